Source: an optimization exercise on an open RTL-to-GDS flow (aim: small area and a short achievable clock period). Production flows keep margins and buffers that such runs may drop.
RTL that was checked went through simulation tests only; none was proved equivalent to the original.
Order is by start time. A run may have started before the one above it ended, and the first run may already hold edits.
Not every run is shown, and edits may drop behaviour that the tests do not exercise.
Function not checked in runs 3 to 7: the RTL went through the layout flow alone.
No activity file was given, so power comes from the tool's default toggle rates.

===== design/flow/design.v =====
module antibuee_proto (
    input              clk,
    input              rst,           
    input              ev_valid,
    input      [2:0]   ev_kind,       
    input      [7:0]   ev_op,         
    input      [7:0]   ev_data,       
    input              ev_wr_ok,      
    output reg         resp_valid,
    output reg [1:0]   resp_code,     
    output reg         tx_valid,
    output reg         tx_two,
    output reg [7:0]   tx_b0,
    output reg [7:0]   tx_b1,
    output reg         ack_valid,
    output reg [7:0]   ack_cmd,
    output reg         ack_success,
    output reg [3:0]   ack_reason,
    output reg         unk_valid,
    output reg [6:0]   raw_len,
    output     [511:0] raw_bytes,
    output reg         stat_valid,
    output     [223:0] stat_m,
    output     [29:0]  stat_s,
    output     [15:0]  stat_ts,
    output reg         terr_valid,
    output reg [7:0]   terr_op,
    output reg         conn_valid,
    output reg         conn_state
);
    localparam [15:0] TIMEOUT_STATUS = 16'd15;
    localparam [15:0] TIMEOUT_OTHER  = 16'd5;
    localparam [15:0] BOOT_DELAY     = 16'd8;
    localparam [15:0] STATUS_DELAY   = 16'd4;
    localparam        BUF_DEPTH      = 64;
    localparam [2:0] EV_ISSUE = 3'd0, EV_RX = 3'd1, EV_TICK = 3'd2,
                     EV_CONNECT = 3'd3, EV_DISCONNECT = 3'd4;
    localparam [1:0] ST_IDLE = 2'd0, ST_BOOT = 2'd1, ST_AWAIT = 2'd2;
    localparam [1:0] PH_START = 2'd0, PH_DATA = 2'd1, PH_ACK = 2'd2;
    localparam [1:0] R_ACCEPTED = 2'd0, R_INVALID = 2'd1, R_BUSY = 2'd2, R_TRANSPORT = 2'd3;
    localparam [3:0] RS_ACK = 4'd0, RS_HELLO_OLD = 4'd1, RS_HELLO_FIRST = 4'd2,
                     RS_STATUS = 4'd3, RS_TIMEOUT = 4'd4, RS_NAK = 4'd5,
                     RS_MALFORMED = 4'd6, RS_OVERFLOW = 4'd8;
    localparam [7:0] OP_HELLO = 8'h30, OP_DELTA = 8'h31, OP_OFFSET = 8'h32,
                     OP_FULL = 8'h36, OP_REGUL = 8'h37, OP_STATUS = 8'h38, OP_SAVE = 8'h39;
    reg        connected;
    reg [1:0]  state;
    reg [1:0]  boot_step;
    reg [15:0] boot_t0;
    reg [15:0] now;
    reg [7:0]  cmd;
    reg [15:0] start;
    reg [1:0]  phase;
    reg [6:0]  len;
    reg [7:0]  buf_mem [0:BUF_DEPTH-1];
    reg        sf_is_stat;    
    reg        sf_bad;        
    reg [2:0]  sf_idx;        
    reg        sf_any;        
    reg        sf_neg;        
    reg        sf_digits;     
    reg        sf_point;      
    reg        sf_fdig;       
    reg [5:0]  sf_scale;      
    reg [31:0] sf_acc;        
    reg [31:0] fld_m [0:6];
    reg [5:0]  fld_s [0:4];
    genvar gi;
    generate
        for (gi = 0; gi < BUF_DEPTH; gi = gi + 1) begin : g_raw
            assign raw_bytes[8*gi +: 8] = buf_mem[gi];
        end
        for (gi = 0; gi < 7; gi = gi + 1) begin : g_m
            assign stat_m[32*gi +: 32] = fld_m[gi];
        end
        for (gi = 0; gi < 5; gi = gi + 1) begin : g_s
            assign stat_s[6*gi +: 6] = fld_s[gi];
        end
    endgenerate
    assign stat_ts = now;
    reg        enc_ok;
    reg        enc_two;
    reg [7:0]  enc_b1;
    wire [15:0] full_prod = 16'd255 * {8'd0, ev_data};
    wire [15:0] full_scaled = full_prod / 16'd100;
    always @(*) begin
        enc_ok  = 1'b0;
        enc_two = 1'b0;
        enc_b1  = 8'h00;
        case (ev_op)
            OP_HELLO, OP_REGUL, OP_STATUS, OP_SAVE: enc_ok = 1'b1;
            OP_DELTA, OP_OFFSET: begin
                enc_ok  = (ev_data <= 8'd9);
                enc_two = 1'b1;
                enc_b1  = 8'h30 + ev_data;
            end
            OP_FULL: begin
                enc_ok  = (ev_data <= 8'd100);
                enc_two = 1'b1;
                enc_b1  = full_scaled[7:0];
            end
            default: ;
        endcase
    end
    wire [15:0] now_inc      = now + 16'd1;
    wire [15:0] elapsed      = now_inc - start;
    wire [15:0] boot_elapsed = now_inc - boot_t0;
    wire [15:0] cmd_timeout  = (cmd == OP_STATUS) ? TIMEOUT_STATUS : TIMEOUT_OTHER;
    wire        timeout_due  = elapsed > cmd_timeout;
    wire        hello_due    = (boot_step == 2'd1) && (boot_elapsed >= BOOT_DELAY);
    wire        status_due   = (boot_step == 2'd2) && (boot_elapsed >= STATUS_DELAY);
    wire [7:0] b         = ev_data;
    wire       b_marker  = (b == 8'h35) || (b == 8'h34);
    wire       is_rx     = ev_valid && (ev_kind == EV_RX);
    wire       in_sess   = (state == ST_AWAIT);
    wire       overflow  = (len == BUF_DEPTH[6:0]);
    wire       append    = is_rx && in_sess && !overflow;
    wire       complete  = append && b_marker && ((phase == PH_START) || (phase == PH_ACK));
    wire       sf_int_field = (sf_idx >= 3'd5);
    wire       sf_field_ok  = sf_digits && (!sf_point || sf_fdig);
    wire [31:0] sf_value    = sf_neg ? (32'd0 - sf_acc) : sf_acc;
    wire       stat_good    = sf_is_stat && !sf_bad && (sf_idx == 3'd6) && sf_field_ok;
    task resolve(input success, input [3:0] reason, input [6:0] rlen, input [15:0] t);
        begin
            ack_valid   <= 1'b1;
            ack_cmd     <= cmd;
            ack_success <= success;
            ack_reason  <= reason;
            raw_len     <= rlen;
            len         <= 7'd0;
            phase       <= PH_START;
            if (boot_step == 2'd2) begin
                state   <= ST_BOOT;
                boot_t0 <= t;
            end else begin
                state   <= ST_IDLE;
            end
        end
    endtask
    task payload_char(input [7:0] c);
        begin
            if (c == 8'h23) begin                      
                if (!sf_field_ok || sf_idx == 3'd6)
                    sf_bad <= 1'b1;
                fld_m[sf_idx] <= sf_value;
                if (sf_idx < 3'd5)
                    fld_s[sf_idx] <= sf_scale;
                if (sf_idx != 3'd6)
                    sf_idx <= sf_idx + 3'd1;
                sf_any    <= 1'b0;
                sf_neg    <= 1'b0;
                sf_digits <= 1'b0;
                sf_point  <= 1'b0;
                sf_fdig   <= 1'b0;
                sf_scale  <= 6'd0;
                sf_acc    <= 32'd0;
            end else if (c == 8'h2D) begin             
                if (sf_any)
                    sf_bad <= 1'b1;
                sf_any <= 1'b1;
                sf_neg <= 1'b1;
            end else if (c == 8'h2E) begin             
                if (sf_int_field || !sf_digits || sf_point)
                    sf_bad <= 1'b1;
                sf_any   <= 1'b1;
                sf_point <= 1'b1;
            end else if (c >= 8'h30 && c <= 8'h39) begin
                sf_any <= 1'b1;
                sf_acc <= sf_acc * 32'd10 + {28'd0, c[3:0]};
                if (sf_point) begin
                    sf_fdig  <= 1'b1;
                    sf_scale <= sf_scale + 6'd1;
                end else begin
                    sf_digits <= 1'b1;
                end
            end else begin
                sf_bad <= 1'b1;
            end
        end
    endtask
    task decoder_start(input is_stat);
        begin
            sf_is_stat <= is_stat;
            sf_bad     <= 1'b0;
            sf_idx     <= 3'd0;
            sf_any     <= 1'b0;
            sf_neg     <= 1'b0;
            sf_digits  <= 1'b0;
            sf_point   <= 1'b0;
            sf_fdig    <= 1'b0;
            sf_scale   <= 6'd0;
            sf_acc     <= 32'd0;
        end
    endtask
    always @(posedge clk) begin
        resp_valid <= 1'b0;
        tx_valid   <= 1'b0;
        ack_valid  <= 1'b0;
        unk_valid  <= 1'b0;
        stat_valid <= 1'b0;
        terr_valid <= 1'b0;
        conn_valid <= 1'b0;
        if (rst) begin
            connected  <= 1'b0;
            state      <= ST_IDLE;
            boot_step  <= 2'd0;
            boot_t0    <= 16'd0;
            now        <= 16'd0;
            cmd        <= 8'h00;
            start      <= 16'd0;
            phase      <= PH_START;
            len        <= 7'd0;
            resp_code  <= 2'd0;
            tx_two     <= 1'b0;
            tx_b0      <= 8'h00;
            tx_b1      <= 8'h00;
            ack_cmd    <= 8'h00;
            ack_success<= 1'b0;
            ack_reason <= 4'd0;
            raw_len    <= 7'd0;
            terr_op    <= 8'h00;
            conn_state <= 1'b0;
            decoder_start(1'b0);
        end else if (ev_valid) begin
            case (ev_kind)
                EV_ISSUE: begin
                    resp_valid <= 1'b1;
                    if (!enc_ok) begin
                        resp_code <= R_INVALID;
                    end else if (state != ST_IDLE) begin
                        resp_code <= R_BUSY;
                    end else if (!connected || !ev_wr_ok) begin
                        resp_code  <= R_TRANSPORT;
                        terr_valid <= 1'b1;
                        terr_op    <= ev_op;
                    end else begin
                        resp_code <= R_ACCEPTED;
                        tx_valid  <= 1'b1;
                        tx_two    <= enc_two;
                        tx_b0     <= ev_op;
                        tx_b1     <= enc_b1;
                        cmd       <= ev_op;
                        start     <= now;
                        len       <= 7'd0;
                        phase     <= PH_START;
                        state     <= ST_AWAIT;
                    end
                end
                EV_RX: begin
                    if (in_sess) begin
                        if (overflow) begin
                            resolve(1'b0, RS_OVERFLOW, len, now);
                        end else begin
                            buf_mem[len[5:0]] <= b;
                            len <= len + 7'd1;
                            if (len == 7'd0) begin
                                decoder_start(b == 8'h5B);
                            end else if (sf_is_stat) begin
                                if (phase == PH_ACK) begin
                                    if (b_marker) begin
                                        fld_m[sf_idx] <= sf_value;
                                        if (sf_idx < 3'd5)
                                            fld_s[sf_idx] <= sf_scale;
                                    end else begin
                                        sf_bad <= 1'b1;
                                        if (b != 8'h5D)
                                            payload_char(b);
                                    end
                                end else if (b != 8'h5D) begin
                                    payload_char(b);
                                end
                            end
                            case (phase)
                                PH_START: if (b == 8'h5B) phase <= PH_DATA;
                                PH_DATA:  if (b == 8'h5D) phase <= PH_ACK;
                                PH_ACK:   if (!b_marker && b != 8'h5D) phase <= PH_DATA;
                                default:  ;
                            endcase
                            if (complete) begin
                                if (phase == PH_START) begin
                                    if (len == 7'd0) begin
                                        if (b == 8'h35) resolve(1'b1, RS_ACK, 7'd1, now);
                                        else            resolve(1'b0, RS_NAK, 7'd1, now);
                                    end else if (len == 7'd1 && b == 8'h35 && buf_mem[0] == 8'h30) begin
                                        resolve(1'b1, RS_HELLO_FIRST, 7'd2, now);
                                    end else if (len == 7'd1 && b == 8'h35 && buf_mem[0] == 8'h33) begin
                                        resolve(1'b1, RS_HELLO_OLD, 7'd2, now);
                                    end else begin
                                        unk_valid <= 1'b1;
                                        raw_len   <= len + 7'd1;
                                        len       <= 7'd0;
                                        phase     <= PH_START;
                                    end
                                end else begin
                                    if (sf_is_stat) begin
                                        if (b == 8'h34) begin
                                            resolve(1'b0, RS_NAK, len + 7'd1, now);
                                        end else if (stat_good) begin
                                            resolve(1'b1, RS_STATUS, len + 7'd1, now);
                                            stat_valid <= 1'b1;
                                        end else begin
                                            resolve(1'b0, RS_MALFORMED, len + 7'd1, now);
                                        end
                                    end else begin
                                        unk_valid <= 1'b1;
                                        raw_len   <= len + 7'd1;
                                        len       <= 7'd0;
                                        phase     <= PH_START;
                                    end
                                end
                            end
                        end
                    end
                end
                EV_TICK: begin
                    now <= now_inc;
                    if (state == ST_AWAIT) begin
                        if (timeout_due)
                            resolve(1'b0, RS_TIMEOUT, len, now_inc);
                    end else if (state == ST_BOOT) begin
                        if (hello_due || status_due) begin
                            if (ev_wr_ok) begin
                                tx_valid  <= 1'b1;
                                tx_two    <= 1'b0;
                                tx_b0     <= hello_due ? OP_HELLO : OP_STATUS;
                                cmd       <= hello_due ? OP_HELLO : OP_STATUS;
                                start     <= now_inc;
                                len       <= 7'd0;
                                phase     <= PH_START;
                                state     <= ST_AWAIT;
                                boot_step <= hello_due ? 2'd2 : 2'd0;
                            end else begin
                                terr_valid <= 1'b1;
                                terr_op    <= hello_due ? OP_HELLO : OP_STATUS;
                                if (hello_due) begin
                                    boot_step <= 2'd2;
                                    boot_t0   <= now_inc;
                                end else begin
                                    boot_step <= 2'd0;
                                    state     <= ST_IDLE;
                                end
                            end
                        end
                    end
                end
                EV_CONNECT: begin
                    if (!connected) begin
                        connected  <= 1'b1;
                        state      <= ST_BOOT;
                        boot_step  <= 2'd1;
                        boot_t0    <= now;
                        len        <= 7'd0;
                        phase      <= PH_START;
                        conn_valid <= 1'b1;
                        conn_state <= 1'b1;
                    end
                end
                EV_DISCONNECT: begin
                    connected <= 1'b0;
                    state     <= ST_IDLE;
                    boot_step <= 2'd0;
                    len       <= 7'd0;
                    phase     <= PH_START;
                    if (connected) begin
                        conn_valid <= 1'b1;
                        conn_state <= 1'b0;
                    end
                end
                default: ;
            endcase
        end
    end
endmodule

===== design/flow/run.sh =====
#!/bin/bash
# synth_recipe.tcl (not shown) runs the flow's synth.tcl, then flattens the netlist and writes it again
# the make line also repeats each setting of config.mk as NAME=value (left out here)
make -C /OpenROAD-flow-scripts/flow DESIGN_CONFIG=/design/flow/config.mk WORK_HOME=/design/flow/orfs CLKGATE_MAP_FILE= SYNTH_SCRIPT=/design/flow/synth_recipe.tcl finish

===== design/flow/config.mk =====
export PLATFORM = sky130hd
export DESIGN_NAME = antibuee_proto
export DESIGN_NICKNAME = antibuee_proto
export VERILOG_FILES = /design/flow/design.v
export SDC_FILE = /design/flow/constraint.sdc
export NUM_CORES = 4
export LEC_CHECK = 0
export CAP_MARGIN = 20
export CORE_MARGIN = 2
export CORE_UTILIZATION = 40
export SLEW_MARGIN = 20

===== design/flow/constraint.sdc =====
create_clock -name core_clock -period 12.0 [get_ports {clk}]
set_input_delay 2.4000 -clock core_clock [delete_from_list [all_inputs] [get_ports {clk}]]
set_output_delay 2.4000 -clock core_clock [all_outputs]
set_load 0.01 [all_outputs]

==> flow_summary.yaml, run 1 <==
detailed_routing:
  dr.pass1.iters: 7
  wirelength_mm: 129
  drt_first_iter_violations: 2262
  drc: 0
  vias: 26800
  vias_per_cell: 5.21
  wire_per_inst_um: 25.1
  ant_nets: 0
cells_and_area:
  drive_gt1_share_pct: 7.19
  nNetsFinal: 3991
  fillerInstances: 8039
  syn_to_final_growth_pct: 35.4
worst_setup_path:
  slowest_stage: "fa_1"
  end_kind: "flop"
  worst_ep_required_time_ns: 12.55
  slowest_delay_ns: 0.86
  crit_type: "in2reg"
  worstPathArrival_ns: 11.79
  path_max_fanout: 11
  crit_top_cell: "fa_1"
  worstSetupStartpointType: "primary input"
clocking:
  cts_sinks: 931
  clk_pin_slew_ns: 0.06
  clkLatencyLatePin_ns: 0.70
  cts_hold_buf: 0
  ctsResizeCount: 0
  cts_max_path_buffers: 3
  root_buffer: "clkbuf_16"
  h-tree-depth: 3
  post-cts-setup-buffers: 0
  tritoncts: "built"
  cts_buffers: 98
synthesis:
  ys.flop_type: "edfxtp_1"
  yosys-top-cells-area: "edfxtp_1 59%, dfxtp_1 8.5%, ha_1 5.1%, nor2_1 3.0%, xnor2_1 2.5%"
  synth-edff-count: 766
  synthArstFlopShare_pct: 0
  ys_ff_latch: 931
  yosysWarnings: 1
  synth_seq_area_share_pct: 67.9
  synth_area_leader_cell: "edfxtp_1"
  synth_top_area_share_pct: 59.4
  synth.distinct_cells: 96
  synth_area_sq_um: 38700
  synthCells: 2849
  synth_area_per_cell_sq_um: 13.6
floorplan:
  rows: 114
  initial_core_util_pct: 40.2
  dieWidth_um: 315
  die-area_sq_um: 99300
  fp.coreArea_sq_um: 96300
  pin_count: 860
  dieHeight_um: 315
global_routing:
  grt.total_usage_pct: 25.1
  grt_start_max_net_pins: 71
  overflow: 0
  use_met2_pct: 41.7
  use_met3_pct: 5.61
  antenna_found_initial: 4
  grt_pass1_vias: 24800
  met1_usage_pct: 32.7
  busiest_layer: "met2"
  grt_pass1_wl_mm: 181
place:
  dp_hpwl_mm: 94.7
  routabilityCongestion: 0.855
  portBuffers: 859
sta:
  skew_ns: 0.0464
  fin_crit_ns: 11.24
  relSlewSlack_pct: 25.2
  setup_viol: 0
  finalSetupTns_ns: 0
  tightest_slew_ns: 1.11
  fin_crit_sh_pct: 93.6
  maxSlewViolCount: 0
  rsz0062_at_grt: "no"
  hold_violations: 0
  fmax_mhz: 89.0
worst_hold_path:
  hp-class: "reg2reg"
outcome:
  status: "complete, no violations"
flow_run:
  max_cap_violations: 0
[worst max-delay path: cells and delay by family]
family,cells,cell delay (ns)
AO/OA/AOI/OAI,15,4.00
XOR/XNOR,1,0.18
adder cells (fa/ha/maj),5,2.84
buffers and inverters,3,0.22
AND/OR/NAND/NOR,7,2.12
[Yosys cell counts (7+ instances only)]
master / instances
fa_1: 26
and2_1: 25
a21boi_0: 14
o21a_1: 18
and3_1: 26
nor2_1: 312
nand3b_1: 9
o31ai_1: 15
nand3_1: 55
nand2_1: 160
a21o_1: 30
xnor2_1: 110
o21ai_0: 113
o211a_1: 7
dfxtp_1: 165
mux2i_1: 23
xor2_1: 54
o211ai_1: 18
a31oi_1: 16
nor3_1: 46
a211o_1: 11
a22oi_1: 26
edfxtp_1: 766
ha_1: 157
nor3b_1: 10
nor4_1: 12
o41ai_1: 7
a211oi_1: 34
inv_1: 129
or3_1: 41
nor2b_1: 38
nand2b_1: 26
or4_1: 7
nand4_1: 14
a21oi_1: 114
or2_2: 7
clkbuf_1: 81
[placed cells by master (no fill, tap or decap), types with 23 or more instances in the layout]
cell             instances
a211oi_1                34
a21o_1                  30
a21oi_1                114
a22oi_1                 26
and2_1                  25
and3_1                  26
buf_4                   68
clkbuf_16               98
clkdlybuf4s50_1        850
dfxtp_1                165
edfxtp_1               766
fa_1                    26
ha_1                   157
inv_1                  129
mux2i_1                 23
nand2_1                160
nand2b_1                26
nand3_1                 55
nor2_1                 307
nor2b_1                 38
nor3_1                  44
o21ai_0                112
or3_1                   41
xnor2_1                110
xor2_1                  54
[registers in the layout, indices dropped and copies added (netlist names), 16 cells and up]
name,count
buf_mem,512
fld_m,224
now,16
start,16
boot_t0,16
fld_s,30
sf_acc,32
[cell type report]
type / count / area, sq um / share of cell area, %
sequential: 931 / 26300 / 50.2
multi-input combinational: 1698 / 11600 / 22.2
timing repair buffer: 927 / 9070 / 17.3
clock buffer: 115 / 2540 / 4.84
tap: 1276 / 1600 / 3.05
clock inverter: 68 / 778 / 1.48
inverter: 129 / 484 / 0.924
antenna: 2 / 5.00 / 0.00955
[layer usage]
metal | part of all wire [%] | routed length [um]
met1 | 42 | 53700
met2 | 49 | 63200
met3 | 6.7 | 8700
met4 | 2.8 | 3650
met5 | 0.0093 | 12
[final timing paths]
check | startpoint | to | slack [ns] | cells after the start
worst min register to register | ack_reason[1] | ack_reason[1] | 0.46 | 2
worst max-delay path | ev_data[5] | tx_b1[0] | 0.76 | 31
worst min-delay path | ack_reason[1] | ack_reason[1] | 0.46 | 2
worst max register to register | now[0] | start[12] | 5.13 | 25
[cell families after synthesis]
logic type	after synthesis	share of synthesized area [%]
adder cells (fa/ha/maj)	185	6.47
buffers and inverters	220	2.18
flip-flops	931	67.9
AND/OR/NAND/NOR	811	9.98
XOR/XNOR	168	3.89
AO/OA/AOI/OAI	510	8.91
multiplexers	24	0.624
[metrics by stage]
stage          util (%)  cells  hold slack, ns  setup slack (ns)  area (sq um)
2_1_floorplan         -   2849           0.435              1.24         38700
3_3_place_gp       51.0   4961           0.447             0.187         49100
3_5_place_dp       51.0   4961           0.450             0.136         49100
4_1_cts            54.4   5144           0.458             0.833         52400
5_1_grt            54.4   5144           0.486             0.255         52400
6_report           54.4   5146           0.456             0.763         52400
Power of run 1 is not shown: the default activity estimate is doubtful for this run.
==> run 2: changes to the inputs <==
==> design/flow/design.v (replaced) <==
module antibuee_proto (
    input              clk,
    input              rst,           
    input              ev_valid,
    input      [2:0]   ev_kind,       
    input      [7:0]   ev_op,         
    input      [7:0]   ev_data,       
    input              ev_wr_ok,      
    output reg         resp_valid,
    output reg [1:0]   resp_code,     
    output reg         tx_valid,
    output             tx_two,
    output     [7:0]   tx_b0,
    output     [7:0]   tx_b1,
    output reg         ack_valid,
    output     [7:0]   ack_cmd,
    output             ack_success,
    output reg [3:0]   ack_reason,
    output reg         unk_valid,
    output reg [6:0]   raw_len,
    output     [511:0] raw_bytes,
    output reg         stat_valid,
    output     [223:0] stat_m,
    output     [29:0]  stat_s,
    output     [15:0]  stat_ts,
    output reg         terr_valid,
    output     [7:0]   terr_op,
    output reg         conn_valid,
    output             conn_state
);
    localparam [2:0] EV_ISSUE = 3'd0, EV_RX = 3'd1, EV_TICK = 3'd2,
                     EV_CONNECT = 3'd3, EV_DISCONNECT = 3'd4;
    localparam [1:0] ST_IDLE = 2'd0, ST_BOOT = 2'd1, ST_AWAIT = 2'd2;
    localparam [1:0] PH_START = 2'd0, PH_DATA = 2'd1, PH_ACK = 2'd2;
    localparam [1:0] R_ACCEPTED = 2'd0, R_INVALID = 2'd1, R_BUSY = 2'd2, R_TRANSPORT = 2'd3;
    localparam [3:0] RS_ACK = 4'd0, RS_HELLO_OLD = 4'd1, RS_HELLO_FIRST = 4'd2,
                     RS_STATUS = 4'd3, RS_TIMEOUT = 4'd4, RS_NAK = 4'd5,
                     RS_MALFORMED = 4'd6, RS_OVERFLOW = 4'd8;
    localparam [3:0] OPL_HELLO = 4'h0, OPL_STATUS = 4'h8;
    reg        connected;
    reg [1:0]  state;
    reg        boot2;         
    reg [3:0]  tcnt;          
    reg [15:0] now;
    reg [3:0]  cmd;           
    reg [6:0]  prm;           
    reg [1:0]  phase;
    reg [6:0]  len;
    reg [7:0]  buf_mem [0:63];
    reg        sf_stat;       
    reg        sf_ok;         
    reg [2:0]  sf_idx;        
    reg        sf_neg;        
    reg [1:0]  sf_fst;        
    reg        sf_shp;        
    reg        sf_pdv;        
    reg [3:0]  sf_pd;
    reg [31:0] fm [0:6];      
    reg [5:0]  fs [0:4];      
    genvar gi;
    generate
        for (gi = 0; gi < 64; gi = gi + 1) begin : g_raw
            assign raw_bytes[8*gi +: 8] = buf_mem[gi];
        end
        for (gi = 0; gi < 7; gi = gi + 1) begin : g_m
            assign stat_m[32*gi +: 32] = fm[gi];
        end
        for (gi = 0; gi < 5; gi = gi + 1) begin : g_s
            assign stat_s[6*gi +: 6] = fs[gi];
        end
    endgenerate
    assign stat_ts     = now;
    assign conn_state  = connected;
    assign ack_success = ~ack_reason[3] & ~ack_reason[2];
    assign ack_cmd     = {4'h3, cmd};
    assign tx_b0       = {4'h3, cmd};
    assign terr_op     = {4'h3, cmd};
    assign tx_two      = ~cmd[3] & (cmd[1] ^ cmd[0]);
    function [7:0] full_enc(input [6:0] p);
        reg [19:0] t;
        begin
            t = p * 20'd5223;
            full_enc = t[18:11];
        end
    endfunction
    assign tx_b1 = cmd[2] ? full_enc(prm) : {4'h3, prm[3:0]};
    wire [7:0] b        = ev_data;
    wire       is_issue = ev_valid && (ev_kind == EV_ISSUE);
    wire       is_rx    = ev_valid && (ev_kind == EV_RX);
    wire       is_tick  = ev_valid && (ev_kind == EV_TICK);
    wire       is_conn  = ev_valid && (ev_kind == EV_CONNECT);
    wire       is_disc  = ev_valid && (ev_kind == EV_DISCONNECT);
    reg enc_ok;
    always @(*) begin
        case (ev_op)
            8'h30, 8'h37, 8'h38, 8'h39: enc_ok = 1'b1;
            8'h31, 8'h32:               enc_ok = (ev_data <= 8'd9);
            8'h36:                      enc_ok = (ev_data <= 8'd100);
            default:                    enc_ok = 1'b0;
        endcase
    end
    wire st_idle  = (state == ST_IDLE);
    wire st_boot  = (state == ST_BOOT);
    wire st_await = (state == ST_AWAIT);
    wire issue_ok   = is_issue && enc_ok && st_idle && connected && ev_wr_ok;
    wire issue_terr = is_issue && enc_ok && st_idle && !(connected && ev_wr_ok);
    wire cmd_status  = cmd[3] & ~cmd[0];
    wire timeout_due = st_await && (cmd_status ? (tcnt == 4'd15) : (tcnt >= 4'd5));
    wire hello_due   = st_boot && !boot2 && (tcnt >= 4'd7);
    wire status_due  = st_boot &&  boot2 && (tcnt >= 4'd3);
    wire auto_due    = is_tick && (hello_due || status_due);
    wire b_marker = (b[7:1] == 7'b0011010);        
    wire b_hash   = (b == 8'h23);
    wire b_minus  = (b == 8'h2D);
    wire b_point  = (b == 8'h2E);
    wire b_digit  = (b[7:4] == 4'h3) && (b[3:0] <= 4'd9);
    wire b_open   = (b == 8'h5B);
    wire b_close  = (b == 8'h5D);
    wire overflow = len[6];
    wire rx_sess  = is_rx && st_await;
    wire append   = rx_sess && !overflow;
    wire first    = append && (len == 7'd0);
    wire ph_start = (phase == PH_START);
    wire ph_data  = (phase == PH_DATA);
    wire ph_ack   = (phase == PH_ACK);
    wire complete = append && b_marker && (ph_start || ph_ack);
    wire b0_hello_first = (buf_mem[0] == 8'h30);
    wire b0_hello_old   = (buf_mem[0] == 8'h33);
    wire stat_good      = sf_ok && (sf_idx == 3'd6) && sf_fst[0];
    reg       c_resolve;
    reg [3:0] c_reason;
    always @(*) begin
        c_resolve = 1'b1;
        c_reason  = RS_NAK;
        if (ph_start) begin
            if (len == 7'd0) begin
                c_reason = b[0] ? RS_ACK : RS_NAK;
            end else if (len == 7'd1 && b[0] && b0_hello_first) begin
                c_reason = RS_HELLO_FIRST;
            end else if (len == 7'd1 && b[0] && b0_hello_old) begin
                c_reason = RS_HELLO_OLD;
            end else begin
                c_resolve = 1'b0;
            end
        end else begin
            if (!sf_stat)
                c_resolve = 1'b0;
            else if (!b[0])
                c_reason = RS_NAK;
            else if (stat_good)
                c_reason = RS_STATUS;
            else
                c_reason = RS_MALFORMED;
        end
    end
    wire rx_ovf   = rx_sess && overflow;
    wire tick_to  = is_tick && timeout_due;
    wire resolve  = (complete && c_resolve) || rx_ovf || tick_to;
    wire unknown  = complete && !c_resolve;
    wire pl_char  = append && !first && ph_data && !b_close;
    always @(posedge clk) begin
        resp_valid <= 1'b0;
        tx_valid   <= 1'b0;
        ack_valid  <= 1'b0;
        unk_valid  <= 1'b0;
        stat_valid <= 1'b0;
        terr_valid <= 1'b0;
        conn_valid <= 1'b0;
        prm        <= ev_data[6:0];
        resp_code  <= !enc_ok ? R_INVALID :
                      !st_idle ? R_BUSY :
                      !(connected && ev_wr_ok) ? R_TRANSPORT : R_ACCEPTED;
        raw_len    <= len + {6'd0, append};
        ack_reason <= tick_to ? RS_TIMEOUT : rx_ovf ? RS_OVERFLOW : c_reason;
        if (rst) begin
            connected <= 1'b0;
            state     <= ST_IDLE;
            boot2     <= 1'b0;
            now       <= 16'd0;
            phase     <= PH_START;
            len       <= 7'd0;
        end else begin
            if (is_tick) begin
                now  <= now + 16'd1;
                tcnt <= tcnt + 4'd1;
            end
            if (is_issue)
                resp_valid <= 1'b1;
            if (issue_ok || issue_terr)
                cmd <= ev_op[3:0];
            if (issue_ok) begin
                tx_valid <= 1'b1;
                tcnt     <= 4'd0;
                len      <= 7'd0;
                phase    <= PH_START;
                state    <= ST_AWAIT;
            end
            if (issue_terr)
                terr_valid <= 1'b1;
            if (append) begin
                len <= len + 7'd1;
                case (phase)
                    PH_START: if (b_open)   phase <= PH_DATA;
                    PH_DATA:  if (b_close)  phase <= PH_ACK;
                    default:  if (!b_close) phase <= PH_DATA;
                endcase
            end
            if (unknown) begin
                unk_valid <= 1'b1;
                len       <= 7'd0;
                phase     <= PH_START;
            end
            if (resolve) begin
                ack_valid <= 1'b1;
                len       <= 7'd0;
                phase     <= PH_START;
                if (complete && c_resolve && ph_ack && sf_stat && b[0] && stat_good)
                    stat_valid <= 1'b1;
                if (boot2) begin
                    state <= ST_BOOT;
                    tcnt  <= 4'd0;
                end else begin
                    state <= ST_IDLE;
                end
            end
            if (auto_due) begin
                cmd  <= hello_due ? OPL_HELLO : OPL_STATUS;
                tcnt <= 4'd0;
                if (ev_wr_ok) begin
                    tx_valid <= 1'b1;
                    len      <= 7'd0;
                    phase    <= PH_START;
                    state    <= ST_AWAIT;
                    boot2    <= hello_due;
                end else begin
                    terr_valid <= 1'b1;
                    boot2      <= hello_due;
                    if (!hello_due)
                        state <= ST_IDLE;
                end
            end
            if (is_conn && !connected) begin
                connected  <= 1'b1;
                state      <= ST_BOOT;
                boot2      <= 1'b0;
                tcnt       <= 4'd0;
                len        <= 7'd0;
                phase      <= PH_START;
                conn_valid <= 1'b1;
            end
            if (is_disc) begin
                connected  <= 1'b0;
                state      <= ST_IDLE;
                boot2      <= 1'b0;
                len        <= 7'd0;
                phase      <= PH_START;
                if (connected)
                    conn_valid <= 1'b1;
            end
        end
    end
    integer i;
    always @(posedge clk) begin
        for (i = 0; i < 64; i = i + 1)
            if (len == i)
                buf_mem[i] <= b;
    end
    wire [31:0] fm_mul = {fm[6][28:0], 3'b000} + {fm[6][30:0], 1'b0};
    wire [31:0] fm_add = fm_mul + (sf_neg ? (32'd0 - {28'd0, sf_pd}) : {28'd0, sf_pd});
    wire        fs_shift = sf_shp && (sf_idx <= 3'd4);
    always @(posedge clk) begin
        sf_shp <= 1'b0;
        sf_pdv <= 1'b0;
        sf_pd  <= b[3:0];
        if (first) begin
            sf_stat <= b_open;
            sf_ok   <= 1'b1;
            sf_idx  <= 3'd0;
            sf_neg  <= 1'b0;
            sf_fst  <= 2'b00;
        end else if (append && ph_ack && !b_marker) begin
            sf_ok <= 1'b0;
        end else if (pl_char) begin
            if (b_hash) begin
                if (!sf_fst[0] || sf_idx == 3'd6)
                    sf_ok <= 1'b0;
                sf_idx <= sf_idx + 3'd1;
                sf_neg <= 1'b0;
                sf_fst <= 2'b00;
                sf_shp <= 1'b1;
            end else if (b_minus) begin
                if (sf_fst != 2'b00 || sf_neg)
                    sf_ok <= 1'b0;
                sf_neg <= 1'b1;
            end else if (b_point) begin
                if (sf_fst != 2'b01 || sf_idx >= 3'd5)
                    sf_ok <= 1'b0;
                sf_fst <= 2'b10;
            end else if (b_digit) begin
                sf_fst <= {sf_fst[1], 1'b1};
                sf_pdv <= 1'b1;
            end else begin
                sf_ok <= 1'b0;
            end
        end
        if (first) begin
            fm[6] <= 32'd0;
        end else if (sf_shp) begin
            fm[6] <= 32'd0;
        end else if (sf_pdv) begin
            fm[6] <= fm_add;
        end
        if (sf_shp) begin
            fm[0] <= fm[1];
            fm[1] <= fm[2];
            fm[2] <= fm[3];
            fm[3] <= fm[4];
            fm[4] <= fm[5];
            fm[5] <= fm[6];
        end
        if (first || fs_shift)
            fs[4] <= 6'd0;
        else if (pl_char && b_digit && sf_fst[1])
            fs[4] <= fs[4] + 6'd1;
        if (fs_shift) begin
            fs[0] <= fs[1];
            fs[1] <= fs[2];
            fs[2] <= fs[3];
            fs[3] <= fs[4];
        end
    end
endmodule
==> run 2 against run 1 <==
  * Still clean on timing, DRC and antenna
  * Count of clock-buffer cells in the layout down 6
  * Core utilization is 2.5 points higher
  * Sequential share of layout area rose by 5.7 points
  * Maximum frequency is 35% higher
  * Clock skew shrank 0.018 ns
  * Setup slack gained 2.9 ns
  * Synthesized cell count decreased by 39%
  * Worst hold slack worse by 0.018 ns
  * Global-route usage fell by 0.77 points
  * Critical endpoint is now tx_b1[6]
  * Highest routed layer is now met4
==> flow_summary.yaml, run 2 <==
worst_setup_path:
  path_delay_family: "adder cells"
  worst_ep_required_time_ns: 9.60
  slowest_stage: "fa_1"
  crit_chain: "inv_1 -> ha_1 -> fa_1 -> fa_1 -> ha_1 -> ha_1 -> a21o_1 -> a21o_1 -> a221oi_2 -> o21ai_1 -> and4_1 -> a2111oi_4 -> nor2_1 -> or3_1 -> and3_1 -> clkdlybuf4s50_1"
  crit_top_cell: "ha_1"
  path_buf_inv: 2
  worstPathArrival_ns: 5.95
  crit_type: "reg2out"
  path_max_fanout: 6
  end_kind: "output pin"
  worstSetupStartpointType: "flop"
  slowest_delay_ns: 0.49
place:
  portBuffers: 847
  dp_slack_ns: 4.25
  routabilityCongestion: 0.861
  dp_hpwl_mm: 72.6
cells_and_area:
  nNetsFinal: 2829
  final_common_cell: "clkdlybuf4s50_1"
  layout_common_cells: "839 x clkdlybuf4s50_1, 737 x edfxtp_1, 173 x nor2_1"
  fillerInstances: 5892
  multi_input_area_sq_um: 6000
  syn_to_final_growth_pct: 41.1
  regArea_sq_um: 24200
  largest_reg_flops: 512
  drive_gt1_share_pct: 7.38
clocking:
  post-cts-setup-buffers: 0
  clkLatencyLatePin_ns: 0.65
  cts_sinks: 840
  cts_max_path_buffers: 3
  ctsResizeCount: 0
  tritoncts: "built"
  root_buffer: "clkbuf_16"
  h-tree-depth: 3
  clk_pin_slew_ns: 0.06
  cts_hold_buf: 0
  cts_buffers: 90
synthesis:
  synthArstFlopShare_pct: 0
  synth_top_area_share_pct: 72.2
  muxShareOfSynthArea_pct: 0.816
  synth_seq_area_share_pct: 78.9
  synth_common_cells: "737 x edfxtp_1, 175 x nor2_1, 103 x dfxtp_1"
  synthAdderAreaFrac_pct: 6.77
  ys.flop_type: "edfxtp_1"
  synth_most_common_cell: "edfxtp_1"
  synth-edff-count: 737
  synthCells: 1742
  synth_xor_area_share_pct: 1.89
  synth_area_leader_cell: "edfxtp_1"
  yosys-top-cells-area: "edfxtp_1 72%, dfxtp_1 6.7%, ha_1 4.1%, fa_1 2.6%, nor2_1 2.1%"
  synthSimpleGateAreaFrac_pct: 6.22
  ys_ff_latch: 840
  yosysWarnings: 4
  synth_compound_gate_area_share_pct: 3.62
  synth_area_sq_um: 30700
  synth_area_per_cell_sq_um: 17.6
  synth_comb_area_leader: "adder cells"
  synth.distinct_cells: 78
global_routing:
  overflow: 0
  antenna_found_initial: 4
  grt.total_usage_pct: 24.3
  grt_start_max_net_pins: 81
  grt_pass1_wl_mm: 137
  grt_pass1_vias: 18300
sta:
  skew_ns: 0.0286
  setup_viol: 0
  finalSetupTns_ns: 0
  rsz0062_at_grt: "no"
  hold_violations: 0
  relSlewSlack_pct: 29.2
  maxSlewViolCount: 0
  fin_ws_ns: 3.65
  fmax_mhz: 120
  fin_crit_sh_pct: 69.6
  tightest_slew_ns: 1.06
  fin_crit_ns: 8.35
power:
  power_leakage_nw: 15.2
  power_density_nw_per_um2: 145
  peakVddDrop_mv: 0.105
floorplan:
  rows: 101
  pin_count: 860
  fp.coreArea_sq_um: 75900
  initial_core_util_pct: 40.4
  die-area_sq_um: 78900
  dieWidth_um: 281
  dieHeight_um: 281
detailed_routing:
  ant_nets: 0
  dr.pass1.iters: 5
  vias_per_cell: 5.02
  drc: 0
  drt_first_iter_violations: 1603
  vias: 18900
  wire_per_inst_um: 26.2
  wirelength_mm: 98.9
worst_hold_path:
  hp-class: "reg2reg"
outcome:
  status: "complete, no violations"
flow_run:
  max_cap_violations: 0
[run 2: cell count changes after synthesis, sizes merged, moves of 30 or more]
cell,before,now
inv,129,52
xnor2,111,41
nor3,50,15
dfxtp,165,103
a211oi,40,8
nor2,313,176
nand2,160,80
a21oi,114,51
or3,42,9
xor2,56,25
nand3,55,25
clkbuf,81,21
ha,157,101
o21ai,120,36
[run 2: cell type report]
type                       count  area share [%]
antenna                        4          0.0231
multi-input combinational    806            13.9
inverter                      53           0.489
clock buffer                 109            5.37
sequential                   840            55.9
timing repair buffer         874            20.0
clock inverter                54            1.32
tap                         1030            2.98
[run 2: cell families (layout without fill, tap and decap cells)]
group | Yosys count | count (layout)
flops | 840 | 840
simple gates | 397 | 397
compound gates | 164 | 164
fa+ha+maj | 142 | 142
buf+inv | 106 | 1090
xor+xnor | 66 | 66
mux | 25 | 25
other cells | 2 | 16
[run 2: final timing paths]
path | to | cells after the start | startpoint | slack [ns]
setup / recovery | tx_b1[6] | 16 | prm[1] | 3.65
hold / removal | fm[4][11] | 0 | fm[5][11] | 0.44
setup reg to reg | fm[6][28] | 15 | prm[0] | 7.07
hold reg to reg | fm[4][11] | 0 | fm[5][11] | 0.44
[run 2: report_power, final]
| part | switching [mW] | leakage, nW | internal (mW) |
|---|---|---|---|
| combinational | 0.217 | 6.18 | 0.156 |
| sequential | 0.0189 | 7.67 | 3.17 |
| clock | 1.15 | 1.39 | 1.56 |
[run 2: per-stage QoR]
step                      cell area [sq um]  power (mW)  util [%]  cells  hold slack (ns)
after floorplan                       30700        3.48         -   1752            0.461
after CTS                             43200        6.34      56.9   3764            0.429
after global routing                  43300        6.50      57.0   3769            0.442
after detailed placement              40300        3.62      53.1   3601            0.432
final                                 43300        6.28      57.0   3770            0.438
after global placement                40300        3.62      53.1   3601            0.430
[run 2: metal layers]
| layer | up-vias | track usage, % | share of wire (%) |
|---|---|---|---|
| met5 | - | 0 | 0 |
| met4 | 0 | 7.05 | 2.6 |
| met3 | 141 | 5.65 | 7.5 |
| met2 | 776 | 41.6 | 50 |
| met1 | 9687 | 30.8 | 40 |
| li1 | 8316 | - | - |
==> run 3: changes to the inputs <==
--- a/design/flow/design.v
+++ b/design/flow/design.v
@@ -11,13 +11,13 @@
     output reg         tx_valid,
     output             tx_two,
     output     [7:0]   tx_b0,
-    output     [7:0]   tx_b1,
+    output reg [7:0]   tx_b1,
     output reg         ack_valid,
     output     [7:0]   ack_cmd,
     output             ack_success,
     output reg [3:0]   ack_reason,
     output reg         unk_valid,
-    output reg [6:0]   raw_len,
+    output     [6:0]   raw_len,
     output     [511:0] raw_bytes,
     output reg         stat_valid,
     output     [223:0] stat_m,
@@ -43,9 +43,10 @@
     reg [3:0]  tcnt;          
     reg [15:0] now;
     reg [3:0]  cmd;           
-    reg [6:0]  prm;           
     reg [1:0]  phase;
-    reg [6:0]  len;
+    reg [6:0]  len_q;         
+    reg        len_clr;       
+    wire [6:0] len = len_clr ? 7'd0 : len_q;
     reg [7:0]  buf_mem [0:63];
     reg        sf_stat;       
     reg        sf_ok;         
@@ -54,7 +55,7 @@
     reg [1:0]  sf_fst;        
     reg        sf_shp;        
     reg        sf_pdv;        
-    reg [3:0]  sf_pd;
+    reg [4:0]  sf_pd;         
     reg [31:0] fm [0:6];      
     reg [5:0]  fs [0:4];      
     genvar gi;
@@ -70,6 +71,7 @@
         end
     endgenerate
     assign stat_ts     = now;
+    assign raw_len     = len_q;
     assign conn_state  = connected;
     assign ack_success = ~ack_reason[3] & ~ack_reason[2];
     assign ack_cmd     = {4'h3, cmd};
@@ -77,13 +79,113 @@
     assign terr_op     = {4'h3, cmd};
     assign tx_two      = ~cmd[3] & (cmd[1] ^ cmd[0]);
     function [7:0] full_enc(input [6:0] p);
-        reg [19:0] t;
         begin
-            t = p * 20'd5223;
-            full_enc = t[18:11];
+            case (p)
+                7'd0: full_enc = 8'd0;
+                7'd1: full_enc = 8'd2;
+                7'd2: full_enc = 8'd5;
+                7'd3: full_enc = 8'd7;
+                7'd4: full_enc = 8'd10;
+                7'd5: full_enc = 8'd12;
+                7'd6: full_enc = 8'd15;
+                7'd7: full_enc = 8'd17;
+                7'd8: full_enc = 8'd20;
+                7'd9: full_enc = 8'd22;
+                7'd10: full_enc = 8'd25;
+                7'd11: full_enc = 8'd28;
+                7'd12: full_enc = 8'd30;
+                7'd13: full_enc = 8'd33;
+                7'd14: full_enc = 8'd35;
+                7'd15: full_enc = 8'd38;
+                7'd16: full_enc = 8'd40;
+                7'd17: full_enc = 8'd43;
+                7'd18: full_enc = 8'd45;
+                7'd19: full_enc = 8'd48;
+                7'd20: full_enc = 8'd51;
+                7'd21: full_enc = 8'd53;
+                7'd22: full_enc = 8'd56;
+                7'd23: full_enc = 8'd58;
+                7'd24: full_enc = 8'd61;
+                7'd25: full_enc = 8'd63;
+                7'd26: full_enc = 8'd66;
+                7'd27: full_enc = 8'd68;
+                7'd28: full_enc = 8'd71;
+                7'd29: full_enc = 8'd73;
+                7'd30: full_enc = 8'd76;
+                7'd31: full_enc = 8'd79;
+                7'd32: full_enc = 8'd81;
+                7'd33: full_enc = 8'd84;
+                7'd34: full_enc = 8'd86;
+                7'd35: full_enc = 8'd89;
+                7'd36: full_enc = 8'd91;
+                7'd37: full_enc = 8'd94;
+                7'd38: full_enc = 8'd96;
+                7'd39: full_enc = 8'd99;
+                7'd40: full_enc = 8'd102;
+                7'd41: full_enc = 8'd104;
+                7'd42: full_enc = 8'd107;
+                7'd43: full_enc = 8'd109;
+                7'd44: full_enc = 8'd112;
+                7'd45: full_enc = 8'd114;
+                7'd46: full_enc = 8'd117;
+                7'd47: full_enc = 8'd119;
+                7'd48: full_enc = 8'd122;
+                7'd49: full_enc = 8'd124;
+                7'd50: full_enc = 8'd127;
+                7'd51: full_enc = 8'd130;
+                7'd52: full_enc = 8'd132;
+                7'd53: full_enc = 8'd135;
+                7'd54: full_enc = 8'd137;
+                7'd55: full_enc = 8'd140;
+                7'd56: full_enc = 8'd142;
+                7'd57: full_enc = 8'd145;
+                7'd58: full_enc = 8'd147;
+                7'd59: full_enc = 8'd150;
+                7'd60: full_enc = 8'd153;
+                7'd61: full_enc = 8'd155;
+                7'd62: full_enc = 8'd158;
+                7'd63: full_enc = 8'd160;
+                7'd64: full_enc = 8'd163;
+                7'd65: full_enc = 8'd165;
+                7'd66: full_enc = 8'd168;
+                7'd67: full_enc = 8'd170;
+                7'd68: full_enc = 8'd173;
+                7'd69: full_enc = 8'd175;
+                7'd70: full_enc = 8'd178;
+                7'd71: full_enc = 8'd181;
+                7'd72: full_enc = 8'd183;
+                7'd73: full_enc = 8'd186;
+                7'd74: full_enc = 8'd188;
+                7'd75: full_enc = 8'd191;
+                7'd76: full_enc = 8'd193;
+                7'd77: full_enc = 8'd196;
+                7'd78: full_enc = 8'd198;
+                7'd79: full_enc = 8'd201;
+                7'd80: full_enc = 8'd204;
+                7'd81: full_enc = 8'd206;
+                7'd82: full_enc = 8'd209;
+                7'd83: full_enc = 8'd211;
+                7'd84: full_enc = 8'd214;
+                7'd85: full_enc = 8'd216;
+                7'd86: full_enc = 8'd219;
+                7'd87: full_enc = 8'd221;
+                7'd88: full_enc = 8'd224;
+                7'd89: full_enc = 8'd226;
+                7'd90: full_enc = 8'd229;
+                7'd91: full_enc = 8'd232;
+                7'd92: full_enc = 8'd234;
+                7'd93: full_enc = 8'd237;
+                7'd94: full_enc = 8'd239;
+                7'd95: full_enc = 8'd242;
+                7'd96: full_enc = 8'd244;
+                7'd97: full_enc = 8'd247;
+                7'd98: full_enc = 8'd249;
+                7'd99: full_enc = 8'd252;
+                7'd100: full_enc = 8'd255;
+                default: full_enc = 8'bx;
+            endcase
         end
     endfunction
-    assign tx_b1 = cmd[2] ? full_enc(prm) : {4'h3, prm[3:0]};
     wire [7:0] b        = ev_data;
     wire       is_issue = ev_valid && (ev_kind == EV_ISSUE);
     wire       is_rx    = ev_valid && (ev_kind == EV_RX);
@@ -166,19 +268,20 @@
         stat_valid <= 1'b0;
         terr_valid <= 1'b0;
         conn_valid <= 1'b0;
-        prm        <= ev_data[6:0];
+        tx_b1      <= ev_op[2] ? full_enc(ev_data[6:0]) : {4'h3, ev_data[3:0]};
         resp_code  <= !enc_ok ? R_INVALID :
                       !st_idle ? R_BUSY :
                       !(connected && ev_wr_ok) ? R_TRANSPORT : R_ACCEPTED;
-        raw_len    <= len + {6'd0, append};
         ack_reason <= tick_to ? RS_TIMEOUT : rx_ovf ? RS_OVERFLOW : c_reason;
+        len_q      <= len + {6'd0, append};
+        len_clr    <= 1'b0;
         if (rst) begin
             connected <= 1'b0;
             state     <= ST_IDLE;
             boot2     <= 1'b0;
             now       <= 16'd0;
             phase     <= PH_START;
-            len       <= 7'd0;
+            len_clr   <= 1'b1;
         end else begin
             if (is_tick) begin
                 now  <= now + 16'd1;
@@ -191,14 +294,13 @@
             if (issue_ok) begin
                 tx_valid <= 1'b1;
                 tcnt     <= 4'd0;
-                len      <= 7'd0;
+                len_clr  <= 1'b1;
                 phase    <= PH_START;
                 state    <= ST_AWAIT;
             end
             if (issue_terr)
                 terr_valid <= 1'b1;
             if (append) begin
-                len <= len + 7'd1;
                 case (phase)
                     PH_START: if (b_open)   phase <= PH_DATA;
                     PH_DATA:  if (b_close)  phase <= PH_ACK;
@@ -207,12 +309,12 @@
             end
             if (unknown) begin
                 unk_valid <= 1'b1;
-                len       <= 7'd0;
+                len_clr   <= 1'b1;
                 phase     <= PH_START;
             end
             if (resolve) begin
                 ack_valid <= 1'b1;
-                len       <= 7'd0;
+                len_clr   <= 1'b1;
                 phase     <= PH_START;
                 if (complete && c_resolve && ph_ack && sf_stat && b[0] && stat_good)
                     stat_valid <= 1'b1;
@@ -228,7 +330,7 @@
                 tcnt <= 4'd0;
                 if (ev_wr_ok) begin
                     tx_valid <= 1'b1;
-                    len      <= 7'd0;
+                    len_clr  <= 1'b1;
                     phase    <= PH_START;
                     state    <= ST_AWAIT;
                     boot2    <= hello_due;
@@ -244,7 +346,7 @@
                 state      <= ST_BOOT;
                 boot2      <= 1'b0;
                 tcnt       <= 4'd0;
-                len        <= 7'd0;
+                len_clr    <= 1'b1;
                 phase      <= PH_START;
                 conn_valid <= 1'b1;
             end
@@ -252,7 +354,7 @@
                 connected  <= 1'b0;
                 state      <= ST_IDLE;
                 boot2      <= 1'b0;
-                len        <= 7'd0;
+                len_clr    <= 1'b1;
                 phase      <= PH_START;
                 if (connected)
                     conn_valid <= 1'b1;
@@ -266,12 +368,12 @@
                 buf_mem[i] <= b;
     end
     wire [31:0] fm_mul = {fm[6][28:0], 3'b000} + {fm[6][30:0], 1'b0};
-    wire [31:0] fm_add = fm_mul + (sf_neg ? (32'd0 - {28'd0, sf_pd}) : {28'd0, sf_pd});
+    wire [31:0] fm_add = fm_mul + {{27{sf_pd[4]}}, sf_pd};
     wire        fs_shift = sf_shp && (sf_idx <= 3'd4);
     always @(posedge clk) begin
         sf_shp <= 1'b0;
         sf_pdv <= 1'b0;
-        sf_pd  <= b[3:0];
+        sf_pd  <= sf_neg ? (5'd0 - {1'b0, b[3:0]}) : {1'b0, b[3:0]};
         if (first) begin
             sf_stat <= b_open;
             sf_ok   <= 1'b1;
==> design/flow/flow/run.sh (new file) <==
#!/bin/bash
# Standard ORFS layout, with the port buffers made of the smallest buffer cell
# and clock tree synthesis without dummy loads.
set -euo pipefail
cd "$(dirname "$0")/.."
export BUFFER_PORTS_ARGS="-buffer_cell sky130_fd_sc_hd__buf_1"
export CTS_ARGS="-sink_clustering_enable -repair_clock_nets -dont_use_dummy_load"
bash standard.sh > orfs_make.log 2>&1
==> design/flow/standard.sh (new file) <==
#!/bin/bash
# synth_recipe.tcl (not shown) runs the flow's synth.tcl, then flattens the netlist and writes it again
# the make line also repeats each setting of config.mk as NAME=value (left out here)
make -C /OpenROAD-flow-scripts/flow DESIGN_CONFIG=/design/flow/config.mk WORK_HOME=/design/flow/orfs CLKGATE_MAP_FILE= SYNTH_SCRIPT=/design/flow/synth_recipe.tcl "${@:-finish}"
removed: design/flow/run.sh
==> run 3 against run 2 <==
  * Final cell count fell by 3.1%
  * Count of clock-buffer cells in the layout decreased by 22
  * Worst hold slack got worse by 0.040 ns
  * Global-route usage is 1.0 points lower
  * Combinational power shrank 37%
  * Synthesized area fell by 1.1%
  * Largest power group unchanged
  * Final area shrank 15%
  * Flip-flop and latch count unchanged
  * Maximum frequency up 79%
  * Still clean on timing, DRC and antenna
  * Critical path depth down 6
  * Critical endpoint is now tcnt[0]
  * Routed wire length shrank 5.1%
==> flow_summary.yaml, run 3 <==
outcome:
  status: "complete, no violations"
global_routing:
  antenna_found_initial: 2
  grt_pass1_wl_mm: 132
  grt_start_max_net_pins: 69
  grt.total_usage_pct: 23.3
  grt_pass1_vias: 18600
  overflow: 0
synthesis:
  synth-edff-count: 737
  synthAdderAreaFrac_pct: 4.22
  synth_xor_area_share_pct: 1.62
  synth_most_common_cell: "edfxtp_1"
  synth_area_leader_cell: "edfxtp_1"
  synthArstFlopShare_pct: 0
  synth_compound_gate_area_share_pct: 4.82
  synthCells: 1787
  yosys-top-cells-area: "edfxtp_1 73%, dfxtp_1 6.8%, nor2_1 2.3%, ha_1 2.3%, fa_1 1.9%"
  muxShareOfSynthArea_pct: 1.20
  ys.flop_type: "edfxtp_1"
  synth_area_per_cell_sq_um: 17.0
  synth_comb_area_leader: "simple AND/OR/NAND/NOR gates"
  synth.distinct_cells: 69
  synthSimpleGateAreaFrac_pct: 6.79
  synth_common_cells: "737 x edfxtp_1, 186 x nor2_1, 103 x dfxtp_1"
  synth_area_sq_um: 30300
  synth_top_area_share_pct: 73.0
  yosysWarnings: 4
  ys_ff_latch: 840
  synth_seq_area_share_pct: 79.8
floorplan:
  die-area_sq_um: 78000
  initial_core_util_pct: 40.6
  rows: 100
  dieHeight_um: 279
  fp.coreArea_sq_um: 74700
  dieWidth_um: 279
  pin_count: 860
worst_setup_path:
  end_kind: "flop"
  r2r_slack_ns: 8.02
  worstPathArrival_ns: 5.03
  crit_chain: "buf_2 -> inv_1 -> ha_1 -> nor2_1 -> o21ai_1 -> a31oi_1 -> o32ai_1 -> nand4_1 -> o2111ai_1 -> nor2_1"
  path_max_fanout: 9
  r2r-end: "fm[6][20]"
  worst_ep_required_time_ns: 12.37
  slowest_stage: "o32ai_1"
  slowest_delay_ns: 0.50
  r2r_cells: 10
  timing.rr.start: "sf_pd[4]"
  crit_type: "in2reg"
  crit_top_cell: "nor2_1"
  worstSetupStartpointType: "primary input"
clocking:
  post-cts-setup-buffers: 0
  cts_buffers: 87
  cts_sinks: 840
  tritoncts: "built"
  clkLatencyLatePin_ns: 0.63
  cts_hold_buf: 0
  ctsResizeCount: 0
  cts_max_path_buffers: 3
  root_buffer: "clkbuf_16"
  h-tree-depth: 3
  clk_pin_slew_ns: 0.05
sta:
  setup_viol: 0
  skew_ns: 0.0724
  fin_crit_sh_pct: 38.8
  maxSlewViolCount: 0
  fin_ws_ns: 7.34
  hold_violations: 0
  relSlewSlack_pct: 26.1
  rsz0062_at_grt: "no"
  tightest_slew_ns: 1.10
  fmax_mhz: 215
  fin_crit_ns: 4.66
  finalSetupTns_ns: 0
cells_and_area:
  drive_gt1_share_pct: 5.04
  finish.instance_area_sq_um: 36800
  nNetsFinal: 2790
  final_common_cell: "buf_1"
  layout_common_cells: "839 x buf_1, 737 x edfxtp_1, 184 x nor2_1"
  syn_to_final_growth_pct: 21.3
  largest_reg_flops: 512
detailed_routing:
  drt_first_iter_violations: 1754
  vias_per_cell: 5.25
  drc: 0
  vias: 19200
  ant_nets: 0
  dr.pass1.iters: 6
  wire_per_inst_um: 25.7
  wirelength_mm: 93.9
place:
  portBuffers: 847
  routabilityCongestion: 0.899
  dp_hpwl_mm: 68.6
  postPlaceCellArea_sq_um: 34600
  dp_slack_ns: 6.77
worst_hold_path:
  whs_path_depth: 0
  hold_start: "fm[5][31]"
  hp-class: "reg2reg"
  min_to: "fm[4][31]"
power:
  power_leakage_nw: 11.8
  switchingPower_mw: 1.15
  total_power_mw: 5.68
  p_sw_share_pct: 20.3
  power_density_nw_per_um2: 154
  power_frac_comb_pct: 4.1
  peakVddDrop_mv: 0.116
  seqPwrFrac_pct: 56.3
  power.internal_mw: 4.52
  power_frac_clock_pct: 39.5
flow_run:
  max_cap_violations: 0
-- run 3: worst max-delay path, delay by kind of cell --
kind,cells,cell delay [ns]
buffers and inverters,2,0.47
adder cells (fa/ha/maj),1,0.39
AO/OA/AOI/OAI,4,1.22
AND/OR/NAND/NOR,3,0.55
-- run 3: stage by stage --
step	instances	hold WS, ns	utilization (%)
after floorplan	1797	0.441	-
after global placement	3563	0.430	46.3
after detailed placement	3563	0.432	46.3
after CTS	3650	0.397	49.2
after global routing	3651	0.399	49.2
final	3652	0.398	49.2
-- run 3: cells by family after synthesis --
group | Yosys count
DFF | 840
buffers and inverters | 101
muxes | 31
adders and majority gates | 85
xor gates and xnor gates | 56
and+or+nand+nor | 433
other | 2
AOI/OAI and AO/OA | 239
-- run 3: cell type report --
class / count / area, sq um
Fill cell: 6420 / 37900
Antenna cell: 2 / 5.00
Tap cell: 969 / 1210
Multi-Input combinational cell: 856 / 5720
Sequential cell: 840 / 24200
Timing Repair Buffer: 869 / 3360
Inverter: 29 / 109
Clock buffer: 87 / 2180
-- run 3: routing by layer --
metal  up-vias  global-route usage (%)  wire length [um]
met1      9732                    29.6             37400
li1       8412                       -                 -
met4         0                    7.25              2440
met3       136                    5.10              7020
met5         -                       0                 0
met2       906                    39.8             47100
-- run 3: worst max-delay path by stage --
stage          startpoint        to  slack (ns)  depth (start not counted)
2_1_floorplan      sf_shp  fs[4][0]        4.73                          4
3_3_place_gp   ev_data[1]   tcnt[2]        6.80                         10
3_5_place_dp   ev_data[1]   tcnt[0]        6.77                         10
4_1_cts        ev_data[1]    cmd[1]        7.45                         10
5_1_grt        ev_data[1]   tcnt[0]        7.17                         10
6_report       ev_data[1]   tcnt[0]        7.34                         10
-- run 3: power by group through the flow --
stage / clock (mW) / sequential (mW) / combinational, mW
floorplan: 0 / 3.25 / 0.143
global placement: 0 / 3.26 / 0.229
detailed placement: 0 / 3.26 / 0.233
CTS: 2.29 / 3.20 / 0.234
global route: 2.40 / 3.20 / 0.258
finish: 2.24 / 3.20 / 0.235
==> run 4: changes to the inputs <==
--- a/design/flow/config.mk
+++ b/design/flow/config.mk
@@ -5,7 +5,9 @@
 export SDC_FILE = /design/flow/constraint.sdc
 export NUM_CORES = 4
 export LEC_CHECK = 0
+export ABC_CLOCK_PERIOD_IN_PS = 4000
 export CAP_MARGIN = 20
 export CORE_MARGIN = 2
-export CORE_UTILIZATION = 40
+export CORE_UTILIZATION = 60
+export PLACE_DENSITY = 0.7
 export SLEW_MARGIN = 20
==> run 4 against run 3 <==
  * Synthesized cell count unchanged
  * Synthesized area unchanged
  * The flow now stops in I/O pin placement (3_2_place_iop)
==> flow_summary.yaml, run 4 <==
outcome:
  status: "did not finish"
  stop_stage: "I/O pin placement (3_2_place_iop)"
  error: "[ERROR PPL-0024] Number of IO pins (860) exceeds maximum number of available positions (822). Increase the die perimeter from 915.20um to 1169.60um."
synthesis:
  ys.flop_type: "edfxtp_1"
  synth.distinct_cells: 69
  synthArstFlopShare_pct: 0
  synth_most_common_cell: "edfxtp_1"
  synth_area_leader_cell: "edfxtp_1"
  synth-edff-count: 737
  synth_top_area_share_pct: 73.0
  yosys-top-cells-area: "edfxtp_1 73%, dfxtp_1 6.8%, nor2_1 2.3%, ha_1 2.3%, fa_1 1.9%"
  ys_ff_latch: 840
  synth_area_per_cell_sq_um: 17.0
  synth_area_sq_um: 30300
  synth_seq_area_share_pct: 79.8
  synthCells: 1787
  synth_common_cells: "737 x edfxtp_1, 186 x nor2_1, 103 x dfxtp_1"
  yosysWarnings: 4
floorplan:
  rows: 82
  initial_core_util_pct: 60.6
  dieWidth_um: 229
  dieHeight_um: 229
==> run 4: cells by family after synthesis <==
kind of cell | after synthesis | share of synthesized area (%)
multiplexers | 31 | 1.20
adder cells (fa/ha/maj) | 85 | 4.22
AO/OA/AOI/OAI | 239 | 4.82
XOR/XNOR | 56 | 1.62
AND/OR/NAND/NOR | 433 | 6.79
buffers and inverters | 101 | 1.54
flip-flops | 840 | 79.8
other | 2 | 0.0248
==> run 5: changes to the inputs <==
--- a/design/flow/design.v
+++ b/design/flow/design.v
@@ -40,7 +40,8 @@
     reg        connected;
     reg [1:0]  state;
     reg        boot2;         
-    reg [3:0]  tcnt;          
+    reg [3:0]  acnt;          
+    reg [2:0]  bcnt;          
     reg [15:0] now;
     reg [3:0]  cmd;           
     reg [1:0]  phase;
@@ -207,9 +208,9 @@
     wire issue_ok   = is_issue && enc_ok && st_idle && connected && ev_wr_ok;
     wire issue_terr = is_issue && enc_ok && st_idle && !(connected && ev_wr_ok);
     wire cmd_status  = cmd[3] & ~cmd[0];
-    wire timeout_due = st_await && (cmd_status ? (tcnt == 4'd15) : (tcnt >= 4'd5));
-    wire hello_due   = st_boot && !boot2 && (tcnt >= 4'd7);
-    wire status_due  = st_boot &&  boot2 && (tcnt >= 4'd3);
+    wire timeout_due = st_await && (cmd_status ? (acnt == 4'd15) : (acnt >= 4'd5));
+    wire hello_due   = st_boot && !boot2 && (bcnt == 3'd7);
+    wire status_due  = st_boot &&  boot2 && (bcnt >= 3'd3);
     wire auto_due    = is_tick && (hello_due || status_due);
     wire b_marker = (b[7:1] == 7'b0011010);        
     wire b_hash   = (b == 8'h23);
@@ -275,6 +276,16 @@
         ack_reason <= tick_to ? RS_TIMEOUT : rx_ovf ? RS_OVERFLOW : c_reason;
         len_q      <= len + {6'd0, append};
         len_clr    <= 1'b0;
+        if (!st_await)
+            acnt <= 4'd0;
+        else if (is_tick)
+            acnt <= acnt + 4'd1;
+        if (!st_boot || (is_tick && (hello_due || status_due)))
+            bcnt <= 3'd0;
+        else if (is_tick)
+            bcnt <= bcnt + 3'd1;
+        if (!st_await)
+            cmd <= st_idle ? ev_op[3:0] : boot2 ? OPL_STATUS : OPL_HELLO;
         if (rst) begin
             connected <= 1'b0;
             state     <= ST_IDLE;
@@ -283,17 +294,12 @@
             phase     <= PH_START;
             len_clr   <= 1'b1;
         end else begin
-            if (is_tick) begin
-                now  <= now + 16'd1;
-                tcnt <= tcnt + 4'd1;
-            end
+            if (is_tick)
+                now <= now + 16'd1;
             if (is_issue)
                 resp_valid <= 1'b1;
-            if (issue_ok || issue_terr)
-                cmd <= ev_op[3:0];
             if (issue_ok) begin
                 tx_valid <= 1'b1;
-                tcnt     <= 4'd0;
                 len_clr  <= 1'b1;
                 phase    <= PH_START;
                 state    <= ST_AWAIT;
@@ -320,14 +326,11 @@
                     stat_valid <= 1'b1;
                 if (boot2) begin
                     state <= ST_BOOT;
-                    tcnt  <= 4'd0;
                 end else begin
                     state <= ST_IDLE;
                 end
             end
             if (auto_due) begin
-                cmd  <= hello_due ? OPL_HELLO : OPL_STATUS;
-                tcnt <= 4'd0;
                 if (ev_wr_ok) begin
                     tx_valid <= 1'b1;
                     len_clr  <= 1'b1;
@@ -345,7 +348,6 @@
                 connected  <= 1'b1;
                 state      <= ST_BOOT;
                 boot2      <= 1'b0;
-                tcnt       <= 4'd0;
                 len_clr    <= 1'b1;
                 phase      <= PH_START;
                 conn_valid <= 1'b1;
==> design/flow/config.mk (replaced) <==
export PLATFORM = sky130hd
export DESIGN_NAME = antibuee_proto
export DESIGN_NICKNAME = antibuee_proto
export VERILOG_FILES = /design/flow/design.v
export SDC_FILE = /design/flow/constraint.sdc
export NUM_CORES = 4
export LEC_CHECK = 0
export CAP_MARGIN = 20
export CORE_MARGIN = 2
export CORE_UTILIZATION = 40
export SLEW_MARGIN = 20
==> run 5 against run 4 <==
  * Now clean on timing, DRC and antenna
  * Synthesized area up 0.55%
  * Synthesized cell count increased by 0.45%
==> flow_summary.yaml, run 5 <==
sta:
  rsz0062_at_grt: "no"
  relSlewSlack_pct: 25.6
  fin_crit_sh_pct: 37.6
  hold_violations: 0
  fmax_mhz: 221
  maxSlewViolCount: 0
  tightest_slew_ns: 1.11
  setup_viol: 0
  fin_crit_ns: 4.52
  skew_ns: 0.0737
  finalSetupTns_ns: 0
synthesis:
  synth.distinct_cells: 83
  yosys-top-cells-area: "edfxtp_1 72%, dfxtp_1 7.2%, ha_1 2.4%, nor2_1 2.2%, fa_1 1.9%"
  synth_seq_area_share_pct: 79.4
  synthArstFlopShare_pct: 0
  synth_area_per_cell_sq_um: 17.0
  yosysWarnings: 4
  synth_most_common_cell: "edfxtp_1"
  synthCells: 1795
  synth_top_area_share_pct: 72.2
  ys.flop_type: "edfxtp_1"
  ys_ff_latch: 843
  synth_area_leader_cell: "edfxtp_1"
  synth_area_sq_um: 30500
  synth_common_cells: "733 x edfxtp_1, 177 x nor2_1, 110 x dfxtp_1"
  synth-edff-count: 733
worst_hold_path:
  hold_start: "fm[3][28]"
  min_to: "fm[2][28]"
  hp-class: "reg2reg"
  whs_path_depth: 0
cells_and_area:
  nNetsFinal: 2801
  layout_common_cells: "839 x buf_1, 733 x edfxtp_1, 175 x nor2_1"
  drive_gt1_share_pct: 5.65
  final_core_util_pct: 48.8
  fillerInstances: 6502
  final_common_cell: "buf_1"
  regArea_sq_um: 24200
  largest_reg_flops: 512
  syn_to_final_growth_pct: 21.2
  multi_input_area_sq_um: 5860
detailed_routing:
  wirelength_mm: 93.8
  ant_nets: 0
  drc: 0
  vias_per_cell: 5.31
  vias: 19500
  dr.pass1.iters: 5
  wire_per_inst_um: 25.6
  drt_first_iter_violations: 1543
place:
  dp_hpwl_mm: 68.8
  portBuffers: 847
  routabilityCongestion: 0.881
global_routing:
  grt_pass1_vias: 18300
  grt_start_max_net_pins: 100
  grt.total_usage_pct: 22.9
  grt_pass1_wl_mm: 131
  antenna_found_initial: 4
  overflow: 0
power:
  p_sw_share_pct: 20.3
  power_density_nw_per_um2: 153
  power_frac_comb_pct: 3.7
  seqPwrFrac_pct: 56.3
  power_frac_clock_pct: 39.9
  switchingPower_mw: 1.15
  peakVddDrop_mv: 0.0982
  power_leakage_nw: 11.9
  power.internal_mw: 4.51
floorplan:
  pin_count: 860
  fp.coreArea_sq_um: 75700
  dieHeight_um: 280
  initial_core_util_pct: 40.3
  die-area_sq_um: 78400
  dieWidth_um: 280
  rows: 101
clocking:
  h-tree-depth: 3
  ctsResizeCount: 0
  post-cts-setup-buffers: 0
  cts_max_path_buffers: 3
  cts_buffers: 87
  cts_hold_buf: 0
  clk_pin_slew_ns: 0.06
  root_buffer: "clkbuf_16"
  clkLatencyLatePin_ns: 0.63
  tritoncts: "built"
  cts_sinks: 843
outcome:
  status: "complete, no violations"
worst_setup_path:
  end_kind: "flop"
  r2r_cells: 10
  worstSetupStartpointType: "primary input"
  slowest_delay_ns: 0.46
  r2r-end: "fm[6][27]"
  path_max_fanout: 12
  crit_chain: "clkbuf_2 -> inv_1 -> ha_1 -> o21ba_2 -> o21ai_1 -> o221ai_2 -> nand4_2 -> or3_4 -> a221o_1 -> a21oi_2"
  worst_ep_required_time_ns: 12.52
  worstPathArrival_ns: 5.04
  slowest_stage: "or3_4"
  timing.rr.start: "sf_pd[4]"
  crit_type: "in2reg"
  r2r_slack_ns: 8.37
flow_run:
  max_cap_violations: 0
-- run 5: cell types whose count changed after synthesis, moves of 7 or more --
cell,delta
o211ai_1,+7
dfxtp_1,+7
nor2b_1,-11
nor2_1,-9
o21ai_0,-8
nand3_1,+9
nand4_1,-8
a21oi_1,-21
a31oi_1,+13
nand2_1,+9
mux2i_1,-7
-- run 5: metrics by stage --
| stage | total power [mW] | setup slack, ns | cell area [sq um] | hold slack, ns | instances |
|---|---|---|---|---|---|
| floorplan | 3.38 | 4.73 | 30500 | 0.441 | 1805 |
| global placement | 3.46 | 6.92 | 34800 | 0.430 | 3580 |
| detailed placement | 3.46 | 6.88 | 34800 | 0.433 | 3580 |
| CTS | 5.71 | 7.52 | 36900 | 0.405 | 3667 |
| global route | 5.83 | 7.33 | 36900 | 0.419 | 3668 |
| finish | 5.67 | 7.48 | 37000 | 0.408 | 3670 |
-- run 5: cells by family after synthesis --
| kind of cell | count (synthesis) | synth area share [%] |
|---|---|---|
| multiplexers | 26 | 1.07 |
| adder cells (fa/ha/maj) | 87 | 4.28 |
| flip-flops | 843 | 79.4 |
| buffers and inverters | 100 | 1.54 |
| other | 2 | 0.0246 |
| AND/OR/NAND/NOR | 442 | 6.93 |
| XOR/XNOR | 59 | 1.69 |
| AO/OA/AOI/OAI | 236 | 5.04 |
-- run 5: area by class of cell --
cell class                      count  area share, %
Sequential cell                   843           65.5
Multi-Input combinational cell    862           15.9
Timing Repair Buffer              867           9.07
Clock buffer                       87           5.89
Tap cell                          978           3.31
Inverter                           30          0.308
Antenna cell                        3         0.0203
-- run 5: worst max-delay path: cells and delay by family --
kind / cells / cell delay [ns]
compound gates: 5 / 1.03
simple gates: 2 / 0.63
fa+ha+maj: 1 / 0.40
buf+inv: 2 / 0.56
-- run 5: routing by layer --
| layer | routed length [um] | vias to the layer above | share of wire (%) | GRT usage (%) |
|---|---|---|---|---|
| li1 | - | 8487 | - | - |
| met1 | 37200 | 9919 | 40 | 29.8 |
| met2 | 47000 | 944 | 50 | 38.9 |
| met3 | 7480 | 137 | 8.0 | 4.80 |
| met4 | 2130 | 0 | 2.3 | 6.40 |
| met5 | 0 | - | 0 | 0 |
-- run 5: worst max path at each step --
stage | start | end | slack, ns | cells after the start
floorplan | sf_shp | fs[4][0] | 4.73 | 4
global route | ev_data[1] | state[1] | 7.33 | 10
global placement | ev_data[1] | state[1] | 6.92 | 10
finish | ev_data[1] | state[1] | 7.48 | 10
CTS | ev_data[1] | state[1] | 7.52 | 10
detailed placement | ev_data[1] | state[1] | 6.88 | 10
-- run 5: power groups by stage --
stage / combinational, mW / clock [mW] / sequential (mW)
6_report: 0.212 / 2.26 / 3.19
5_1_grt: 0.232 / 2.41 / 3.19
4_1_cts: 0.212 / 2.31 / 3.19
3_5_place_dp: 0.211 / 0 / 3.25
3_3_place_gp: 0.208 / 0 / 3.25
2_1_floorplan: 0.127 / 0 / 3.25
==> run 6: changes to the inputs <==
--- a/design/flow/design.v
+++ b/design/flow/design.v
@@ -193,12 +193,15 @@
     wire       is_tick  = ev_valid && (ev_kind == EV_TICK);
     wire       is_conn  = ev_valid && (ev_kind == EV_CONNECT);
     wire       is_disc  = ev_valid && (ev_kind == EV_DISCONNECT);
+    wire [7:0] p = ev_data;
+    wire p_le9   = ~|p[7:4] & (~p[3] | ~|p[2:1]);
+    wire p_le100 = ~p[7] & (~p[6] | ~p[5] | (~p[4] & ~p[3] & (~p[2] | ~|p[1:0])));
     reg enc_ok;
     always @(*) begin
         case (ev_op)
             8'h30, 8'h37, 8'h38, 8'h39: enc_ok = 1'b1;
-            8'h31, 8'h32:               enc_ok = (ev_data <= 8'd9);
-            8'h36:                      enc_ok = (ev_data <= 8'd100);
+            8'h31, 8'h32:               enc_ok = p_le9;
+            8'h36:                      enc_ok = p_le100;
             default:                    enc_ok = 1'b0;
         endcase
     end
@@ -208,15 +211,15 @@
     wire issue_ok   = is_issue && enc_ok && st_idle && connected && ev_wr_ok;
     wire issue_terr = is_issue && enc_ok && st_idle && !(connected && ev_wr_ok);
     wire cmd_status  = cmd[3] & ~cmd[0];
-    wire timeout_due = st_await && (cmd_status ? (acnt == 4'd15) : (acnt >= 4'd5));
+    wire timeout_due = st_await && (cmd_status ? (&acnt) : (acnt[3] | acnt[2] & (acnt[1] | acnt[0])));
     wire hello_due   = st_boot && !boot2 && (bcnt == 3'd7);
-    wire status_due  = st_boot &&  boot2 && (bcnt >= 3'd3);
+    wire status_due  = st_boot &&  boot2 && (bcnt[2] | &bcnt[1:0]);
     wire auto_due    = is_tick && (hello_due || status_due);
     wire b_marker = (b[7:1] == 7'b0011010);        
     wire b_hash   = (b == 8'h23);
     wire b_minus  = (b == 8'h2D);
     wire b_point  = (b == 8'h2E);
-    wire b_digit  = (b[7:4] == 4'h3) && (b[3:0] <= 4'd9);
+    wire b_digit  = (b[7:4] == 4'h3) && (~b[3] | ~|b[2:1]);
     wire b_open   = (b == 8'h5B);
     wire b_close  = (b == 8'h5D);
     wire overflow = len[6];
@@ -369,9 +372,30 @@
             if (len == i)
                 buf_mem[i] <= b;
     end
-    wire [31:0] fm_mul = {fm[6][28:0], 3'b000} + {fm[6][30:0], 1'b0};
-    wire [31:0] fm_add = fm_mul + {{27{sf_pd[4]}}, sf_pd};
-    wire        fs_shift = sf_shp && (sf_idx <= 3'd4);
+    function [31:0] bk_add(input [31:0] a, input [31:0] b);
+        reg [31:0] g, p;
+        integer l, i;
+        begin
+            g = a & b;
+            p = a ^ b;
+            for (l = 1; l < 32; l = l * 2)
+                for (i = 2 * l - 1; i < 32; i = i + 2 * l) begin
+                    g[i] = g[i] | (p[i] & g[i-l]);
+                    p[i] = p[i] & p[i-l];
+                end
+            for (l = 8; l >= 1; l = l / 2)
+                for (i = 3 * l - 1; i < 32; i = i + 2 * l)
+                    g[i] = g[i] | (p[i] & g[i-l]);
+            bk_add = a ^ b ^ {g[30:0], 1'b0};
+        end
+    endfunction
+    wire [31:0] fm_x8  = {fm[6][28:0], 3'b000};
+    wire [31:0] fm_x2  = {fm[6][30:0], 1'b0};
+    wire [31:0] fm_d   = {{27{sf_pd[4]}}, sf_pd};
+    wire [31:0] fm_cs  = fm_x8 ^ fm_x2 ^ fm_d;
+    wire [31:0] fm_cc  = (fm_x8 & fm_x2) | (fm_x8 & fm_d) | (fm_x2 & fm_d);
+    wire [31:0] fm_add = bk_add(fm_cs, {fm_cc[30:0], 1'b0});
+    wire        fs_shift = sf_shp && ~(sf_idx[2] & (sf_idx[1] | sf_idx[0]));
     always @(posedge clk) begin
         sf_shp <= 1'b0;
         sf_pdv <= 1'b0;
@@ -397,7 +421,7 @@
                     sf_ok <= 1'b0;
                 sf_neg <= 1'b1;
             end else if (b_point) begin
-                if (sf_fst != 2'b01 || sf_idx >= 3'd5)
+                if (sf_fst != 2'b01 || (sf_idx[2] & (sf_idx[1] | sf_idx[0])))
                     sf_ok <= 1'b0;
                 sf_fst <= 2'b10;
             end else if (b_digit) begin
==> design/flow/flow/run.sh (replaced) <==
#!/bin/bash
# Standard ORFS layout, with the port buffers made of the smallest buffer cell,
# clock tree synthesis without dummy loads, and timing repair aiming at a
# shorter period than the constraint (the constraint itself is unchanged).
set -euo pipefail
cd "$(dirname "$0")/.."
export BUFFER_PORTS_ARGS="-buffer_cell sky130_fd_sc_hd__buf_1"
export CTS_ARGS="-sink_clustering_enable -repair_clock_nets -dont_use_dummy_load -buf_list sky130_fd_sc_hd__clkbuf_8 -root_buf sky130_fd_sc_hd__clkbuf_16 -sink_clustering_size 12 -sink_clustering_max_diameter 80"
export SETUP_SLACK_MARGIN=7.8
bash standard.sh > orfs_make.log 2>&1
==> run 6 against run 5 <==
  * Still clean
  * Sequential power about the same
  * Clock skew increased by 0.0046 ns
  * Count of clock-buffer cells in the layout decreased by 5
  * Global-route usage increased by 0.083 points
  * Clock power decreased by about 30%
  * Synthesized cell count decreased by 5.2%
  * Register-to-register slack got worse by 0.31 ns
  * Worst hold slack got worse by 0.0017 ns
  * Core utilization decreased by 0.81 points
  * Routed wire length decreased by 0.90%
  * Final area decreased by 3.1%
  * Critical path type unchanged
==> flow_summary.yaml, run 6 <==
clocking:
  clk_pin_slew_ns: 0.10
  cts_sinks: 843
  clkLatencyLatePin_ns: 0.61
  cts_buffers: 82
  cts_max_path_buffers: 3
  root_buffer: "clkbuf_16"
  tritoncts: "built"
  h-tree-depth: 3
detailed_routing:
  wire_per_inst_um: 26.1
  dr.pass1.iters: 7
  wirelength_mm: 93.0
  drt_first_iter_violations: 1773
  vias_per_cell: 5.20
  vias: 18600
  drc: 0
  ant_nets: 0
global_routing:
  grt.total_usage_pct: 23.0
  grt_pass1_wl_mm: 129
  antenna_found_initial: 0
  grt_pass1_vias: 17900
  overflow: 0
  grt_start_max_net_pins: 85
power:
  power_leakage_nw: 11.5
  power_density_nw_per_um2: 140
  total_power_mw: 5.02
  peakVddDrop_mv: 0.0856
synthesis:
  synthArstFlopShare_pct: 0
  synth-edff-count: 733
  synth.distinct_cells: 68
  synth_top_area_share_pct: 73.0
  yosysWarnings: 4
  yosys-top-cells-area: "edfxtp_1 73%, dfxtp_1 7.3%, fa_1 2.9%, ha_1 2.3%, nor2_1 2.2%"
  synth_area_sq_um: 30200
  synthCells: 1701
  synth_area_leader_cell: "edfxtp_1"
  synth_common_cells: "733 x edfxtp_1, 178 x nor2_1, 110 x dfxtp_1"
  synth_area_per_cell_sq_um: 17.7
  synth_seq_area_share_pct: 80.3
  ys_ff_latch: 843
  ys.flop_type: "edfxtp_1"
  synth_most_common_cell: "edfxtp_1"
place:
  postPlaceCellArea_sq_um: 34400
  dp.cells: 3479
  dp_hpwl_mm: 67.9
  portBuffers: 847
  routabilityCongestion: 0.934
  dp_slack_ns: 6.96
sta:
  holdWs_ns: 0.406
  hold_violations: 0
  relSlewSlack_pct: 24.4
  fmax_mhz: 241
  fin_ws_ns: 7.85
  finalSetupTns_ns: 0
  fin_crit_sh_pct: 34.6
  rsz0062_at_grt: "no"
  tightest_slew_ns: 1.13
  fin_crit_ns: 4.15
  maxSlewViolCount: 0
  setup_viol: 0
  skew_ns: 0.0783
worst_setup_path:
  slowest_stage: "mux4_2"
  worst_ep_required_time_ns: 12.50
  crit_top_cell: "o21ai_0"
  path_delay_family: "compound AO/OA/AOI/OAI gates"
  cp-endpoint: "tx_b1[0]"
  r2r-end: "fm[6][31]"
  timing.rr.start: "sf_pd[4]"
  r2r_slack_ns: 8.06
  slowest_delay_ns: 0.50
  worstPathArrival_ns: 4.65
  crit_type: "in2reg"
  cp.depth: 10
  worstSetupStartpointType: "primary input"
  path_max_fanout: 12
  r2r_cells: 14
  startpoint: "ev_data[0]"
  crit_chain: "buf_2 -> buf_4 -> clkinvlp_4 -> ha_4 -> nand2b_1 -> o21ai_0 -> mux4_2 -> o21ai_0 -> nand3_1 -> o221ai_1"
  path_buf_inv: 3
  end_kind: "flop"
worst_hold_path:
  hold_start: "fm[5][25]"
  hp-class: "reg2reg"
cells_and_area:
  multi_input_area_sq_um: 5530
  regArea_sq_um: 24200
  largest_reg_flops: 512
  finish.instance_area_sq_um: 35800
  final_common_cell: "buf_1"
  fillerInstances: 6459
  drive_gt1_share_pct: 5.69
  nNetsFinal: 2722
  final_core_util_pct: 48.0
  syn_to_final_growth_pct: 18.7
  instances_no_fill: 3568
  layout_common_cells: "839 x buf_1, 733 x edfxtp_1, 176 x nor2_1"
  n_antenna_cell: 0
flow_run:
  max_cap_violations: 0
floorplan:
  pin_count: 860
  dieWidth_um: 279
  die-area_sq_um: 77600
  initial_core_util_pct: 40.4
  fp.coreArea_sq_um: 74600
  rows: 100
  dieHeight_um: 279
outcome:
  status: "complete, no violations"
[run 6: area by class of cell]
type | instances | area share, %
Clock buffer | 82 | 3.44
Inverter | 42 | 0.465
Multi-Input combinational cell | 759 | 15.4
Sequential cell | 843 | 67.7
Tap cell | 969 | 3.39
Timing Repair Buffer | 873 | 9.60
[run 6: logic make-up after synthesis]
group                    count (synthesis)  synth area share, %
multiplexers                            37                 1.48
XOR/XNOR                                53                 1.54
other                                    2               0.0249
buffers and inverters                  109                 1.70
flip-flops                             843                 80.3
AO/OA/AOI/OAI                          161                 3.50
AND/OR/NAND/NOR                        398                 6.32
adder cells (fa/ha/maj)                 98                 5.14
[run 6: metal layers]
metal	vias to the layer above	track usage (%)	share of wire, %
li1	8039	-	-
met3	140	5.57	7.6
met4	0	6.48	2.5
met5	-	0	0
met1	9520	29.4	40
met2	863	39.1	50
[run 6: timing repair]
item	in CTS	in global routing
setup buffers	0	7
setup endpoints to repair	14	50
pin swaps	0	3
gates resized for setup	6	9
hold buffers	0	0
[run 6: worst min-delay path by stage]
stage	end	slack, ns	cells past startpoint
3_3_place_gp	fm[0][14]	0.43	0
3_5_place_dp	fm[2][31]	0.43	0
4_1_cts	fm[4][25]	0.41	0
2_1_floorplan	bcnt[1]	0.44	2
5_1_grt	fm[4][25]	0.41	0
6_report	fm[4][25]	0.41	0
[run 6: report_power, final]
group | internal [mW] | switching [mW]
Combinational | 0.0898 | 0.148
Clock | 0.679 | 0.908
Sequential | 3.18 | 0.0152
Total | 3.94 | 1.07
==> run 7: changes to the inputs <==
==> design/flow/flow/run.sh (replaced) <==
#!/bin/bash
# Standard ORFS layout, with the port buffers made of the smallest buffer cell,
# clock tree synthesis without dummy loads, and timing repair aiming at a
# shorter period than the constraint (the constraint itself is unchanged).
set -euo pipefail
cd "$(dirname "$0")/.."
export BUFFER_PORTS_ARGS="-buffer_cell sky130_fd_sc_hd__buf_1"
export CTS_ARGS="-sink_clustering_enable -repair_clock_nets -dont_use_dummy_load"
export SETUP_SLACK_MARGIN=7.8
bash standard.sh > orfs_make.log 2>&1
==> run 7 against run 6 <==
  * Sequential power barely moved
  * Setup slack improved by 0.082 ns
  * Synthesized cell count did not move
  * Flip-flop and latch count did not move
  * Non-clock buffer count fell by 2
  * First-iteration DRC count fell by 3.4%
  * Routed wire length fell by 0.15%
  * Combinational power barely moved
  * Sequential share of layout area fell by 1.7 points
  * Clock skew barely moved
  * Final cell count barely moved
  * Clock power rose by 42%
==> flow_summary.yaml, run 7 <==
outcome:
  status: "complete, no violations"
worst_setup_path:
  r2r_cells: 14
  path_max_fanout: 12
  worstPathArrival_ns: 4.56
  r2r_slack_ns: 8.02
  end_kind: "flop"
  worst_ep_required_time_ns: 12.49
  worstSetupStartpointType: "primary input"
  crit_type: "in2reg"
synthesis:
  synth_top_area_share_pct: 73.0
  ys.flop_type: "edfxtp_1"
  synth_area_per_cell_sq_um: 17.7
  synthCells: 1701
  synth_area_leader_cell: "edfxtp_1"
  synth_most_common_cell: "edfxtp_1"
  synthArstFlopShare_pct: 0
  ys_ff_latch: 843
  synth_seq_area_share_pct: 80.3
  synth_common_cells: "733 x edfxtp_1, 178 x nor2_1, 110 x dfxtp_1"
  yosys-top-cells-area: "edfxtp_1 73%, dfxtp_1 7.3%, fa_1 2.9%, ha_1 2.3%, nor2_1 2.2%"
  synth-edff-count: 733
  synth_area_sq_um: 30200
  synth.distinct_cells: 68
  yosysWarnings: 4
detailed_routing:
  drt_first_iter_violations: 1713
  drc: 0
  dr.pass1.iters: 5
  ant_nets: 0
  wire_per_inst_um: 26.0
  vias: 18600
  vias_per_cell: 5.21
  wirelength_mm: 92.8
cells_and_area:
  n_antenna_cell: 0
  layout_common_cells: "839 x buf_1, 733 x edfxtp_1, 176 x nor2_1"
  syn_to_final_growth_pct: 21.7
  final_common_cell: "buf_1"
  nNetsFinal: 2725
  fillerInstances: 6336
  largest_reg_flops: 512
  regArea_sq_um: 24200
  drive_gt1_share_pct: 5.80
  multi_input_area_sq_um: 5510
power:
  power_density_nw_per_um2: 155
  power_leakage_nw: 11.9
  peakVddDrop_mv: 0.116
sta:
  rsz0062_at_grt: "yes"
  hold_violations: 0
  holdWs_ns: 0.382
  setup_viol: 0
  maxSlewViolCount: 0
  skew_ns: 0.0784
  fin_crit_sh_pct: 33.9
  fmax_mhz: 246
  relSlewSlack_pct: 24.1
  tightest_slew_ns: 1.13
  finalSetupTns_ns: 0
  fin_crit_ns: 4.07
floorplan:
  fp.coreArea_sq_um: 74600
  rows: 100
  dieWidth_um: 279
  pin_count: 860
  die-area_sq_um: 77600
  initial_core_util_pct: 40.4
  dieHeight_um: 279
place:
  portBuffers: 847
  routabilityCongestion: 0.934
  dp_hpwl_mm: 67.9
worst_hold_path:
  hp-class: "reg2reg"
  whs_path_depth: 0
clocking:
  clkLatencyLatePin_ns: 0.65
  h-tree-depth: 3
  cts_buffers: 87
  cts_hold_buf: 0
  root_buffer: "clkbuf_16"
  clk_pin_slew_ns: 0.06
  cts_max_path_buffers: 3
  cts_sinks: 843
  tritoncts: "built"
global_routing:
  grt_pass1_wl_mm: 129
  grt_start_max_net_pins: 85
  overflow: 0
  grt_pass1_vias: 17900
  grt.total_usage_pct: 23.0
  antenna_found_initial: 2
flow_run:
  max_cap_violations: 0
[run 7: cell counts after synthesis]
No cell type changed its count.
[run 7: where the power goes]
| part | internal, mW | switching [mW] | leakage, nW |
|---|---|---|---|
| Clock | 1.27 | 0.990 | 1.07 |
| Sequential | 3.18 | 0.0154 | 7.45 |
| Combinational | 0.0889 | 0.148 | 3.37 |
| Total | 4.54 | 1.15 | 11.9 |
[run 7: repair_timing]
action                                  in CTS  in global routing
endpoints found under the setup margin      14                 48
setup buffers                                0                  5
resized for setup                            6                  9
[run 7: final cells by class]
type / instances / area share [%]
sequential: 843 / 66.0
multi-input combinational: 759 / 15.0
timing repair buffer: 871 / 9.29
clock buffer: 87 / 5.93
tap: 969 / 3.30
inverter: 42 / 0.453
[run 7: cells by family (layout without fill, tap and decap cells)]
family,after synthesis,after routing,share of synthesized area [%]
AO/OA/AOI/OAI,161,161,3.50
XOR/XNOR,53,53,1.54
adder cells (fa/ha/maj),98,98,5.14
buffers and inverters,109,1000,1.70
flip-flops,843,843,80.3
multiplexers,37,37,1.48
other,2,12,0.0249
AND/OR/NAND/NOR,398,398,6.32
[run 7: stage by stage]
step | instance area, sq um | setup slack, ns | util (%) | power [mW] | cells
3_3_place_gp | 34400 | 7.01 | 46.1 | 3.48 | 3479
5_1_grt | 36700 | 7.80 | 49.2 | 5.86 | 3571
4_1_cts | 36600 | 7.81 | 49.1 | 5.73 | 3566
2_1_floorplan | 30200 | 7.84 | - | 3.40 | 1711
3_5_place_dp | 34400 | 6.96 | 46.1 | 3.49 | 3479
6_report | 36700 | 7.93 | 49.2 | 5.69 | 3571
[run 7: worst max-delay path, stage by stage]
cell	delay (ns)
buf_2	0.08
buf_4	0.22
clkinvlp_4	0.22
buf_4	0.18
ha_1	0.20
nand2_1	0.17
o21ai_0	0.15
mux4_2	0.47
o21ai_0	0.22
nand3_1	0.11
o221ai_1	0.13
[run 7: final timing paths]
| path | startpoint | to |
|---|---|---|
| worst min register to register | fm[2][16] | fm[1][16] |
| worst max register to register | sf_pd[4] | fm[6][31] |
| worst max-delay path | ev_data[0] | tx_b1[0] |
| worst min-delay path | fm[2][16] | fm[1][16] |
[run 7: metal layers]
layer / up-vias / wire length, um / track usage (%) / share of wire [%]
met2: 894 / 45900 / 38.6 / 49
li1: 8062 / - / - / -
met3: 128 / 8040 / 6.22 / 8.7
met1: 9508 / 36500 / 29.1 / 39
met4: 0 / 2390 / 7.11 / 2.6
met5: - / 0 / 0 / 0
==> run 8: changes to the inputs <==
--- a/design/flow/design.v
+++ b/design/flow/design.v
@@ -9,7 +9,7 @@
     output reg         resp_valid,
     output reg [1:0]   resp_code,     
     output reg         tx_valid,
-    output             tx_two,
+    output reg         tx_two,
     output     [7:0]   tx_b0,
     output reg [7:0]   tx_b1,
     output reg         ack_valid,
@@ -78,7 +78,6 @@
     assign ack_cmd     = {4'h3, cmd};
     assign tx_b0       = {4'h3, cmd};
     assign terr_op     = {4'h3, cmd};
-    assign tx_two      = ~cmd[3] & (cmd[1] ^ cmd[0]);
     function [7:0] full_enc(input [6:0] p);
         begin
             case (p)
@@ -289,6 +288,7 @@
             bcnt <= bcnt + 3'd1;
         if (!st_await)
             cmd <= st_idle ? ev_op[3:0] : boot2 ? OPL_STATUS : OPL_HELLO;
+        tx_two <= st_idle & ~ev_op[3] & (ev_op[1] ^ ev_op[0]);
         if (rst) begin
             connected <= 1'b0;
             state     <= ST_IDLE;
--- a/design/flow/flow/run.sh
+++ b/design/flow/flow/run.sh
@@ -5,6 +5,6 @@
 set -euo pipefail
 cd "$(dirname "$0")/.."
 export BUFFER_PORTS_ARGS="-buffer_cell sky130_fd_sc_hd__buf_1"
-export CTS_ARGS="-sink_clustering_enable -repair_clock_nets -dont_use_dummy_load"
-export SETUP_SLACK_MARGIN=7.8
+export CTS_ARGS="-sink_clustering_enable -repair_clock_nets -dont_use_dummy_load -buf_list sky130_fd_sc_hd__clkbuf_8 -root_buf sky130_fd_sc_hd__clkbuf_16 -sink_clustering_size 12 -sink_clustering_max_diameter 80"
+export SETUP_SLACK_MARGIN=8.3
 bash standard.sh > orfs_make.log 2>&1
==> run 8 against run 7 <==
  * Still clean on timing, DRC and antenna
  * Die area grew 0.10%
  * Final area grew 0.74%
  * Synthesized cell count shrank 0.53%
  * Register-to-register slack gained 0.46 ns
  * Worst hold slack gained 0.038 ns
  * Power shrank 11%
  * Sequential share of layout area shrank 0.27 points
  * Core utilization grew 0.37 points
  * Setup slack gained 0.080 ns
  * Sequential power is essentially flat
  * Clock skew grew 0.024 ns
  * Flip-flop and latch count grew 1
  * Critical path type unchanged
  * Critical endpoint is now state[1]
  * Largest power group unchanged
==> flow_summary.yaml, run 8 <==
outcome:
  status: "complete, no violations"
clocking:
  cts_max_path_buffers: 3
  tritoncts: "built"
  cts_sinks: 844
  h-tree-depth: 3
  cts_hold_buf: 0
  cts_buffers: 82
  clk_pin_slew_ns: 0.09
  root_buffer: "clkbuf_16"
  clkLatencyLatePin_ns: 0.61
synthesis:
  synth_area_leader_cell: "edfxtp_1"
  synthArstFlopShare_pct: 0
  synth_most_common_cell: "edfxtp_1"
  ys.flop_type: "edfxtp_1"
  synth_common_cells: "733 x edfxtp_1, 163 x nor2_1, 111 x dfxtp_1"
  ys_ff_latch: 844
  synth_area_sq_um: 30200
  synthCells: 1692
  synth_top_area_share_pct: 72.9
  yosys-top-cells-area: "edfxtp_1 73%, dfxtp_1 7.4%, fa_1 2.9%, ha_1 2.4%, nor2_1 2.0%"
  synth_area_per_cell_sq_um: 17.8
  synth-edff-count: 733
  synth_seq_area_share_pct: 80.3
  synth.distinct_cells: 77
  yosysWarnings: 4
cells_and_area:
  nNetsFinal: 2774
  largest_reg_flops: 512
  multi_input_area_sq_um: 5940
  syn_to_final_growth_pct: 22.5
  layout_common_cells: "803 x buf_1, 733 x edfxtp_1, 159 x nor2_1"
  final_common_cell: "buf_1"
  fillerInstances: 6429
  regArea_sq_um: 24300
  finish.instance_area_sq_um: 37000
  drive_gt1_share_pct: 13.6
  final_core_util_pct: 49.6
worst_hold_path:
  min_to: "fm[3][9]"
  whs_path_depth: 0
  hp-class: "reg2reg"
  hold_start: "fm[4][9]"
global_routing:
  grt_pass1_vias: 18400
  overflow: 0
  grt_pass1_wl_mm: 134
  grt_start_max_net_pins: 87
  antenna_found_initial: 3
  grt.total_usage_pct: 23.8
worst_setup_path:
  path_max_fanout: 2
  worstSetupStartpointType: "primary input"
  worst_ep_required_time_ns: 12.56
  timing.rr.start: "fm[6][1]"
  r2r_slack_ns: 8.48
  r2r-end: "fm[6][31]"
  r2r_cells: 16
  worstPathArrival_ns: 4.54
  crit_type: "in2reg"
  end_kind: "flop"
sta:
  rsz0062_at_grt: "yes"
  fmax_mhz: 251
  setup_viol: 0
  relSlewSlack_pct: 24.8
  skew_ns: 0.102
  maxSlewViolCount: 0
  fin_crit_ns: 3.99
  fin_crit_sh_pct: 33.2
  tightest_slew_ns: 1.12
  finalSetupTns_ns: 0
  hold_violations: 0
power:
  seqPwrFrac_pct: 62.8
  total_power_mw: 5.09
  power_density_nw_per_um2: 138
  peakVddDrop_mv: 0.102
  power_frac_clock_pct: 31.2
  switchingPower_mw: 1.10
  power_frac_comb_pct: 6.0
  power.internal_mw: 3.98
  p_sw_share_pct: 21.7
  power_leakage_nw: 12.1
floorplan:
  dieHeight_um: 279
  pin_count: 860
  initial_core_util_pct: 40.5
  dieWidth_um: 279
  fp.coreArea_sq_um: 74600
  die-area_sq_um: 77700
  rows: 100
detailed_routing:
  drc: 0
  wirelength_mm: 96.0
  vias_per_cell: 5.20
  vias: 18800
  ant_nets: 0
  dr.pass1.iters: 5
  wire_per_inst_um: 26.5
  drt_first_iter_violations: 1883
flow_run:
  max_cap_violations: 0
place:
  postPlaceCellArea_sq_um: 34500
  dp_hpwl_mm: 68.2
  portBuffers: 847
  routabilityCongestion: 0.967
-- run 8: cell types whose count changed in the layout (fill, tap and decap cells not counted), moves of 11 or more --
cell	previous run	this run
a21oi_2	0	13
buf_1	839	803
buf_2	3	22
buf_4	23	63
buf_6	1	16
clkbuf_16	87	11
clkbuf_2	1	13
clkbuf_8	1	74
dfxtp_1	107	66
dfxtp_2	0	39
nand2b_1	27	11
nand4_1	22	11
nor2_1	176	159
o21ai_0	37	16
-- run 8: cells by family (layout without fill, tap and decap cells) --
logic type	after synthesis	after routing	share of synthesized area, %
multiplexers	36	36	1.45
XOR/XNOR	51	51	1.48
AND/OR/NAND/NOR	391	391	6.36
adder cells (fa/ha/maj)	102	102	5.30
AO/OA/AOI/OAI	156	156	3.42
other	2	13	0.0249
buffers and inverters	110	1055	1.70
flip-flops	844	844	80.3
-- run 8: through the flow --
step,setup slack [ns],cells,hold slack (ns)
final,8.01,3617,0.420
after global routing,7.96,3617,0.438
after CTS,8.02,3598,0.408
after detailed placement,6.29,3466,0.432
after global placement,6.39,3466,0.431
after floorplan,7.76,1702,0.440
-- run 8: critical path, stage by stage --
cell and delay [ns]:
clkbuf_16 0.13, buf_16 0.13, clkinvlp_4 0.09, buf_6 0.10, ha_4 0.13, inv_4 0.04, ha_4 0.14, o311a_1 0.30
a211o_1 0.26, o221ai_4 0.23, nand4_4 0.14, a221o_1 0.35, a21oi_2 0.11
-- run 8: layer usage --
layer,part of all wire (%),GRT usage (%)
met1,39,30.5
met2,49,39.4
met3,8.6,6.46
met4,3.6,8.01
met5,0,0
-- run 8: repair_timing --
action / 4_1_cts / 5_1_grt
gates cloned: 2 / 0
pin swaps: 24 / 31
setup buffers: 48 / 17
gates resized for setup: 140 / 75
setup endpoints to repair: 136 / 62
-- run 8: worst max-delay path by stage --
stage,start,endpoint,slack (ns),cells after the start
after floorplan,ev_data[1],state[1],7.76,10
after global placement,ev_data[0],tx_b1[2],6.39,10
after detailed placement,ev_data[0],tx_b1[2],6.29,10
after CTS,ev_data[0],state[1],8.02,13
after global routing,ev_data[0],state[1],7.96,13
final,ev_data[0],state[1],8.01,13
-- run 8: layout make-up --
type,instances,area share [%]
well taps,969,3.28
multi-input cells,748,16.1
flip-flops and latches,844,65.7
diodes,1,0.00677
repair buffers,930,11.1
inverters,43,0.474
clock buffers,82,3.33
-- run 8: power by group through the flow --
stage / Sequential (mW) / Clock [mW] / Combinational [mW]
finish: 3.20 / 1.58 / 0.305
global placement: 3.26 / 0 / 0.255
global route: 3.20 / 1.72 / 0.340
CTS: 3.20 / 1.63 / 0.291
detailed placement: 3.26 / 0 / 0.261
floorplan: 3.26 / 0 / 0.170
==> run 9: changes to the inputs <==
==> design/flow/flow/run.sh (replaced) <==
#!/bin/bash
# Standard ORFS layout, with the port buffers made of the smallest buffer cell,
# clock tree synthesis without dummy loads, and timing repair aiming at a
# shorter period than the constraint (the constraint itself is unchanged).
set -euo pipefail
cd "$(dirname "$0")/.."
export BUFFER_PORTS_ARGS="-buffer_cell sky130_fd_sc_hd__buf_1"
export CTS_ARGS="-sink_clustering_enable -repair_clock_nets -dont_use_dummy_load -buf_list sky130_fd_sc_hd__clkbuf_16 -sink_clustering_size 24 -sink_clustering_max_diameter 100"
export SETUP_SLACK_MARGIN=8.3
bash standard.sh > orfs_make.log 2>&1
==> run 9 against run 8 <==
  * Sequential share of layout area is essentially flat
  * Critical path type unchanged
  * Count of clock-buffer cells in the layout fell by 38
  * Register-to-register slack worse by 0.03 ns
  * Routed wire length down 0.38%
  * Via count fell by 0.26%
  * Final area is the same
  * Still clean on timing, DRC and antenna
  * Core utilization stayed put
  * Largest cell class unchanged
  * Synthesized cell count unchanged
==> flow_summary.yaml, run 9 <==
worst_setup_path:
  crit_chain: "clkbuf_16 -> buf_16 -> buf_4 -> buf_6 -> buf_6 -> buf_6 -> buf_12 -> ha_4 -> nand2_4 -> nor4_4 -> or4_4 -> nor2_4 -> or2_4 -> o21ai_2"
  end_kind: "flop"
  worstSetupStartpointType: "primary input"
  slowest_stage: "or4_4"
  slowest_delay_ns: 0.54
  worstPathArrival_ns: 4.47
  worst_ep_required_time_ns: 12.46
  r2r_slack_ns: 8.45
  crit_type: "in2reg"
  crit_top_cell: "buf_6"
  path_max_fanout: 6
power:
  peakVddDrop_mv: 0.144
  power_leakage_nw: 12.0
  power_density_nw_per_um2: 136
  total_power_mw: 5.04
clocking:
  cts_max_path_buffers: 3
  clk_pin_slew_ns: 0.09
  tritoncts: "built"
  root_buffer: "clkbuf_16"
  clkLatencyLatePin_ns: 0.61
  h-tree-depth: 2
  cts_hold_buf: 0
  cts_buffers: 44
  cts_sinks: 844
global_routing:
  grt_pass1_wl_mm: 132
  antenna_found_initial: 1
  grt.total_usage_pct: 23.6
  grt_start_max_net_pins: 87
  grt_pass1_vias: 18000
  overflow: 0
cells_and_area:
  syn_to_final_growth_pct: 22.5
  nNetsFinal: 2740
  finish.instance_area_sq_um: 37000
  drive_gt1_share_pct: 12.9
  largest_reg_flops: 512
  final_common_cell: "buf_1"
  layout_common_cells: "798 x buf_1, 733 x edfxtp_1, 158 x nor2_1"
  final_core_util_pct: 49.6
sta:
  fin_ws_ns: 7.99
  rsz0062_at_grt: "yes"
  maxSlewViolCount: 0
  fin_crit_sh_pct: 33.4
  hold_violations: 0
  skew_ns: 0.0776
  relSlewSlack_pct: 25.6
  fin_crit_ns: 4.01
  fmax_mhz: 250
  finalSetupTns_ns: 0
  setup_viol: 0
  tightest_slew_ns: 1.12
synthesis:
  synthArstFlopShare_pct: 0
  synth_most_common_cell: "edfxtp_1"
  synthAdderAreaFrac_pct: 5.30
  ys.flop_type: "edfxtp_1"
  synth_area_per_cell_sq_um: 17.8
  synthSimpleGateAreaFrac_pct: 6.36
  synth.distinct_cells: 77
  synth_comb_area_leader: "simple AND/OR/NAND/NOR gates"
  synth_common_cells: "733 x edfxtp_1, 163 x nor2_1, 111 x dfxtp_1"
  synth_compound_gate_area_share_pct: 3.42
  synth_seq_area_share_pct: 80.3
  synth_top_area_share_pct: 72.9
  synth-edff-count: 733
  synth_area_leader_cell: "edfxtp_1"
  synth_area_sq_um: 30200
  yosys-top-cells-area: "edfxtp_1 73%, dfxtp_1 7.4%, fa_1 2.9%, ha_1 2.4%, nor2_1 2.0%"
  synth_xor_area_share_pct: 1.48
  yosysWarnings: 4
  muxShareOfSynthArea_pct: 1.45
  synthCells: 1692
  ys_ff_latch: 844
floorplan:
  dieWidth_um: 279
  pin_count: 860
  dieHeight_um: 279
  initial_core_util_pct: 40.5
  die-area_sq_um: 77700
  fp.coreArea_sq_um: 74600
  rows: 100
place:
  dp_slack_ns: 6.29
  portBuffers: 847
  postPlaceCellArea_sq_um: 34500
  routabilityCongestion: 0.967
  dp_hpwl_mm: 68.2
detailed_routing:
  dr.pass1.iters: 5
  wire_per_inst_um: 26.7
  ant_nets: 0
  drc: 0
  wirelength_mm: 95.6
  vias: 18800
  vias_per_cell: 5.24
  drt_first_iter_violations: 1827
worst_hold_path:
  hp-class: "reg2reg"
flow_run:
  max_cap_violations: 0
outcome:
  status: "complete, no violations"
run 9: path summary, 6_finish.rpt:
| path | start | depth (start not counted) | to |
|---|---|---|---|
| hold / removal | fm[5][28] | 0 | fm[4][28] |
| setup / recovery | ev_data[0] | 14 | sf_fst[1] |
| hold reg to reg | fm[5][28] | 0 | fm[4][28] |
| setup reg to reg | fm[6][1] | 16 | fm[6][31] |
run 9: cell type report:
type,count,area [sq um]
Antenna cell,1,2.50
Multi-Input combinational cell,748,5990
Fill cell,6400,37600
Tap cell,969,1210
Clock buffer,44,1100
Sequential cell,844,24300
Inverter,43,175
Timing Repair Buffer,934,4190
run 9: power breakdown:
part / internal (mW) / switching (mW)
logic: 0.130 / 0.181
registers: 3.18 / 0.0166
clock network: 0.655 / 0.875
run 9: repair_timing:
item | 4_1_cts | 5_1_grt
hold endpoints to repair | 0 | 0
setup buffers | 46 | 24
gates cloned | 2 | 0
pin swaps | 22 | 48
endpoints found under the setup margin | 138 | 65
gates resized for setup | 136 | 97
run 9: stage by stage:
stage                     hold slack (ns)  cells
after floorplan                     0.440   1702
after global placement              0.431   3466
after detailed placement            0.432   3466
after CTS                           0.421   3558
after global routing                0.432   3583
final                               0.431   3583
run 9: metal layers:
layer | vias to the layer above | global-route usage, % | routed length, um
li1 | 8066 | - | -
met1 | 9589 | 30.5 | 37300
met2 | 952 | 39.6 | 47200
met3 | 155 | 5.82 | 8200
met4 | 0 | 6.78 | 2980
met5 | - | 0 | 0
run 9: logic make-up (layout without fill, tap and decap cells):
logic type | count (synthesis) | after routing
AOI/OAI and AO/OA | 156 | 156
xor gates and xnor gates | 51 | 51
adders and majority gates | 102 | 102
buffers and inverters | 110 | 1021
DFF | 844 | 844
muxes | 36 | 36
other | 2 | 13
and+or+nand+nor | 391 | 391
run 9: worst max-delay path, delay by kind of cell:
family / cells / cell delay [ns]
simple gates: 5 / 1.02
buf+inv: 7 / 0.82
fa+ha+maj: 1 / 0.17
compound gates: 1 / 0.05
==> run 10: changes to the inputs <==
--- a/design/flow/design.v
+++ b/design/flow/design.v
@@ -56,7 +56,7 @@
     reg [1:0]  sf_fst;        
     reg        sf_shp;        
     reg        sf_pdv;        
-    reg [4:0]  sf_pd;         
+    reg [3:0]  sf_pd;         
     reg [31:0] fm [0:6];      
     reg [5:0]  fs [0:4];      
     genvar gi;
@@ -391,15 +391,15 @@
     endfunction
     wire [31:0] fm_x8  = {fm[6][28:0], 3'b000};
     wire [31:0] fm_x2  = {fm[6][30:0], 1'b0};
-    wire [31:0] fm_d   = {{27{sf_pd[4]}}, sf_pd};
+    wire [31:0] fm_d   = {{28{sf_neg}}, sf_pd ^ {4{sf_neg}}};
     wire [31:0] fm_cs  = fm_x8 ^ fm_x2 ^ fm_d;
     wire [31:0] fm_cc  = (fm_x8 & fm_x2) | (fm_x8 & fm_d) | (fm_x2 & fm_d);
-    wire [31:0] fm_add = bk_add(fm_cs, {fm_cc[30:0], 1'b0});
+    wire [31:0] fm_add = bk_add(fm_cs, {fm_cc[30:0], sf_neg});
     wire        fs_shift = sf_shp && ~(sf_idx[2] & (sf_idx[1] | sf_idx[0]));
     always @(posedge clk) begin
         sf_shp <= 1'b0;
         sf_pdv <= 1'b0;
-        sf_pd  <= sf_neg ? (5'd0 - {1'b0, b[3:0]}) : {1'b0, b[3:0]};
+        sf_pd  <= b[3:0];
         if (first) begin
             sf_stat <= b_open;
             sf_ok   <= 1'b1;
--- a/design/flow/flow/run.sh
+++ b/design/flow/flow/run.sh
@@ -6,5 +6,5 @@
 cd "$(dirname "$0")/.."
 export BUFFER_PORTS_ARGS="-buffer_cell sky130_fd_sc_hd__buf_1"
 export CTS_ARGS="-sink_clustering_enable -repair_clock_nets -dont_use_dummy_load -buf_list sky130_fd_sc_hd__clkbuf_16 -sink_clustering_size 24 -sink_clustering_max_diameter 100"
-export SETUP_SLACK_MARGIN=8.3
+export SETUP_SLACK_MARGIN=8.6
 bash standard.sh > orfs_make.log 2>&1
==> run 10 against run 9 <==
  * Still clean on timing, DRC and antenna
  * Flip-flop and latch count shrank 1
  * Via count increased by 5.3%
  * Core utilization increased by 5.7 points
  * Routed wire length rose by 3.7%
  * Global-route usage rose by 0.46 points
  * Non-clock buffer count increased by 174
  * Final area up 12%
  * Synthesized cell count is 2.1% higher
  * Clock skew decreased by 0.022 ns
  * Register-to-register slack lost 0.11 ns
  * Die area up 0.47%
  * Sequential power about the same
  * Critical path type is now reg2out
==> flow_summary.yaml, run 10 <==
detailed_routing:
  met2WireLength_mm: 50.4
  wl_met3_mm: 7.59
  dr.pass1.iters: 5
  met1_length_mm: 38.1
  drt_first_iter_violations: 1797
  ant_nets: 0
  vias_per_cell: 5.22
  wirelength_mm: 99.2
  vias: 19800
  routed.top_layer: "met4"
  wire_per_inst_um: 26.2
  drc: 0
power:
  power_density_nw_per_um2: 119
  power_frac_comb_pct: 4.9
  power_frac_clock_pct: 30.7
  p_sw_share_pct: 20.6
  peakVddDrop_mv: 0.123
  power_leakage_nw: 15.7
  seqPwrFrac_pct: 64.4
  switchingPower_mw: 1.02
  power.internal_mw: 3.90
flow_run:
  max_cap_violations: 0
synthesis:
  synthArstFlopShare_pct: 0
  synth_area_leader_cell: "edfxtp_1"
  synth-edff-count: 733
  synth.distinct_cells: 77
  synth_seq_area_share_pct: 79.8
  synth_top_area_share_pct: 72.6
  ys_ff_latch: 843
  yosysWarnings: 4
  synth_common_cells: "733 x edfxtp_1, 162 x nor2_1, 110 x dfxtp_1"
  synth_most_common_cell: "edfxtp_1"
  yosys-top-cells-area: "edfxtp_1 73%, dfxtp_1 7.3%, fa_1 2.8%, ha_1 2.5%, nor2_1 2.0%"
  synth_area_sq_um: 30300
  ys.flop_type: "edfxtp_1"
  synthCells: 1727
  synth_area_per_cell_sq_um: 17.6
sta:
  tightest_slew_ns: 1.12
  relSlewSlack_pct: 24.9
  setup_viol: 0
  fmax_mhz: 270
  finalSetupTns_ns: 0
  maxSlewViolCount: 0
  fin_crit_ns: 3.71
  fin_crit_sh_pct: 30.9
  skew_ns: 0.0555
  hold_violations: 0
  rsz0062_at_grt: "yes"
floorplan:
  initial_core_util_pct: 40.6
  fp.coreArea_sq_um: 74700
  rows: 100
  dieWidth_um: 279
  die-area_sq_um: 78000
  pin_count: 860
  dieHeight_um: 279
worst_setup_path:
  end_kind: "output pin"
  worst_ep_required_time_ns: 9.60
  crit_type: "reg2out"
  path_buf_inv: 1
  r2r_cells: 16
  worstSetupStartpointType: "flop"
  path_max_fanout: 3
  slowest_delay_ns: 0.53
  crit_chain: "clkbuf_2"
  r2r_slack_ns: 8.34
  r2r-end: "fm[6][31]"
  worstPathArrival_ns: 1.31
  timing.rr.start: "sf_neg"
  slowest_stage: "edfxtp_1"
  path_delay_family: "flip-flops"
place:
  portBuffers: 847
  postPlaceCellArea_sq_um: 35000
  dp_hpwl_mm: 65.9
  routabilityCongestion: 0.877
cells_and_area:
  syn_to_final_growth_pct: 36.2
  fillerInstances: 5934
  layout_common_cells: "733 x edfxtp_1, 380 x clkbuf_2, 223 x buf_4"
  multi_input_area_sq_um: 6600
  drive_gt1_share_pct: 48.2
  regArea_sq_um: 24400
  largest_reg_flops: 512
  final_common_cell: "edfxtp_1"
  final_core_util_pct: 55.3
  nNetsFinal: 2940
  finish.instance_area_sq_um: 41300
clocking:
  clkLatencyLatePin_ns: 0.60
  cts_sinks: 843
  root_buffer: "clkbuf_16"
  tritoncts: "built"
  cts_max_path_buffers: 3
  h-tree-depth: 2
  cts_buffers: 43
  clk_pin_slew_ns: 0.09
global_routing:
  grt.total_usage_pct: 24.1
  overflow: 0
  grt_pass1_vias: 18800
  grt_start_max_net_pins: 88
  antenna_found_initial: 4
  grt_pass1_wl_mm: 136
worst_hold_path:
  min_to: "fm[4][21]"
  hp-class: "reg2reg"
  whs_path_depth: 0
  hold_start: "fm[5][21]"
outcome:
  status: "complete, no violations"
run 10: logic make-up (layout without fill, tap and decap cells):
| group | Yosys count | after routing | share of synthesized area, % |
|---|---|---|---|
| compound gates | 181 | 181 | 3.87 |
| simple gates | 395 | 396 | 6.47 |
| mux | 29 | 29 | 1.09 |
| flops | 843 | 843 | 79.8 |
| xor+xnor | 52 | 52 | 1.50 |
| fa+ha+maj | 103 | 103 | 5.31 |
| buf+inv | 122 | 1196 | 1.90 |
| other cells | 2 | 13 | 0.0248 |
run 10: per-stage QoR:
stage          instances  setup slack [ns]  hold slack [ns]  total power [mW]
3_5_place_dp        3495              7.01            0.431              3.41
6_report            3782              8.29            0.433              4.92
5_1_grt             3781              8.23            0.455              5.05
2_1_floorplan       1737              7.84            0.437              3.34
3_3_place_gp        3495              7.04            0.430              3.41
4_1_cts             3706              8.24            0.441              4.92
run 10: worst max-delay path by stage:
| stage | start | to | slack (ns) | cells after the start |
|---|---|---|---|---|
| 2_1_floorplan | sf_shp | fs[4][1] | 7.84 | 4 |
| 3_3_place_gp | ev_data[1] | tx_b1[2] | 7.04 | 8 |
| 3_5_place_dp | ev_data[1] | tx_b1[2] | 7.01 | 8 |
| 4_1_cts | cmd[2] | ack_cmd[2] | 8.24 | 1 |
| 5_1_grt | sf_neg | fm[6][31] | 8.23 | 16 |
| 6_report | cmd[1] | ack_cmd[1] | 8.29 | 1 |
run 10: final cells by class:
class / instances / area share, %
diodes: 1 / 0.00606
clock buffers: 43 / 2.61
inverters: 45 / 0.482
multi-input cells: 773 / 16.0
flip-flops and latches: 843 / 59.2
well taps: 969 / 2.94
repair buffers: 1108 / 18.8
run 10: repair_timing:
action | CTS | global route
cloned | 9 | 0
setup buffers | 159 | 74
setup endpoints to repair | 977 | 883
resized for setup | 851 | 551
pin swaps | 57 | 47
hold buffers | 0 | 0
run 10: per-layer routing:
metal  global-route usage (%)  vias up
met5                        0        -
met4                     7.40        0
met3                     5.54      167
met2                     41.3      959
met1                     30.3    10100
li1                         -     8528
run 10: power groups by stage:
stage | clock network, mW | registers (mW) | logic, mW
2_1_floorplan | 0 | 3.24 | 0.0948
3_3_place_gp | 0 | 3.24 | 0.164
3_5_place_dp | 0 | 3.24 | 0.167
4_1_cts | 1.54 | 3.17 | 0.216
5_1_grt | 1.63 | 3.17 | 0.256
6_report | 1.51 | 3.17 | 0.241
==> run 11: changes to the inputs <==
--- a/design/flow/flow/run.sh
+++ b/design/flow/flow/run.sh
@@ -6,5 +6,5 @@
 cd "$(dirname "$0")/.."
 export BUFFER_PORTS_ARGS="-buffer_cell sky130_fd_sc_hd__buf_1"
 export CTS_ARGS="-sink_clustering_enable -repair_clock_nets -dont_use_dummy_load -buf_list sky130_fd_sc_hd__clkbuf_16 -sink_clustering_size 24 -sink_clustering_max_diameter 100"
-export SETUP_SLACK_MARGIN=8.6
+export SETUP_SLACK_MARGIN=8.3
 bash standard.sh > orfs_make.log 2>&1
==> run 11 against run 10 <==
  * Register-to-register slack improved by 0.07 ns
  * Combinational power fell by 26%
  * Critical endpoint is now tx_b0[0]
  * Clock power about the same
  * Synthesized cell count unchanged
  * Final cell count down 5.3%
  * First-iteration DRC count decreased by 4.7%
  * Sequential power hardly changed
  * Setup slack worse by 0.0072 ns
  * Sequential share of layout area grew 7.2 points
  * Non-clock buffer count decreased by 201
  * Largest cell class unchanged
  * Worst hold slack improved by 0.0072 ns
  * Still clean on timing, DRC and antenna
==> flow_summary.yaml, run 11 <==
outcome:
  status: "complete, no violations"
sta:
  fin_crit_ns: 3.72
  relSlewSlack_pct: 24.7
  rsz0062_at_grt: "yes"
  fmax_mhz: 269
  hold_violations: 0
  fin_crit_sh_pct: 31.0
  finalSetupTns_ns: 0
  maxSlewViolCount: 0
  setup_viol: 0
  fin_ws_ns: 8.28
  tightest_slew_ns: 1.13
  holdWs_ns: 0.440
  skew_ns: 0.0392
synthesis:
  synth_seq_area_share_pct: 79.8
  yosys-top-cells-area: "edfxtp_1 73%, dfxtp_1 7.3%, fa_1 2.8%, ha_1 2.5%, nor2_1 2.0%"
  synthCells: 1727
  ys_ff_latch: 843
  synth_area_sq_um: 30300
  synthArstFlopShare_pct: 0
  synth_area_leader_cell: "edfxtp_1"
  synth_most_common_cell: "edfxtp_1"
  synth_area_per_cell_sq_um: 17.6
  yosysWarnings: 4
  synth_top_area_share_pct: 72.6
  ys.flop_type: "edfxtp_1"
  synth-edff-count: 733
  synth.distinct_cells: 77
  synth_common_cells: "733 x edfxtp_1, 162 x nor2_1, 110 x dfxtp_1"
cells_and_area:
  largest_reg_flops: 512
  layout_common_cells: "821 x buf_1, 733 x edfxtp_1, 160 x nor2_1"
  drive_gt1_share_pct: 9.92
  nNetsFinal: 2739
  final_core_util_pct: 49.0
  final_common_cell: "buf_1"
  syn_to_final_growth_pct: 20.6
clocking:
  cts_hold_buf: 0
  tritoncts: "built"
  h-tree-depth: 2
  root_buffer: "clkbuf_16"
  cts_max_path_buffers: 3
  cts_sinks: 843
  clk_pin_slew_ns: 0.10
  clkLatencyLatePin_ns: 0.57
  cts_buffers: 43
global_routing:
  grt_pass1_wl_mm: 128
  grt_start_max_net_pins: 86
  grt_pass1_vias: 17900
  antenna_found_initial: 3
  grt.total_usage_pct: 22.5
  overflow: 0
worst_setup_path:
  r2r_cells: 16
  worstSetupStartpointType: "flop"
  path_buf_inv: 1
  path_delay_family: "flip-flops"
  worst_ep_required_time_ns: 9.60
  crit_type: "reg2out"
  crit_chain: "buf_2"
  path_max_fanout: 4
  worstPathArrival_ns: 1.32
  slowest_stage: "edfxtp_1"
  cp.depth: 1
  slowest_delay_ns: 0.54
  end_kind: "output pin"
power:
  power.internal_mw: 3.87
  seqPwrFrac_pct: 65.5
  power_leakage_nw: 11.9
  power_frac_comb_pct: 3.7
  switchingPower_mw: 0.981
  p_sw_share_pct: 20.2
  power_density_nw_per_um2: 133
  power_frac_clock_pct: 30.8
  peakVddDrop_mv: 0.110
detailed_routing:
  drc: 0
  wire_per_inst_um: 25.8
  ant_nets: 0
  dr.pass1.iters: 5
  vias: 18700
  vias_per_cell: 5.22
  wirelength_mm: 92.2
  drt_first_iter_violations: 1712
place:
  dp_slack_ns: 6.97
  portBuffers: 847
  routabilityCongestion: 0.903
  dp_hpwl_mm: 66.7
floorplan:
  initial_core_util_pct: 40.6
  pin_count: 860
  dieWidth_um: 279
  die-area_sq_um: 78000
  rows: 100
  fp.coreArea_sq_um: 74700
  dieHeight_um: 279
flow_run:
  max_cap_violations: 0
worst_hold_path:
  hp-class: "reg2reg"
  whs_path_depth: 0
## run 11: timing repair
action,CTS,global route
resized for setup,62,51
setup endpoints to repair,103,41
pin swaps,4,14
gates cloned,2,1
setup buffers,19,20
## run 11: cell type report
cell class / instances / area [sq um]
well taps: 969 / 1210
diodes: 2 / 5.00
inverters: 45 / 184
clock buffers: 43 / 1080
fillers: 6423 / 38100
repair buffers: 907 / 3820
flip-flops and latches: 843 / 24300
multi-input cells: 773 / 6010
## run 11: layer usage
| metal | global-route usage, % | vias up | wire length, um |
|---|---|---|---|
| li1 | - | 8110 | - |
| met1 | 28.9 | 9617 | 36300 |
| met2 | 38.4 | 816 | 46300 |
| met3 | 4.31 | 141 | 6550 |
| met4 | 7.50 | 0 | 3080 |
| met5 | 0 | - | 0 |
## run 11: per-stage QoR
| stage | std cells | total power [mW] | cell area (sq um) |
|---|---|---|---|
| final | 3582 | 4.85 | 36600 |
| after detailed placement | 3495 | 3.41 | 34800 |
| after global placement | 3494 | 3.41 | 34700 |
| after floorplan | 1737 | 3.33 | 30700 |
| after global routing | 3580 | 5.00 | 36600 |
| after CTS | 3559 | 4.88 | 36200 |
## run 11: power groups by stage
stage	combinational, mW	sequential [mW]	clock, mW
after global placement	0.160	3.25	0
after CTS	0.170	3.18	1.53
after global routing	0.194	3.18	1.63
after floorplan	0.0903	3.24	0
after detailed placement	0.162	3.25	0
final	0.179	3.18	1.50
## run 11: cells by family after synthesis
family,after synthesis,share of synthesized area [%]
DFF,843,79.8
buffers and inverters,122,1.90
adders and majority gates,103,5.31
other,2,0.0248
muxes,29,1.09
xor gates and xnor gates,52,1.50
and+or+nand+nor,395,6.47
AOI/OAI and AO/OA,181,3.87
## run 11: worst paths after layout
check                               start   endpoint  slack [ns]
worst min register to register  fm[5][25]  fm[4][25]        0.44
worst min-delay path            fm[5][25]  fm[4][25]        0.44
worst max register to register     sf_neg  fm[6][31]        8.41
worst max-delay path               cmd[0]   tx_b0[0]        8.28
==> run 12: changes to the inputs <==
--- a/design/flow/design.v
+++ b/design/flow/design.v
@@ -56,7 +56,6 @@
     reg [1:0]  sf_fst;        
     reg        sf_shp;        
     reg        sf_pdv;        
-    reg [3:0]  sf_pd;         
     reg [31:0] fm [0:6];      
     reg [5:0]  fs [0:4];      
     genvar gi;
@@ -271,7 +270,7 @@
         stat_valid <= 1'b0;
         terr_valid <= 1'b0;
         conn_valid <= 1'b0;
-        tx_b1      <= ev_op[2] ? full_enc(ev_data[6:0]) : {4'h3, ev_data[3:0]};
+        tx_b1      <= (ev_op[2] && !ev_kind[0]) ? full_enc(ev_data[6:0]) : {4'h3, ev_data[3:0]};
         resp_code  <= !enc_ok ? R_INVALID :
                       !st_idle ? R_BUSY :
                       !(connected && ev_wr_ok) ? R_TRANSPORT : R_ACCEPTED;
@@ -372,6 +371,7 @@
             if (len == i)
                 buf_mem[i] <= b;
     end
+    wire [3:0]  sf_pd = tx_b1[3:0];    
     function [31:0] bk_add(input [31:0] a, input [31:0] b);
         reg [31:0] g, p;
         integer l, i;
@@ -399,7 +399,6 @@
     always @(posedge clk) begin
         sf_shp <= 1'b0;
         sf_pdv <= 1'b0;
-        sf_pd  <= b[3:0];
         if (first) begin
             sf_stat <= b_open;
             sf_ok   <= 1'b1;
--- a/design/flow/flow/run.sh
+++ b/design/flow/flow/run.sh
@@ -6,5 +6,5 @@
 cd "$(dirname "$0")/.."
 export BUFFER_PORTS_ARGS="-buffer_cell sky130_fd_sc_hd__buf_1"
 export CTS_ARGS="-sink_clustering_enable -repair_clock_nets -dont_use_dummy_load -buf_list sky130_fd_sc_hd__clkbuf_16 -sink_clustering_size 24 -sink_clustering_max_diameter 100"
-export SETUP_SLACK_MARGIN=8.3
+export SETUP_SLACK_MARGIN=8.2
 bash standard.sh > orfs_make.log 2>&1
==> run 12 against run 11 <==
  * Combinational power is essentially flat
  * Clock power is essentially flat
  * Routed wire length shrank 5.5%
  * Global-route usage shrank 1.1 points
  * Critical path type is now in2reg
  * Maximum frequency shrank 1.4%
  * Sequential share of layout area grew 0.76 points
  * Flip-flop and latch count shrank 4
  * Worst hold slack lost 0.018 ns
  * Setup slack lost 0.052 ns
  * Final area shrank 1.6%
==> flow_summary.yaml, run 12 <==
clocking:
  clk_pin_slew_ns: 0.09
  cts_max_path_buffers: 3
  h-tree-depth: 2
  cts_sinks: 839
  tritoncts: "built"
  root_buffer: "clkbuf_16"
  cts_buffers: 44
  cts_hold_buf: 0
  clkLatencyLatePin_ns: 0.59
global_routing:
  antenna_found_initial: 2
  overflow: 0
  grt_start_max_net_pins: 84
  grt_pass1_vias: 17300
  grt_pass1_wl_mm: 122
  grt.total_usage_pct: 21.4
synthesis:
  synthAdderAreaFrac_pct: 5.33
  synth_top_area_share_pct: 72.8
  synth_compound_gate_area_share_pct: 3.41
  yosysWarnings: 4
  synth_area_sq_um: 30200
  synth_seq_area_share_pct: 79.8
  synthCells: 1699
  ys_ff_latch: 839
  muxShareOfSynthArea_pct: 1.70
  yosys-top-cells-area: "edfxtp_1 73%, dfxtp_1 7.0%, fa_1 2.8%, ha_1 2.5%, nor2_1 2.0%"
  synthSimpleGateAreaFrac_pct: 6.33
  synth.distinct_cells: 82
  synth_common_cells: "733 x edfxtp_1, 164 x nor2_1, 106 x dfxtp_1"
  synth_area_leader_cell: "edfxtp_1"
  synth_comb_area_leader: "simple AND/OR/NAND/NOR gates"
  ys.flop_type: "edfxtp_1"
  synthArstFlopShare_pct: 0
  synth-edff-count: 733
  synth_area_per_cell_sq_um: 17.8
  synth_xor_area_share_pct: 1.59
  synth_most_common_cell: "edfxtp_1"
detailed_routing:
  wire_per_inst_um: 24.7
  ant_nets: 0
  drt_first_iter_violations: 1539
  vias_per_cell: 5.15
  dr.pass1.iters: 5
  vias: 18200
  wirelength_mm: 87.2
  drc: 0
sta:
  hold_violations: 0
  rsz0062_at_grt: "yes"
  relSlewSlack_pct: 24.8
  fin_crit_ns: 3.77
  finalSetupTns_ns: 0
  maxSlewViolCount: 0
  skew_ns: 0.0656
  fin_crit_sh_pct: 31.4
  fmax_mhz: 265
  setup_viol: 0
  tightest_slew_ns: 1.13
worst_hold_path:
  hp-class: "reg2reg"
cells_and_area:
  drive_gt1_share_pct: 6.43
  final_common_cell: "buf_1"
  fillerInstances: 6497
  syn_to_final_growth_pct: 19.1
  finish.instance_area_sq_um: 36000
  layout_common_cells: "835 x buf_1, 733 x edfxtp_1, 161 x nor2_1"
  nNetsFinal: 2694
  largest_reg_flops: 512
floorplan:
  dieWidth_um: 279
  rows: 100
  pin_count: 860
  initial_core_util_pct: 40.5
  dieHeight_um: 279
  fp.coreArea_sq_um: 74700
  die-area_sq_um: 77800
place:
  portBuffers: 847
  dp_hpwl_mm: 63.2
  postPlaceCellArea_sq_um: 34500
  routabilityCongestion: 0.902
worst_setup_path:
  path_max_fanout: 34
  slowest_stage: "or4_1"
  worstSetupStartpointType: "primary input"
  crit_chain: "clkbuf_4 -> nand2b_1 -> or4_1 -> o31ai_1 -> o22a_1 -> nor2b_1"
  r2r_slack_ns: 8.23
  end_kind: "flop"
  worst_ep_required_time_ns: 12.50
  crit_type: "in2reg"
  worstPathArrival_ns: 4.27
  slowest_delay_ns: 0.65
power:
  peakVddDrop_mv: 0.0911
  power_leakage_nw: 11.7
  power_density_nw_per_um2: 134
outcome:
  status: "complete, no violations"
flow_run:
  max_cap_violations: 0
run 12: layout make-up:
class	instances	area, sq um	area share (%)
clock buffer	44	1100	3.06
inverter	48	190	0.528
timing repair buffer	881	3560	9.88
tap	969	1210	3.37
antenna	1	2.50	0.00695
multi-input combinational	754	5780	16.0
sequential	839	24200	67.1
run 12: report_power, final:
group	switching [mW]	internal, mW	total, mW
Combinational	0.114	0.0667	0.181
Sequential	0.00661	3.16	3.16
Clock	0.842	0.654	1.50
Total	0.963	3.88	4.84
run 12: cell families after synthesis:
| kind of cell | count (synthesis) |
|---|---|
| other | 2 |
| adders and majority gates | 103 |
| muxes | 41 |
| xor gates and xnor gates | 55 |
| and+or+nand+nor | 384 |
| AOI/OAI and AO/OA | 159 |
| DFF | 839 |
| buffers and inverters | 116 |
run 12: critical path: cells and delay by family:
family	cells	cell delay, ns
buffers and inverters	1	0.29
and+or+nand+nor	3	1.07
AOI/OAI and AO/OA	2	0.47
run 12: metal layers:
metal  global-route usage [%]  vias to the layer above  routed length (um)
met3                     4.73                      155                6530
met5                        0                        -                   0
li1                         -                     7983                   -
met4                     7.40                        0                3220
met1                     27.4                     9205               34100
met2                     36.0                      855               43400
run 12: what timing repair did:
| action | in CTS | in global routing |
|---|---|---|
| setup buffers | 9 | 10 |
| pin swaps | 1 | 17 |
| gates cloned | 0 | 0 |
| setup endpoints to repair | 48 | 34 |
| gates resized for setup | 22 | 37 |
run 12: worst paths after layout:
path | startpoint | endpoint | cells after the start
worst min register to register | fm[4][11] | fm[3][11] | 0
worst max register to register | sf_neg | fm[6][31] | 15
worst max-delay path | ev_data[5] | phase[0] | 6
worst min-delay path | fm[4][11] | fm[3][11] | 0
run 12: stage by stage:
step           utilization, %  cells  hold slack (ns)  power, mW  worst slack [ns]
4_1_cts                  47.9   3525            0.433       4.87              8.08
3_5_place_dp             46.2   3472            0.433       3.40              7.17
5_1_grt                  48.2   3536            0.423       4.99              8.05
6_report                 48.2   3536            0.422       4.84              8.23
3_3_place_gp             46.2   3472            0.428       3.39              7.17
2_1_floorplan               -   1709            0.452       3.33              7.99
==> run 13: changes to the inputs <==
--- a/design/flow/flow/run.sh
+++ b/design/flow/flow/run.sh
@@ -6,5 +6,5 @@
 cd "$(dirname "$0")/.."
 export BUFFER_PORTS_ARGS="-buffer_cell sky130_fd_sc_hd__buf_1"
 export CTS_ARGS="-sink_clustering_enable -repair_clock_nets -dont_use_dummy_load -buf_list sky130_fd_sc_hd__clkbuf_16 -sink_clustering_size 24 -sink_clustering_max_diameter 100"
-export SETUP_SLACK_MARGIN=8.2
+export SETUP_SLACK_MARGIN=8.4
 bash standard.sh > orfs_make.log 2>&1
==> run 13 against run 12 <==
  * Critical path depth is 5 lower
  * Core utilization is 1.8 points higher
  * Global-route usage is 0.31 points higher
  * Highest routed layer unchanged
  * Maximum frequency is 1.1% higher
  * Worst hold slack worse by 0.047 ns
  * Synthesized area stayed put
  * Sequential power hardly changed
  * Final area is 3.7% higher
  * Setup slack better by 0.042 ns
  * Largest power group unchanged
  * Count of clock-buffer cells in the layout stayed put
  * Power is 0.29% higher
==> flow_summary.yaml, run 13 <==
global_routing:
  grt.total_usage_pct: 21.7
  grt_pass1_wl_mm: 124
  overflow: 0
  grt_pass1_vias: 17700
  antenna_found_initial: 0
  grt_start_max_net_pins: 83
worst_setup_path:
  path_delay_family: "flip-flops"
  path_buf_inv: 1
  path_max_fanout: 1
  worstSetupStartpointType: "flop"
  worstPathArrival_ns: 1.33
  slowest_stage: "edfxtp_1"
  worst_ep_required_time_ns: 9.60
  end_kind: "output pin"
  r2r-end: "fm[6][31]"
  timing.rr.start: "sf_neg"
  slowest_delay_ns: 0.54
  r2r_slack_ns: 8.41
  r2r_cells: 15
  crit_type: "reg2out"
  crit_chain: "buf_6"
power:
  power_frac_comb_pct: 4.0
  p_sw_share_pct: 20.1
  switchingPower_mw: 0.976
  power_frac_clock_pct: 31.0
  total_power_mw: 4.85
  power_density_nw_per_um2: 130
  seqPwrFrac_pct: 65.0
  peakVddDrop_mv: 0.124
  power_leakage_nw: 12.7
  power.internal_mw: 3.88
synthesis:
  synth_top_area_share_pct: 72.8
  synth.distinct_cells: 82
  yosysWarnings: 4
  synth_area_leader_cell: "edfxtp_1"
  yosys-top-cells-area: "edfxtp_1 73%, dfxtp_1 7.0%, fa_1 2.8%, ha_1 2.5%, nor2_1 2.0%"
  synth_area_sq_um: 30200
  ys.flop_type: "edfxtp_1"
  synth_common_cells: "733 x edfxtp_1, 164 x nor2_1, 106 x dfxtp_1"
  synthArstFlopShare_pct: 0
  synth_most_common_cell: "edfxtp_1"
  ys_ff_latch: 839
  synth_seq_area_share_pct: 79.8
  synthCells: 1699
  synth_area_per_cell_sq_um: 17.8
  synth-edff-count: 733
sta:
  fin_crit_sh_pct: 31.1
  maxSlewViolCount: 0
  fin_crit_ns: 3.73
  hold_violations: 0
  skew_ns: 0.0607
  rsz0062_at_grt: "yes"
  fmax_mhz: 268
  setup_viol: 0
  tightest_slew_ns: 1.11
  relSlewSlack_pct: 25.9
  finalSetupTns_ns: 0
clocking:
  root_buffer: "clkbuf_16"
  cts_sinks: 839
  clk_pin_slew_ns: 0.09
  cts_max_path_buffers: 3
  tritoncts: "built"
  h-tree-depth: 2
  cts_buffers: 44
  clkLatencyLatePin_ns: 0.58
floorplan:
  initial_core_util_pct: 40.5
  die-area_sq_um: 77800
  dieHeight_um: 279
  pin_count: 860
  rows: 100
  dieWidth_um: 279
  fp.coreArea_sq_um: 74700
detailed_routing:
  drc: 0
  dr.pass1.iters: 6
  wire_per_inst_um: 24.7
  wirelength_mm: 88.6
  ant_nets: 0
  vias: 18500
  vias_per_cell: 5.14
  drt_first_iter_violations: 1774
worst_hold_path:
  whs_path_depth: 0
  min_to: "fm[3][9]"
  hp-class: "reg2reg"
  hold_start: "fm[4][9]"
cells_and_area:
  final_common_cell: "edfxtp_1"
  nNetsFinal: 2752
  layout_common_cells: "733 x edfxtp_1, 658 x buf_1, 162 x nor2_1"
  fillerInstances: 6357
  largest_reg_flops: 512
  drive_gt1_share_pct: 18.1
  syn_to_final_growth_pct: 23.5
place:
  portBuffers: 847
  dp_hpwl_mm: 63.8
  routabilityCongestion: 0.898
outcome:
  status: "complete, no violations"
flow_run:
  max_cap_violations: 0
==> run 13: cell counts after synthesis <==
Identical to the previous run, type by type.
==> run 13: cell type report <==
type / count / area [sq um] / area share, %
repair buffers: 939 / 4480 / 12.0
inverters: 48 / 193 / 0.516
flip-flops and latches: 839 / 24300 / 65.1
well taps: 969 / 1210 / 3.25
diodes: 1 / 2.50 / 0.00670
multi-input cells: 754 / 6030 / 16.1
clock buffers: 44 / 1100 / 2.95
==> run 13: through the flow <==
stage               util [%]  hold slack [ns]  worst slack (ns)  area [sq um]  std cells
floorplan                  -            0.452              7.99         30400       1709
global placement        46.3            0.429              7.23         34600       3474
detailed placement      46.3            0.431              7.20         34600       3474
CTS                     49.0            0.378              8.25         36600       3553
global route            50.0            0.377              8.22         37300       3593
finish                  50.0            0.375              8.27         37300       3594
==> run 13: timing repair <==
| action | in CTS | in global routing |
|---|---|---|
| setup buffers | 35 | 39 |
| gates cloned | 0 | 0 |
| hold buffers | 0 | 0 |
| endpoints found under the setup margin | 202 | 198 |
| endpoints found under the hold margin | 0 | 0 |
| resized for setup | 277 | 170 |
| pin swaps | 19 | 20 |
==> run 13: worst max-delay path by stage <==
stage                             start       endpoint  slack, ns  cells past startpoint
final                     buf_mem[8][4]  raw_bytes[68]       8.27                      1
after global routing             sf_neg      fm[6][31]       8.22                     16
after CTS                 buf_mem[8][4]  raw_bytes[68]       8.25                      1
after detailed placement     ev_data[1]       tx_b1[2]       7.20                      9
after global placement       ev_data[1]       tx_b1[2]       7.23                      9
after floorplan              ev_data[1]       tx_b1[0]       7.99                      8
==> run 13: power by group through the flow <==
stage	Combinational, mW	Sequential (mW)	Clock [mW]
CTS	0.183	3.16	1.54
floorplan	0.0975	3.23	0
global route	0.212	3.16	1.64
global placement	0.162	3.23	0
detailed placement	0.166	3.23	0
finish	0.195	3.15	1.50
==> run 13: kinds of logic after synthesis <==
kind of cell	share of synthesized area, %
DFF	79.8
xor gates and xnor gates	1.59
and+or+nand+nor	6.33
buffers and inverters	1.83
adders and majority gates	5.33
AOI/OAI and AO/OA	3.41
other	0.0248
muxes	1.70
==> run 13: metal layers <==
layer | GRT usage, % | share of wire, % | routed length [um]
met1 | 27.3 | 39 | 34400
met3 | 4.45 | 7.1 | 6270
met5 | 0 | 0 | 0
met2 | 37.5 | 51 | 45200
met4 | 6.89 | 3.1 | 2740
==> run 14: changes to the inputs <==
--- a/design/flow/flow/run.sh
+++ b/design/flow/flow/run.sh
@@ -6,5 +6,6 @@
 cd "$(dirname "$0")/.."
 export BUFFER_PORTS_ARGS="-buffer_cell sky130_fd_sc_hd__buf_1"
 export CTS_ARGS="-sink_clustering_enable -repair_clock_nets -dont_use_dummy_load -buf_list sky130_fd_sc_hd__clkbuf_16 -sink_clustering_size 24 -sink_clustering_max_diameter 100"
-export SETUP_SLACK_MARGIN=8.4
+export SETUP_SLACK_MARGIN=8.3
+export PLACE_PINS_ARGS="-min_distance 1 -min_distance_in_tracks"
 bash standard.sh > orfs_make.log 2>&1
--- a/design/flow/config.mk
+++ b/design/flow/config.mk
@@ -7,5 +7,5 @@
 export LEC_CHECK = 0
 export CAP_MARGIN = 20
 export CORE_MARGIN = 2
-export CORE_UTILIZATION = 40
+export CORE_UTILIZATION = 55
 export SLEW_MARGIN = 20
==> run 14 against run 13 <==
  * Still clean
  * Combinational power fell by 2%
  * Routed wire length decreased by 5.6%
  * Maximum frequency decreased by 1.5%
  * Critical path depth increased by 8
  * Sequential power about the same
  * Power decreased by 1.3%
  * Setup slack worse by 0.057 ns
  * Synthesized area did not move
  * Final area decreased by 3.7%
  * Flip-flop and latch count unchanged
  * Core utilization rose by 16 points
  * Largest power group unchanged
  * Highest routed layer unchanged
==> flow_summary.yaml, run 14 <==
sta:
  holdWs_ns: 0.448
  rsz0062_at_grt: "yes"
  fin_crit_sh_pct: 31.5
  maxSlewViolCount: 0
  relSlewSlack_pct: 25.0
  tightest_slew_ns: 1.12
  setup_viol: 0
  finalSetupTns_ns: 0
  fin_crit_ns: 3.78
  hold_violations: 0
  fmax_mhz: 264
  skew_ns: 0.0917
worst_setup_path:
  slowest_stage: "mux4_2"
  path_buf_inv: 2
  path_delay_family: "multiplexers"
  end_kind: "flop"
  slowest_delay_ns: 0.48
  crit_type: "in2reg"
  worstSetupStartpointType: "primary input"
  timing.rr.start: "sf_neg"
  worstPathArrival_ns: 4.19
  crit_chain: "buf_16 -> clkinvlp_4 -> ha_4 -> nand2b_4 -> o21a_1 -> mux4_2 -> nor2_2 -> a311oi_1 -> a211o_1"
  r2r_slack_ns: 8.35
  path_max_fanout: 8
  worst_ep_required_time_ns: 12.41
  startpoint: "ev_data[1]"
synthesis:
  synthCells: 1699
  synth_seq_area_share_pct: 79.8
  synth-edff-count: 733
  ys.flop_type: "edfxtp_1"
  synth.distinct_cells: 82
  yosys-top-cells-area: "edfxtp_1 73%, dfxtp_1 7.0%, fa_1 2.8%, ha_1 2.5%, nor2_1 2.0%"
  synth_area_leader_cell: "edfxtp_1"
  yosysWarnings: 4
  ys_ff_latch: 839
  synth_most_common_cell: "edfxtp_1"
  synth_top_area_share_pct: 72.8
  synth_area_per_cell_sq_um: 17.8
  synthArstFlopShare_pct: 0
  synth_common_cells: "733 x edfxtp_1, 164 x nor2_1, 106 x dfxtp_1"
  synth_area_sq_um: 30200
place:
  portBuffers: 847
  routabilityCongestion: 0.919
  dp_hpwl_mm: 58.9
detailed_routing:
  wirelength_mm: 83.7
  dr.pass1.iters: 5
  ant_nets: 0
  drc: 0
  vias: 18200
  drt_first_iter_violations: 1299
  vias_per_cell: 5.58
  wire_per_inst_um: 25.6
floorplan:
  rows: 85
  die-area_sq_um: 56900
  fp.coreArea_sq_um: 54100
  dieHeight_um: 239
  initial_core_util_pct: 55.9
  pin_count: 860
  dieWidth_um: 239
clocking:
  cts_max_path_buffers: 3
  clk_pin_slew_ns: 0.10
  clkLatencyLatePin_ns: 0.61
  cts_buffers: 41
  tritoncts: "built"
  h-tree-depth: 2
  cts_sinks: 839
  root_buffer: "clkbuf_16"
flow_run:
  max_cap_violations: 0
global_routing:
  grt_pass1_wl_mm: 118
  grt_pass1_vias: 17300
  grt_start_max_net_pins: 84
  overflow: 0
  grt.total_usage_pct: 28.6
  antenna_found_initial: 0
power:
  peakVddDrop_mv: 0.0965
  power_leakage_nw: 11.9
  power_density_nw_per_um2: 133
  total_power_mw: 4.79
outcome:
  status: "complete, no violations"
cells_and_area:
  layout_common_cells: "806 x buf_1, 733 x edfxtp_1, 163 x nor2_1"
  fillerInstances: 3958
  largest_reg_flops: 512
  final_common_cell: "buf_1"
  syn_to_final_growth_pct: 18.9
  nNetsFinal: 2701
  n_antenna_cell: 0
  drive_gt1_share_pct: 9.21
worst_hold_path:
  hp-class: "reg2reg"
  hold_start: "fm[2][1]"
run 14: cell counts after synthesis:
Identical to the previous run, type by type.
run 14: worst paths after layout:
path | end | depth (start not counted)
worst max-delay path | tx_b1[0] | 9
worst min-delay path | fm[1][1] | 0
worst max register to register | fm[6][31] | 16
worst min register to register | fm[1][1] | 0
run 14: logic make-up (layout without fill, tap and decap cells):
group	count (synthesis)	after routing	synth area share [%]
xor gates and xnor gates	55	55	1.59
AOI/OAI and AO/OA	159	159	3.41
buffers and inverters	116	980	1.83
muxes	41	41	1.70
and+or+nand+nor	384	384	6.33
other	2	12	0.0248
DFF	839	839	79.8
adders and majority gates	103	103	5.33
run 14: area by class of cell:
| class | instances | area (sq um) | area share (%) |
|---|---|---|---|
| flip-flops and latches | 839 | 24200 | 67.3 |
| multi-input cells | 754 | 5920 | 16.4 |
| repair buffers | 891 | 3770 | 10.5 |
| clock buffers | 41 | 1030 | 2.85 |
| well taps | 696 | 871 | 2.42 |
| inverters | 48 | 193 | 0.536 |
run 14: where the power goes:
group / leakage [nW] / switching [mW] / internal (mW)
clock network: 0.505 / 0.827 / 0.612
logic: 3.85 / 0.117 / 0.0744
registers: 7.52 / 0.00601 / 3.16
run 14: metrics by stage:
step,utilization (%),setup slack (ns),area [sq um],instances
3_3_place_gp,63.2,7.07,34200,3200
4_1_cts,65.8,8.30,35600,3256
3_5_place_dp,63.2,7.00,34200,3200
2_1_floorplan,-,7.99,30400,1709
6_report,66.4,8.22,36000,3269
5_1_grt,66.4,8.13,36000,3269
run 14: worst register-to-register path, stage by stage (launching register included):
cell and delay (ns):
dfxtp_4 0.43, buf_6 0.18, buf_16 0.19, fa_1 0.44, ha_1 0.39, a21oi_1 0.11
o21ai_1 0.32, inv_1 0.08, o21ai_1 0.24, a31oi_4 0.07, o41ai_4 0.30, fa_2 0.29
xnor2_2 0.11, xnor2_1 0.14, xnor2_1 0.14, mux2i_1 0.09, nor2_1 0.11
run 14: layer usage:
| metal | GRT usage, % | wire, um | up-vias |
|---|---|---|---|
| li1 | - | - | 7992 |
| met1 | 35.7 | 30900 | 9099 |
| met2 | 44.3 | 38100 | 950 |
| met3 | 10.2 | 9410 | 205 |
| met4 | 15.0 | 5180 | 0 |
| met5 | 0 | 0 | - |
run 14: what timing repair did:
item / CTS / global route
gates resized for setup: 82 / 67
setup endpoints to repair: 86 / 50
pin swaps: 4 / 20
hold buffers: 0 / 0
setup buffers: 14 / 13
gates cloned: 1 / 0
==> run 15: changes to the inputs <==
==> design/flow/flow/run.sh (replaced) <==
#!/bin/bash
# Standard ORFS layout, with the port buffers made of the smallest buffer cell,
# clock tree synthesis without dummy loads, and timing repair aiming at a
# shorter period than the constraint (the constraint itself is unchanged).
set -euo pipefail
cd "$(dirname "$0")/.."
export BUFFER_PORTS_ARGS="-buffer_cell sky130_fd_sc_hd__buf_1"
export CTS_ARGS="-sink_clustering_enable -repair_clock_nets -dont_use_dummy_load -buf_list sky130_fd_sc_hd__clkbuf_16 -sink_clustering_size 30 -sink_clustering_max_diameter 120"
export SETUP_SLACK_MARGIN=8.3
bash standard.sh > orfs_make.log 2>&1
--- a/design/flow/config.mk
+++ b/design/flow/config.mk
@@ -7,5 +7,5 @@
 export LEC_CHECK = 0
 export CAP_MARGIN = 20
 export CORE_MARGIN = 2
-export CORE_UTILIZATION = 55
+export CORE_UTILIZATION = 40
 export SLEW_MARGIN = 20
==> run 15 against run 14 <==
  * Maximum frequency about the same
  * Highest routed layer unchanged
  * Final area increased by 0.78%
  * Count of clock-buffer cells in the layout down 5
  * Sequential share of layout area down 0.49 points
  * Routed wire length rose by 5.9%
  * Die area increased by 37%
  * Core utilization is 18 points lower
  * Worst hold slack got worse by 0.065 ns
  * Global-route usage is 6.9 points lower
  * Via count increased by 0.62%
  * Largest power group unchanged
  * First-iteration DRC count grew 14%
  * Synthesized cell count did not move
==> flow_summary.yaml, run 15 <==
outcome:
  status: "complete, no violations"
synthesis:
  synth_area_leader_cell: "edfxtp_1"
  synth_top_area_share_pct: 72.8
  synth_common_cells: "733 x edfxtp_1, 164 x nor2_1, 106 x dfxtp_1"
  ys_ff_latch: 839
  synth-edff-count: 733
  synthCells: 1699
  synth_area_sq_um: 30200
  synth_most_common_cell: "edfxtp_1"
  synth_area_per_cell_sq_um: 17.8
  yosysWarnings: 4
  yosys-top-cells-area: "edfxtp_1 73%, dfxtp_1 7.0%, fa_1 2.8%, ha_1 2.5%, nor2_1 2.0%"
  synth_seq_area_share_pct: 79.8
  synthArstFlopShare_pct: 0
  synth.distinct_cells: 82
  ys.flop_type: "edfxtp_1"
worst_setup_path:
  crit_type: "in2reg"
  worstPathArrival_ns: 4.20
  path_max_fanout: 8
  end_kind: "flop"
  r2r_cells: 16
  worstSetupStartpointType: "primary input"
  worst_ep_required_time_ns: 12.41
floorplan:
  dieWidth_um: 279
  pin_count: 860
  die-area_sq_um: 77800
  initial_core_util_pct: 40.5
  fp.coreArea_sq_um: 74700
  dieHeight_um: 279
  rows: 100
power:
  peakVddDrop_mv: 0.104
  power_leakage_nw: 11.8
  power_density_nw_per_um2: 130
detailed_routing:
  drt_first_iter_violations: 1486
  vias: 18400
  wire_per_inst_um: 25.0
  drc: 0
  vias_per_cell: 5.17
  dr.pass1.iters: 7
  ant_nets: 0
  wirelength_mm: 88.6
sta:
  fmax_mhz: 264
  holdWs_ns: 0.382
  fin_crit_sh_pct: 31.5
  tightest_slew_ns: 1.12
  setup_viol: 0
  rsz0062_at_grt: "yes"
  hold_violations: 0
  maxSlewViolCount: 0
  finalSetupTns_ns: 0
  relSlewSlack_pct: 24.8
  skew_ns: 0.0696
  fin_crit_ns: 3.78
clocking:
  cts_hold_buf: 0
  clkLatencyLatePin_ns: 0.57
  cts_sinks: 839
  h-tree-depth: 2
  root_buffer: "clkbuf_16"
  cts_buffers: 36
  clk_pin_slew_ns: 0.10
  cts_max_path_buffers: 3
  tritoncts: "built"
cells_and_area:
  syn_to_final_growth_pct: 19.8
  n_antenna_cell: 0
  layout_common_cells: "826 x buf_1, 733 x edfxtp_1, 163 x nor2_1"
  largest_reg_flops: 512
  regArea_sq_um: 24200
  final_common_cell: "buf_1"
  fillerInstances: 6425
  multi_input_area_sq_um: 5900
  drive_gt1_share_pct: 8.72
  nNetsFinal: 2707
global_routing:
  antenna_found_initial: 1
  grt_start_max_net_pins: 88
  grt_pass1_vias: 17600
  grt.total_usage_pct: 21.7
  grt_pass1_wl_mm: 125
  overflow: 0
place:
  routabilityCongestion: 0.909
  portBuffers: 847
  dp_hpwl_mm: 63.1
worst_hold_path:
  whs_path_depth: 0
  hp-class: "reg2reg"
flow_run:
  max_cap_violations: 0
[run 15: cell counts after synthesis]
No cell type changed its count.
[run 15: through the flow]
| stage | worst slack (ns) | utilization, % | power, mW | cell area, sq um | cells |
|---|---|---|---|---|---|
| finish | 8.22 | 48.5 | 4.73 | 36200 | 3548 |
| global route | 8.10 | 48.5 | 4.86 | 36200 | 3548 |
| CTS | 8.30 | 48.1 | 4.75 | 35900 | 3529 |
| detailed placement | 7.02 | 46.2 | 3.40 | 34500 | 3473 |
| global placement | 7.06 | 46.2 | 3.39 | 34500 | 3473 |
| floorplan | 7.99 | - | 3.33 | 30400 | 1709 |
[run 15: timing repair]
action,4_1_cts,5_1_grt
endpoints found under the hold margin,0,0
cloned,3,1
pin swaps,8,18
gates resized for setup,79,41
endpoints found under the setup margin,90,38
setup buffers,17,18
[run 15: layer usage]
| layer | GRT usage (%) | share of wire (%) | vias to the layer above |
|---|---|---|---|
| met5 | 0 | 0 | - |
| met4 | 4.88 | 2.6 | 0 |
| met2 | 38.5 | 52 | 839 |
| met3 | 4.23 | 6.8 | 130 |
| met1 | 27.4 | 39 | 9391 |
| li1 | - | - | 8000 |
[run 15: cells by family (layout without fill, tap and decap cells)]
| kind of cell | count (synthesis) | count (layout) | share of synthesized area (%) |
|---|---|---|---|
| other | 2 | 12 | 0.0248 |
| DFF | 839 | 839 | 79.8 |
| adders and majority gates | 103 | 103 | 5.33 |
| buffers and inverters | 116 | 986 | 1.83 |
| muxes | 41 | 41 | 1.70 |
| and+or+nand+nor | 384 | 384 | 6.33 |
| AOI/OAI and AO/OA | 159 | 159 | 3.41 |
| xor gates and xnor gates | 55 | 55 | 1.59 |
[run 15: worst max-delay path: stages]
cell        delay (ns)
clkbuf_16         0.14
clkinvlp_4        0.18
buf_6             0.17
ha_4              0.17
nand2b_1          0.15
o21ai_0           0.11
o21ai_0           0.15
mux4_2            0.50
o22ai_2           0.15
a21oi_1           0.08
[run 15: path summary, 6_finish.rpt]
check	slack [ns]	end	startpoint
max	8.22	tx_b1[2]	ev_data[1]
min	0.38	fm[3][10]	fm[4][10]
max reg2reg	8.32	fm[6][31]	sf_neg
min reg2reg	0.38	fm[3][10]	fm[4][10]
[run 15: cell type report]
cell class / instances / share of cell area [%]
multi-input cells: 754 / 16.3
clock buffers: 36 / 2.49
repair buffers: 902 / 10.6
flip-flops and latches: 839 / 66.8
inverters: 48 / 0.525
well taps: 969 / 3.34
[run 15: report_power, final]
| part | leakage, nW | total [mW] | internal (mW) | switching (mW) |
|---|---|---|---|---|
| clock network | 0.444 | 1.37 | 0.543 | 0.830 |
| registers | 7.52 | 3.16 | 3.16 | 0.00680 |
| logic | 3.86 | 0.191 | 0.0722 | 0.119 |
| total | 11.8 | 4.73 | 3.77 | 0.956 |
==> run 16: changes to the inputs <==
==> design/flow/flow/run.sh (replaced) <==
#!/bin/bash
# Standard ORFS layout, with the port buffers made of the smallest buffer cell,
# clock tree synthesis without dummy loads, and timing repair aiming at a
# shorter period than the constraint (the constraint itself is unchanged).
set -euo pipefail
cd "$(dirname "$0")/.."
export BUFFER_PORTS_ARGS="-buffer_cell sky130_fd_sc_hd__buf_1"
export CTS_ARGS="-sink_clustering_enable -repair_clock_nets -dont_use_dummy_load -buf_list sky130_fd_sc_hd__clkbuf_16 -sink_clustering_size 18 -sink_clustering_max_diameter 80"
export SETUP_SLACK_MARGIN=8.3
bash standard.sh > orfs_make.log 2>&1
==> run 16 against run 15 <==
  * Clock skew is 0.0082 ns lower
  * Largest power group unchanged
  * Via count is 0.13% higher
  * Highest routed layer unchanged
  * Critical path depth is 1 lower
==> flow_summary.yaml, run 16 <==
cells_and_area:
  fillerInstances: 6406
  largest_reg_flops: 512
  final_common_cell: "buf_1"
  layout_common_cells: "809 x buf_1, 733 x edfxtp_1, 163 x nor2_1"
  syn_to_final_growth_pct: 21.4
  drive_gt1_share_pct: 9.86
  nNetsFinal: 2724
  n_antenna_cell: 0
  instances_no_fill: 3565
clocking:
  cts_sinks: 839
  cts_buffers: 55
  tritoncts: "built"
  clkLatencyLatePin_ns: 0.61
  root_buffer: "clkbuf_16"
  cts_max_path_buffers: 3
  h-tree-depth: 2
  clk_pin_slew_ns: 0.07
synthesis:
  synth_xor_area_share_pct: 1.59
  ys_ff_latch: 839
  synth_comb_area_leader: "simple AND/OR/NAND/NOR gates"
  synth_area_sq_um: 30200
  synthCells: 1699
  ys.flop_type: "edfxtp_1"
  muxShareOfSynthArea_pct: 1.70
  synthAdderAreaFrac_pct: 5.33
  synth_most_common_cell: "edfxtp_1"
  yosys-top-cells-area: "edfxtp_1 73%, dfxtp_1 7.0%, fa_1 2.8%, ha_1 2.5%, nor2_1 2.0%"
  synthSimpleGateAreaFrac_pct: 6.33
  synth_compound_gate_area_share_pct: 3.41
  synth_top_area_share_pct: 72.8
  synth_area_leader_cell: "edfxtp_1"
  synthArstFlopShare_pct: 0
  yosysWarnings: 4
  synth.distinct_cells: 82
  synth-edff-count: 733
  synth_area_per_cell_sq_um: 17.8
  synth_common_cells: "733 x edfxtp_1, 164 x nor2_1, 106 x dfxtp_1"
  synth_seq_area_share_pct: 79.8
sta:
  fmax_mhz: 263
  maxSlewViolCount: 0
  fin_crit_sh_pct: 31.7
  skew_ns: 0.0614
  finalSetupTns_ns: 0
  tightest_slew_ns: 1.10
  relSlewSlack_pct: 26.9
  fin_crit_ns: 3.80
  rsz0062_at_grt: "yes"
  setup_viol: 0
  hold_violations: 0
detailed_routing:
  drt_first_iter_violations: 1682
  wire_per_inst_um: 24.7
  dr.pass1.iters: 5
  vias: 18400
  ant_nets: 0
  wirelength_mm: 88.2
  vias_per_cell: 5.16
  drc: 0
worst_setup_path:
  crit_chain: "clkbuf_16 -> clkinvlp_4 -> ha_4 -> nand2b_4 -> o21a_1 -> mux4_2 -> nor2_1 -> a311oi_1 -> a211o_1"
  worstSetupStartpointType: "primary input"
  end_kind: "flop"
  crit_type: "in2reg"
  path_max_fanout: 8
  slowest_stage: "mux4_2"
  path_delay_family: "multiplexers"
  r2r_cells: 16
  slowest_delay_ns: 0.46
  cp.depth: 9
  worstPathArrival_ns: 4.24
  worst_ep_required_time_ns: 12.44
  path_buf_inv: 2
worst_hold_path:
  hp-class: "reg2reg"
  whs_path_depth: 0
floorplan:
  initial_core_util_pct: 40.5
  fp.coreArea_sq_um: 74700
  dieWidth_um: 279
  dieHeight_um: 279
  pin_count: 860
  rows: 100
  die-area_sq_um: 77800
global_routing:
  antenna_found_initial: 0
  overflow: 0
  grt.total_usage_pct: 21.8
  grt_pass1_vias: 17700
  grt_pass1_wl_mm: 125
  grt_start_max_net_pins: 88
flow_run:
  max_cap_violations: 0
power:
  total_power_mw: 5.05
  peakVddDrop_mv: 0.112
  power_leakage_nw: 12.1
  power_density_nw_per_um2: 137
outcome:
  status: "complete, no violations"
place:
  routabilityCongestion: 0.909
  portBuffers: 847
  dp.cells: 3473
  dp_hpwl_mm: 63.1
[run 16: cell count changes in the layout (fill, tap and decap cells not counted), sizes merged]
cell / delta
buf: -4
clkbuf: +21
[run 16: layout make-up]
| type | count | area, sq um | area share, % |
|---|---|---|---|
| clock buffer | 55 | 1380 | 3.75 |
| tap | 969 | 1210 | 3.30 |
| timing repair buffer | 900 | 3840 | 10.5 |
| sequential | 839 | 24200 | 65.9 |
| multi-input combinational | 754 | 5880 | 16.0 |
| inverter | 48 | 193 | 0.525 |
[run 16: metal layers]
| metal | GRT usage, % | share of wire [%] | vias up |
|---|---|---|---|
| li1 | - | - | 8046 |
| met1 | 27.5 | 38 | 9347 |
| met2 | 38.3 | 51 | 861 |
| met3 | 4.49 | 7.4 | 129 |
| met4 | 5.46 | 2.7 | 0 |
| met5 | 0 | 0 | - |
[run 16: power breakdown]
part	internal (mW)	switching (mW)
combinational	0.0722	0.118
sequential	3.16	0.00674
clock	0.807	0.887
total	4.03	1.01
[run 16: final timing paths]
kind / from / to / slack [ns]
setup reg to reg: sf_neg / fm[6][31] / 8.31
setup / recovery: ev_data[1] / tx_b1[0] / 8.20
hold reg to reg: fm[3][24] / fm[2][24] / 0.44
hold / removal: fm[3][24] / fm[2][24] / 0.44
[run 16: worst register-to-register path, delay by kind of cell (launching register included)]
kind,cells,cell delay (ns)
and+or+nand+nor,1,0.12
buffers and inverters,2,0.27
muxes,1,0.08
adders and majority gates,3,1.21
xor gates and xnor gates,3,0.48
DFF,1,0.38
AOI/OAI and AO/OA,6,1.10
[run 16: cell families after synthesis]
family                   after synthesis
AO/OA/AOI/OAI                        159
XOR/XNOR                              55
adder cells (fa/ha/maj)              103
buffers and inverters                116
flip-flops                           839
multiplexers                          41
other                                  2
AND/OR/NAND/NOR                      384
[run 16: repair_timing]
item	4_1_cts	5_1_grt
endpoints found under the hold margin	0	0
endpoints found under the setup margin	97	43
pin swaps	5	16
hold buffers	0	0
gates cloned	3	0
resized for setup	83	49
setup buffers	14	20
[run 16: stage by stage]
step	util [%]	hold slack (ns)	cell area [sq um]	setup slack [ns]
finish	49.1	0.444	36700	8.20
global route	49.1	0.450	36700	8.10
CTS	48.7	0.432	36400	8.30
detailed placement	46.2	0.430	34500	7.02
global placement	46.2	0.427	34500	7.06
floorplan	-	0.452	30400	7.99
==> run 17: changes to the inputs <==
==> design/flow/flow/run.sh (replaced) <==
#!/bin/bash
# Standard ORFS layout, with the port buffers made of the smallest buffer cell,
# clock tree synthesis without dummy loads, and timing repair aiming at a
# shorter period than the constraint (the constraint itself is unchanged).
set -euo pipefail
cd "$(dirname "$0")/.."
export BUFFER_PORTS_ARGS="-buffer_cell sky130_fd_sc_hd__buf_1"
export CTS_ARGS="-sink_clustering_enable -repair_clock_nets -dont_use_dummy_load -buf_list sky130_fd_sc_hd__clkbuf_16 -sink_clustering_size 24 -sink_clustering_max_diameter 100"
export SETUP_SLACK_MARGIN=8.3
bash standard.sh > orfs_make.log 2>&1
==> run 17 against run 16 <==
  * Maximum frequency grew 3.1%
  * Sequential power is essentially flat
  * Worst hold slack lost 0.042 ns
  * Largest power group unchanged
  * Sequential share of layout area grew 0.63 points
  * Flip-flop and latch count is the same
  * Non-clock buffer count grew 1
  * Count of clock-buffer cells in the layout shrank 11
  * Critical endpoint is now fm[6][31]
  * Routed wire length shrank 0.28%
  * Clock skew grew 0.00081 ns
  * Highest routed layer unchanged
  * Critical path depth grew 6
==> flow_summary.yaml, run 17 <==
worst_setup_path:
  timing.rr.start: "tx_b1[3]"
  r2r_cells: 15
  worstSetupStartpointType: "flop"
  worst_ep_required_time_ns: 12.50
  worstPathArrival_ns: 4.19
  r2r_slack_ns: 8.31
  r2r-end: "fm[6][31]"
  crit_type: "reg2reg"
  end_kind: "flop"
  path_max_fanout: 4
synthesis:
  synth_most_common_cell: "edfxtp_1"
  yosysWarnings: 4
  synth_common_cells: "733 x edfxtp_1, 164 x nor2_1, 106 x dfxtp_1"
  synth_top_area_share_pct: 72.8
  synthCells: 1699
  synth_area_sq_um: 30200
  synth_area_leader_cell: "edfxtp_1"
  synth_area_per_cell_sq_um: 17.8
  synth-edff-count: 733
  synth_seq_area_share_pct: 79.8
  synthArstFlopShare_pct: 0
  synth.distinct_cells: 82
  ys_ff_latch: 839
  ys.flop_type: "edfxtp_1"
  yosys-top-cells-area: "edfxtp_1 73%, dfxtp_1 7.0%, fa_1 2.8%, ha_1 2.5%, nor2_1 2.0%"
cells_and_area:
  finish.instance_area_sq_um: 36400
  instances_no_fill: 3555
  layout_common_cells: "819 x buf_1, 733 x edfxtp_1, 163 x nor2_1"
  n_antenna_cell: 0
  syn_to_final_growth_pct: 20.2
  drive_gt1_share_pct: 8.89
  nNetsFinal: 2714
  final_core_util_pct: 48.7
  largest_reg_flops: 512
  final_common_cell: "buf_1"
power:
  power_density_nw_per_um2: 134
  power_frac_clock_pct: 31.1
  p_sw_share_pct: 20.1
  total_power_mw: 4.86
  power_frac_comb_pct: 3.9
  power_leakage_nw: 11.9
  peakVddDrop_mv: 0.117
  seqPwrFrac_pct: 65.1
  switchingPower_mw: 0.977
  power.internal_mw: 3.88
floorplan:
  fp.coreArea_sq_um: 74700
  dieWidth_um: 279
  pin_count: 860
  initial_core_util_pct: 40.5
  rows: 100
  dieHeight_um: 279
  die-area_sq_um: 77800
clocking:
  h-tree-depth: 2
  cts_buffers: 44
  cts_max_path_buffers: 3
  root_buffer: "clkbuf_16"
  tritoncts: "built"
  clk_pin_slew_ns: 0.09
  clkLatencyLatePin_ns: 0.60
  cts_hold_buf: 0
  cts_sinks: 839
sta:
  fmax_mhz: 271
  fin_crit_ns: 3.69
  skew_ns: 0.0622
  fin_crit_sh_pct: 30.7
  setup_viol: 0
  fin_ws_ns: 8.31
  rsz0062_at_grt: "yes"
  finalSetupTns_ns: 0
  tightest_slew_ns: 1.12
  maxSlewViolCount: 0
  holdWs_ns: 0.401
  hold_violations: 0
  relSlewSlack_pct: 24.9
detailed_routing:
  vias: 18300
  dr.pass1.iters: 5
  wire_per_inst_um: 24.7
  wirelength_mm: 88.0
  ant_nets: 0
  vias_per_cell: 5.16
  drt_first_iter_violations: 1465
  drc: 0
place:
  postPlaceCellArea_sq_um: 34500
  dp_slack_ns: 7.02
  dp_hpwl_mm: 63.1
  routabilityCongestion: 0.909
  portBuffers: 847
  dp.cells: 3473
worst_hold_path:
  min_to: "fm[3][10]"
  hold_start: "fm[4][10]"
  whs_path_depth: 0
  hp-class: "reg2reg"
global_routing:
  overflow: 0
  grt_start_max_net_pins: 88
  grt.total_usage_pct: 21.7
  antenna_found_initial: 1
  grt_pass1_vias: 17600
  grt_pass1_wl_mm: 125
outcome:
  status: "complete, no violations"
flow_run:
  max_cap_violations: 0
[run 17: layer usage]
layer  vias up  global-route usage (%)  wire length (um)
met3       112                    4.14              6210
met5         -                       0                 0
met2       823                    38.3             45300
met4         0                    5.25              2250
li1       8023                       -                 -
met1      9370                    27.6             34200
[run 17: kinds of logic (layout without fill, tap and decap cells)]
| kind of cell | after synthesis | count (layout) | share of synthesized area (%) |
|---|---|---|---|
| adders and majority gates | 103 | 103 | 5.33 |
| DFF | 839 | 839 | 79.8 |
| and+or+nand+nor | 384 | 384 | 6.33 |
| muxes | 41 | 41 | 1.70 |
| xor gates and xnor gates | 55 | 55 | 1.59 |
| other | 2 | 12 | 0.0248 |
| buffers and inverters | 116 | 993 | 1.83 |
| AOI/OAI and AO/OA | 159 | 159 | 3.41 |
[run 17: area by class of cell]
cell class	count	area (sq um)
clock buffer	44	1100
fill	6442	38300
inverter	48	193
multi-input combinational	754	5820
sequential	839	24200
tap	969	1210
timing repair buffer	901	3840
[run 17: power by group through the flow]
stage | Combinational (mW) | Clock (mW) | Sequential (mW)
4_1_cts | 0.179 | 1.54 | 3.16
3_3_place_gp | 0.162 | 0 | 3.23
3_5_place_dp | 0.166 | 0 | 3.23
5_1_grt | 0.205 | 1.63 | 3.16
2_1_floorplan | 0.0978 | 0 | 3.23
6_report | 0.187 | 1.51 | 3.16
[run 17: worst max-delay path by stage]
stage	from	end	slack, ns
finish	tx_b1[3]	fm[6][31]	8.31
global route	sf_neg	fm[6][31]	8.07
CTS	sf_neg	fm[6][31]	8.22
detailed placement	ev_data[2]	tx_b1[3]	7.02
global placement	ev_data[2]	tx_b1[3]	7.06
floorplan	ev_data[1]	tx_b1[0]	7.99
[run 17: worst max-delay path, cell delays in order, from the launching register on]
cell      delay, ns
dfxtp_4        0.38
xor2_2         0.18
fa_1           0.52
ha_4           0.30
o211ai_1       0.08
o21a_2         0.22
a221o_1        0.37
o21ai_4        0.24
a31oi_4        0.13
o41ai_4        0.27
fa_2           0.28
xnor2_2        0.07
xnor2_1        0.22
xnor2_1        0.14
mux2i_1        0.08
nor2_1         0.12
[run 17: repair_timing]
action,4_1_cts,5_1_grt
gates resized for setup,77,39
gates cloned,3,0
endpoints found under the hold margin,0,0
pin swaps,4,14
setup endpoints to repair,91,50
setup buffers,14,21
==> run 18: changes to the inputs <==
--- a/design/flow/config.mk
+++ b/design/flow/config.mk
@@ -8,4 +8,5 @@
 export CAP_MARGIN = 20
 export CORE_MARGIN = 2
 export CORE_UTILIZATION = 40
+export GPL_TIMING_DRIVEN = 0
 export SLEW_MARGIN = 20
==> run 18 against run 17 <==
  * Power is 0.37% higher
  * Routed wire length is 0.16% lower
  * Via count is 1.0% higher
  * Worst hold slack better by 0.032 ns
  * Critical endpoint is now tx_b0[3]
  * Sequential power hardly changed
  * Critical path type is now reg2out
  * Still clean on timing, DRC and antenna
  * Clock power hardly changed
  * Setup slack worse by 0.080 ns
  * Global-route usage hardly changed
==> flow_summary.yaml, run 18 <==
cells_and_area:
  layout_common_cells: "806 x buf_1, 733 x edfxtp_1, 162 x nor2_1"
  multi_input_area_sq_um: 5930
  final_common_cell: "buf_1"
  regArea_sq_um: 24200
  instances_no_fill: 3618
  syn_to_final_growth_pct: 22.7
  nNetsFinal: 2777
  drive_gt1_share_pct: 10.8
  largest_reg_flops: 512
  n_antenna_cell: 0
  fillerInstances: 6339
global_routing:
  grt.total_usage_pct: 21.7
  grt_pass1_vias: 17900
  overflow: 0
  grt_start_max_net_pins: 51
  grt_pass1_wl_mm: 124
  antenna_found_initial: 0
synthesis:
  synth_area_leader_cell: "edfxtp_1"
  synth_area_sq_um: 30200
  synthArstFlopShare_pct: 0
  ys_ff_latch: 839
  synth_most_common_cell: "edfxtp_1"
  synth.distinct_cells: 82
  synthCells: 1699
  yosysWarnings: 4
  synth_seq_area_share_pct: 79.8
  synth_area_per_cell_sq_um: 17.8
  synth-edff-count: 733
  synth_common_cells: "733 x edfxtp_1, 164 x nor2_1, 106 x dfxtp_1"
  ys.flop_type: "edfxtp_1"
  yosys-top-cells-area: "edfxtp_1 73%, dfxtp_1 7.0%, fa_1 2.8%, ha_1 2.5%, nor2_1 2.0%"
  synth_top_area_share_pct: 72.8
floorplan:
  dieHeight_um: 279
  die-area_sq_um: 77800
  initial_core_util_pct: 40.5
  rows: 100
  dieWidth_um: 279
  fp.coreArea_sq_um: 74700
  pin_count: 860
power:
  switchingPower_mw: 0.986
  total_power_mw: 4.88
  power_leakage_nw: 12.3
  power_frac_comb_pct: 4.6
  power_frac_clock_pct: 30.6
  power.internal_mw: 3.89
  peakVddDrop_mv: 0.104
  power_density_nw_per_um2: 131
  seqPwrFrac_pct: 64.8
  p_sw_share_pct: 20.2
worst_hold_path:
  hp-class: "reg2reg"
  hold_start: "fm[5][29]"
  min_to: "fm[4][29]"
  whs_path_depth: 0
worst_setup_path:
  worst_ep_required_time_ns: 9.60
  timing.rr.start: "sf_neg"
  path_max_fanout: 4
  worstSetupStartpointType: "flop"
  end_kind: "output pin"
  r2r_slack_ns: 8.32
  worstPathArrival_ns: 1.37
  crit_type: "reg2out"
  r2r-end: "fm[6][31]"
  r2r_cells: 16
sta:
  setup_viol: 0
  rsz0062_at_grt: "yes"
  fin_crit_sh_pct: 31.4
  relSlewSlack_pct: 27.2
  fin_crit_ns: 3.77
  finalSetupTns_ns: 0
  hold_violations: 0
  maxSlewViolCount: 0
  fmax_mhz: 265
  holdWs_ns: 0.433
  skew_ns: 0.0664
  tightest_slew_ns: 1.09
detailed_routing:
  wl_met3_mm: 6.53
  drc: 0
  wirelength_mm: 87.8
  dr.pass1.iters: 5
  ant_nets: 0
  routed.top_layer: "met5"
  met1_length_mm: 33.6
  vias: 18500
  vias_per_cell: 5.12
  met2WireLength_mm: 44.1
  drt_first_iter_violations: 1701
  wire_per_inst_um: 24.3
place:
  dp_hpwl_mm: 65.1
  portBuffers: 846
  dp.cells: 3545
  routabilityCongestion: 0.914
outcome:
  status: "complete, no violations"
clocking:
  clkLatencyLatePin_ns: 0.60
  h-tree-depth: 2
  cts_hold_buf: 0
  clk_pin_slew_ns: 0.09
  cts_buffers: 43
  tritoncts: "built"
  root_buffer: "clkbuf_16"
  cts_sinks: 839
  cts_max_path_buffers: 3
flow_run:
  max_cap_violations: 0
-- run 18: cell count changes in the layout (fill, tap and decap cells not counted), moves of 4 or more --
cell,delta
clkbuf_1,+20
buf_12,+14
buf_2,+14
buf_1,-13
buf_6,+10
dfxtp_1,+10
clkbuf_2,+7
dfxtp_2,-5
dfxtp_4,-5
buf_4,+4
-- run 18: kinds of logic after synthesis --
kind of cell,count (synthesis),synth area share [%]
buffers and inverters,116,1.83
adders and majority gates,103,5.33
and+or+nand+nor,384,6.33
other,2,0.0248
xor gates and xnor gates,55,1.59
muxes,41,1.70
DFF,839,79.8
AOI/OAI and AO/OA,159,3.41
-- run 18: worst max path at each step --
stage                           from   endpoint  slack, ns  cells after the start
final                         cmd[3]   tx_b0[3]       8.23                      2
after global routing          sf_neg  fm[6][31]       8.11                     16
after CTS                     sf_neg  fm[6][31]       8.20                     16
after detailed placement  ev_data[1]   fs[4][1]       6.92                      9
after global placement    ev_data[1]   fs[4][1]       2.53                      9
after floorplan           ev_data[1]   tx_b1[0]       7.99                      8
-- run 18: timing repair --
item,in CTS,in global routing
setup endpoints to repair,88,64
cloned,2,0
resized for setup,100,70
pin swaps,18,25
setup buffers,18,10
-- run 18: cell type report --
type | count | area share, %
tap | 969 | 3.27
sequential | 839 | 65.2
clock buffer | 43 | 2.90
multi-input combinational | 754 | 16.0
inverter | 48 | 0.516
buffer | 68 | 1.23
timing repair buffer | 897 | 11.0
-- run 18: per-layer routing --
metal  track usage (%)  vias up
li1                  -     8168
met5              1.19        -
met4              7.98        2
met1              27.1     9329
met2              37.0      856
met3              4.77      162
-- run 18: stage by stage --
step | util [%] | worst slack [ns] | instance area (sq um)
floorplan | - | 7.99 | 30400
global placement | 46.6 | 2.53 | 34800
detailed placement | 47.2 | 6.92 | 35200
CTS | 49.3 | 8.20 | 36900
global route | 49.7 | 8.11 | 37100
finish | 49.7 | 8.23 | 37100
-- run 18: power by group through the flow --
| stage | registers (mW) | logic, mW | clock network (mW) |
|---|---|---|---|
| floorplan | 3.23 | 0.0978 | 0 |
| global placement | 3.24 | 0.174 | 0 |
| detailed placement | 3.23 | 0.191 | 0 |
| CTS | 3.16 | 0.213 | 1.51 |
| global route | 3.16 | 0.240 | 1.61 |
| finish | 3.16 | 0.222 | 1.49 |
-- run 18: worst max-delay path: stages, from the launching register on --
cell and delay [ns]:
edfxtp_1 0.48, buf_4 0.18, buf_6 0.11
==> run 19: changes to the inputs <==
==> design/flow/config.mk (replaced) <==
export PLATFORM = sky130hd
export DESIGN_NAME = antibuee_proto
export DESIGN_NICKNAME = antibuee_proto
export VERILOG_FILES = /design/flow/design.v
export SDC_FILE = /design/flow/constraint.sdc
export NUM_CORES = 4
export LEC_CHECK = 0
export CAP_MARGIN = 5
export CORE_MARGIN = 2
export CORE_UTILIZATION = 40
export SLEW_MARGIN = 5
==> run 19 against run 18 <==
  * Still clean
  * Setup slack gained 0.075 ns
  * Combinational power fell by 16%
  * Die area did not move
  * Worst hold slack worse by 0.032 ns
  * Clock skew is 0.0012 ns lower
  * Maximum frequency up 2.0%
  * Routed wire length rose by 0.32%
  * Clock power hardly changed
  * Power down 0.32%
  * Critical path depth increased by 14
  * Largest cell class unchanged
==> flow_summary.yaml, run 19 <==
place:
  dp.cells: 3473
  dp_slack_ns: 7.02
  portBuffers: 847
  routabilityCongestion: 0.909
  dp_hpwl_mm: 63.1
sta:
  setup_viol: 0
  rsz0062_at_grt: "yes"
  fin_crit_ns: 3.69
  fmax_mhz: 271
  skew_ns: 0.0651
  fin_crit_sh_pct: 30.8
  hold_violations: 0
  maxSlewViolCount: 0
  fin_ws_ns: 8.31
  finalSetupTns_ns: 0
  relSlewSlack_pct: 24.6
  tightest_slew_ns: 1.13
floorplan:
  pin_count: 860
  fp.coreArea_sq_um: 74700
  rows: 100
  initial_core_util_pct: 40.5
  dieHeight_um: 279
  dieWidth_um: 279
  die-area_sq_um: 77800
synthesis:
  synth-edff-count: 733
  synth_seq_area_share_pct: 79.8
  ys.flop_type: "edfxtp_1"
  synth.distinct_cells: 82
  ys_ff_latch: 839
  yosysWarnings: 4
  synth_top_area_share_pct: 72.8
  synth_area_leader_cell: "edfxtp_1"
  synthArstFlopShare_pct: 0
  synth_common_cells: "733 x edfxtp_1, 164 x nor2_1, 106 x dfxtp_1"
  synthCells: 1699
  synth_area_sq_um: 30200
  yosys-top-cells-area: "edfxtp_1 73%, dfxtp_1 7.0%, fa_1 2.8%, ha_1 2.5%, nor2_1 2.0%"
  synth_area_per_cell_sq_um: 17.8
  synth_most_common_cell: "edfxtp_1"
clocking:
  cts_hold_buf: 0
  cts_sinks: 839
  clk_pin_slew_ns: 0.09
  root_buffer: "clkbuf_16"
  clkLatencyLatePin_ns: 0.60
  tritoncts: "built"
  cts_buffers: 44
  cts_max_path_buffers: 3
  h-tree-depth: 2
global_routing:
  grt.total_usage_pct: 21.7
  overflow: 0
  grt_pass1_vias: 17600
  grt_pass1_wl_mm: 125
  antenna_found_initial: 1
  grt_start_max_net_pins: 88
detailed_routing:
  dr.pass1.iters: 8
  wirelength_mm: 88.1
  wire_per_inst_um: 24.8
  vias_per_cell: 5.16
  drc: 0
  vias: 18300
  drt_first_iter_violations: 1450
  ant_nets: 0
cells_and_area:
  largest_reg_flops: 512
  drive_gt1_share_pct: 8.82
  nNetsFinal: 2714
  final_common_cell: "buf_1"
  layout_common_cells: "819 x buf_1, 733 x edfxtp_1, 164 x nor2_1"
  fillerInstances: 6440
  final_core_util_pct: 48.7
  syn_to_final_growth_pct: 20.2
  n_antenna_cell: 0
  instances_no_fill: 3555
outcome:
  status: "complete, no violations"
worst_setup_path:
  end_kind: "flop"
  crit_type: "reg2reg"
  worstPathArrival_ns: 4.19
  r2r_cells: 16
  worst_ep_required_time_ns: 12.50
  path_max_fanout: 5
  worstSetupStartpointType: "flop"
power:
  peakVddDrop_mv: 0.117
  power_density_nw_per_um2: 134
  total_power_mw: 4.86
  power_leakage_nw: 11.9
flow_run:
  max_cap_violations: 0
worst_hold_path:
  hp-class: "reg2reg"
  whs_path_depth: 0
run 19: metrics by stage:
stage                     instance area, sq um  hold WS [ns]
final                                    36400         0.401
after global routing                     36400         0.421
after CTS                                36100         0.412
after detailed placement                 34500         0.430
after global placement                   34500         0.427
after floorplan                          30400         0.452
run 19: repair_timing:
action / CTS / global route
setup endpoints to repair: 91 / 50
resized for setup: 77 / 39
gates cloned: 3 / 0
pin swaps: 4 / 14
setup buffers: 14 / 21
run 19: final timing paths:
| path | from | end | slack, ns |
|---|---|---|---|
| worst max-delay path | sf_neg | fm[6][31] | 8.31 |
| worst min-delay path | fm[4][10] | fm[3][10] | 0.40 |
| worst max register to register | sf_neg | fm[6][31] | 8.31 |
| worst min register to register | fm[4][10] | fm[3][10] | 0.40 |
run 19: critical path, stage by stage, from the launching register on:
cell	delay [ns]
dfxtp_4	0.38
buf_12	0.14
buf_12	0.13
fa_1	0.46
ha_1	0.35
a21oi_1	0.18
o21ai_0	0.12
a221oi_2	0.33
o21ai_4	0.15
a31oi_4	0.19
o41ai_4	0.09
fa_2	0.39
xnor2_2	0.14
xnor2_1	0.22
xnor2_1	0.14
mux2i_1	0.08
nor2_1	0.12
run 19: cell type report:
class                      instances  area, sq um  share of cell area [%]
timing repair buffer             901         3840                    10.6
tap                              969         1210                    3.33
clock buffer                      44         1100                    3.03
sequential                       839        24200                    66.6
multi-input combinational        754         5810                    16.0
inverter                          48          193                   0.530
run 19: routing by layer:
layer | part of all wire (%) | wire length [um] | up-vias | GRT usage, %
met5 | 0 | 0 | - | 0
met2 | 52 | 45400 | 820 | 38.3
met3 | 6.8 | 5970 | 108 | 4.14
met4 | 2.5 | 2180 | 0 | 5.25
met1 | 39 | 34500 | 9389 | 27.6
li1 | - | - | 8025 | -
run 19: where the power goes:
group	internal, mW	switching [mW]	total [mW]
Combinational	0.0711	0.116	0.187
Clock	0.655	0.857	1.51
Sequential	3.16	0.00672	3.16
run 19: kinds of logic (layout without fill, tap and decap cells):
group,count (synthesis),count (layout),synth area share [%]
other cells,2,12,0.0248
xor+xnor,55,55,1.59
simple gates,384,384,6.33
fa+ha+maj,103,103,5.33
flops,839,839,79.8
mux,41,41,1.70
buf+inv,116,993,1.83
compound gates,159,159,3.41
==> run 20: changes to the inputs <==
==> design/flow/flow/run.sh (replaced) <==
#!/bin/bash
# Standard ORFS layout, with the port buffers made of the smallest buffer cell,
# clock tree synthesis without dummy loads, and timing repair aiming at a
# shorter period than the constraint (the constraint itself is unchanged)
# from placement on.
set -euo pipefail
cd "$(dirname "$0")/.."
export BUFFER_PORTS_ARGS="-buffer_cell sky130_fd_sc_hd__buf_1"
export CTS_ARGS="-sink_clustering_enable -repair_clock_nets -dont_use_dummy_load -buf_list sky130_fd_sc_hd__clkbuf_16 -sink_clustering_size 24 -sink_clustering_max_diameter 100"
bash standard.sh synth floorplan > orfs_make_floorplan.log 2>&1
export SETUP_SLACK_MARGIN=8.3
bash standard.sh > orfs_make.log 2>&1
--- a/design/flow/config.mk
+++ b/design/flow/config.mk
@@ -5,7 +5,7 @@
 export SDC_FILE = /design/flow/constraint.sdc
 export NUM_CORES = 4
 export LEC_CHECK = 0
-export CAP_MARGIN = 5
+export CAP_MARGIN = 20
 export CORE_MARGIN = 2
 export CORE_UTILIZATION = 40
-export SLEW_MARGIN = 5
+export SLEW_MARGIN = 20
==> run 20 against run 19 <==
  * Critical endpoint is now tx_b1[0]
  * Largest power group unchanged
  * Routed wire length hardly changed
  * Sequential power barely moved
  * Final cell count decreased by 0.28%
  * Global-route usage barely moved
  * Non-clock buffer count shrank 9
  * Still clean
  * Synthesized cell count is the same
  * Core utilization shrank 0.16 points
  * Register-to-register slack improved by 0.08 ns
  * Critical path type is now in2reg
  * Via count fell by 0.42%
  * Final area shrank 0.32%
==> flow_summary.yaml, run 20 <==
cells_and_area:
  largest_reg_flops: 512
  n_antenna_cell: 0
  nNetsFinal: 2704
  final_common_cell: "buf_1"
  drive_gt1_share_pct: 8.81
  fillerInstances: 6398
  layout_common_cells: "809 x buf_1, 733 x edfxtp_1, 162 x nor2_1"
  instances_no_fill: 3545
  syn_to_final_growth_pct: 19.9
sta:
  rsz0062_at_grt: "yes"
  skew_ns: 0.0814
  setup_viol: 0
  hold_violations: 0
  fin_crit_ns: 3.75
  fmax_mhz: 267
  fin_crit_sh_pct: 31.3
  relSlewSlack_pct: 31.2
  finalSetupTns_ns: 0
  holdWs_ns: 0.429
  maxSlewViolCount: 0
  tightest_slew_ns: 1.03
worst_setup_path:
  path_max_fanout: 8
  worst_ep_required_time_ns: 12.50
  crit_type: "in2reg"
  worstSetupStartpointType: "primary input"
  worstPathArrival_ns: 4.25
  r2r_slack_ns: 8.39
  end_kind: "flop"
synthesis:
  yosys-top-cells-area: "edfxtp_1 73%, dfxtp_1 7.0%, fa_1 2.8%, ha_1 2.5%, nor2_1 2.0%"
  synthCells: 1699
  synth_top_area_share_pct: 72.8
  synth-edff-count: 733
  synth_area_leader_cell: "edfxtp_1"
  yosysWarnings: 4
  synth_area_per_cell_sq_um: 17.8
  ys.flop_type: "edfxtp_1"
  synth_most_common_cell: "edfxtp_1"
  synthArstFlopShare_pct: 0
  synth_common_cells: "733 x edfxtp_1, 164 x nor2_1, 106 x dfxtp_1"
  ys_ff_latch: 839
  synth_area_sq_um: 30200
  synth.distinct_cells: 82
  synth_seq_area_share_pct: 79.8
detailed_routing:
  vias: 18300
  wire_per_inst_um: 24.9
  wirelength_mm: 88.2
  dr.pass1.iters: 7
  ant_nets: 0
  drt_first_iter_violations: 1538
  vias_per_cell: 5.15
  drc: 0
clocking:
  h-tree-depth: 2
  clk_pin_slew_ns: 0.10
  cts_max_path_buffers: 3
  root_buffer: "clkbuf_16"
  cts_buffers: 43
  cts_hold_buf: 0
  cts_sinks: 839
  tritoncts: "built"
  clkLatencyLatePin_ns: 0.60
power:
  power_density_nw_per_um2: 133
  p_sw_share_pct: 20.1
  power_frac_comb_pct: 3.8
  peakVddDrop_mv: 0.103
  power.internal_mw: 3.86
  seqPwrFrac_pct: 65.4
  power_frac_clock_pct: 30.9
  power_leakage_nw: 11.9
  total_power_mw: 4.84
  switchingPower_mw: 0.974
floorplan:
  dieHeight_um: 279
  dieWidth_um: 279
  fp.coreArea_sq_um: 74700
  die-area_sq_um: 77800
  rows: 100
  initial_core_util_pct: 40.5
  pin_count: 860
place:
  dp_hpwl_mm: 63.8
  portBuffers: 847
  routabilityCongestion: 0.873
  dp.cells: 3478
global_routing:
  grt_pass1_vias: 17400
  grt.total_usage_pct: 21.6
  grt_pass1_wl_mm: 123
  grt_start_max_net_pins: 92
  antenna_found_initial: 1
  overflow: 0
worst_hold_path:
  hp-class: "reg2reg"
flow_run:
  max_cap_violations: 0
outcome:
  status: "complete, no violations"
-- run 20: metal layers --
metal	share of wire (%)	up-vias	wire length [um]	global-route usage, %
met5	0.045	-	40	0.375
met4	3.9	2	3450	8.01
li1	-	7999	-	-
met2	50	825	44100	36.8
met1	39	9287	34300	27.2
met3	7.2	152	6310	4.76
-- run 20: layout make-up --
cell class,count,area (sq um),area share (%)
clock buffer,43,1080,2.97
inverter,48,188,0.518
multi-input combinational,754,5830,16.1
sequential,839,24200,66.8
tap,969,1210,3.34
timing repair buffer,892,3740,10.3
-- run 20: worst max-delay path, cell delays in order --
cell	delay [ns]
clkbuf_16	0.13
clkinvlp_4	0.10
buf_4	0.15
ha_4	0.27
nand2b_4	0.16
o21a_1	0.14
mux4_2	0.48
nor2_2	0.11
a311oi_1	0.06
a211o_1	0.24
-- run 20: cells by family after synthesis --
group,after synthesis,share of synthesized area [%]
mux,41,1.70
other cells,2,0.0248
simple gates,384,6.33
flops,839,79.8
xor+xnor,55,1.59
fa+ha+maj,103,5.33
compound gates,159,3.41
buf+inv,116,1.83
-- run 20: through the flow --
| stage | cell area [sq um] | utilization (%) | setup slack [ns] |
|---|---|---|---|
| 2_1_floorplan | 30300 | - | 5.98 |
| 3_3_place_gp | 34500 | 46.2 | 7.05 |
| 3_5_place_dp | 34500 | 46.2 | 7.03 |
| 4_1_cts | 36000 | 48.2 | 8.20 |
| 5_1_grt | 36300 | 48.5 | 8.21 |
| 6_report | 36300 | 48.5 | 8.25 |
-- run 20: path summary, 6_finish.rpt --
kind,start,end,cells after the start
min,fs[3][0],fs[2][0],0
max reg2reg,sf_neg,fm[6][31],17
max,ev_data[1],tx_b1[0],10
min reg2reg,fs[3][0],fs[2][0],0
-- run 20: repair_timing --
action / 4_1_cts / 5_1_grt
cloned: 1 / 0
setup buffers: 16 / 7
resized for setup: 91 / 58
setup endpoints to repair: 88 / 69
pin swaps: 13 / 11
-- run 20: power groups by stage --
stage | registers (mW) | logic [mW] | clock network, mW
finish | 3.16 | 0.182 | 1.49
global route | 3.16 | 0.199 | 1.62
CTS | 3.16 | 0.172 | 1.52
detailed placement | 3.23 | 0.164 | 0
global placement | 3.23 | 0.161 | 0
floorplan | 3.23 | 0.0946 | 0
==> run 21: changes to the inputs <==
==> design/flow/run.sh (new file) <==
#!/bin/bash
# synth_recipe.tcl (not shown) runs the flow's synth.tcl, then flattens the netlist and writes it again
# the make line also repeats each setting of config.mk as NAME=value (left out here)
make -C /OpenROAD-flow-scripts/flow DESIGN_CONFIG=/design/flow/config.mk WORK_HOME=/design/flow/orfs CLKGATE_MAP_FILE= SYNTH_SCRIPT=/design/flow/synth_recipe.tcl finish
--- a/design/flow/config.mk
+++ b/design/flow/config.mk
@@ -8,4 +8,5 @@
 export CAP_MARGIN = 20
 export CORE_MARGIN = 2
 export CORE_UTILIZATION = 40
+export SETUP_SLACK_MARGIN = 5
 export SLEW_MARGIN = 20
removed: design/flow/flow/run.sh
removed: design/flow/standard.sh
==> run 21 against run 20 <==
  * Core utilization up 8.5 points
  * First-iteration DRC count up 5.3%
  * Critical path depth up 5
  * Synthesized area unchanged
  * Global-route usage up 2.4 points
==> flow_summary.yaml, run 21 <==
outcome:
  status: "complete, no violations"
global_routing:
  grt.total_usage_pct: 24.0
  grt_pass1_vias: 18000
  overflow: 0
  antenna_found_initial: 0
  grt_pass1_wl_mm: 135
  grt_start_max_net_pins: 85
synthesis:
  synth_area_per_cell_sq_um: 17.8
  synth_seq_area_share_pct: 79.8
  yosysWarnings: 4
  ys.flop_type: "edfxtp_1"
  synth-edff-count: 733
  yosys-top-cells-area: "edfxtp_1 73%, dfxtp_1 7.0%, fa_1 2.8%, ha_1 2.5%, nor2_1 2.0%"
  synth_top_area_share_pct: 72.8
  synthArstFlopShare_pct: 0
  synth_most_common_cell: "edfxtp_1"
  synth_common_cells: "733 x edfxtp_1, 164 x nor2_1, 106 x dfxtp_1"
  synth_area_sq_um: 30200
  synthCells: 1699
  ys_ff_latch: 839
  synth_area_leader_cell: "edfxtp_1"
  synth.distinct_cells: 82
worst_setup_path:
  worstPathArrival_ns: 5.25
  timing.rr.start: "sf_neg"
  r2r_slack_ns: 7.26
  r2r-end: "fm[6][31]"
  crit_chain: "xor2_1 -> fa_1 -> ha_1 -> o211ai_1 -> o21a_1 -> a221o_1 -> o21ai_2 -> a31oi_2 -> o41ai_2 -> fa_1 -> xnor2_1 -> xnor2_1 -> xnor2_1 -> mux2i_1 -> nor2_1"
  crit_type: "reg2reg"
  cp-endpoint: "fm[6][31]"
  r2r_cells: 15
  end_kind: "flop"
  slowest_delay_ns: 1.06
  startpoint: "sf_neg"
  worstSetupStartpointType: "flop"
  crit_top_cell: "xnor2_1"
  worst_ep_required_time_ns: 12.50
  slowest_stage: "dfxtp_2"
  path_max_fanout: 35
detailed_routing:
  vias: 18500
  wire_per_inst_um: 26.5
  drc: 0
  dr.pass1.iters: 5
  drt_first_iter_violations: 1619
  vias_per_cell: 5.09
  ant_nets: 0
  wirelength_mm: 96.3
clocking:
  clkLatencyLatePin_ns: 0.64
  clk_pin_slew_ns: 0.06
  h-tree-depth: 3
  root_buffer: "clkbuf_16"
  cts_max_path_buffers: 3
  post-cts-setup-buffers: 0
  cts_hold_buf: 0
  tritoncts: "built"
  cts_buffers: 86
  cts_sinks: 839
  ctsResizeCount: 0
flow_run:
  max_cap_violations: 0
worst_hold_path:
  hp-class: "reg2reg"
  hold_start: "fm[4][1]"
cells_and_area:
  n_antenna_cell: 0
  fillerInstances: 5747
  drive_gt1_share_pct: 6.95
  final_common_cell: "clkdlybuf4s50_1"
  final_core_util_pct: 57.0
  multi_input_area_sq_um: 5620
  syn_to_final_growth_pct: 40.7
  regArea_sq_um: 24100
  layout_common_cells: "839 x clkdlybuf4s50_1, 733 x edfxtp_1, 161 x nor2_1"
  largest_reg_flops: 512
  nNetsFinal: 2717
floorplan:
  dieHeight_um: 279
  dieWidth_um: 279
  initial_core_util_pct: 40.5
  fp.coreArea_sq_um: 74700
  rows: 100
  pin_count: 860
  die-area_sq_um: 77800
sta:
  maxSlewViolCount: 0
  relSlewSlack_pct: 25.9
  tightest_slew_ns: 1.11
  fin_crit_sh_pct: 39.5
  fin_crit_ns: 4.74
  skew_ns: 0.0400
  fmax_mhz: 211
  rsz0062_at_grt: "no"
  hold_violations: 0
  fin_ws_ns: 7.26
  setup_viol: 0
  finalSetupTns_ns: 0
power:
  total_power_mw: 6.01
  peakVddDrop_mv: 0.136
  power_density_nw_per_um2: 141
  power_leakage_nw: 14.7
place:
  portBuffers: 847
  dp_slack_ns: 6.91
  dp_hpwl_mm: 70.2
  routabilityCongestion: 0.866
## run 21: cell counts after synthesis
Identical to the previous run, type by type.
## run 21: worst min path at each step
| stage | endpoint | slack [ns] | depth (start not counted) |
|---|---|---|---|
| after floorplan | state[0] | 0.45 | 2 |
| after global placement | fm[0][6] | 0.43 | 0 |
| after detailed placement | fm[0][24] | 0.43 | 0 |
| after CTS | fm[4][14] | 0.43 | 0 |
| after global routing | fm[3][28] | 0.44 | 0 |
| final | fm[3][1] | 0.43 | 0 |
## run 21: where the power goes
part           switching (mW)  leakage (nW)  internal [mW]
registers             0.00676          7.53           3.16
clock network            1.14          1.39           1.52
logic                   0.113          5.77         0.0662
## run 21: metrics by stage
step                cell area (sq um)  hold slack, ns  instances
floorplan                       30300           0.452       1709
global placement                39700           0.432       3472
detailed placement              39700           0.433       3472
CTS                             42600           0.429       3631
global route                    42600           0.443       3631
finish                          42600           0.427       3631
## run 21: layout make-up
class	count	share of cell area (%)
clock inverters	50	1.22
flip-flops and latches	839	56.7
clock buffers	109	5.48
repair buffers	862	20.1
inverters	48	0.423
well taps	969	2.85
multi-input cells	754	13.2
## run 21: worst max-delay path: cells and delay by family (launching register included)
kind | cells | cell delay, ns
AO/OA/AOI/OAI | 6 | 1.67
XOR/XNOR | 4 | 0.64
adder cells (fa/ha/maj) | 3 | 1.07
flip-flops | 1 | 1.06
multiplexers | 1 | 0.13
AND/OR/NAND/NOR | 1 | 0.05
## run 21: cell families (layout without fill, tap and decap cells)
group | after synthesis | after routing | share of synthesized area (%)
other | 2 | 12 | 0.0248
and+or+nand+nor | 384 | 384 | 6.33
AOI/OAI and AO/OA | 159 | 159 | 3.41
muxes | 41 | 41 | 1.70
xor gates and xnor gates | 55 | 55 | 1.59
buffers and inverters | 116 | 1069 | 1.83
adders and majority gates | 103 | 103 | 5.33
DFF | 839 | 839 | 79.8
## run 21: per-layer routing
metal | global-route usage (%) | vias up | share of wire (%)
li1 | - | 8130 | -
met1 | 29.6 | 9428 | 39
met4 | 8.04 | 0 | 3.0
met2 | 41.6 | 778 | 51
met3 | 5.72 | 133 | 6.8
met5 | 0 | - | 0
==> run 22: changes to the inputs <==
==> design/flow/flow/run.sh (new file) <==
#!/bin/bash
# Standard ORFS layout, with the port buffers made of the smallest buffer cell,
# clock tree synthesis without dummy loads, and timing repair aiming at a
# shorter period than the constraint (the constraint itself is unchanged).
set -euo pipefail
cd "$(dirname "$0")/.."
export BUFFER_PORTS_ARGS="-buffer_cell sky130_fd_sc_hd__buf_1"
export CTS_ARGS="-sink_clustering_enable -repair_clock_nets -dont_use_dummy_load -buf_list sky130_fd_sc_hd__clkbuf_16 -sink_clustering_size 24 -sink_clustering_max_diameter 100"
export SETUP_SLACK_MARGIN=8.3
bash standard.sh > orfs_make.log 2>&1
==> design/flow/standard.sh (new file) <==
#!/bin/bash
# synth_recipe.tcl (not shown) runs the flow's synth.tcl, then flattens the netlist and writes it again
# the make line also repeats each setting of config.mk as NAME=value (left out here)
make -C /OpenROAD-flow-scripts/flow DESIGN_CONFIG=/design/flow/config.mk WORK_HOME=/design/flow/orfs CLKGATE_MAP_FILE= SYNTH_SCRIPT=/design/flow/synth_recipe.tcl "${@:-finish}"
--- a/design/flow/config.mk
+++ b/design/flow/config.mk
@@ -8,5 +8,5 @@
 export CAP_MARGIN = 20
 export CORE_MARGIN = 2
 export CORE_UTILIZATION = 40
-export SETUP_SLACK_MARGIN = 5
+export PLACE_DENSITY = 0.7
 export SLEW_MARGIN = 20
removed: design/flow/run.sh
==> run 22 against run 21 <==
  * Clock power shrank 45%
  * Register-to-register slack gained 1.2 ns
  * Flip-flop and latch count is the same
  * Synthesized area is the same
  * Largest power group unchanged
  * Highest routed layer unchanged
==> flow_summary.yaml, run 22 <==
worst_setup_path:
  r2r_cells: 17
  end_kind: "flop"
  crit_type: "in2reg"
  worst_ep_required_time_ns: 12.45
  r2r_slack_ns: 8.44
  worstSetupStartpointType: "primary input"
  path_max_fanout: 8
  timing.rr.start: "sf_neg"
  worstPathArrival_ns: 4.20
  r2r-end: "fm[6][31]"
  cp-endpoint: "sf_idx[1]"
  startpoint: "ev_data[1]"
synthesis:
  yosys-top-cells-area: "edfxtp_1 73%, dfxtp_1 7.0%, fa_1 2.8%, ha_1 2.5%, nor2_1 2.0%"
  synth_most_common_cell: "edfxtp_1"
  synth_common_cells: "733 x edfxtp_1, 164 x nor2_1, 106 x dfxtp_1"
  synth_area_sq_um: 30200
  synth.distinct_cells: 82
  synth-edff-count: 733
  ys.flop_type: "edfxtp_1"
  ys_ff_latch: 839
  synth_area_leader_cell: "edfxtp_1"
  synthCells: 1699
  yosysWarnings: 4
  synth_top_area_share_pct: 72.8
  synth_area_per_cell_sq_um: 17.8
  synth_seq_area_share_pct: 79.8
  synthArstFlopShare_pct: 0
sta:
  relSlewSlack_pct: 26.2
  setup_viol: 0
  fmax_mhz: 267
  tightest_slew_ns: 1.11
  skew_ns: 0.0792
  fin_crit_sh_pct: 31.2
  finalSetupTns_ns: 0
  maxSlewViolCount: 0
  rsz0062_at_grt: "yes"
  hold_violations: 0
  fin_crit_ns: 3.75
power:
  total_power_mw: 4.80
  power_density_nw_per_um2: 132
  power_leakage_nw: 11.9
  peakVddDrop_mv: 0.113
cells_and_area:
  multi_input_area_sq_um: 5960
  final_common_cell: "buf_1"
  syn_to_final_growth_pct: 20.1
  drive_gt1_share_pct: 9.61
  layout_common_cells: "814 x buf_1, 733 x edfxtp_1, 163 x nor2_1"
  regArea_sq_um: 24200
  fillerInstances: 6287
  nNetsFinal: 2708
  largest_reg_flops: 512
clocking:
  clk_pin_slew_ns: 0.10
  h-tree-depth: 2
  clkLatencyLatePin_ns: 0.59
  cts_hold_buf: 0
  cts_sinks: 839
  cts_buffers: 42
  root_buffer: "clkbuf_16"
  tritoncts: "built"
  cts_max_path_buffers: 3
outcome:
  status: "complete, no violations"
floorplan:
  die-area_sq_um: 77800
  rows: 100
  dieWidth_um: 279
  dieHeight_um: 279
  fp.coreArea_sq_um: 74700
  pin_count: 860
  initial_core_util_pct: 40.5
detailed_routing:
  drt_first_iter_violations: 1872
  dr.pass1.iters: 7
  vias_per_cell: 5.23
  vias: 18600
  drc: 0
  wirelength_mm: 86.9
  wire_per_inst_um: 24.5
  ant_nets: 0
global_routing:
  grt_pass1_vias: 18300
  overflow: 0
  busiest_layer: "met2"
  grt.total_usage_pct: 21.2
  use_met2_pct: 37.0
  grt_start_max_net_pins: 90
  antenna_found_initial: 2
  grt_pass1_wl_mm: 122
  use_met3_pct: 4.15
  met1_usage_pct: 26.6
place:
  routabilityCongestion: 0.930
  portBuffers: 847
  dp_hpwl_mm: 62.5
worst_hold_path:
  hp-class: "reg2reg"
flow_run:
  max_cap_violations: 0
## run 22: cell counts after synthesis
No cell type changed its count.
## run 22: area by class of cell
class | instances | area share (%)
sequential | 839 | 66.7
tap | 969 | 3.34
timing repair buffer | 897 | 10.2
antenna | 1 | 0.00689
clock buffer | 42 | 2.89
inverter | 48 | 0.523
multi-input combinational | 754 | 16.4
## run 22: per-layer routing
layer / wire length, um / part of all wire, % / vias to the layer above
met1: 33600 / 39 / 9434
met3: 6070 / 7.0 / 151
met5: 0 / 0 / -
li1: - / - / 8005
met4: 2710 / 3.1 / 0
met2: 44500 / 51 / 973
## run 22: through the flow
step,area [sq um],std cells,utilization [%],hold WS [ns],worst slack [ns]
2_1_floorplan,30400,1709,-,0.452,7.99
3_3_place_gp,34500,3473,46.2,0.429,7.22
3_5_place_dp,34500,3473,46.2,0.433,7.17
4_1_cts,35900,3534,48.1,0.422,8.28
5_1_grt,36300,3550,48.6,0.440,8.19
6_report,36300,3550,48.6,0.417,8.25
## run 22: where the power goes
part	switching (mW)	total [mW]	internal [mW]	leakage [nW]
Combinational	0.117	0.185	0.0684	3.81
Sequential	0.00665	3.16	3.15	7.53
Clock	0.832	1.46	0.626	0.518
Total	0.956	4.80	3.85	11.9
## run 22: how the worst min path moves through the flow
stage               slack (ns)      start  cells after the start        end
detailed placement        0.43  fm[3][31]                      0  fm[2][31]
floorplan                 0.45      boot2                      2   state[0]
CTS                       0.42  fm[2][23]                      0  fm[1][23]
global route              0.44  fm[4][24]                      0  fm[3][24]
global placement          0.43   fs[1][1]                      0   fs[0][1]
finish                    0.42  fm[2][23]                      0  fm[1][23]
## run 22: repair_timing
action / CTS / global route
gates resized for setup: 73 / 69
setup endpoints to repair: 89 / 56
setup buffers: 19 / 13
pin swaps: 17 / 22
gates cloned: 0 / 1
## run 22: logic make-up after synthesis
group                    count (synthesis)  share of synthesized area, %
multiplexers                            41                          1.70
AO/OA/AOI/OAI                          159                          3.41
AND/OR/NAND/NOR                        384                          6.33
XOR/XNOR                                55                          1.59
flip-flops                             839                          79.8
adder cells (fa/ha/maj)                103                          5.33
buffers and inverters                  116                          1.83
other                                    2                        0.0248
## run 22: critical path: stages
cell        delay, ns
clkbuf_16        0.13
clkinvlp_4       0.14
ha_2             0.26
nand2_1          0.14
nor4_4           0.06
buf_4            0.19
nor4_4           0.41
buf_4            0.19
nor2_1           0.04
a21oi_1          0.17
nor2_1           0.06
==> run 23: changes to the inputs <==
--- a/design/flow/config.mk
+++ b/design/flow/config.mk
@@ -8,5 +8,5 @@
 export CAP_MARGIN = 20
 export CORE_MARGIN = 2
 export CORE_UTILIZATION = 40
-export PLACE_DENSITY = 0.7
+export PLACE_DENSITY = 0.5
 export SLEW_MARGIN = 20
==> run 23 against run 22 <==
  * Flip-flop and latch count did not move
  * Non-clock buffer count fell by 6
  * Critical path depth fell by 2
  * Largest cell class unchanged
  * Setup slack better by 0.073 ns
  * Register-to-register slack lost 0.09 ns
  * Via count is 2.1% lower
  * Highest routed layer unchanged
  * Clock skew is 0.034 ns lower
==> flow_summary.yaml, run 23 <==
place:
  dp.cells: 3476
  routabilityCongestion: 0.845
  portBuffers: 847
  dp_hpwl_mm: 68.4
  postPlaceCellArea_sq_um: 34600
floorplan:
  die-area_sq_um: 77800
  fp.coreArea_sq_um: 74700
  pin_count: 860
  dieWidth_um: 279
  initial_core_util_pct: 40.5
  rows: 100
  dieHeight_um: 279
synthesis:
  synthSimpleGateAreaFrac_pct: 6.33
  synth_area_sq_um: 30200
  muxShareOfSynthArea_pct: 1.70
  synth_top_area_share_pct: 72.8
  ys.flop_type: "edfxtp_1"
  yosysWarnings: 4
  synth_xor_area_share_pct: 1.59
  synth_most_common_cell: "edfxtp_1"
  synth-edff-count: 733
  ys_ff_latch: 839
  synthArstFlopShare_pct: 0
  synth_compound_gate_area_share_pct: 3.41
  synthCells: 1699
  synth_area_leader_cell: "edfxtp_1"
  synthAdderAreaFrac_pct: 5.33
  yosys-top-cells-area: "edfxtp_1 73%, dfxtp_1 7.0%, fa_1 2.8%, ha_1 2.5%, nor2_1 2.0%"
  synth_common_cells: "733 x edfxtp_1, 164 x nor2_1, 106 x dfxtp_1"
  synth.distinct_cells: 82
  synth_seq_area_share_pct: 79.8
  synth_area_per_cell_sq_um: 17.8
  synth_comb_area_leader: "simple AND/OR/NAND/NOR gates"
cells_and_area:
  instances_no_fill: 3543
  finish.instance_area_sq_um: 36300
  layout_common_cells: "810 x buf_1, 733 x edfxtp_1, 163 x nor2_1"
  drive_gt1_share_pct: 9.06
  nNetsFinal: 2701
  largest_reg_flops: 512
  final_common_cell: "buf_1"
  syn_to_final_growth_pct: 20.1
  final_core_util_pct: 48.6
  fillerInstances: 6531
global_routing:
  grt.total_usage_pct: 23.4
  grt_pass1_vias: 17600
  grt_pass1_wl_mm: 132
  grt_start_max_net_pins: 87
  overflow: 0
  antenna_found_initial: 2
detailed_routing:
  vias_per_cell: 5.13
  wirelength_mm: 94.7
  dr.pass1.iters: 5
  drc: 0
  ant_nets: 0
  wire_per_inst_um: 26.7
  vias: 18200
  drt_first_iter_violations: 1572
flow_run:
  max_cap_violations: 0
worst_hold_path:
  hold_start: "fm[3][17]"
  whs_path_depth: 0
  hp-class: "reg2reg"
sta:
  rsz0062_at_grt: "yes"
  fin_crit_ns: 3.67
  hold_violations: 0
  relSlewSlack_pct: 27.4
  finalSetupTns_ns: 0
  setup_viol: 0
  skew_ns: 0.0448
  fin_crit_sh_pct: 30.6
  tightest_slew_ns: 1.09
  maxSlewViolCount: 0
  fmax_mhz: 272
worst_setup_path:
  path_max_fanout: 9
  slowest_delay_ns: 0.48
  crit_chain: "buf_6 -> inv_4 -> ha_4 -> inv_1 -> o211ai_1 -> o21ai_1 -> mux4_2 -> o22ai_2 -> a21oi_1"
  r2r-end: "fm[6][31]"
  timing.rr.start: "tx_b1[3]"
  worst_ep_required_time_ns: 12.42
  worstPathArrival_ns: 4.09
  worstSetupStartpointType: "primary input"
  end_kind: "flop"
  slowest_stage: "mux4_2"
  r2r_slack_ns: 8.35
  cp-endpoint: "tx_b1[2]"
  crit_type: "in2reg"
  startpoint: "ev_data[0]"
  r2r_cells: 15
outcome:
  status: "complete, no violations"
clocking:
  root_buffer: "clkbuf_16"
  cts_sinks: 839
  cts_buffers: 41
  cts_max_path_buffers: 3
  h-tree-depth: 2
  tritoncts: "built"
  clkLatencyLatePin_ns: 0.60
  clk_pin_slew_ns: 0.09
power:
  seqPwrFrac_pct: 65.5
  power_density_nw_per_um2: 133
  switchingPower_mw: 0.987
  power.internal_mw: 3.84
  power_frac_comb_pct: 3.9
  p_sw_share_pct: 20.5
  power_frac_clock_pct: 30.6
  peakVddDrop_mv: 0.0983
  power_leakage_nw: 11.9
  total_power_mw: 4.82
run 23: changes by cell type in the layout (fill, tap and decap cells not counted), sizes merged:
cell | previous run | this run
clkbuf | 53 | 51
bufbuf | 0 | 1
buf | 886 | 880
run 23: routing by layer:
layer	part of all wire (%)	vias up	track usage, %
li1	-	8001	-
met1	40	9476	29.7
met2	53	615	42.5
met3	5.5	76	3.98
met4	1.8	0	4.29
met5	0	-	0
run 23: worst max-delay path: cells and delay by family:
family	cells	cell delay (ns)
buf+inv	3	0.36
compound gates	4	0.53
mux	1	0.48
fa+ha+maj	1	0.32
run 23: logic make-up (layout without fill, tap and decap cells):
| kind of cell | count (synthesis) | after routing |
|---|---|---|
| flops | 839 | 839 |
| simple gates | 384 | 384 |
| compound gates | 159 | 159 |
| buf+inv | 116 | 980 |
| fa+ha+maj | 103 | 103 |
| xor+xnor | 55 | 55 |
| mux | 41 | 41 |
| other cells | 2 | 13 |
run 23: metrics by stage:
step                hold slack, ns  setup WS [ns]
floorplan                    0.452           7.99
global placement             0.427           6.93
detailed placement           0.430           6.89
CTS                          0.413           8.27
global route                 0.446           8.17
finish                       0.418           8.33
run 23: worst min path at each step:
stage,end,slack [ns]
global placement,fm[0][19],0.43
finish,fm[2][17],0.42
floorplan,state[0],0.45
CTS,fm[2][17],0.41
global route,fm[2][0],0.45
detailed placement,fm[3][13],0.43
run 23: repair_timing:
item                                    in CTS  in global routing
endpoints found under the setup margin      96                 52
hold buffers                                 0                  0
gates resized for setup                     95                 48
pin swaps                                   12                  9
setup buffers                               17                  7
cloned                                       1                  0
run 23: power groups by stage:
stage          registers (mW)  logic, mW  clock network [mW]
6_report                 3.16      0.190                1.47
3_5_place_dp             3.23      0.171                   0
5_1_grt                  3.16      0.209                1.61
4_1_cts                  3.16      0.185                1.51
3_3_place_gp             3.23      0.170                   0
2_1_floorplan            3.23     0.0978                   0
run 23: final cells by class:
cell class                      instances  area [sq um]  area share, %
Multi-Input combinational cell        754          5960           16.4
Timing Repair Buffer                  891          3720           10.2
Tap cell                              969          1210           3.34
Antenna cell                            1          2.50        0.00689
Sequential cell                       839         24200           66.7
Inverter                               48           190          0.524
Clock buffer                           41          1030           2.82

[static timing again, ports no longer ideal]
Ports are ideal in the flow. The routed layouts listed here were re-timed in OpenROAD.
Step 1, drivers: a clkbuf_16 drives clk and a buf_2 each remaining input, both assumed.
Step 2 moves the port delays by t, midway between the first and last clock arrival at a register: inputs arrive t later, outputs are due t later. That takes back most of the time a late clock gives input paths.
Slacks: ideal ports / drivers / drivers and shift; pairs: ideal ports / drivers.
run | t (ns) | slack for setup (ns) | hold slack, ns | clock arrival spread, ns | worst register clock-pin slew, ns
run 1 | 0.748 | 0.763 / 0.796 / 0.048 | 0.456 / 0.456 / 0.456 | 0.046 / 0.047 | 0.07 / 0.07
run 2 | 0.698 | 3.646 / 3.583 / 4.280 | 0.438 / 0.438 / 0.438 | 0.039 / 0.039 | 0.07 / 0.07
run 3 | 0.664 | 7.339 / 7.381 / 6.717 | 0.398 / 0.398 / 0.398 | 0.080 / 0.080 | 0.06 / 0.06
run 5 | 0.674 | 7.483 / 7.530 / 6.856 | 0.408 / 0.408 / 0.408 | 0.092 / 0.092 | 0.06 / 0.06
run 6 | 0.637 | 7.853 / 7.880 / 7.247 | 0.406 / 0.406 / 0.406 | 0.079 / 0.079 | 0.10 / 0.10
run 7 | 0.668 | 7.935 / 7.887 / 7.301 | 0.382 / 0.382 / 0.382 | 0.088 / 0.088 | 0.06 / 0.06
run 8 | 0.627 | 8.015 / 8.007 / 7.380 | 0.420 / 0.420 / 0.420 | 0.103 / 0.102 | 0.10 / 0.10
run 9 | 0.641 | 7.995 / 8.000 / 7.359 | 0.431 / 0.431 / 0.431 | 0.077 / 0.078 | 0.10 / 0.10
run 10 | 0.639 | 8.290 / 8.186 / 7.546 | 0.433 / 0.433 / 0.433 | 0.063 / 0.063 | 0.10 / 0.10
run 11 | 0.638 | 8.282 / 8.144 / 7.506 | 0.440 / 0.440 / 0.440 | 0.071 / 0.072 | 0.10 / 0.10
run 12 | 0.629 | 8.230 / 8.181 / 7.603 | 0.422 / 0.422 / 0.422 | 0.084 / 0.084 | 0.10 / 0.10
run 13 | 0.622 | 8.272 / 8.211 / 7.679 | 0.375 / 0.375 / 0.375 | 0.084 / 0.084 | 0.10 / 0.10
run 14 | 0.629 | 8.216 / 8.189 / 7.561 | 0.448 / 0.448 / 0.448 | 0.093 / 0.093 | 0.10 / 0.10
run 15 | 0.609 | 8.217 / 8.099 / 7.489 | 0.382 / 0.382 / 0.382 | 0.092 / 0.091 | 0.12 / 0.12
run 16 | 0.651 | 8.200 / 8.084 / 7.433 | 0.444 / 0.444 / 0.444 | 0.069 / 0.069 | 0.08 / 0.08
run 17 | 0.631 | 8.313 / 8.207 / 7.576 | 0.401 / 0.401 / 0.401 | 0.083 / 0.082 | 0.10 / 0.10
run 18 | 0.643 | 8.233 / 8.163 / 7.526 | 0.433 / 0.433 / 0.433 | 0.073 / 0.073 | 0.10 / 0.10
run 19 | 0.631 | 8.308 / 8.203 / 7.573 | 0.401 / 0.401 / 0.401 | 0.083 / 0.083 | 0.10 / 0.10
run 20 | 0.621 | 8.249 / 8.231 / 7.637 | 0.429 / 0.429 / 0.429 | 0.083 / 0.083 | 0.10 / 0.10
run 21 | 0.686 | 7.260 / 7.260 / 6.877 | 0.427 / 0.427 / 0.427 | 0.050 / 0.050 | 0.06 / 0.06
run 22 | 0.623 | 8.255 / 8.147 / 7.524 | 0.417 / 0.417 / 0.417 | 0.080 / 0.081 | 0.10 / 0.10
run 23 | 0.640 | 8.328 / 8.143 / 7.503 | 0.418 / 0.418 / 0.418 | 0.050 / 0.050 | 0.10 / 0.10
After both steps every run listed still meets setup and hold. For run 23, which loses most, drivers alone change the setup slack by -0.185 ns; drivers and shift together by -0.825 ns.
